Context: an optimization exercise on an open-source flow, tuned for small area and a short achievable clock period. The choices shown serve that exercise and are no tape-out recipe.
At most, simulation tests tie the RTL to the original design; equivalence was not proved.
Runs are listed by start time; runs that overlapped did not see each other's results, and the first one shown may already differ from the original design.
The series may have gaps, and a smaller design here may also do less where the tests do not look.
Function not checked in runs 3 to 11: the RTL went through the layout flow alone.
Power is estimated from default activity; no workload was simulated.

--- design/flow/run.sh ---
#!/bin/bash
# synth_recipe.tcl (not shown) runs the flow's synth.tcl, then flattens the netlist and writes it again
# the make line also repeats each setting of config.mk as NAME=value (left out here)
make -C /OpenROAD-flow-scripts/flow DESIGN_CONFIG=/design/flow/config.mk WORK_HOME=/design/flow/orfs CLKGATE_MAP_FILE= SYNTH_SCRIPT=/design/flow/synth_recipe.tcl finish
--- design/flow/config.mk ---
export PLATFORM = sky130hd
export DESIGN_NAME = swire_decoder
export DESIGN_NICKNAME = swire_decoder
export VERILOG_FILES = /design/flow/design.v
export SDC_FILE = /design/flow/constraint.sdc
export NUM_CORES = 4
export LEC_CHECK = 0
export CAP_MARGIN = 20
export CORE_MARGIN = 2
export CORE_UTILIZATION = 40
export SLEW_MARGIN = 20
--- design/flow/constraint.sdc ---
create_clock -name core_clock -period 18.0 [get_ports {clk}]
set_input_delay 3.6000 -clock core_clock [delete_from_list [all_inputs] [get_ports {clk}]]
set_output_delay 3.6000 -clock core_clock [all_outputs]
set_load 0.01 [all_outputs]
--- design/flow/design.v ---
module swire_decoder (
    input  wire        clk,
    input  wire        rst,
    input  wire        sv,
    input  wire        din,
    input  wire        eos,
    input  wire [31:0] cfg_sample_rate,
    input  wire [31:0] cfg_bit_rate,
    input  wire [1:0]  cfg_address_bytes,
    input  wire [31:0] cfg_trig_wait,
    output reg         bits_valid,
    output reg  [1:0]  bits_class,
    output reg         bits_value,
    output reg  [31:0] bits_start,
    output reg  [31:0] bits_end,
    output reg         bytes_valid,
    output reg  [7:0]  bytes_value,
    output reg         bytes_has_cmd,
    output reg         bytes_cmd,
    output reg         bytes_framing_ok,
    output reg  [31:0] bytes_start,
    output reg  [31:0] bytes_end,
    output reg         master_valid,
    output reg  [2:0]  master_class,
    output reg  [2:0]  master_kind,
    output reg  [23:0] master_data,
    output reg  [31:0] master_start,
    output reg  [31:0] master_end,
    output reg         slave_valid,
    output reg  [7:0]  slave_value,
    output reg  [31:0] slave_start,
    output reg  [31:0] slave_end,
    output reg         txn_valid,
    output reg         txn_outcome,
    output reg  [2:0]  txn_kind,
    output reg  [23:0] txn_addr,
    output reg  [1:0]  txn_addr_cnt,
    output reg  [7:0]  txn_rw_id,
    output reg         txn_rwid_valid,
    output reg         txn_dir,
    output reg  [15:0] txn_data_cnt,
    output reg  [31:0] txn_start,
    output reg  [31:0] txn_end,
    output wire [3:0]  state,
    output wire        shape,
    output wire        txn_open,
    output wire [3:0]  cnt,
    output wire        done
);
    localparam [1:0] WAIT_FALL = 2'd0, IN_LOW = 2'd1, IN_HIGH = 2'd2;
    localparam [3:0] S_IDLE = 4'd0, S_SEEK_START = 4'd1, S_ADDR = 4'd2,
                     S_RWID = 4'd3, S_WDATA = 4'd4, S_AWAIT_TRIG = 4'd5,
                     S_RDATA = 4'd6, S_SEEK_END = 4'd7;
    localparam [1:0] B_DATA = 2'd0, B_CMD = 2'd1, B_ERR = 2'd2;
    localparam [2:0] M_START = 3'd0, M_ADDR = 3'd1, M_RWID = 3'd2, M_WDATA = 3'd3,
                     M_TRIGGER = 3'd4, M_END = 3'd5, M_ERROR = 3'd6;
    localparam [2:0] E_BAD = 3'd1, E_PEOS = 3'd2, E_UCB = 3'd3, E_MEM = 3'd4,
                     E_MT = 3'd5;
    reg [31:0] pos;
    reg        primed;
    reg        prev;
    reg [1:0]  phase;
    reg [31:0] fall_pos;
    reg [31:0] rise_pos;
    reg [3:0]  st;
    reg [3:0]  bcnt;
    reg        cmd;
    reg [7:0]  sh;
    reg [31:0] byte_start;
    reg [23:0] addr;
    reg [1:0]  addr_cnt;
    reg [31:0] addr_start;
    reg [7:0]  rw_id;
    reg        rwid_valid;
    reg        dir;
    reg [15:0] data_cnt;
    reg [31:0] txn_start_r;
    reg [31:0] wait_start;
    reg        done_r;
    reg        pend_valid;
    reg [31:0] pend_start;
    reg [31:0] pend_end;
    reg        pend_txn;
    assign state    = st;
    assign cnt      = bcnt;
    assign done     = done_r;
    assign shape    = (st == S_RDATA);
    assign txn_open = (st >= S_ADDR) && (st <= S_SEEK_END);
    wire [35:0] sr  = {4'd0, cfg_sample_rate};
    wire [35:0] t3  = sr + (sr << 1);
    wire [35:0] t5  = sr + (sr << 2);
    wire [35:0] t7  = (sr << 3) - sr;
    wire [35:0] t9  = (sr << 3) + sr;
    function [2:0] units_of;
        input [67:0] m;     
        input [35:0] u1, u3, u5, u7, u9;
        begin
            if (m < {32'd0, u1})      units_of = 3'd0;
            else if (m < {32'd0, u3}) units_of = 3'd1;
            else if (m < {32'd0, u5}) units_of = 3'd2;
            else if (m < {32'd0, u7}) units_of = 3'd3;
            else if (m < {32'd0, u9}) units_of = 3'd4;
            else                      units_of = 3'd5;
        end
    endfunction
    wire [31:0] d_low  = (phase == IN_LOW) ? (pos - fall_pos) : (rise_pos - fall_pos);
    wire [31:0] d_high = pos - rise_pos;
    wire [63:0] p_low  = cfg_bit_rate * d_low;
    wire [63:0] p_high = cfg_bit_rate * d_high;
    wire [67:0] m_low  = ({4'd0, p_low}  << 3) + ({4'd0, p_low}  << 1);
    wire [67:0] m_high = ({4'd0, p_high} << 3) + ({4'd0, p_high} << 1);
    wire [2:0] u_low  = units_of(m_low,  sr, t3, t5, t7, t9);
    wire [2:0] u_high = units_of(m_high, sr, t3, t5, t7, t9);
    wire       idle_h = p_high > {32'd0, cfg_sample_rate};
    reg [31:0] n_pos, n_fall_pos, n_rise_pos, n_byte_start, n_addr_start;
    reg [31:0] n_txn_start, n_wait_start;
    reg        n_primed, n_prev, n_cmd, n_rwid_valid, n_dir, n_done;
    reg [1:0]  n_phase, n_addr_cnt;
    reg [3:0]  n_st, n_bcnt;
    reg [7:0]  n_sh, n_rw_id;
    reg [23:0] n_addr;
    reg [15:0] n_data_cnt;
    reg        r_bits_v;   reg [1:0] r_bits_c; reg r_bits_val;
    reg [31:0] r_bits_s,   r_bits_e;
    reg        r_bytes_v;  reg [7:0] r_bytes_val; reg r_bytes_hc, r_bytes_cmd, r_bytes_fok;
    reg [31:0] r_bytes_s,  r_bytes_e;
    reg        r_m_v;      reg [2:0] r_m_c, r_m_k; reg [23:0] r_m_d;
    reg [31:0] r_m_s,      r_m_e;
    reg        r_s_v;      reg [7:0] r_s_val;
    reg [31:0] r_s_s,      r_s_e;
    reg        r_t_v, r_t_out; reg [2:0] r_t_k;
    reg [31:0] r_t_s,      r_t_e;
    reg [23:0] r_t_addr;   reg [1:0] r_t_acnt; reg [7:0] r_t_rwid;
    reg        r_t_rwv, r_t_dir; reg [15:0] r_t_dcnt;
    reg        r_peos_v, r_peos_txn; reg [31:0] r_peos_s, r_peos_e;
    reg        sym_bit, sym_bad, sym_trig, sym_idle, sym_mt, sym_fall;
    reg        bit_v;
    reg [31:0] sym_s, sym_e, p;
    reg        mid_bit;
    reg        byte_done;
    reg [7:0]  byte_val;
    reg        byte_hc, byte_c, byte_fok;
    reg        err;
    reg [2:0]  err_kind;
    reg [31:0] err_a, err_b;
    reg [7:0]  err_val;
    reg [31:0] pe_a;
    reg        open_now;
    always @* begin
        n_pos = pos; n_primed = primed; n_prev = prev; n_phase = phase;
        n_fall_pos = fall_pos; n_rise_pos = rise_pos; n_st = st; n_bcnt = bcnt;
        n_cmd = cmd; n_sh = sh; n_byte_start = byte_start; n_addr = addr;
        n_addr_cnt = addr_cnt; n_addr_start = addr_start; n_rw_id = rw_id;
        n_rwid_valid = rwid_valid; n_dir = dir; n_data_cnt = data_cnt;
        n_txn_start = txn_start_r; n_wait_start = wait_start; n_done = done_r;
        r_bits_v = 1'b0; r_bits_c = B_DATA; r_bits_val = 1'b0; r_bits_s = 32'd0; r_bits_e = 32'd0;
        r_bytes_v = 1'b0; r_bytes_val = 8'd0; r_bytes_hc = 1'b0; r_bytes_cmd = 1'b0; r_bytes_fok = 1'b0;
        r_bytes_s = 32'd0; r_bytes_e = 32'd0;
        r_m_v = 1'b0; r_m_c = M_START; r_m_k = 3'd0; r_m_d = 24'd0; r_m_s = 32'd0; r_m_e = 32'd0;
        r_s_v = 1'b0; r_s_val = 8'd0; r_s_s = 32'd0; r_s_e = 32'd0;
        r_t_v = 1'b0; r_t_out = 1'b0; r_t_k = 3'd0; r_t_s = 32'd0; r_t_e = 32'd0;
        r_t_addr = 24'd0; r_t_acnt = 2'd0; r_t_rwid = 8'd0; r_t_rwv = 1'b0; r_t_dir = 1'b0;
        r_t_dcnt = 16'd0;
        r_peos_v = 1'b0; r_peos_txn = 1'b0; r_peos_s = 32'd0; r_peos_e = 32'd0;
        sym_bit = 1'b0; sym_bad = 1'b0; sym_trig = 1'b0; sym_idle = 1'b0; sym_mt = 1'b0;
        sym_fall = 1'b0; bit_v = 1'b0; sym_s = fall_pos; sym_e = pos; p = pos;
        mid_bit = 1'b0;
        byte_done = 1'b0; byte_val = 8'd0; byte_hc = 1'b0; byte_c = 1'b0; byte_fok = 1'b0;
        err = 1'b0; err_kind = 3'd0; err_a = 32'd0; err_b = 32'd0; err_val = 8'd0;
        pe_a = 32'd0; open_now = 1'b0;
        if (done_r) begin
        end else if (eos) begin
            if (phase == IN_HIGH) begin
                if ((u_low == 3'd1 && u_high >= 3'd4) || (u_low == 3'd4 && u_high >= 3'd1)) begin
                    sym_bit = 1'b1;
                    bit_v   = (u_low == 3'd4);
                end else begin
                    mid_bit = 1'b1;
                end
            end else if (phase == IN_LOW) begin
                mid_bit = 1'b1;
            end
        end else if (sv) begin
            if (!primed) begin
                n_primed = 1'b1;
            end else begin
                case (phase)
                    WAIT_FALL: begin
                        if (prev && !din) begin
                            sym_fall = 1'b1;
                        end else if (st == S_AWAIT_TRIG && (pos - wait_start) > cfg_trig_wait) begin
                            sym_mt = 1'b1;
                        end
                    end
                    IN_LOW: begin
                        if (din) begin
                            n_rise_pos = pos;
                            if (st == S_AWAIT_TRIG && u_low == 3'd1) begin
                                sym_trig = 1'b1;
                                n_phase  = WAIT_FALL;
                            end else begin
                                n_phase  = IN_HIGH;
                            end
                        end
                    end
                    IN_HIGH: begin
                        if (idle_h) begin
                            sym_idle = 1'b1;
                            if (u_low == 3'd1) begin
                                sym_bit = 1'b1; bit_v = 1'b0;
                            end else if (u_low == 3'd4) begin
                                sym_bit = 1'b1; bit_v = 1'b1;
                            end else begin
                                sym_bad = 1'b1;
                            end
                            if (!din) sym_fall = 1'b1;
                            else      n_phase  = WAIT_FALL;
                        end else if (!din) begin
                            if (u_low == 3'd1 && u_high == 3'd4) begin
                                sym_bit = 1'b1; bit_v = 1'b0;
                            end else if (u_low == 3'd4 && u_high == 3'd1) begin
                                sym_bit = 1'b1; bit_v = 1'b1;
                            end else begin
                                sym_bad = 1'b1;
                            end
                            sym_fall = 1'b1;
                        end
                    end
                    default: ;
                endcase
            end
        end
        if (sym_bit) begin
            if (n_st == S_IDLE) n_st = S_SEEK_START;
            if (n_bcnt == 4'd0) n_byte_start = sym_s;
            r_bits_v = 1'b1; r_bits_val = bit_v; r_bits_s = sym_s; r_bits_e = sym_e;
            if (n_st != S_RDATA) begin
                if (n_bcnt == 4'd0) begin
                    n_cmd = bit_v; r_bits_c = B_CMD; n_bcnt = 4'd1;
                    if ((n_st == S_WDATA || n_st == S_AWAIT_TRIG) && bit_v)
                        n_st = S_SEEK_END;
                end else if (n_bcnt <= 4'd8) begin
                    n_sh = {n_sh[6:0], bit_v}; r_bits_c = B_DATA; n_bcnt = n_bcnt + 4'd1;
                end else begin
                    r_bits_c = B_DATA; n_bcnt = 4'd0;
                    byte_done = 1'b1; byte_val = n_sh; byte_hc = 1'b1; byte_c = n_cmd;
                    byte_fok = bit_v;
                end
            end else begin
                if (n_bcnt <= 4'd7) begin
                    n_sh = {n_sh[6:0], bit_v}; r_bits_c = B_DATA; n_bcnt = n_bcnt + 4'd1;
                end else begin
                    r_bits_c = B_DATA; n_bcnt = 4'd0;
                    byte_done = 1'b1; byte_val = n_sh; byte_hc = 1'b0; byte_c = 1'b0;
                    byte_fok = bit_v;
                end
            end
        end
        if (byte_done) begin
            r_bytes_v = 1'b1; r_bytes_val = byte_val; r_bytes_hc = byte_hc;
            r_bytes_cmd = byte_c; r_bytes_fok = byte_fok;
            r_bytes_s = n_byte_start; r_bytes_e = sym_e;
            case (n_st)
                S_SEEK_START: begin
                    if (byte_c && byte_val == 8'h5A) begin
                        r_m_v = 1'b1; r_m_c = M_START; r_m_s = n_byte_start; r_m_e = sym_e;
                        n_txn_start = n_byte_start;
                        n_addr = 24'd0; n_addr_cnt = 2'd0; n_rw_id = 8'd0; n_rwid_valid = 1'b0;
                        n_dir = 1'b0; n_data_cnt = 16'd0;
                        n_st = S_ADDR;
                    end
                end
                S_ADDR: begin
                    if (byte_c) begin
                        err = 1'b1; err_kind = E_UCB; err_a = n_byte_start; err_b = sym_e;
                        err_val = byte_val;
                    end else begin
                        if (n_addr_cnt == 2'd0) n_addr_start = n_byte_start;
                        n_addr = {n_addr[15:0], byte_val};
                        n_addr_cnt = n_addr_cnt + 2'd1;
                        if (n_addr_cnt == cfg_address_bytes) begin
                            r_m_v = 1'b1; r_m_c = M_ADDR; r_m_d = n_addr;
                            r_m_s = n_addr_start; r_m_e = sym_e;
                            n_st = S_RWID;
                        end
                    end
                end
                S_RWID: begin
                    if (byte_c) begin
                        err = 1'b1; err_kind = E_UCB; err_a = n_byte_start; err_b = sym_e;
                        err_val = byte_val;
                    end else begin
                        n_rw_id = byte_val; n_rwid_valid = 1'b1; n_dir = byte_val[7];
                        r_m_v = 1'b1; r_m_c = M_RWID; r_m_d = {16'd0, byte_val};
                        r_m_s = n_byte_start; r_m_e = sym_e;
                        if (byte_val[7]) begin
                            n_st = S_AWAIT_TRIG; n_wait_start = p;
                        end else begin
                            n_st = S_WDATA;
                        end
                    end
                end
                S_WDATA: begin
                    r_m_v = 1'b1; r_m_c = M_WDATA; r_m_d = {16'd0, byte_val};
                    r_m_s = n_byte_start; r_m_e = sym_e;
                    if (n_data_cnt != 16'hFFFF) n_data_cnt = n_data_cnt + 16'd1;
                end
                S_RDATA: begin
                    r_s_v = 1'b1; r_s_val = byte_val; r_s_s = n_byte_start; r_s_e = sym_e;
                    if (n_data_cnt != 16'hFFFF) n_data_cnt = n_data_cnt + 16'd1;
                    n_st = S_AWAIT_TRIG; n_wait_start = p;
                end
                S_SEEK_END: begin
                    if (byte_val == 8'hFF) begin
                        r_m_v = 1'b1; r_m_c = M_END; r_m_s = n_byte_start; r_m_e = sym_e;
                        r_t_v = 1'b1; r_t_out = 1'b0; r_t_k = 3'd0;
                        r_t_addr = n_addr; r_t_acnt = n_addr_cnt; r_t_rwid = n_rw_id;
                        r_t_rwv = n_rwid_valid; r_t_dir = n_dir; r_t_dcnt = n_data_cnt;
                        r_t_s = n_txn_start; r_t_e = sym_e;
                        n_st = S_IDLE;
                    end else begin
                        err = 1'b1; err_kind = E_MEM; err_a = n_byte_start; err_b = sym_e;
                        err_val = byte_val;
                    end
                end
                default: ;
            endcase
        end
        if (sym_bad) begin
            if (n_st == S_IDLE) n_st = S_SEEK_START;
            r_bits_v = 1'b1; r_bits_c = B_ERR; r_bits_val = 1'b0; r_bits_s = sym_s; r_bits_e = sym_e;
            if (n_st >= S_ADDR && n_st <= S_SEEK_END) begin
                err = 1'b1; err_kind = E_BAD; err_val = 8'd0; err_b = sym_e;
                err_a = (n_bcnt != 4'd0) ? n_byte_start : sym_s;
            end
            n_bcnt = 4'd0;
        end
        if (sym_trig) begin
            r_m_v = 1'b1; r_m_c = M_TRIGGER; r_m_s = fall_pos; r_m_e = pos;
            n_st = S_RDATA;
        end
        if (sym_mt) begin
            err = 1'b1; err_kind = E_MT; err_a = wait_start; err_b = pos; err_val = 8'd0;
        end
        if (err) begin
            r_m_v = 1'b1; r_m_c = M_ERROR; r_m_k = err_kind; r_m_d = {16'd0, err_val};
            r_m_s = err_a; r_m_e = err_b;
            if (n_st >= S_ADDR && n_st <= S_SEEK_END) begin
                r_t_v = 1'b1; r_t_out = 1'b1; r_t_k = err_kind;
                r_t_addr = n_addr; r_t_acnt = n_addr_cnt; r_t_rwid = n_rw_id;
                r_t_rwv = n_rwid_valid; r_t_dir = n_dir; r_t_dcnt = n_data_cnt;
                r_t_s = n_txn_start; r_t_e = err_b;
            end
            n_bcnt = 4'd0;
            n_st = S_SEEK_START;
        end
        if (sym_idle) begin
            if (n_st == S_SEEK_START) begin
                n_bcnt = 4'd0; n_st = S_IDLE;
            end
        end
        if (sym_fall) begin
            n_fall_pos = pos; n_phase = IN_LOW;
        end
        if (!done_r && !eos && sv) begin
            n_prev = din;
            n_pos  = pos + 32'd1;
        end
        if (!done_r && eos) begin
            open_now = (n_st >= S_ADDR && n_st <= S_SEEK_END);
            if (mid_bit || n_bcnt != 4'd0 || open_now) begin
                pe_a = (n_bcnt != 4'd0) ? n_byte_start : (mid_bit ? fall_pos : pos);
                r_peos_v = 1'b1; r_peos_s = pe_a; r_peos_e = pos;
                if (open_now) begin
                    r_peos_txn = 1'b1;
                    r_t_v = 1'b1; r_t_out = 1'b1; r_t_k = E_PEOS;
                    r_t_addr = n_addr; r_t_acnt = n_addr_cnt; r_t_rwid = n_rw_id;
                    r_t_rwv = n_rwid_valid; r_t_dir = n_dir; r_t_dcnt = n_data_cnt;
                    r_t_s = n_txn_start; r_t_e = pos;
                end
                n_st = S_SEEK_START;
            end
            n_bcnt  = 4'd0;
            n_phase = WAIT_FALL;
            n_done  = 1'b1;
        end
    end
    always @(posedge clk) begin
        if (rst) begin
            pos <= 32'd0; primed <= 1'b0; prev <= 1'b1; phase <= WAIT_FALL;
            fall_pos <= 32'd0; rise_pos <= 32'd0; st <= S_IDLE; bcnt <= 4'd0;
            cmd <= 1'b0; sh <= 8'd0; byte_start <= 32'd0; addr <= 24'd0;
            addr_cnt <= 2'd0; addr_start <= 32'd0; rw_id <= 8'd0; rwid_valid <= 1'b0;
            dir <= 1'b0; data_cnt <= 16'd0; txn_start_r <= 32'd0; wait_start <= 32'd0;
            done_r <= 1'b0;
            pend_valid <= 1'b0; pend_start <= 32'd0; pend_end <= 32'd0; pend_txn <= 1'b0;
            bits_valid <= 1'b0; bytes_valid <= 1'b0; master_valid <= 1'b0;
            slave_valid <= 1'b0; txn_valid <= 1'b0;
        end else begin
            pos <= n_pos; primed <= n_primed; prev <= n_prev; phase <= n_phase;
            fall_pos <= n_fall_pos; rise_pos <= n_rise_pos; st <= n_st; bcnt <= n_bcnt;
            cmd <= n_cmd; sh <= n_sh; byte_start <= n_byte_start; addr <= n_addr;
            addr_cnt <= n_addr_cnt; addr_start <= n_addr_start; rw_id <= n_rw_id;
            rwid_valid <= n_rwid_valid; dir <= n_dir; data_cnt <= n_data_cnt;
            txn_start_r <= n_txn_start; wait_start <= n_wait_start; done_r <= n_done;
            bits_valid <= r_bits_v;
            bits_class <= r_bits_c; bits_value <= r_bits_val;
            bits_start <= r_bits_s; bits_end <= r_bits_e;
            bytes_valid <= r_bytes_v;
            bytes_value <= r_bytes_val; bytes_has_cmd <= r_bytes_hc; bytes_cmd <= r_bytes_cmd;
            bytes_framing_ok <= r_bytes_fok; bytes_start <= r_bytes_s; bytes_end <= r_bytes_e;
            slave_valid <= r_s_v;
            slave_value <= r_s_val; slave_start <= r_s_s; slave_end <= r_s_e;
            pend_valid <= 1'b0;
            if (pend_valid) begin
                master_valid <= 1'b1; master_class <= M_ERROR; master_kind <= E_PEOS;
                master_data <= 24'd0; master_start <= pend_start; master_end <= pend_end;
                txn_valid <= pend_txn;
            end else if (r_peos_v && r_m_v) begin
                master_valid <= 1'b1; master_class <= r_m_c; master_kind <= r_m_k;
                master_data <= r_m_d; master_start <= r_m_s; master_end <= r_m_e;
                txn_valid <= 1'b0;
                pend_valid <= 1'b1; pend_start <= r_peos_s; pend_end <= r_peos_e;
                pend_txn <= r_peos_txn;
            end else if (r_peos_v) begin
                master_valid <= 1'b1; master_class <= M_ERROR; master_kind <= E_PEOS;
                master_data <= 24'd0; master_start <= r_peos_s; master_end <= r_peos_e;
                txn_valid <= r_t_v;
            end else begin
                master_valid <= r_m_v; master_class <= r_m_c; master_kind <= r_m_k;
                master_data <= r_m_d; master_start <= r_m_s; master_end <= r_m_e;
                txn_valid <= r_t_v;
            end
            if (!pend_valid) begin
                txn_outcome <= r_t_out; txn_kind <= r_t_k; txn_addr <= r_t_addr;
                txn_addr_cnt <= r_t_acnt; txn_rw_id <= r_t_rwid; txn_rwid_valid <= r_t_rwv;
                txn_dir <= r_t_dir; txn_data_cnt <= r_t_dcnt; txn_start <= r_t_s;
                txn_end <= r_t_e;
            end
        end
    end
endmodule
==> run notes, run 1 <==
Worst VDD drop: 70.0 uV
pwr/cell area: 39.6 nW/um^2
Core Footprint: 314000 um^2
Peak Freq: 0.0575 GHz
Critical path origin: cfg_bit_rate[5]
Via density: 5.38
Clock Root Buffer: clkbuf_16
period utilization: 96.6%
antenna violations before repair: 25
syn avg cell area: 8.76 um^2
Slew HR: 20.4%
shortest period the worst path allows: 17380 ps
final worst slack: 619 ps
leakage: 0.0706 uW
largest net degree at the start of global routing: 142
Multi-input gate area: 95800 um^2
Seq/Total Area, Yosys: 16.1%
final setup fails: 0
Hold Crit Class: flip-flop to flip-flop
Fin. Hold Viols: 0
post-place setup slack: -981 ps
Simple-Gate Fraction of Synth Area: 17.1%
Critical Path Sink Type: flip-flop
post-placement cell area: 143000 um^2
Total Power: 5840 uW
skew final: 42.9 ps
warning count from the yosys run: 1
syn nets: 17.5k
DRC: 0
Max-Cap Viols: 0
adder-cell area share of the yosys netlist: 41.1%
Storage cell area: 20200 um^2
critical path's largest stage delay: 730 ps
CP dominant cell by count: fa_1
Initial Utilization: 40.1%
Initial DRC Count: 7661
WP depth: 57
die area: 319000 um^2
critical path startpoint category: primary input
critical path arrival: 17920 ps
CP top delay family: adder cells
antenna-violating nets left: 0
end point of the critical path: pend_end[19]$_SDFFE_PP0P_
gpl congestion: 0.973
Chip Width: 565 um
Post-synth EDFFs: 428
grt total ovfl: 0
combinational family with the most area after synthesis: adder cells
vias in the first global route: 107k
final WL: 434000 um
Setup CP Type: primary input to flip-flop
reg-to-reg critical path startpoint: phase[1]$_SDFFE_PP0P_
H-Tree Depth: 3
r2r endpoint: pend_end[19]$_SDFFE_PP0P_
cells after synthesis: 14.4k
Slew @ Worst Pin: 1190 ps
register bit total from synthesis: 797
total global routing track utilization: 27.0%
CTS buffer count: 72
worst skew pair latency: 680 ps
number of port buffers: 546
CTS tree: done
Main synth FF type: edfxtp_1
design area: 148000 um^2
R2R depth: 79
via count: 106k
hold_buf cts: 0
Pre-Repair DR Iteration Count: 6
Post-Synthesis Cell Area: 126000 um^2
CP max stage cell: xnor2_1
fraction of registers with async set or reset after synthesis: 0%
Nets: 18.6k
WL/cell: 22.0 um
# clock sinks: 797
Placement Rows: 206
first-pass GRT wire length: 662000 um
Compound-Gate Fraction of Synth Area: 12.7%
area delta synth->final: 17.1%
r2r setup slk: 640 ps
Pins Over Slew Limit: 0
XOR/XNOR Fraction of Synth Area: 2.89%
HPWL after detailed placement: 356000 um
worst hold path depth: 2
Req. time, crit path: 18530 ps
buffers from clock root to sink, at most: 3
Worst-path clk slew: 70 ps
io pins: 547
Netlist cell types: 112
share of cells above drive strength 1: 10.9%
Max Fanout on Critical Path: 64
mux cell area share after synthesis: 0.910%
status: finished clean
die height: 565 um
worst path buffer plus inverter count: 12
filler cell count: 30.4k
[per-stage QoR]
step                      hold slack (ps)  instances  util (%)  setup TNS (ps)
final                                 456      19671      47.0               0
after global routing                  477      19661      47.0           -7560
after CTS                             461      19614      46.5               0
after detailed placement              451      19478      45.7         -317310
after global placement                441      19477      45.7         -488220
after floorplan                       432      14385         -               0
[layer usage]
layer,part of all wire (%),up-vias,global-route usage [%]
met5,0.045,-,0
met4,3.9,4,9.34
met3,6.2,670,3.16
met2,48,3478,46.5
met1,41,52865,34.8
li1,-,48779,-
[logic make-up (layout without fill, tap and decap cells)]
family / Yosys count / in the layout
AOI/OAI and AO/OA: 2418 / 2418
xor gates and xnor gates: 411 / 411
adders and majority gates: 3061 / 3061
buffers and inverters: 3060 / 4171
DFF: 797 / 797
muxes: 110 / 110
other: 0 / 15
and+or+nand+nor: 4528 / 4528
[worst min-delay path: stages (launching register included)]
cell and delay, ps:
dfxtp_1 310, nand2_1 50, a21oi_1 50
[where the power goes]
group	internal (uW)	switching [uW]
Combinational	891	1330
Clock	888	754
Sequential	1960	24.6
Total	3740	2100
[worst min path at each step]
stage / slack [ps] / start / endpoint
after CTS: 460 / wait_start[27]$_SDFFE_PP0P_ / wait_start[27]$_SDFFE_PP0P_
after detailed placement: 450 / wait_start[27]$_SDFFE_PP0P_ / wait_start[27]$_SDFFE_PP0P_
after global routing: 480 / wait_start[29]$_SDFFE_PP0P_ / wait_start[29]$_SDFFE_PP0P_
final: 460 / wait_start[29]$_SDFFE_PP0P_ / wait_start[29]$_SDFFE_PP0P_
after floorplan: 430 / wait_start[27]$_SDFFE_PP0P_ / wait_start[27]$_SDFFE_PP0P_
after global placement: 440 / wait_start[29]$_SDFFE_PP0P_ / wait_start[29]$_SDFFE_PP0P_
[cell usage in the layout, fill, tap and decap left out, types with 32 or more instances in the layout]
| master | instances |
|---|---|
| fa_1 | 1794 |
| o211ai_1 | 68 |
| clkdlybuf4s50_1 | 513 |
| nor2_1 | 653 |
| mux2i_1 | 71 |
| nand3_1 | 145 |
| and3_1 | 98 |
| a21oi_1 | 745 |
| or3_1 | 58 |
| o21bai_1 | 80 |
| a211oi_1 | 94 |
| nor3_1 | 145 |
| clkbuf_16 | 76 |
| a221oi_1 | 39 |
| nor2b_1 | 116 |
| a21o_1 | 253 |
| a22o_1 | 94 |
| inv_1 | 2302 |
| ha_1 | 1254 |
| and2_1 | 892 |
| edfxtp_1 | 428 |
| nand4_1 | 143 |
| o21ai_0 | 371 |
| o21a_1 | 78 |
| mux2_2 | 36 |
| buf_2 | 32 |
| nor4_1 | 32 |
| o2bb2ai_1 | 33 |
| nand2_1 | 1954 |
| nand2b_1 | 114 |
| a31oi_1 | 42 |
| dfxtp_1 | 367 |
| xnor2_1 | 231 |
| buf_4 | 1110 |
| o21ai_1 | 41 |
| xor2_1 | 115 |
| buf_12 | 64 |
| a22oi_1 | 37 |
[layout make-up]
| class | instances | area share [%] |
|---|---|---|
| diodes | 15 | 0.0254 |
| clock buffers | 88 | 1.32 |
| clock inverters | 44 | 0.350 |
| inverters | 2307 | 5.87 |
| multi-input cells | 10528 | 65.0 |
| flip-flops and latches | 797 | 13.7 |
| well taps | 4160 | 3.53 |
| repair buffers | 1732 | 10.2 |
[synth_stat cells (all sizes together) (27+ instances only)]
library cell  count  area, um^2
inv            2306        8660
nand2          1957        7350
fa             1800       36000
ha             1261       15800
and2            895        5600
a21oi           779        3900
clkbuf          695        2610
nor2            677        2540
edfxtp          428       12900
o21ai           422        2120
dfxtp           369        7390
xnor2           279        2460
a21o            253        1900
nor3            155         776
nand3           149         751
nand4           143         895
xor2            131        1150
nor2b           119         744
nand2b          115         719
a211oi          107         848
and3            101         632
a22o             94         823
o21bai           82         616
o21a             78         586
mux2i            74         741
o211ai           70         536
or3              60         375
buf              58         334
a31oi            46         294
nor4             43         297
a21boi           41         308
a221oi           40         350
a22oi            37         278
mux2             36         405
o2bb2ai          35         313
or2              27         169
[timing repair]
action / in CTS / in global routing
setup buffers: 4 / 38
resized for setup: 46 / 194
gates cloned: 0 / 2
setup endpoints to repair: 631 / 644
pin swaps: 7 / 86
==> run 2, diff against run 1 <==
==> design/flow/design.v (replaced) <==
module swire_decoder (
    input  wire        clk,
    input  wire        rst,
    input  wire        sv,
    input  wire        din,
    input  wire        eos,
    input  wire [31:0] cfg_sample_rate,
    input  wire [31:0] cfg_bit_rate,
    input  wire [1:0]  cfg_address_bytes,
    input  wire [31:0] cfg_trig_wait,
    output reg         bits_valid,
    output reg  [1:0]  bits_class,
    output reg         bits_value,
    output wire [31:0] bits_start,
    output wire [31:0] bits_end,
    output reg         bytes_valid,
    output wire [7:0]  bytes_value,
    output reg         bytes_has_cmd,
    output wire        bytes_cmd,
    output reg         bytes_framing_ok,
    output wire [31:0] bytes_start,
    output wire [31:0] bytes_end,
    output reg         master_valid,
    output reg  [2:0]  master_class,
    output reg  [2:0]  master_kind,
    output wire [23:0] master_data,
    output reg  [31:0] master_start,
    output wire [31:0] master_end,
    output wire        slave_valid,
    output wire [7:0]  slave_value,
    output wire [31:0] slave_start,
    output wire [31:0] slave_end,
    output reg         txn_valid,
    output wire        txn_outcome,
    output wire [2:0]  txn_kind,
    output wire [23:0] txn_addr,
    output wire [1:0]  txn_addr_cnt,
    output wire [7:0]  txn_rw_id,
    output wire        txn_rwid_valid,
    output wire        txn_dir,
    output wire [15:0] txn_data_cnt,
    output wire [31:0] txn_start,
    output wire [31:0] txn_end,
    output wire [3:0]  state,
    output wire        shape,
    output wire        txn_open,
    output wire [3:0]  cnt,
    output wire        done
);
    localparam [1:0] WAIT_FALL = 2'd0, IN_LOW = 2'd1, IN_HIGH = 2'd2;
    localparam [2:0] S_IDLE = 3'd0, S_SEEK_START = 3'd1, S_ADDR = 3'd2,
                     S_RWID = 3'd3, S_WDATA = 3'd4, S_AWAIT_TRIG = 3'd5,
                     S_RDATA = 3'd6, S_SEEK_END = 3'd7;
    localparam [1:0] B_DATA = 2'd0, B_CMD = 2'd1, B_ERR = 2'd2;
    localparam [2:0] M_START = 3'd0, M_ADDR = 3'd1, M_RWID = 3'd2, M_WDATA = 3'd3,
                     M_TRIGGER = 3'd4, M_END = 3'd5, M_ERROR = 3'd6;
    localparam [2:0] E_BAD = 3'd1, E_PEOS = 3'd2, E_UCB = 3'd3, E_MEM = 3'd4,
                     E_MT = 3'd5;
    localparam [2:0] MS_BYTE = 3'd0, MS_ADDR = 3'd1, MS_FALL = 3'd2, MS_WAIT = 3'd3,
                     MS_POS = 3'd4;
    reg [31:0] lpos;         
    reg        primed;
    reg        prev;
    reg [1:0]  phase;
    reg        fall_pend;    
    reg [31:0] fall_pos;
    reg        lo1, lo4;     
    reg [36:0] acc;          
    reg [2:0]  st;
    reg [3:0]  bcnt;
    reg        cmd;
    reg [7:0]  sh;
    reg [31:0] byte_start;
    reg [23:0] addr;
    reg [1:0]  addr_cnt;
    reg [31:0] addr_start;
    reg [7:0]  rw_id;
    reg        rwid_valid;
    reg [15:0] data_cnt;
    reg [31:0] txn_start_r;
    reg [31:0] wait_start;
    reg        done_r;
    reg        pend_valid;
    reg        pend_txn;
    reg [2:0]  msel;
    assign state    = {1'b0, st};
    assign cnt      = bcnt;
    assign done     = done_r;
    assign shape    = (st == S_RDATA);
    assign txn_open = st[2] | st[1];
    assign bits_start     = fall_pos;
    assign bits_end       = lpos;
    assign bytes_value    = sh;
    assign bytes_cmd      = cmd & bytes_has_cmd;
    assign bytes_start    = byte_start;
    assign bytes_end      = lpos;
    assign master_end     = lpos;
    assign master_data    = (master_class == M_ADDR) ? addr :
                            ((master_class == M_RWID) || (master_class == M_WDATA) ||
                             (master_class == M_ERROR && (master_kind == E_UCB || master_kind == E_MEM)))
                            ? {16'd0, sh} : 24'd0;
    always @* begin
        case (msel)
            MS_BYTE: master_start = byte_start;
            MS_ADDR: master_start = addr_start;
            MS_FALL: master_start = fall_pos;
            MS_WAIT: master_start = wait_start;
            default: master_start = lpos;
        endcase
    end
    assign slave_valid    = bytes_valid & ~bytes_has_cmd;
    assign slave_value    = sh;
    assign slave_start    = byte_start;
    assign slave_end      = lpos;
    assign txn_outcome    = |master_kind;
    assign txn_kind       = master_kind;
    assign txn_addr       = addr;
    assign txn_addr_cnt   = addr_cnt;
    assign txn_rw_id      = rw_id;
    assign txn_rwid_valid = rwid_valid;
    assign txn_dir        = rw_id[7];
    assign txn_data_cnt   = data_cnt;
    assign txn_start      = txn_start_r;
    assign txn_end        = lpos;
    wire [31:0] sr    = cfg_sample_rate;
    wire [35:0] step  = {1'b0, cfg_bit_rate, 3'd0} + {3'd0, cfg_bit_rate, 1'b0};
    wire [36:0] init  = {1'b0, step} + {5'd0, sr};
    wire [35:0] sr10  = {1'b0, sr, 3'd0} + {3'd0, sr, 1'b0};
    wire [36:0] sr11  = {1'b0, sr10} + {5'd0, sr};
    wire c1 = acc >= {4'd0, sr, 1'b0};
    wire c3 = acc >= {3'd0, sr, 2'b0};
    wire c7 = acc >= {2'd0, sr, 3'b0};
    wire c9 = acc >= {1'b0, sr10};
    wire ci = acc > sr11;
    wire u1 = c1 & ~c3;
    wire u4 = c7 & ~c9;
    wire [31:0] pos  = lpos + 32'd1;
    wire [31:0] wdur = lpos - wait_start;
    wire        mt_due = wdur >= cfg_trig_wait;
    reg [31:0] n_lpos, n_byte_start, n_addr_start, n_txn_start, n_wait_start;
    reg        n_primed, n_prev, n_cmd, n_rwid_valid, n_done, n_fall_pend, n_lo1, n_lo4;
    reg [1:0]  n_phase, n_addr_cnt;
    reg [2:0]  n_st;
    reg [3:0]  n_bcnt;
    reg [7:0]  n_sh, n_rw_id;
    reg [23:0] n_addr;
    reg [15:0] n_data_cnt;
    reg [36:0] n_acc;
    reg        r_bits_v;   reg [1:0] r_bits_c; reg r_bits_val;
    reg        r_bytes_v;  reg r_bytes_hc, r_bytes_fok;
    reg        r_m_v;      reg [2:0] r_m_c, r_m_k, r_msel;
    reg        r_t_v;
    reg        r_peos_v, r_peos_txn;
    reg [2:0]  r_peos_sel;
    reg        sym_bit, sym_bad, sym_trig, sym_idle, sym_mt, sym_fall, sym_rise;
    reg        bit_v, mid_bit, byte_done, byte_c;
    reg        err;
    reg [2:0]  err_kind, err_sel;
    reg        open_now;
    always @* begin
        n_lpos = lpos; n_primed = primed; n_prev = prev; n_phase = phase;
        n_fall_pend = 1'b0; n_lo1 = lo1; n_lo4 = lo4; n_acc = acc;
        n_st = st; n_bcnt = bcnt;
        n_cmd = cmd; n_sh = sh; n_byte_start = byte_start; n_addr = addr;
        n_addr_cnt = addr_cnt; n_addr_start = addr_start; n_rw_id = rw_id;
        n_rwid_valid = rwid_valid; n_data_cnt = data_cnt;
        n_txn_start = txn_start_r; n_wait_start = wait_start; n_done = done_r;
        r_bits_v = 1'b0; r_bits_c = B_DATA; r_bits_val = 1'b0;
        r_bytes_v = 1'b0; r_bytes_hc = 1'b0; r_bytes_fok = 1'b0;
        r_m_v = 1'b0; r_m_c = M_START; r_m_k = 3'd0; r_msel = MS_BYTE;
        r_t_v = 1'b0;
        r_peos_v = 1'b0; r_peos_txn = 1'b0; r_peos_sel = MS_POS;
        sym_bit = 1'b0; sym_bad = 1'b0; sym_trig = 1'b0; sym_idle = 1'b0; sym_mt = 1'b0;
        sym_fall = 1'b0; sym_rise = 1'b0; bit_v = 1'b0; mid_bit = 1'b0;
        byte_done = 1'b0; byte_c = 1'b0;
        err = 1'b0; err_kind = 3'd0; err_sel = MS_BYTE;
        open_now = 1'b0;
        if (done_r) begin
        end else if (eos) begin
            if (phase == IN_HIGH) begin
                if ((lo1 && c7) || (lo4 && c1)) begin
                    sym_bit = 1'b1;
                    bit_v   = lo4;
                end else begin
                    mid_bit = 1'b1;
                end
            end else if (phase == IN_LOW) begin
                mid_bit = 1'b1;
            end
        end else if (sv) begin
            if (!primed) begin
                n_primed = 1'b1;
            end else begin
                case (phase)
                    WAIT_FALL: begin
                        if (prev && !din) begin
                            sym_fall = 1'b1;
                        end else if (st == S_AWAIT_TRIG && mt_due) begin
                            sym_mt = 1'b1;
                        end
                    end
                    IN_LOW: begin
                        if (din) begin
                            if (st == S_AWAIT_TRIG && u1) begin
                                sym_trig = 1'b1;
                                n_phase  = WAIT_FALL;
                            end else begin
                                sym_rise = 1'b1;
                                n_phase  = IN_HIGH;
                                n_lo1    = u1;
                                n_lo4    = u4;
                            end
                        end
                    end
                    IN_HIGH: begin
                        if (ci) begin
                            sym_idle = 1'b1;
                            if (lo1) begin
                                sym_bit = 1'b1; bit_v = 1'b0;
                            end else if (lo4) begin
                                sym_bit = 1'b1; bit_v = 1'b1;
                            end else begin
                                sym_bad = 1'b1;
                            end
                            if (!din) sym_fall = 1'b1;
                            else      n_phase  = WAIT_FALL;
                        end else if (!din) begin
                            if (lo1 && u4) begin
                                sym_bit = 1'b1; bit_v = 1'b0;
                            end else if (lo4 && u1) begin
                                sym_bit = 1'b1; bit_v = 1'b1;
                            end else begin
                                sym_bad = 1'b1;
                            end
                            sym_fall = 1'b1;
                        end
                    end
                    default: ;
                endcase
            end
        end
        if (sym_bit) begin
            if (n_st == S_IDLE) n_st = S_SEEK_START;
            if (n_bcnt == 4'd0) n_byte_start = fall_pos;
            r_bits_v = 1'b1; r_bits_val = bit_v;
            if (n_st != S_RDATA) begin
                if (n_bcnt == 4'd0) begin
                    n_cmd = bit_v; r_bits_c = B_CMD; n_bcnt = 4'd1;
                    if ((n_st == S_WDATA || n_st == S_AWAIT_TRIG) && bit_v)
                        n_st = S_SEEK_END;
                end else if (n_bcnt <= 4'd8) begin
                    n_sh = {n_sh[6:0], bit_v}; r_bits_c = B_DATA; n_bcnt = n_bcnt + 4'd1;
                end else begin
                    r_bits_c = B_DATA; n_bcnt = 4'd0;
                    byte_done = 1'b1; byte_c = n_cmd; r_bytes_hc = 1'b1;
                    r_bytes_fok = bit_v;
                end
            end else begin
                if (n_bcnt <= 4'd7) begin
                    n_sh = {n_sh[6:0], bit_v}; r_bits_c = B_DATA; n_bcnt = n_bcnt + 4'd1;
                end else begin
                    r_bits_c = B_DATA; n_bcnt = 4'd0;
                    byte_done = 1'b1; byte_c = 1'b0; r_bytes_hc = 1'b0;
                    r_bytes_fok = bit_v;
                end
            end
        end
        if (byte_done) begin
            r_bytes_v = 1'b1;
            case (n_st)
                S_SEEK_START: begin
                    if (byte_c && n_sh == 8'h5A) begin
                        r_m_v = 1'b1; r_m_c = M_START; r_msel = MS_BYTE;
                        n_txn_start = n_byte_start;
                        n_addr = 24'd0; n_addr_cnt = 2'd0; n_rw_id = 8'd0; n_rwid_valid = 1'b0;
                        n_data_cnt = 16'd0;
                        n_st = S_ADDR;
                    end
                end
                S_ADDR: begin
                    if (byte_c) begin
                        err = 1'b1; err_kind = E_UCB; err_sel = MS_BYTE;
                    end else begin
                        if (n_addr_cnt == 2'd0) n_addr_start = n_byte_start;
                        n_addr = {n_addr[15:0], n_sh};
                        n_addr_cnt = n_addr_cnt + 2'd1;
                        if (n_addr_cnt == cfg_address_bytes) begin
                            r_m_v = 1'b1; r_m_c = M_ADDR; r_msel = MS_ADDR;
                            n_st = S_RWID;
                        end
                    end
                end
                S_RWID: begin
                    if (byte_c) begin
                        err = 1'b1; err_kind = E_UCB; err_sel = MS_BYTE;
                    end else begin
                        n_rw_id = n_sh; n_rwid_valid = 1'b1;
                        r_m_v = 1'b1; r_m_c = M_RWID; r_msel = MS_BYTE;
                        if (n_sh[7]) begin
                            n_st = S_AWAIT_TRIG; n_wait_start = pos;
                        end else begin
                            n_st = S_WDATA;
                        end
                    end
                end
                S_WDATA: begin
                    r_m_v = 1'b1; r_m_c = M_WDATA; r_msel = MS_BYTE;
                    if (n_data_cnt != 16'hFFFF) n_data_cnt = n_data_cnt + 16'd1;
                end
                S_RDATA: begin
                    if (n_data_cnt != 16'hFFFF) n_data_cnt = n_data_cnt + 16'd1;
                    n_st = S_AWAIT_TRIG; n_wait_start = pos;
                end
                S_SEEK_END: begin
                    if (n_sh == 8'hFF) begin
                        r_m_v = 1'b1; r_m_c = M_END; r_msel = MS_BYTE;
                        r_t_v = 1'b1;
                        n_st = S_IDLE;
                    end else begin
                        err = 1'b1; err_kind = E_MEM; err_sel = MS_BYTE;
                    end
                end
                default: ;
            endcase
        end
        if (sym_bad) begin
            if (n_st == S_IDLE) n_st = S_SEEK_START;
            r_bits_v = 1'b1; r_bits_c = B_ERR; r_bits_val = 1'b0;
            if (n_st >= S_ADDR) begin
                err = 1'b1; err_kind = E_BAD;
                err_sel = (n_bcnt != 4'd0) ? MS_BYTE : MS_FALL;
            end
            n_bcnt = 4'd0;
        end
        if (sym_trig) begin
            r_m_v = 1'b1; r_m_c = M_TRIGGER; r_msel = MS_FALL;
            n_st = S_RDATA;
        end
        if (sym_mt) begin
            err = 1'b1; err_kind = E_MT; err_sel = MS_WAIT;
        end
        if (err) begin
            r_m_v = 1'b1; r_m_c = M_ERROR; r_m_k = err_kind; r_msel = err_sel;
            if (n_st >= S_ADDR) r_t_v = 1'b1;
            n_bcnt = 4'd0;
            n_st = S_SEEK_START;
        end
        if (sym_idle) begin
            if (n_st == S_SEEK_START) begin
                n_bcnt = 4'd0; n_st = S_IDLE;
            end
        end
        if (sym_fall) begin
            n_fall_pend = 1'b1; n_phase = IN_LOW;
        end
        if (sym_fall || sym_rise)
            n_acc = init;
        else if (!done_r && !eos && sv && !ci)
            n_acc = acc + {1'b0, step};
        if (!done_r && !eos && sv) begin
            n_prev = din;
            n_lpos = pos;
        end
        if (!done_r && eos) begin
            open_now = (n_st >= S_ADDR);
            if (mid_bit || n_bcnt != 4'd0 || open_now) begin
                r_peos_v = 1'b1;
                r_peos_sel = (n_bcnt != 4'd0) ? MS_BYTE : (mid_bit ? MS_FALL : MS_POS);
                if (open_now) begin
                    r_peos_txn = 1'b1;
                    r_t_v = 1'b1;
                end
                n_st = S_SEEK_START;
            end
            n_bcnt  = 4'd0;
            n_phase = WAIT_FALL;
            n_done  = 1'b1;
            n_lpos  = pos;
        end
    end
    always @(posedge clk) begin
        acc <= n_acc; lo1 <= n_lo1; lo4 <= n_lo4;
        cmd <= n_cmd; sh <= n_sh; byte_start <= n_byte_start; addr <= n_addr;
        addr_cnt <= n_addr_cnt; addr_start <= n_addr_start; rw_id <= n_rw_id;
        rwid_valid <= n_rwid_valid; data_cnt <= n_data_cnt;
        txn_start_r <= n_txn_start; wait_start <= n_wait_start;
        if (fall_pend) fall_pos <= lpos;
        bits_class <= r_bits_c; bits_value <= r_bits_val;
        bytes_has_cmd <= r_bytes_hc; bytes_framing_ok <= r_bytes_fok;
        if (rst) begin
            lpos <= 32'hFFFFFFFF; primed <= 1'b0; prev <= 1'b1; phase <= WAIT_FALL;
            fall_pend <= 1'b0; st <= S_IDLE; bcnt <= 4'd0; done_r <= 1'b0;
            pend_valid <= 1'b0; pend_txn <= 1'b0;
            bits_valid <= 1'b0; bytes_valid <= 1'b0; master_valid <= 1'b0;
            txn_valid <= 1'b0;
        end else begin
            lpos <= n_lpos; primed <= n_primed; prev <= n_prev; phase <= n_phase;
            fall_pend <= n_fall_pend; st <= n_st; bcnt <= n_bcnt; done_r <= n_done;
            bits_valid  <= r_bits_v;
            bytes_valid <= r_bytes_v;
            pend_valid <= 1'b0;
            if (pend_valid) begin
                master_valid <= 1'b1; master_class <= M_ERROR; master_kind <= E_PEOS;
                msel <= MS_POS;
                txn_valid <= pend_txn;
            end else if (r_peos_v && r_m_v) begin
                master_valid <= 1'b1; master_class <= r_m_c; master_kind <= r_m_k;
                msel <= r_msel;
                txn_valid <= 1'b0;
                pend_valid <= 1'b1; pend_txn <= r_peos_txn;
            end else if (r_peos_v) begin
                master_valid <= 1'b1; master_class <= M_ERROR; master_kind <= E_PEOS;
                msel <= r_peos_sel;
                txn_valid <= r_t_v;
            end else begin
                master_valid <= r_m_v; master_class <= r_m_c; master_kind <= r_m_k;
                msel <= r_msel;
                txn_valid <= r_t_v;
            end
        end
    end
endmodule
==> run 2 against run 1 <==
  * Fmax increased by 30%
  * Critical endpoint is now msel[1]$_SDFFCE_PP0N_
  * Largest power group unchanged
  * Combinational power decreased by 49%
  * Via count down 79%
  * Hold slack improved by 13 ps
  * Wire length decreased by 81%
  * Critical path depth is 16 lower
  * Cell area down 77%
  * Cell count shrank 79%
==> run notes, run 2 <==
H-Tree Depth: 2
most common cell after layout, fill and taps aside: clkdlybuf4s50_1
leakage: 0.0141 uW
RSZ-0062 raised after global routing: false
Slew @ Worst Pin: 1020 ps
Clock Root Buffer: clkbuf_16
Seq/Total Area, Yosys: 32.3%
period utilization: 74.2%
CP max stage cell: nor3_1
Placement Rows: 95
Slew HR: 32.0%
number of port buffers: 545
cell taking the most area after synthesis: edfxtp_1
largest net degree at the start of global routing: 45
gpl congestion: 0.902
Via density: 5.52
share of cells above drive strength 1: 7.93%
Fin. Hold Viols: 0
die height: 265 um
top cells by area, synth: edfxtp_1, ha_1, dfxtp_1, buf_4, mux2_2
final WL: 83400 um
placed cells: 4045
io pins: 547
Max-Cap Viols: 0
Peak Freq: 0.0749 GHz
CTS buffer count: 37
max reg flops: 37
cells after synthesis: 2833
grt total ovfl: 0
total global routing track utilization: 23.0%
vias in the first global route: 22.5k
top-area cell type share of the netlist area: 25.2%
r2r setup slk: 9820 ps
Hold Crit Class: flip-flop to flip-flop
Initial DRC Count: 1194
via count: 22.7k
Worst VDD drop: 56.8 uV
hold_buf cts: 0
Core Footprint: 67200 um^2
DRC: 0
worst hold path depth: 1
Nets: 3683
design area: 33600 um^2
Pre-Repair DR Iteration Count: 5
Top reg by flops: acc
R2R depth: 29
shortest period the worst path allows: 13360 ps
Worst-path clk slew: 60 ps
Post-CTS Repair Setup Buffers: 0
WHS Endpoint: pend_txn$_SDFFE_PP0P_
antenna violations before repair: 8
Total Power: 2820 uW
Initial Utilization: 40.5%
Setup CP Type: primary input to flip-flop
post-CTS resize count: 0
buffers from clock root to sink, at most: 3
filler cell count: 6054
setup TNS: 0 ps
antenna-violating nets left: 0
Post-synth EDFFs: 228
HPWL after detailed placement: 67000 um
syn avg cell area: 9.59 um^2
pwr/cell area: 83.8 nW/um^2
register bit total from synthesis: 324
warning count from the yosys run: 1
CTS tree: done
fraction of registers with async set or reset after synthesis: 0%
reg-to-reg critical path startpoint: acc[32]$_DFFE_PP_
area delta synth->final: 23.8%
final core area utilization: 50.1%
critical path startpoint category: primary input
r2r endpoint: acc[35]$_DFFE_PP_
WL/cell: 20.2 um
Main synth FF type: edfxtp_1
skew final: 16.7 ps
Critical Path Sink Type: flip-flop
worst skew pair latency: 550 ps
status: finished clean
critical path arrival: 13650 ps
# clock sinks: 324
critical path's largest stage delay: 710 ps
Chip Width: 265 um
Pins Over Slew Limit: 0
final non-filler cell total: 4120
commonest non-fill, non-tap cells in the layout: clkdlybuf4s50_1, ha_1, edfxtp_1, inv_1, nor2_1
Netlist cell types: 95
first-pass GRT wire length: 128000 um
most frequent cell after synthesis: ha_1
synth cell count leaders: ha_1, edfxtp_1, inv_1
hold path start: pend_txn$_SDFFE_PP0P_
post-placement cell area: 32400 um^2
syn nets: 3303
Req. time, crit path: 18300 ps
Post-Synthesis Cell Area: 27200 um^2
die area: 70000 um^2
Max Fanout on Critical Path: 12
final setup fails: 0
[run 2: worst max-delay path: cells and delay by family]
kind	cells	cell delay (ps)
compound gates	21	4430
xor+xnor	1	260
fa+ha+maj	4	1180
buf+inv	3	910
mux	1	370
simple gates	11	2890
[run 2: layout make-up]
type | count | area [um^2] | share of cell area [%]
antenna | 6 | 15.0 | 0.0446
clock buffer | 44 | 972 | 2.89
clock inverter | 23 | 238 | 0.706
inverter | 202 | 758 | 2.25
multi-input combinational | 2089 | 16200 | 48.2
sequential | 324 | 8770 | 26.1
tap | 873 | 1090 | 3.25
timing repair buffer | 559 | 5590 | 16.6
[run 2: worst max path at each step]
stage,startpoint,endpoint,slack [ps]
2_1_floorplan,cfg_sample_rate[3],wait_start[0]$_DFFE_PP_,5890
3_3_place_gp,cfg_sample_rate[0],msel[1]$_SDFFCE_PP0N_,4550
3_5_place_dp,cfg_sample_rate[0],msel[1]$_SDFFCE_PP0N_,4220
4_1_cts,cfg_sample_rate[0],msel[1]$_SDFFCE_PP0N_,4780
5_1_grt,cfg_sample_rate[0],msel[1]$_SDFFCE_PP0N_,3760
6_report,cfg_sample_rate[2],msel[1]$_SDFFCE_PP0N_,4640
[run 2: logic make-up (layout without fill, tap and decap cells)]
kind of cell | count (synthesis) | after routing | share of synthesized area, %
compound gates | 620 | 620 | 14.9
xor+xnor | 190 | 190 | 6.12
fa+ha+maj | 367 | 367 | 17.0
buf+inv | 420 | 828 | 8.23
flops | 324 | 324 | 32.3
mux | 132 | 132 | 6.77
other cells | 2 | 8 | 0.0276
simple gates | 778 | 778 | 14.6
[run 2: routing by layer]
layer,global-route usage [%],vias to the layer above,wire length (um)
met5,0,-,40
met4,6.23,6,1870
met3,2.87,99,3900
met2,41.9,568,42000
met1,28.4,11028,35500
li1,-,11021,-
[run 2: metrics by stage]
step	hold WS (ps)	worst slack, ps
after floorplan	426	5890
after global placement	436	4550
after detailed placement	453	4220
after CTS	467	4780
after global routing	505	3760
final	469	4640
[run 2: power breakdown]
group	total [uW]	leakage (uW)	switching (uW)	internal [uW]
clock network	764	0.000568	327	436
registers	928	0.00299	80.6	848
logic	1130	0.0105	585	542
total	2820	0.0141	993	1830
==> run 3, diff against run 2 <==
--- a/design/flow/design.v
+++ b/design/flow/design.v
@@ -56,8 +56,7 @@
                      M_TRIGGER = 3'd4, M_END = 3'd5, M_ERROR = 3'd6;
     localparam [2:0] E_BAD = 3'd1, E_PEOS = 3'd2, E_UCB = 3'd3, E_MEM = 3'd4,
                      E_MT = 3'd5;
-    localparam [2:0] MS_BYTE = 3'd0, MS_ADDR = 3'd1, MS_FALL = 3'd2, MS_WAIT = 3'd3,
-                     MS_POS = 3'd4;
+    localparam [1:0] MS_BYTE = 2'd0, MS_AUX = 2'd1, MS_FALL = 2'd2, MS_POS = 2'd3;
     reg [31:0] lpos;         
     reg        primed;
     reg        prev;
@@ -66,6 +65,11 @@
     reg [31:0] fall_pos;
     reg        lo1, lo4;     
     reg [36:0] acc;          
+    reg        fresh;        
+    reg [31:0] sr_r;
+    reg [35:0] step_r;       
+    reg [31:0] tw_r;
+    reg [1:0]  ab_r;
     reg [2:0]  st;
     reg [3:0]  bcnt;
     reg        cmd;
@@ -73,16 +77,15 @@
     reg [31:0] byte_start;
     reg [23:0] addr;
     reg [1:0]  addr_cnt;
-    reg [31:0] addr_start;
+    reg [31:0] aux_start;    
     reg [7:0]  rw_id;
     reg        rwid_valid;
     reg [15:0] data_cnt;
     reg [31:0] txn_start_r;
-    reg [31:0] wait_start;
     reg        done_r;
     reg        pend_valid;
     reg        pend_txn;
-    reg [2:0]  msel;
+    reg [1:0]  msel;
     assign state    = {1'b0, st};
     assign cnt      = bcnt;
     assign done     = done_r;
@@ -102,9 +105,8 @@
     always @* begin
         case (msel)
             MS_BYTE: master_start = byte_start;
-            MS_ADDR: master_start = addr_start;
+            MS_AUX:  master_start = aux_start;
             MS_FALL: master_start = fall_pos;
-            MS_WAIT: master_start = wait_start;
             default: master_start = lpos;
         endcase
     end
@@ -122,23 +124,33 @@
     assign txn_data_cnt   = data_cnt;
     assign txn_start      = txn_start_r;
     assign txn_end        = lpos;
-    wire [31:0] sr    = cfg_sample_rate;
-    wire [35:0] step  = {1'b0, cfg_bit_rate, 3'd0} + {3'd0, cfg_bit_rate, 1'b0};
-    wire [36:0] init  = {1'b0, step} + {5'd0, sr};
-    wire [35:0] sr10  = {1'b0, sr, 3'd0} + {3'd0, sr, 1'b0};
-    wire [36:0] sr11  = {1'b0, sr10} + {5'd0, sr};
-    wire c1 = acc >= {4'd0, sr, 1'b0};
-    wire c3 = acc >= {3'd0, sr, 2'b0};
-    wire c7 = acc >= {2'd0, sr, 3'b0};
-    wire c9 = acc >= {1'b0, sr10};
-    wire ci = acc > sr11;
-    wire u1 = c1 & ~c3;
-    wire u4 = c7 & ~c9;
-    wire [31:0] pos  = lpos + 32'd1;
-    wire [31:0] wdur = lpos - wait_start;
-    wire        mt_due = wdur >= cfg_trig_wait;
-    reg [31:0] n_lpos, n_byte_start, n_addr_start, n_txn_start, n_wait_start;
-    reg        n_primed, n_prev, n_cmd, n_rwid_valid, n_done, n_fall_pend, n_lo1, n_lo4;
+    always @(posedge clk) begin
+        sr_r   <= cfg_sample_rate;
+        step_r <= {1'b0, cfg_bit_rate, 3'd0} + {3'd0, cfg_bit_rate, 1'b0};
+        tw_r   <= cfg_trig_wait;
+        ab_r   <= cfg_address_bytes;
+    end
+    wire [34:0] sr5 = {1'b0, sr_r, 2'd0} + {3'd0, sr_r};
+    wire [36:0] s   = acc + {1'b0, step_r} + {36'd0, fresh};    
+    wire [37:0] sx  = {s[36], s};
+    wire [37:0] q1  = sx + {4'd0, sr_r, 2'd0};
+    wire [37:0] q2  = sx + {5'd0, sr_r, 1'b0};
+    wire [37:0] q4  = sx - {5'd0, sr_r, 1'b0};
+    wire [37:0] q5  = sx - {4'd0, sr_r, 2'd0};
+    wire [37:0] qi  = {3'd0, sr5} - sx;
+    wire a1 = ~q1[37];
+    wire a2 = ~q2[37];
+    wire a4 = ~q4[37];
+    wire a5 = ~q5[37];
+    wire ci = qi[37];
+    wire c1 = a1, c7 = a4;
+    wire u1 = a1 & ~a2;
+    wire u4 = a4 & ~a5;
+    wire [31:0] pos = lpos + 32'd1;
+    wire [33:0] mq  = {2'd0, lpos} - {2'd0, aux_start} - {2'd0, tw_r};
+    wire        mt_due = ~mq[33];
+    reg [31:0] n_lpos, n_byte_start, n_aux_start, n_txn_start;
+    reg        n_fresh, n_primed, n_prev, n_cmd, n_rwid_valid, n_done, n_fall_pend, n_lo1, n_lo4;
     reg [1:0]  n_phase, n_addr_cnt;
     reg [2:0]  n_st;
     reg [3:0]  n_bcnt;
@@ -148,23 +160,23 @@
     reg [36:0] n_acc;
     reg        r_bits_v;   reg [1:0] r_bits_c; reg r_bits_val;
     reg        r_bytes_v;  reg r_bytes_hc, r_bytes_fok;
-    reg        r_m_v;      reg [2:0] r_m_c, r_m_k, r_msel;
+    reg        r_m_v;      reg [2:0] r_m_c, r_m_k; reg [1:0] r_msel;
     reg        r_t_v;
     reg        r_peos_v, r_peos_txn;
-    reg [2:0]  r_peos_sel;
+    reg [1:0]  r_peos_sel;
     reg        sym_bit, sym_bad, sym_trig, sym_idle, sym_mt, sym_fall, sym_rise;
     reg        bit_v, mid_bit, byte_done, byte_c;
     reg        err;
-    reg [2:0]  err_kind, err_sel;
+    reg [2:0]  err_kind; reg [1:0] err_sel;
     reg        open_now;
     always @* begin
         n_lpos = lpos; n_primed = primed; n_prev = prev; n_phase = phase;
-        n_fall_pend = 1'b0; n_lo1 = lo1; n_lo4 = lo4; n_acc = acc;
+        n_fall_pend = 1'b0; n_lo1 = lo1; n_lo4 = lo4; n_acc = acc; n_fresh = fresh;
         n_st = st; n_bcnt = bcnt;
         n_cmd = cmd; n_sh = sh; n_byte_start = byte_start; n_addr = addr;
-        n_addr_cnt = addr_cnt; n_addr_start = addr_start; n_rw_id = rw_id;
+        n_addr_cnt = addr_cnt; n_aux_start = aux_start; n_rw_id = rw_id;
         n_rwid_valid = rwid_valid; n_data_cnt = data_cnt;
-        n_txn_start = txn_start_r; n_wait_start = wait_start; n_done = done_r;
+        n_txn_start = txn_start_r; n_done = done_r;
         r_bits_v = 1'b0; r_bits_c = B_DATA; r_bits_val = 1'b0;
         r_bytes_v = 1'b0; r_bytes_hc = 1'b0; r_bytes_fok = 1'b0;
         r_m_v = 1'b0; r_m_c = M_START; r_m_k = 3'd0; r_msel = MS_BYTE;
@@ -281,11 +293,11 @@
                     if (byte_c) begin
                         err = 1'b1; err_kind = E_UCB; err_sel = MS_BYTE;
                     end else begin
-                        if (n_addr_cnt == 2'd0) n_addr_start = n_byte_start;
+                        if (n_addr_cnt == 2'd0) n_aux_start = n_byte_start;
                         n_addr = {n_addr[15:0], n_sh};
                         n_addr_cnt = n_addr_cnt + 2'd1;
-                        if (n_addr_cnt == cfg_address_bytes) begin
-                            r_m_v = 1'b1; r_m_c = M_ADDR; r_msel = MS_ADDR;
+                        if (n_addr_cnt == ab_r) begin
+                            r_m_v = 1'b1; r_m_c = M_ADDR; r_msel = MS_AUX;
                             n_st = S_RWID;
                         end
                     end
@@ -297,7 +309,7 @@
                         n_rw_id = n_sh; n_rwid_valid = 1'b1;
                         r_m_v = 1'b1; r_m_c = M_RWID; r_msel = MS_BYTE;
                         if (n_sh[7]) begin
-                            n_st = S_AWAIT_TRIG; n_wait_start = pos;
+                            n_st = S_AWAIT_TRIG; n_aux_start = pos;
                         end else begin
                             n_st = S_WDATA;
                         end
@@ -309,7 +321,7 @@
                 end
                 S_RDATA: begin
                     if (n_data_cnt != 16'hFFFF) n_data_cnt = n_data_cnt + 16'd1;
-                    n_st = S_AWAIT_TRIG; n_wait_start = pos;
+                    n_st = S_AWAIT_TRIG; n_aux_start = pos;
                 end
                 S_SEEK_END: begin
                     if (n_sh == 8'hFF) begin
@@ -337,7 +349,7 @@
             n_st = S_RDATA;
         end
         if (sym_mt) begin
-            err = 1'b1; err_kind = E_MT; err_sel = MS_WAIT;
+            err = 1'b1; err_kind = E_MT; err_sel = MS_AUX;
         end
         if (err) begin
             r_m_v = 1'b1; r_m_c = M_ERROR; r_m_k = err_kind; r_msel = err_sel;
@@ -353,10 +365,11 @@
         if (sym_fall) begin
             n_fall_pend = 1'b1; n_phase = IN_LOW;
         end
-        if (sym_fall || sym_rise)
-            n_acc = init;
-        else if (!done_r && !eos && sv && !ci)
-            n_acc = acc + {1'b0, step};
+        if (sym_fall || sym_rise) begin
+            n_acc = ~{2'd0, sr5}; n_fresh = 1'b1;
+        end else if (!done_r && !eos && sv && !ci) begin
+            n_acc = s; n_fresh = 1'b0;
+        end
         if (!done_r && !eos && sv) begin
             n_prev = din;
             n_lpos = pos;
@@ -379,11 +392,11 @@
         end
     end
     always @(posedge clk) begin
-        acc <= n_acc; lo1 <= n_lo1; lo4 <= n_lo4;
+        acc <= n_acc; fresh <= n_fresh; lo1 <= n_lo1; lo4 <= n_lo4;
         cmd <= n_cmd; sh <= n_sh; byte_start <= n_byte_start; addr <= n_addr;
-        addr_cnt <= n_addr_cnt; addr_start <= n_addr_start; rw_id <= n_rw_id;
+        addr_cnt <= n_addr_cnt; aux_start <= n_aux_start; rw_id <= n_rw_id;
         rwid_valid <= n_rwid_valid; data_cnt <= n_data_cnt;
-        txn_start_r <= n_txn_start; wait_start <= n_wait_start;
+        txn_start_r <= n_txn_start;
         if (fall_pend) fall_pos <= lpos;
         bits_class <= r_bits_c; bits_value <= r_bits_val;
         bytes_has_cmd <= r_bytes_hc; bytes_framing_ok <= r_bytes_fok;
==> run 3 against run 2 <==
  * Still clean on timing, DRC and antenna
  * Setup slack improved by 4400 ps
  * Sequential share of layout area rose by 3.2 points
  * Non-clock buffer count fell by 2
  * Clock power rose by about 20%
  * Largest power group unchanged
==> run notes, run 3 <==
CTS tree: done
sw frac: 38.7%
final core area utilization: 50.1%
commonest non-fill, non-tap cells in the layout: clkdlybuf4s50_1, ha_1, inv_1, a21oi_1, nor2_1
combinational fraction of design power: 44.0%
Top reg by flops: acc
Post-CTS Repair Setup Buffers: 0
WHS: 456 ps
DRC: 0
Peak Freq: 0.111 GHz
HPWL after detailed placement: 65700 um
CP max stage cell: nor2_2
critical path startpoint category: flip-flop
cells after synthesis: 2797
Nets: 3597
warning count from the yosys run: 1
Pre-Repair DR Iteration Count: 6
WL/cell: 20.3 um
Seq/Total Area, Yosys: 36.5%
Post-synth EDFFs: 195
pwr/cell area: 107 nW/um^2
vias in the first global route: 21.4k
share of cells above drive strength 1: 7.24%
top cells by area, synth: edfxtp_1, ha_1, dfxtp_1, buf_4, a21oi_1
CTS buffer count: 45
max reg flops: 37
via count: 21.9k
Slew HR: 28.2%
RSZ-0062 raised after global routing: false
top-area cell type share of the netlist area: 21.8%
Pins Over Slew Limit: 0
Max Fanout on Critical Path: 35
r2r setup slk: 8990 ps
H-Tree Depth: 2
Netlist cell types: 100
Via density: 5.36
WHS Endpoint: fresh$_SDFFE_PN1P_
post-CTS resize count: 0
CP dominant cell by count: a21oi_1
total global routing track utilization: 23.0%
antenna violations before repair: 0
Worst VDD drop: 62.6 uV
Req. time, crit path: 18210 ps
number of port buffers: 545
# clock sinks: 393
syn nets: 3226
grt total ovfl: 0
skew final: 28.2 ps
most frequent cell after synthesis: ha_1
Critical Path Sink Type: flip-flop
Clock Power Share: 25.6%
setup TNS: 0 ps
io pins: 547
worst hold path depth: 2
R2R depth: 32
Initial DRC Count: 1606
syn avg cell area: 9.61 um^2
period utilization: 50.0%
Slew @ Worst Pin: 1070 ps
final setup fails: 0
Initial Utilization: 40.2%
area delta synth->final: 24.7%
Main synth FF type: dfxtp_1
buffers from clock root to sink, at most: 3
hold path start: fresh$_SDFFE_PN1P_
first-pass GRT wire length: 126000 um
r2r endpoint: data_cnt[8]$_SDFFCE_PP0P_
Core Footprint: 66900 um^2
final WL: 82600 um
Critical path origin: sr_r[0]$_DFF_P_
worst skew pair latency: 610 ps
cell taking the most area after synthesis: edfxtp_1
shortest period the worst path allows: 9010 ps
Clock Root Buffer: clkbuf_16
most common cell after layout, fill and taps aside: clkdlybuf4s50_1
critical path's largest stage delay: 630 ps
hold_buf cts: 0
gpl congestion: 0.945
die height: 263 um
Largest regs: acc x37, step_r x35
register bit total from synthesis: 393
Max-Cap Viols: 0
Worst-path clk slew: 60 ps
fraction of registers with async set or reset after synthesis: 0%
reg-to-reg critical path startpoint: sr_r[0]$_DFF_P_
critical path arrival: 9220 ps
Fin. Hold Viols: 0
# diodes: 0
Reg power frac: 30.3%
Placement Rows: 95
largest net degree at the start of global routing: 72
leakage: 0.0140 uW
Post-Synthesis Cell Area: 26900 um^2
synth cell count leaders: ha_1, inv_1, a21oi_1
status: finished clean
die area: 69300 um^2
sw power: 1380 uW
Chip Width: 263 um
antenna-violating nets left: 0
Setup CP Type: flip-flop to flip-flop
internal power: 2190 uW
Hold Crit Class: flip-flop to flip-flop
[run 3: cell count changes in the layout (fill, tap and decap cells not counted), moves of 12 or more]
| cell | before | now |
|---|---|---|
| nand4_1 | 38 | 24 |
| xor2_1 | 77 | 52 |
| edfxtp_1 | 228 | 195 |
| dfxtp_1 | 95 | 197 |
| a21oi_1 | 186 | 213 |
| ha_1 | 362 | 322 |
| inv_1 | 200 | 217 |
| clkinv_2 | 1 | 15 |
| and2_1 | 57 | 45 |
| o211ai_1 | 9 | 22 |
| nand3_1 | 81 | 57 |
| or2_2 | 22 | 10 |
| mux2_2 | 92 | 34 |
| o21bai_1 | 11 | 26 |
[run 3: per-stage QoR]
step	power, uW	std cells	instance area, um^2	setup slack (ps)
finish	3570	4077	33500	8990
detailed placement	2660	3993	32000	9020
global placement	2630	3993	32000	8950
floorplan	2200	2797	26900	10340
CTS	3590	4076	33500	8960
global route	3820	4077	33500	8420
[run 3: how the worst max path moves through the flow]
stage / endpoint / slack [ps]
2_1_floorplan: data_cnt[0]$_SDFFCE_PP0P_ / 10340
3_3_place_gp: data_cnt[1]$_SDFFCE_PP0P_ / 8950
3_5_place_dp: data_cnt[5]$_SDFFCE_PP0P_ / 9020
4_1_cts: data_cnt[8]$_SDFFCE_PP0P_ / 8960
5_1_grt: data_cnt[7]$_SDFFCE_PP0P_ / 8420
6_report: data_cnt[8]$_SDFFCE_PP0P_ / 8990
[run 3: power groups by stage]
stage          combinational (uW)  sequential (uW)  clock [uW]
6_report                     1570             1080         916
5_1_grt                      1750             1090         974
4_1_cts                      1560             1080         940
3_5_place_dp                 1550             1100           0
3_3_place_gp                 1530             1100           0
2_1_floorplan                1120             1080           0
[run 3: routing by layer]
layer,global-route usage (%),up-vias,wire length [um]
li1,-,10647,-
met5,0,-,0
met2,41.1,657,40900
met3,3.03,103,3960
met4,6.29,0,2040
met1,29.1,10445,35800
[run 3: layout make-up]
cell class	count	area, um^2
clock buffers	55	1250
clock inverters	28	253
fillers	6058	33400
inverters	222	833
multi-input cells	1949	14700
flip-flops and latches	393	9820
well taps	873	1090
repair buffers	557	5570
[run 3: kinds of logic (layout without fill, tap and decap cells)]
kind of cell,Yosys count,count (layout),share of synthesized area (%)
XOR/XNOR,156,156,5.08
multiplexers,81,81,4.67
other,1,1,0.0139
adder cells (fa/ha/maj),326,326,15.3
AO/OA/AOI/OAI,672,672,16.2
flip-flops,393,393,36.5
buffers and inverters,455,862,8.90
AND/OR/NAND/NOR,713,713,13.4
[run 3: critical path, delay by kind of cell, from the launching register on]
family,cells,cell delay [ps]
compound gates,21,4810
xor+xnor,1,160
fa+ha+maj,3,780
buf+inv,2,550
flops,1,460
simple gates,5,1820
==> run 4, diff against run 3 <==
==> design/flow/design.v (replaced) <==
module swire_decoder (
    input  wire        clk,
    input  wire        rst,
    input  wire        sv,
    input  wire        din,
    input  wire        eos,
    input  wire [31:0] cfg_sample_rate,
    input  wire [31:0] cfg_bit_rate,
    input  wire [1:0]  cfg_address_bytes,
    input  wire [31:0] cfg_trig_wait,
    output reg         bits_valid,
    output reg  [1:0]  bits_class,
    output reg         bits_value,
    output wire [31:0] bits_start,
    output wire [31:0] bits_end,
    output reg         bytes_valid,
    output wire [7:0]  bytes_value,
    output reg         bytes_has_cmd,
    output reg         bytes_cmd,
    output reg         bytes_framing_ok,
    output wire [31:0] bytes_start,
    output wire [31:0] bytes_end,
    output reg         master_valid,
    output reg  [2:0]  master_class,
    output reg  [2:0]  master_kind,
    output reg  [23:0] master_data,
    output reg  [31:0] master_start,
    output wire [31:0] master_end,
    output reg         slave_valid,
    output wire [7:0]  slave_value,
    output wire [31:0] slave_start,
    output wire [31:0] slave_end,
    output reg         txn_valid,
    output reg         txn_outcome,
    output wire [2:0]  txn_kind,
    output wire [23:0] txn_addr,
    output wire [1:0]  txn_addr_cnt,
    output wire [7:0]  txn_rw_id,
    output wire        txn_rwid_valid,
    output wire        txn_dir,
    output wire [15:0] txn_data_cnt,
    output wire [31:0] txn_start,
    output wire [31:0] txn_end,
    output wire [3:0]  state,
    output reg         shape,
    output reg         txn_open,
    output wire [3:0]  cnt,
    output wire        done
);
    localparam [1:0] WAIT_FALL = 2'd0, IN_LOW = 2'd1, IN_HIGH = 2'd2;
    localparam [2:0] S_IDLE = 3'd0, S_SEEK_START = 3'd1, S_ADDR = 3'd2,
                     S_RWID = 3'd3, S_WDATA = 3'd4, S_AWAIT_TRIG = 3'd5,
                     S_RDATA = 3'd6, S_SEEK_END = 3'd7;
    localparam [2:0] M_TRIGGER = 3'd4, M_ERROR = 3'd6;
    localparam [2:0] E_PEOS = 3'd2, E_MT = 3'd5;
    localparam [1:0] MS_BYTE = 2'd0, MS_AUX = 2'd1, MS_FALL = 2'd2, MS_POS = 2'd3;
    reg [31:0] sr_r, br_r, tw_r;
    reg [1:0]  ab_r;
    reg [31:0] lpos;         
    reg        primed;
    reg        prev;
    reg [1:0]  phase;
    reg        fall_pend;    
    reg [31:0] fall_pos;
    reg        lo1, lo4;     
    reg [36:0] acc;          
    reg [2:0]  st;
    reg [3:0]  bcnt;
    reg        cmd;
    reg [7:0]  sh;
    reg [31:0] byte_start;
    reg [23:0] addr;
    reg [1:0]  addr_cnt;
    reg [31:0] aux_start;    
    reg [7:0]  rw_id;
    reg        rwid_valid;
    reg [15:0] data_cnt;
    reg [31:0] txn_start_r;
    reg        done_r;
    reg        pend_valid;
    reg        pend_txn;
    assign state    = {1'b0, st};
    assign cnt      = bcnt;
    assign done     = done_r;
    assign bits_start     = fall_pos;
    assign bits_end       = lpos;
    assign bytes_value    = sh;
    assign bytes_start    = byte_start;
    assign bytes_end      = lpos;
    assign master_end     = lpos;
    assign slave_value    = sh;
    assign slave_start    = byte_start;
    assign slave_end      = lpos;
    assign txn_kind       = master_kind;
    assign txn_addr       = addr;
    assign txn_addr_cnt   = addr_cnt;
    assign txn_rw_id      = rw_id;
    assign txn_rwid_valid = rwid_valid;
    assign txn_dir        = rw_id[7];
    assign txn_data_cnt   = data_cnt;
    assign txn_start      = txn_start_r;
    assign txn_end        = lpos;
    always @(posedge clk) begin
        sr_r <= cfg_sample_rate;
        br_r <= cfg_bit_rate;
        tw_r <= cfg_trig_wait;
        ab_r <= cfg_address_bytes;
    end
    wire [37:0] ax  = {acc[36], acc};
    wire [37:0] q1  = ax + {4'd0, sr_r, 2'd0};
    wire [37:0] q2  = ax + {5'd0, sr_r, 1'b0};
    wire [37:0] q4  = ax - {5'd0, sr_r, 1'b0};
    wire [37:0] q5  = ax - {4'd0, sr_r, 2'd0};
    wire [37:0] n4  = ~{4'd0, sr_r, 2'd0};
    wire [37:0] n1  = ~{6'd0, sr_r};
    wire [37:0] cs_s = ax ^ n4 ^ n1;
    wire [37:0] cs_c = {(ax[36:0] & n4[36:0]) | (ax[36:0] & n1[36:0]) | (n4[36:0] & n1[36:0]), 1'b1};
    wire [37:0] qi  = cs_s + cs_c;
    wire a1 = ~q1[37];
    wire a2 = ~q2[37];
    wire a4 = ~q4[37];
    wire a5 = ~q5[37];
    wire ci = ~qi[37];
    wire u1 = a1 & ~a2;
    wire u4 = a4 & ~a5;
    wire [36:0] b8  = {2'd0, br_r, 3'd0};
    wire [36:0] b2  = {4'd0, br_r, 1'b0};
    wire [36:0] av_s = acc ^ b8 ^ b2;
    wire [36:0] av_c = {(acc[35:0] & b8[35:0]) | (acc[35:0] & b2[35:0]) | (b8[35:0] & b2[35:0]), 1'b0};
    wire [36:0] adv  = av_s + av_c;
    wire [36:0] m4  = ~{3'd0, sr_r, 2'd0};
    wire [36:0] m1  = ~{5'd0, sr_r};
    wire [36:0] i1_s = b8 ^ b2 ^ m4;
    wire [36:0] i1_c = {(b8[35:0] & b2[35:0]) | (b8[35:0] & m4[35:0]) | (b2[35:0] & m4[35:0]), 1'b1};
    wire [36:0] i2_s = i1_s ^ i1_c ^ m1;
    wire [36:0] i2_c = {(i1_s[35:0] & i1_c[35:0]) | (i1_s[35:0] & m1[35:0]) | (i1_c[35:0] & m1[35:0]), 1'b1};
    wire [36:0] init = i2_s + i2_c;
    wire [31:0] pos = lpos + 32'd1;
    wire [33:0] mq  = {2'd0, lpos} - {2'd0, aux_start} - {2'd0, tw_r};
    wire        mt_due = ~mq[33];
    wire cs_bit0 = ci ? lo1 : (lo1 & u4);
    wire cs_bit1 = ci ? (lo4 & ~lo1) : (lo4 & u1);
    wire cs_bit  = cs_bit0 | cs_bit1;
    wire cs_bad  = ~cs_bit;
    wire ce_bit  = (phase == IN_HIGH) & ((lo1 & a4) | (lo4 & a1));
    wire ce_bitv = lo4;
    wire ce_mid  = (phase == IN_LOW) | ((phase == IN_HIGH) & ~ce_bit);
    wire sh_5a = (sh == 8'h5A);
    wire sh_ff = (sh == 8'hFF);
    wire dc_sat = (data_cnt == 16'hFFFF);
    wire [2:0] s_st, e_st;
    wire [3:0] s_bcnt, e_bcnt;
    wire       s_cmd, e_cmd, s_shift, e_shift, s_bsld, e_bsld;
    wire       s_aclr, e_aclr, s_ashift, e_ashift, s_auxb, e_auxb, s_auxp, e_auxp;
    wire       s_rwld, e_rwld, s_rwclr, e_rwclr, s_dclr, e_dclr, s_dinc, e_dinc, s_tld, e_tld;
    wire [1:0] s_acnt, e_acnt;
    wire       s_bits_v, e_bits_v, s_bits_val, e_bits_val;
    wire [1:0] s_bits_c, e_bits_c;
    wire       s_bytes_v, e_bytes_v, s_hc, e_hc, s_fok, e_fok, s_slave, e_slave;
    wire       s_m_v, e_m_v, s_t_v, e_t_v;
    wire [2:0] s_m_c, e_m_c, s_m_k, e_m_k;
    wire [1:0] s_msel, e_msel;
    wire [1:0] s_mdat, e_mdat;
    wire       s_peos_v, e_peos_v, s_peos_txn, e_peos_txn;
    wire [1:0] s_peos_sel, e_peos_sel;
    swire_decoder_step u_s (
        .st(st), .bcnt(bcnt), .cmd(cmd), .addr_cnt(addr_cnt), .ab(ab_r),
        .sh_5a(sh_5a), .sh_ff(sh_ff), .sh7(sh[7]), .dc_sat(dc_sat),
        .ev_bit(cs_bit), .ev_bad(cs_bad), .bit_v(cs_bit1), .idle(ci),
        .is_eos(1'b0), .mid_bit(1'b0),
        .n_st(s_st), .n_bcnt(s_bcnt), .n_cmd(s_cmd), .sh_shift(s_shift), .bs_ld(s_bsld),
        .addr_clr(s_aclr), .addr_shift(s_ashift), .n_addr_cnt(s_acnt),
        .aux_ld_byte(s_auxb), .aux_ld_pos(s_auxp), .rw_ld(s_rwld), .rw_clr(s_rwclr),
        .dc_clr(s_dclr), .dc_inc(s_dinc), .txn_ld(s_tld),
        .r_bits_v(s_bits_v), .r_bits_c(s_bits_c), .r_bits_val(s_bits_val),
        .r_bytes_v(s_bytes_v), .r_hc(s_hc), .r_fok(s_fok), .r_slave(s_slave),
        .r_m_v(s_m_v), .r_m_c(s_m_c), .r_m_k(s_m_k), .r_msel(s_msel), .r_mdat(s_mdat), .r_t_v(s_t_v),
        .r_peos_v(s_peos_v), .r_peos_txn(s_peos_txn), .r_peos_sel(s_peos_sel));
    swire_decoder_step u_e (
        .st(st), .bcnt(bcnt), .cmd(cmd), .addr_cnt(addr_cnt), .ab(ab_r),
        .sh_5a(sh_5a), .sh_ff(sh_ff), .sh7(sh[7]), .dc_sat(dc_sat),
        .ev_bit(ce_bit), .ev_bad(1'b0), .bit_v(ce_bitv), .idle(1'b0),
        .is_eos(1'b1), .mid_bit(ce_mid),
        .n_st(e_st), .n_bcnt(e_bcnt), .n_cmd(e_cmd), .sh_shift(e_shift), .bs_ld(e_bsld),
        .addr_clr(e_aclr), .addr_shift(e_ashift), .n_addr_cnt(e_acnt),
        .aux_ld_byte(e_auxb), .aux_ld_pos(e_auxp), .rw_ld(e_rwld), .rw_clr(e_rwclr),
        .dc_clr(e_dclr), .dc_inc(e_dinc), .txn_ld(e_tld),
        .r_bits_v(e_bits_v), .r_bits_c(e_bits_c), .r_bits_val(e_bits_val),
        .r_bytes_v(e_bytes_v), .r_hc(e_hc), .r_fok(e_fok), .r_slave(e_slave),
        .r_m_v(e_m_v), .r_m_c(e_m_c), .r_m_k(e_m_k), .r_msel(e_msel), .r_mdat(e_mdat), .r_t_v(e_t_v),
        .r_peos_v(e_peos_v), .r_peos_txn(e_peos_txn), .r_peos_sel(e_peos_sel));
    wire trig_c = (st == S_AWAIT_TRIG) & u1;    
    wire mt_c   = (st == S_AWAIT_TRIG) & mt_due;
    wire t_eos   = ~done_r & eos;
    wire t_smp   = ~done_r & ~eos & sv;
    wire t_s     = t_smp & primed;
    wire in_wait = (phase == WAIT_FALL);
    wire in_low  = (phase == IN_LOW);
    wire in_high = (phase == IN_HIGH);
    wire k_close = t_s & in_high & (ci | ~din);
    wire k_fall  = t_s & ~din & ((in_wait & prev) | in_high);
    wire k_rise  = t_s & in_low & din & ~trig_c;
    wire k_trig  = t_s & in_low & din & trig_c;
    wire k_mt    = t_s & in_wait & ~(prev & ~din) & mt_c;
    wire k_step  = k_close | t_eos;       
    wire [2:0] x_st    = t_eos ? e_st    : s_st;
    wire [3:0] x_bcnt  = t_eos ? e_bcnt  : s_bcnt;
    wire       x_bitv  = t_eos ? ce_bitv : cs_bit1;
    always @(posedge clk) begin
        if (k_fall | k_rise) acc <= init;
        else if (t_smp & ~ci) acc <= adv;
        if (k_rise) begin lo1 <= u1; lo4 <= u4; end
        if (fall_pend) fall_pos <= lpos;
        if (k_step & (t_eos ? e_shift : s_shift)) sh <= {sh[6:0], x_bitv};
        if (k_step) cmd <= t_eos ? e_cmd : s_cmd;
        if (k_step & (t_eos ? e_bsld : s_bsld)) byte_start <= fall_pos;
        if (k_step & (t_eos ? e_aclr : s_aclr)) addr <= 24'd0;
        else if (k_step & (t_eos ? e_ashift : s_ashift)) addr <= {addr[15:0], sh};
        if (k_step) addr_cnt <= t_eos ? e_acnt : s_acnt;
        if (k_step & (t_eos ? e_auxb : s_auxb)) aux_start <= byte_start;
        else if (k_step & (t_eos ? e_auxp : s_auxp)) aux_start <= pos;
        if (k_step & (t_eos ? e_rwclr : s_rwclr)) begin rw_id <= 8'd0; rwid_valid <= 1'b0; end
        else if (k_step & (t_eos ? e_rwld : s_rwld)) begin rw_id <= sh; rwid_valid <= 1'b1; end
        if (k_step & (t_eos ? e_dclr : s_dclr)) data_cnt <= 16'd0;
        else if (k_step & (t_eos ? e_dinc : s_dinc)) data_cnt <= data_cnt + 16'd1;
        if (k_step & (t_eos ? e_tld : s_tld)) txn_start_r <= byte_start;
        bits_class       <= t_eos ? e_bits_c : s_bits_c;
        bits_value       <= x_bitv;
        bytes_has_cmd    <= t_eos ? e_hc : s_hc;
        bytes_cmd        <= (t_eos ? e_hc : s_hc) & cmd;
        bytes_framing_ok <= x_bitv;
        if (rst) begin
            lpos <= 32'hFFFFFFFF; primed <= 1'b0; prev <= 1'b1; phase <= WAIT_FALL;
            fall_pend <= 1'b0; st <= S_IDLE; bcnt <= 4'd0; done_r <= 1'b0;
            pend_valid <= 1'b0; pend_txn <= 1'b0;
            bits_valid <= 1'b0; bytes_valid <= 1'b0; master_valid <= 1'b0;
            slave_valid <= 1'b0; txn_valid <= 1'b0;
            shape <= 1'b0; txn_open <= 1'b0;
        end else begin
            if (t_smp | t_eos) lpos <= pos;
            if (t_smp) begin primed <= 1'b1; prev <= din; end
            fall_pend <= k_fall;
            if (t_eos) done_r <= 1'b1;
            if (t_eos | k_trig | (k_close & din)) phase <= WAIT_FALL;
            else if (k_fall) phase <= IN_LOW;
            else if (k_rise) phase <= IN_HIGH;
            if (k_step) begin
                st <= x_st; bcnt <= x_bcnt;
                shape <= (x_st == S_RDATA); txn_open <= x_st[2] | x_st[1];
            end else if (k_trig) begin
                st <= S_RDATA; shape <= 1'b1; txn_open <= 1'b1;
            end else if (k_mt) begin
                st <= S_SEEK_START; bcnt <= 4'd0; shape <= 1'b0; txn_open <= 1'b0;
            end
            bits_valid  <= k_step & (t_eos ? e_bits_v : s_bits_v);
            bytes_valid <= k_step & (t_eos ? e_bytes_v : s_bytes_v);
            slave_valid <= k_step & (t_eos ? e_slave : s_slave);
            pend_valid <= 1'b0;
            if (pend_valid) begin
                master_valid <= 1'b1; master_class <= M_ERROR; master_kind <= E_PEOS;
                txn_outcome <= 1'b1; master_start <= lpos; master_data <= 24'd0;
                txn_valid <= pend_txn;
            end else if (t_eos) begin
                if (e_peos_v & e_m_v) begin
                    master_valid <= 1'b1; master_class <= e_m_c; master_kind <= e_m_k;
                    txn_outcome <= |e_m_k;
                    txn_valid <= 1'b0;
                    pend_valid <= 1'b1; pend_txn <= e_peos_txn;
                end else if (e_peos_v) begin
                    master_valid <= 1'b1; master_class <= M_ERROR; master_kind <= E_PEOS;
                    txn_outcome <= 1'b1;
                    txn_valid <= e_t_v;
                end else begin
                    master_valid <= e_m_v; master_class <= e_m_c; master_kind <= e_m_k;
                    txn_outcome <= |e_m_k;
                    txn_valid <= e_t_v;
                end
                case (e_peos_v & ~e_m_v ? e_peos_sel : e_msel)
                    MS_BYTE: master_start <= e_bsld ? fall_pos : byte_start;
                    MS_AUX:  master_start <= e_auxb ? byte_start : aux_start;
                    MS_FALL: master_start <= fall_pend ? lpos : fall_pos;
                    default: master_start <= pos;
                endcase
                master_data <= (e_peos_v & ~e_m_v) ? 24'd0 :
                               (e_mdat == 2'd1) ? {addr[15:0], sh} :
                               (e_mdat == 2'd2) ? {16'd0, sh} : 24'd0;
            end else if (k_close) begin
                master_valid <= s_m_v; master_class <= s_m_c; master_kind <= s_m_k;
                txn_outcome <= |s_m_k;
                txn_valid <= s_t_v;
                case (s_msel)
                    MS_BYTE: master_start <= byte_start;
                    MS_AUX:  master_start <= s_auxb ? byte_start : aux_start;
                    default: master_start <= fall_pos;
                endcase
                master_data <= (s_mdat == 2'd1) ? {addr[15:0], sh} :
                               (s_mdat == 2'd2) ? {16'd0, sh} : 24'd0;
            end else if (k_trig) begin
                master_valid <= 1'b1; master_class <= M_TRIGGER; master_kind <= 3'd0;
                txn_outcome <= 1'b0; txn_valid <= 1'b0;
                master_start <= fall_pend ? lpos : fall_pos;
                master_data <= 24'd0;
            end else if (k_mt) begin
                master_valid <= 1'b1; master_class <= M_ERROR; master_kind <= E_MT;
                txn_outcome <= 1'b1; txn_valid <= 1'b1;
                master_start <= aux_start;
                master_data <= 24'd0;
            end else begin
                master_valid <= 1'b0; txn_valid <= 1'b0;
            end
        end
    end
endmodule
module swire_decoder_step (
    input  wire [2:0] st,
    input  wire [3:0] bcnt,
    input  wire       cmd,
    input  wire [1:0] addr_cnt,
    input  wire [1:0] ab,
    input  wire       sh_5a,
    input  wire       sh_ff,
    input  wire       sh7,
    input  wire       dc_sat,
    input  wire       ev_bit,
    input  wire       ev_bad,
    input  wire       bit_v,
    input  wire       idle,
    input  wire       is_eos,
    input  wire       mid_bit,
    output reg  [2:0] n_st,
    output reg  [3:0] n_bcnt,
    output reg        n_cmd,
    output reg        sh_shift,
    output reg        bs_ld,
    output reg        addr_clr,
    output reg        addr_shift,
    output reg  [1:0] n_addr_cnt,
    output reg        aux_ld_byte,
    output reg        aux_ld_pos,
    output reg        rw_ld,
    output reg        rw_clr,
    output reg        dc_clr,
    output reg        dc_inc,
    output reg        txn_ld,
    output reg        r_bits_v,
    output reg  [1:0] r_bits_c,
    output reg        r_bits_val,
    output reg        r_bytes_v,
    output reg        r_hc,
    output reg        r_fok,
    output reg        r_slave,
    output reg        r_m_v,
    output reg  [2:0] r_m_c,
    output reg  [2:0] r_m_k,
    output reg  [1:0] r_msel,
    output reg  [1:0] r_mdat,      
    output reg        r_t_v,
    output reg        r_peos_v,
    output reg        r_peos_txn,
    output reg  [1:0] r_peos_sel
);
    localparam [2:0] S_IDLE = 3'd0, S_SEEK_START = 3'd1, S_ADDR = 3'd2,
                     S_RWID = 3'd3, S_WDATA = 3'd4, S_AWAIT_TRIG = 3'd5,
                     S_RDATA = 3'd6, S_SEEK_END = 3'd7;
    localparam [1:0] B_DATA = 2'd0, B_CMD = 2'd1, B_ERR = 2'd2;
    localparam [2:0] M_START = 3'd0, M_ADDR = 3'd1, M_RWID = 3'd2, M_WDATA = 3'd3,
                     M_END = 3'd5, M_ERROR = 3'd6;
    localparam [2:0] E_BAD = 3'd1, E_UCB = 3'd3, E_MEM = 3'd4;
    localparam [1:0] MS_BYTE = 2'd0, MS_AUX = 2'd1, MS_FALL = 2'd2, MS_POS = 2'd3;
    reg       byte_done, byte_c, err, bs_now;
    reg [2:0] err_kind;
    reg [1:0] err_sel;
    always @* begin
        n_st = st; n_bcnt = bcnt; n_cmd = cmd; n_addr_cnt = addr_cnt;
        sh_shift = 1'b0; bs_ld = 1'b0; addr_clr = 1'b0; addr_shift = 1'b0;
        aux_ld_byte = 1'b0; aux_ld_pos = 1'b0; rw_ld = 1'b0; rw_clr = 1'b0;
        dc_clr = 1'b0; dc_inc = 1'b0; txn_ld = 1'b0;
        r_bits_v = 1'b0; r_bits_c = B_DATA; r_bits_val = bit_v;
        r_bytes_v = 1'b0; r_hc = 1'b0; r_fok = bit_v; r_slave = 1'b0;
        r_m_v = 1'b0; r_m_c = M_START; r_m_k = 3'd0; r_msel = MS_BYTE; r_mdat = 2'd0;
        r_t_v = 1'b0;
        r_peos_v = 1'b0; r_peos_txn = 1'b0; r_peos_sel = MS_POS;
        byte_done = 1'b0; byte_c = 1'b0; err = 1'b0; err_kind = 3'd0; err_sel = MS_BYTE;
        bs_now = 1'b0;
        if (ev_bit) begin
            if (n_st == S_IDLE) n_st = S_SEEK_START;
            if (n_bcnt == 4'd0) bs_ld = 1'b1;
            r_bits_v = 1'b1;
            if (n_st != S_RDATA) begin
                if (n_bcnt == 4'd0) begin
                    n_cmd = bit_v; r_bits_c = B_CMD; n_bcnt = 4'd1;
                    if ((n_st == S_WDATA || n_st == S_AWAIT_TRIG) && bit_v)
                        n_st = S_SEEK_END;
                end else if (n_bcnt <= 4'd8) begin
                    sh_shift = 1'b1; n_bcnt = n_bcnt + 4'd1;
                end else begin
                    n_bcnt = 4'd0;
                    byte_done = 1'b1; byte_c = cmd; r_hc = 1'b1;
                end
            end else begin
                if (n_bcnt <= 4'd7) begin
                    sh_shift = 1'b1; n_bcnt = n_bcnt + 4'd1;
                end else begin
                    n_bcnt = 4'd0;
                    byte_done = 1'b1; byte_c = 1'b0; r_hc = 1'b0;
                end
            end
        end
        if (byte_done) begin
            r_bytes_v = 1'b1;
            case (n_st)
                S_SEEK_START: begin
                    if (byte_c && sh_5a) begin
                        r_m_v = 1'b1; r_m_c = M_START; r_msel = MS_BYTE;
                        txn_ld = 1'b1; addr_clr = 1'b1; n_addr_cnt = 2'd0; rw_clr = 1'b1;
                        dc_clr = 1'b1;
                        n_st = S_ADDR;
                    end
                end
                S_ADDR: begin
                    if (byte_c) begin
                        err = 1'b1; err_kind = E_UCB; err_sel = MS_BYTE;
                    end else begin
                        if (addr_cnt == 2'd0) aux_ld_byte = 1'b1;
                        addr_shift = 1'b1;
                        n_addr_cnt = addr_cnt + 2'd1;
                        if (n_addr_cnt == ab) begin
                            r_m_v = 1'b1; r_m_c = M_ADDR; r_msel = MS_AUX; r_mdat = 2'd1;
                            n_st = S_RWID;
                        end
                    end
                end
                S_RWID: begin
                    if (byte_c) begin
                        err = 1'b1; err_kind = E_UCB; err_sel = MS_BYTE;
                    end else begin
                        rw_ld = 1'b1;
                        r_m_v = 1'b1; r_m_c = M_RWID; r_msel = MS_BYTE; r_mdat = 2'd2;
                        if (sh7) begin
                            n_st = S_AWAIT_TRIG; aux_ld_pos = 1'b1;
                        end else begin
                            n_st = S_WDATA;
                        end
                    end
                end
                S_WDATA: begin
                    r_m_v = 1'b1; r_m_c = M_WDATA; r_msel = MS_BYTE; r_mdat = 2'd2;
                    if (!dc_sat) dc_inc = 1'b1;
                end
                S_RDATA: begin
                    r_slave = 1'b1;
                    if (!dc_sat) dc_inc = 1'b1;
                    n_st = S_AWAIT_TRIG; aux_ld_pos = 1'b1;
                end
                S_SEEK_END: begin
                    if (sh_ff) begin
                        r_m_v = 1'b1; r_m_c = M_END; r_msel = MS_BYTE;
                        r_t_v = 1'b1;
                        n_st = S_IDLE;
                    end else begin
                        err = 1'b1; err_kind = E_MEM; err_sel = MS_BYTE; r_mdat = 2'd2;
                    end
                end
                default: ;
            endcase
            if (err) r_mdat = 2'd2;
        end
        if (ev_bad) begin
            if (n_st == S_IDLE) n_st = S_SEEK_START;
            r_bits_v = 1'b1; r_bits_c = B_ERR; r_bits_val = 1'b0;
            if (n_st >= S_ADDR) begin
                err = 1'b1; err_kind = E_BAD; r_mdat = 2'd0;
                err_sel = (n_bcnt != 4'd0) ? MS_BYTE : MS_FALL;
            end
            n_bcnt = 4'd0;
        end
        if (err) begin
            r_m_v = 1'b1; r_m_c = M_ERROR; r_m_k = err_kind; r_msel = err_sel;
            if (n_st >= S_ADDR) r_t_v = 1'b1;
            n_bcnt = 4'd0;
            n_st = S_SEEK_START;
        end
        if (idle) begin
            if (n_st == S_SEEK_START) begin
                n_bcnt = 4'd0; n_st = S_IDLE;
            end
        end
        if (is_eos) begin
            if (mid_bit || n_bcnt != 4'd0 || n_st >= S_ADDR) begin
                r_peos_v = 1'b1;
                r_peos_sel = (n_bcnt != 4'd0) ? MS_BYTE : (mid_bit ? MS_FALL : MS_POS);
                if (n_st >= S_ADDR) begin
                    r_peos_txn = 1'b1;
                    r_t_v = 1'b1;
                end
                n_st = S_SEEK_START;
            end
            n_bcnt = 4'd0;
        end
    end
endmodule
==> run 4 against run 3 <==
  * Still clean
  * Synthesized cell count is 29% higher
  * Hold slack lost 13 ps
  * Power grew 5.8%
  * Die area grew 24%
  * Sequential share of layout area down 2.2 points
  * Fmax up 22%
  * Global-route usage is 2.8 points higher
  * Setup slack improved by 1600 ps
  * Wire length is 37% higher
  * Clock-buffer cell count is 24 higher
  * Critical path depth decreased by 20
  * Cell count is 25% higher
==> run notes, run 4 <==
final setup fails: 0
hold path start: rwid_valid$_SDFFE_PP0P_
Initial DRC Count: 2277
syn avg cell area: 9.25 um^2
Worst VDD drop: 90.4 uV
number of port buffers: 545
H-Tree Depth: 2
mux cell area share after synthesis: 4.64%
critical path startpoint category: primary input
grt total ovfl: 0
DRC: 0
Placement Rows: 106
Initial Utilization: 40.2%
synth cell count leaders: inv_1, ha_1, a21oi_1
combinational family with the most area after synthesis: adder cells
adder-cell area share of the yosys netlist: 19.0%
post-CTS resize count: 0
Main synth FF type: dfxtp_1
Via density: 5.57
gpl congestion: 0.935
shortest period the worst path allows: 7400 ps
Post-CTS Repair Setup Buffers: 0
cell taking the most area after synthesis: edfxtp_1
reg-to-reg critical path startpoint: lpos[0]$_SDFFE_PP1P_
Max-Cap Viols: 0
Peak Freq: 0.135 GHz
final non-filler cell total: 5079
CTS tree: done
R2R depth: 25
critical path arrival: 7660 ps
antenna violations before repair: 2
worst hold path depth: 2
Chip Width: 293 um
Nets: 4489
Post-Synthesis Cell Area: 33500 um^2
final core area utilization: 48.9%
Seq/Total Area, Yosys: 33.0%
die height: 293 um
Total Power: 3780 uW
r2r setup slk: 10650 ps
Simple-Gate Fraction of Synth Area: 13.6%
worst skew pair latency: 650 ps
# clock sinks: 447
Netlist cell types: 98
pwr/cell area: 92.8 nW/um^2
WL/cell: 22.3 um
vias in the first global route: 27.3k
HPWL after detailed placement: 84800 um
most frequent cell after synthesis: inv_1
Slew HR: 32.0%
Top reg by flops: acc
most common cell after layout, fill and taps aside: clkdlybuf4s50_1
top-area cell type share of the netlist area: 18.8%
max reg flops: 37
cells after synthesis: 3617
CTS buffer count: 54
status: finished clean
Post-synth EDFFs: 209
fraction of registers with async set or reset after synthesis: 0%
WHS Endpoint: rwid_valid$_SDFFE_PP0P_
Fin. Hold Viols: 0
syn nets: 4154
Critical Path Sink Type: flip-flop
XOR/XNOR Fraction of Synth Area: 3.56%
Max Fanout on Critical Path: 61
Hold Crit Class: flip-flop to flip-flop
placed cells: 4976
warning count from the yosys run: 2
Pins Over Slew Limit: 0
register bit total from synthesis: 447
total global routing track utilization: 25.9%
via count: 28.3k
Clock Root Buffer: clkbuf_16
io pins: 547
skew final: 24.0 ps
Critical path origin: eos
Pre-Repair DR Iteration Count: 6
commonest non-fill, non-tap cells in the layout: clkdlybuf4s50_1, inv_1, ha_1, a21oi_1, nor2_1
final WL: 113000 um
final worst slack: 10600 ps
period utilization: 41.1%
die area: 86000 um^2
largest net degree at the start of global routing: 77
r2r endpoint: master_data[11]$_SDFFCE_PP0P_
first-pass GRT wire length: 171000 um
RSZ-0062 raised after global routing: false
Compound-Gate Fraction of Synth Area: 16.8%
Slew @ Worst Pin: 1020 ps
Req. time, crit path: 18250 ps
Worst-path clk slew: 60 ps
post-place setup slack: 9800 ps
hold_buf cts: 0
share of cells above drive strength 1: 6.30%
antenna-violating nets left: 0
leakage: 0.0171 uW
setup TNS: 0 ps
Core Footprint: 83300 um^2
area delta synth->final: 21.8%
buffers from clock root to sink, at most: 3
top cells by area, synth: edfxtp_1, dfxtp_1, ha_1, fa_1, a21oi_1
Setup CP Type: primary input to flip-flop
## run 4: cell count changes after synthesis, sizes merged, moves of 61 or more
cell	previous run	this run
fa	4	123
inv	221	324
nand2	137	232
mux2i	14	85
clkbuf	46	111
a21oi	217	278
## run 4: layout make-up
cell class / count / area (um^2)
diodes: 1 / 2.50
clock buffers: 79 / 1580
clock inverters: 23 / 275
fillers: 7910 / 42500
inverters: 325 / 1220
multi-input cells: 2524 / 19400
flip-flops and latches: 447 / 11000
well taps: 1080 / 1350
repair buffers: 600 / 5890
## run 4: logic make-up (layout without fill, tap and decap cells)
kind of cell,after synthesis,after routing
compound gates,859,859
xor+xnor,136,136
fa+ha+maj,435,435
buf+inv,646,1027
flops,447,447
mux,147,147
other cells,1,2
simple gates,946,946
## run 4: where the power goes
part | total (uW) | leakage, uW | switching [uW] | internal [uW]
sequential | 1290 | 0.00389 | 133 | 1150
combinational | 1350 | 0.0123 | 723 | 625
clock | 1150 | 0.000902 | 475 | 670
total | 3780 | 0.0171 | 1330 | 2450
## run 4: worst max-delay path, stage by stage
cell and delay, ps:
clkdlybuf4s50_1 460, nor2_1 160, and2_1 300, nand2_1 200
a2111oi_1 820, nand3_1 190, a41oi_1 230, a211oi_1 80
a211o_1 330, and2_1 230, a21oi_4 180, buf_4 750
## run 4: how the worst max path moves through the flow
stage                                                to  depth (start not counted)
after global placement     master_data[6]$_SDFFCE_PP0P_                         12
after detailed placement   master_data[6]$_SDFFCE_PP0P_                         12
after floorplan           master_class[0]$_SDFFCE_PP0P_                          9
after global routing       master_data[0]$_SDFFCE_PP0P_                         24
after CTS                  master_data[1]$_SDFFCE_PP0P_                         12
final                     master_data[11]$_SDFFCE_PP0P_                         12
## run 4: stage by stage
stage | hold WS (ps) | cell area (um^2)
2_1_floorplan | 432 | 33500
3_3_place_gp | 437 | 38900
3_5_place_dp | 440 | 38900
4_1_cts | 450 | 40700
5_1_grt | 474 | 40700
6_report | 443 | 40700
## run 4: per-layer routing
metal,vias to the layer above,GRT usage (%),routed length (um)
met3,212,4.38,8600
met5,-,0,13
met2,1206,43.8,54200
met1,13567,33.3,46500
li1,13314,-,-
met4,2,8.97,4050
==> run 5, diff against run 4 <==
--- a/design/flow/design.v
+++ b/design/flow/design.v
@@ -191,123 +191,136 @@
         .r_peos_v(e_peos_v), .r_peos_txn(e_peos_txn), .r_peos_sel(e_peos_sel));
     wire trig_c = (st == S_AWAIT_TRIG) & u1;    
     wire mt_c   = (st == S_AWAIT_TRIG) & mt_due;
-    wire t_eos   = ~done_r & eos;
-    wire t_smp   = ~done_r & ~eos & sv;
-    wire t_s     = t_smp & primed;
     wire in_wait = (phase == WAIT_FALL);
     wire in_low  = (phase == IN_LOW);
     wire in_high = (phase == IN_HIGH);
-    wire k_close = t_s & in_high & (ci | ~din);
-    wire k_fall  = t_s & ~din & ((in_wait & prev) | in_high);
-    wire k_rise  = t_s & in_low & din & ~trig_c;
-    wire k_trig  = t_s & in_low & din & trig_c;
-    wire k_mt    = t_s & in_wait & ~(prev & ~din) & mt_c;
-    wire k_step  = k_close | t_eos;       
-    wire [2:0] x_st    = t_eos ? e_st    : s_st;
-    wire [3:0] x_bcnt  = t_eos ? e_bcnt  : s_bcnt;
-    wire       x_bitv  = t_eos ? ce_bitv : cs_bit1;
+    wire c0 = primed & in_high;                        
+    wire f0 = primed & ((in_wait & prev) | in_high);   
+    wire mt0 = primed & in_wait & ~prev & mt_c;         
+    wire c1 = primed & in_high & ci;
+    wire r1 = primed & in_low & ~trig_c;               
+    wire g1 = primed & in_low & trig_c;                
+    wire mt1 = primed & in_wait & mt_c;
+    wire [2:0] st0 = c0 ? s_st : (mt0 ? S_SEEK_START : st);
+    wire [2:0] st1 = c1 ? s_st : (g1 ? S_RDATA : (mt1 ? S_SEEK_START : st));
+    wire [3:0] bc0 = c0 ? s_bcnt : (mt0 ? 4'd0 : bcnt);
+    wire [3:0] bc1 = c1 ? s_bcnt : (mt1 ? 4'd0 : bcnt);
+    wire [1:0] ph0 = f0 ? IN_LOW : phase;
+    wire [1:0] ph1 = (c1 | g1) ? WAIT_FALL : (r1 ? IN_HIGH : phase);
+    reg        sm_v, st_v;
+    reg  [2:0] sm_c, sm_k;
+    reg [31:0] sm_start;
+    reg [23:0] sm_data;
+    always @* begin
+        if (in_high) begin
+            sm_c = s_m_c; sm_k = s_m_k; st_v = s_t_v;
+            case (s_msel)
+                MS_BYTE: sm_start = byte_start;
+                MS_AUX:  sm_start = s_auxb ? byte_start : aux_start;
+                default: sm_start = fall_pos;
+            endcase
+            sm_data = (s_mdat == 2'd1) ? {addr[15:0], sh} :
+                      (s_mdat == 2'd2) ? {16'd0, sh} : 24'd0;
+        end else if (in_low) begin
+            sm_c = M_TRIGGER; sm_k = 3'd0; st_v = 1'b0;
+            sm_start = fall_pend ? lpos : fall_pos;
+            sm_data = 24'd0;
+        end else begin
+            sm_c = M_ERROR; sm_k = E_MT; st_v = 1'b1;
+            sm_start = aux_start;
+            sm_data = 24'd0;
+        end
+    end
+    wire sm_v0 = c0 ? s_m_v : mt0;
+    wire sm_v1 = c1 ? s_m_v : (g1 | mt1);
+    wire st_v0 = c0 ? s_t_v : mt0;
+    wire st_v1 = c1 ? s_t_v : mt1;
+    wire       e_peos_only = e_peos_v & ~e_m_v;
+    wire [2:0] em_c = e_peos_only ? M_ERROR : e_m_c;
+    wire [2:0] em_k = e_peos_only ? E_PEOS : e_m_k;
+    reg [31:0] em_start;
+    always @* begin
+        case (e_peos_only ? e_peos_sel : e_msel)
+            MS_BYTE: em_start = e_bsld ? fall_pos : byte_start;
+            MS_AUX:  em_start = e_auxb ? byte_start : aux_start;
+            MS_FALL: em_start = fall_pend ? lpos : fall_pos;
+            default: em_start = pos;
+        endcase
+    end
+    wire [23:0] em_data = e_peos_only ? 24'd0 :
+                          (e_mdat == 2'd1) ? {addr[15:0], sh} :
+                          (e_mdat == 2'd2) ? {16'd0, sh} : 24'd0;
+    wire tk_e  = ~done_r & eos;
+    wire tk_s  = ~done_r & ~eos & sv;
+    wire close = tk_s & (din ? c1 : c0);
+    wire fall  = tk_s & ~din & f0;
+    wire rise  = tk_s & din & r1;
+    wire k_step = tk_e | close;
     always @(posedge clk) begin
-        if (k_fall | k_rise) acc <= init;
-        else if (t_smp & ~ci) acc <= adv;
-        if (k_rise) begin lo1 <= u1; lo4 <= u4; end
+        if (fall | rise) acc <= init;
+        else if (tk_s & ~ci) acc <= adv;
+        if (rise) begin lo1 <= u1; lo4 <= u4; end
         if (fall_pend) fall_pos <= lpos;
-        if (k_step & (t_eos ? e_shift : s_shift)) sh <= {sh[6:0], x_bitv};
-        if (k_step) cmd <= t_eos ? e_cmd : s_cmd;
-        if (k_step & (t_eos ? e_bsld : s_bsld)) byte_start <= fall_pos;
-        if (k_step & (t_eos ? e_aclr : s_aclr)) addr <= 24'd0;
-        else if (k_step & (t_eos ? e_ashift : s_ashift)) addr <= {addr[15:0], sh};
-        if (k_step) addr_cnt <= t_eos ? e_acnt : s_acnt;
-        if (k_step & (t_eos ? e_auxb : s_auxb)) aux_start <= byte_start;
-        else if (k_step & (t_eos ? e_auxp : s_auxp)) aux_start <= pos;
-        if (k_step & (t_eos ? e_rwclr : s_rwclr)) begin rw_id <= 8'd0; rwid_valid <= 1'b0; end
-        else if (k_step & (t_eos ? e_rwld : s_rwld)) begin rw_id <= sh; rwid_valid <= 1'b1; end
-        if (k_step & (t_eos ? e_dclr : s_dclr)) data_cnt <= 16'd0;
-        else if (k_step & (t_eos ? e_dinc : s_dinc)) data_cnt <= data_cnt + 16'd1;
-        if (k_step & (t_eos ? e_tld : s_tld)) txn_start_r <= byte_start;
-        bits_class       <= t_eos ? e_bits_c : s_bits_c;
-        bits_value       <= x_bitv;
-        bytes_has_cmd    <= t_eos ? e_hc : s_hc;
-        bytes_cmd        <= (t_eos ? e_hc : s_hc) & cmd;
-        bytes_framing_ok <= x_bitv;
+        if (eos ? tk_e & e_shift : close & s_shift) sh <= {sh[6:0], eos ? ce_bitv : cs_bit1};
+        if (k_step) cmd <= eos ? e_cmd : s_cmd;
+        if (eos ? tk_e & e_bsld : close & s_bsld) byte_start <= fall_pos;
+        if (eos ? tk_e & e_aclr : close & s_aclr) addr <= 24'd0;
+        else if (eos ? tk_e & e_ashift : close & s_ashift) addr <= {addr[15:0], sh};
+        if (k_step) addr_cnt <= eos ? e_acnt : s_acnt;
+        if (eos ? tk_e & e_auxb : close & s_auxb) aux_start <= byte_start;
+        else if (eos ? tk_e & e_auxp : close & s_auxp) aux_start <= pos;
+        if (eos ? tk_e & e_rwclr : close & s_rwclr) begin rw_id <= 8'd0; rwid_valid <= 1'b0; end
+        else if (eos ? tk_e & e_rwld : close & s_rwld) begin rw_id <= sh; rwid_valid <= 1'b1; end
+        if (eos ? tk_e & e_dclr : close & s_dclr) data_cnt <= 16'd0;
+        else if (eos ? tk_e & e_dinc : close & s_dinc) data_cnt <= data_cnt + 16'd1;
+        if (eos ? tk_e & e_tld : close & s_tld) txn_start_r <= byte_start;
+        bits_class       <= eos ? e_bits_c : s_bits_c;
+        bits_value       <= eos ? ce_bitv : cs_bit1;
+        bytes_has_cmd    <= eos ? e_hc : s_hc;
+        bytes_cmd        <= (eos ? e_hc : s_hc) & cmd;
+        bytes_framing_ok <= eos ? ce_bitv : cs_bit1;
+        pend_txn         <= e_peos_txn;
+        if (pend_valid) begin
+            master_class <= M_ERROR; master_kind <= E_PEOS; txn_outcome <= 1'b1;
+            master_start <= lpos; master_data <= 24'd0;
+        end else if (eos) begin
+            master_class <= em_c; master_kind <= em_k; txn_outcome <= |em_k;
+            master_start <= em_start; master_data <= em_data;
+        end else begin
+            master_class <= sm_c; master_kind <= sm_k; txn_outcome <= |sm_k;
+            master_start <= sm_start; master_data <= sm_data;
+        end
         if (rst) begin
             lpos <= 32'hFFFFFFFF; primed <= 1'b0; prev <= 1'b1; phase <= WAIT_FALL;
             fall_pend <= 1'b0; st <= S_IDLE; bcnt <= 4'd0; done_r <= 1'b0;
-            pend_valid <= 1'b0; pend_txn <= 1'b0;
+            pend_valid <= 1'b0;
             bits_valid <= 1'b0; bytes_valid <= 1'b0; master_valid <= 1'b0;
             slave_valid <= 1'b0; txn_valid <= 1'b0;
             shape <= 1'b0; txn_open <= 1'b0;
         end else begin
-            if (t_smp | t_eos) lpos <= pos;
-            if (t_smp) begin primed <= 1'b1; prev <= din; end
-            fall_pend <= k_fall;
-            if (t_eos) done_r <= 1'b1;
-            if (t_eos | k_trig | (k_close & din)) phase <= WAIT_FALL;
-            else if (k_fall) phase <= IN_LOW;
-            else if (k_rise) phase <= IN_HIGH;
-            if (k_step) begin
-                st <= x_st; bcnt <= x_bcnt;
-                shape <= (x_st == S_RDATA); txn_open <= x_st[2] | x_st[1];
-            end else if (k_trig) begin
-                st <= S_RDATA; shape <= 1'b1; txn_open <= 1'b1;
-            end else if (k_mt) begin
-                st <= S_SEEK_START; bcnt <= 4'd0; shape <= 1'b0; txn_open <= 1'b0;
-            end
-            bits_valid  <= k_step & (t_eos ? e_bits_v : s_bits_v);
-            bytes_valid <= k_step & (t_eos ? e_bytes_v : s_bytes_v);
-            slave_valid <= k_step & (t_eos ? e_slave : s_slave);
-            pend_valid <= 1'b0;
-            if (pend_valid) begin
-                master_valid <= 1'b1; master_class <= M_ERROR; master_kind <= E_PEOS;
-                txn_outcome <= 1'b1; master_start <= lpos; master_data <= 24'd0;
-                txn_valid <= pend_txn;
-            end else if (t_eos) begin
-                if (e_peos_v & e_m_v) begin
-                    master_valid <= 1'b1; master_class <= e_m_c; master_kind <= e_m_k;
-                    txn_outcome <= |e_m_k;
-                    txn_valid <= 1'b0;
-                    pend_valid <= 1'b1; pend_txn <= e_peos_txn;
-                end else if (e_peos_v) begin
-                    master_valid <= 1'b1; master_class <= M_ERROR; master_kind <= E_PEOS;
-                    txn_outcome <= 1'b1;
-                    txn_valid <= e_t_v;
-                end else begin
-                    master_valid <= e_m_v; master_class <= e_m_c; master_kind <= e_m_k;
-                    txn_outcome <= |e_m_k;
-                    txn_valid <= e_t_v;
-                end
-                case (e_peos_v & ~e_m_v ? e_peos_sel : e_msel)
-                    MS_BYTE: master_start <= e_bsld ? fall_pos : byte_start;
-                    MS_AUX:  master_start <= e_auxb ? byte_start : aux_start;
-                    MS_FALL: master_start <= fall_pend ? lpos : fall_pos;
-                    default: master_start <= pos;
-                endcase
-                master_data <= (e_peos_v & ~e_m_v) ? 24'd0 :
-                               (e_mdat == 2'd1) ? {addr[15:0], sh} :
-                               (e_mdat == 2'd2) ? {16'd0, sh} : 24'd0;
-            end else if (k_close) begin
-                master_valid <= s_m_v; master_class <= s_m_c; master_kind <= s_m_k;
-                txn_outcome <= |s_m_k;
-                txn_valid <= s_t_v;
-                case (s_msel)
-                    MS_BYTE: master_start <= byte_start;
-                    MS_AUX:  master_start <= s_auxb ? byte_start : aux_start;
-                    default: master_start <= fall_pos;
-                endcase
-                master_data <= (s_mdat == 2'd1) ? {addr[15:0], sh} :
-                               (s_mdat == 2'd2) ? {16'd0, sh} : 24'd0;
-            end else if (k_trig) begin
-                master_valid <= 1'b1; master_class <= M_TRIGGER; master_kind <= 3'd0;
-                txn_outcome <= 1'b0; txn_valid <= 1'b0;
-                master_start <= fall_pend ? lpos : fall_pos;
-                master_data <= 24'd0;
-            end else if (k_mt) begin
-                master_valid <= 1'b1; master_class <= M_ERROR; master_kind <= E_MT;
-                txn_outcome <= 1'b1; txn_valid <= 1'b1;
-                master_start <= aux_start;
-                master_data <= 24'd0;
-            end else begin
-                master_valid <= 1'b0; txn_valid <= 1'b0;
+            if (tk_s | tk_e) lpos <= pos;
+            if (tk_s) begin primed <= 1'b1; prev <= din; end
+            fall_pend <= fall;
+            if (tk_e) done_r <= 1'b1;
+            if (tk_e) begin
+                phase <= WAIT_FALL; st <= e_st; bcnt <= e_bcnt;
+                shape <= (e_st == S_RDATA); txn_open <= e_st[2] | e_st[1];
+            end else if (tk_s) begin
+                phase <= din ? ph1 : ph0;
+                st <= din ? st1 : st0;
+                bcnt <= din ? bc1 : bc0;
+                shape <= din ? (st1 == S_RDATA) : (st0 == S_RDATA);
+                txn_open <= din ? (st1[2] | st1[1]) : (st0[2] | st0[1]);
             end
+            bits_valid   <= eos ? tk_e & e_bits_v : close & s_bits_v;
+            bytes_valid  <= eos ? tk_e & e_bytes_v : close & s_bytes_v;
+            slave_valid  <= eos ? tk_e & e_slave : close & s_slave;
+            pend_valid   <= tk_e & e_peos_v & e_m_v;
+            master_valid <= pend_valid | (eos ? tk_e & (e_m_v | e_peos_v)
+                                              : tk_s & (din ? sm_v1 : sm_v0));
+            txn_valid    <= (pend_valid & pend_txn) |
+                            (eos ? tk_e & e_t_v & ~(e_peos_v & e_m_v)
+                                 : tk_s & (din ? st_v1 : st_v0));
         end
     end
 endmodule
==> run 5 against run 4 <==
  * Setup slack improved by 540 ps
  * Non-clock buffer count down 3
  * First-iteration DRC count is 13% higher
  * Sequential power is 3% lower
  * Combinational power grew 6%
  * Wire length increased by 5.4%
  * Clock-buffer cell count down 4
==> run notes, run 5 <==
Via density: 5.61
grt total ovfl: 0
final core area utilization: 49.2%
Chip Width: 291 um
end point of the critical path: bcnt[3]$_SDFFE_PP0P_
Initial Utilization: 40.3%
vias in the first global route: 28.0k
critical path arrival: 7420 ps
CTS tree: done
shortest period the worst path allows: 6860 ps
Req. time, crit path: 18550 ps
Hold Crit Class: flip-flop to flip-flop
Post-CTS Repair Setup Buffers: 0
register bit total from synthesis: 447
die height: 291 um
Max-Cap Viols: 0
Setup CP Type: flip-flop to flip-flop
top cells by area, synth: dfxtp_1, edfxtp_1, ha_1, fa_1, a21oi_1
HPWL after detailed placement: 90200 um
Critical path origin: lpos[0]$_SDFFE_PP1P_
number of port buffers: 545
Post-synth EDFFs: 146
Pins Over Slew Limit: 0
Worst-path clk slew: 60 ps
leakage: 0.0171 uW
CP top delay family: compound AO/OA/AOI/OAI gates
cells after synthesis: 3709
Top reg by flops: acc
CP Cell Sequence: inv_1 > ha_1 > inv_1 > fa_1 > a21oi_1 > o211ai_1 > o41ai_1 > o21bai_1 > a41oi_1 > a21oi_1 > a311o_1 > o31a_1 > a21o_1 > a21oi_1 > xnor2_1 > ha_1 > o2111a_1 > o21ai_0 > a211oi_1 > nor2_1 > nor3_1 > o311ai_2 > or4_1 > a21oi_1
via count: 29.0k
worst path buffer plus inverter count: 2
buffers from clock root to sink, at most: 3
Peak Freq: 0.146 GHz
period utilization: 38.1%
Clock Root Buffer: clkbuf_16
cell taking the most area after synthesis: dfxtp_1
# clock sinks: 447
CP dominant cell by count: a21oi_1
post-CTS resize count: 0
Worst VDD drop: 90.3 uV
total global routing track utilization: 27.6%
CP max stage cell: nor3_1
Fin. Hold Viols: 0
fraction of registers with async set or reset after synthesis: 0%
critical path's largest stage delay: 650 ps
final setup fails: 0
final non-filler cell total: 5161
commonest non-fill, non-tap cells in the layout: clkdlybuf4s50_1, inv_1, ha_1, dfxtp_1, a21oi_1
placed cells: 5055
setup TNS: 0 ps
R2R depth: 24
Seq/Total Area, Yosys: 31.5%
r2r endpoint: bcnt[3]$_SDFFE_PP0P_
largest net degree at the start of global routing: 77
critical path startpoint category: flip-flop
DRC: 0
Nets: 4580
Max Fanout on Critical Path: 12
area delta synth->final: 22.0%
synth cell count leaders: inv_1, ha_1, dfxtp_1
H-Tree Depth: 2
antenna-violating nets left: 0
first-pass GRT wire length: 179000 um
pwr/cell area: 95.4 nW/um^2
gpl congestion: 0.950
reg-to-reg critical path startpoint: lpos[0]$_SDFFE_PP1P_
syn nets: 4246
Critical Path Sink Type: flip-flop
antenna violations before repair: 2
Core Footprint: 82000 um^2
final WL: 120000 um
warning count from the yosys run: 2
io pins: 547
Post-Synthesis Cell Area: 33000 um^2
most frequent cell after synthesis: inv_1
r2r setup slk: 11140 ps
worst skew pair latency: 660 ps
top-area cell type share of the netlist area: 18.2%
die area: 84900 um^2
WL/cell: 23.2 um
Netlist cell types: 96
Placement Rows: 105
syn avg cell area: 8.90 um^2
Slew @ Worst Pin: 1200 ps
Pre-Repair DR Iteration Count: 7
hold_buf cts: 0
status: finished clean
skew final: 48.5 ps
share of cells above drive strength 1: 5.84%
max reg flops: 37
WP depth: 24
Main synth FF type: dfxtp_1
RSZ-0062 raised after global routing: false
CTS buffer count: 55
most common cell after layout, fill and taps aside: clkdlybuf4s50_1
Total Power: 3850 uW
Initial DRC Count: 2571
Slew HR: 20.1%
filler cell count: 7888
==> run 5: where the power goes <==
group | internal (uW) | switching, uW
combinational | 629 | 796
sequential | 1130 | 119
clock | 675 | 493
total | 2440 | 1410
==> run 5: worst min-delay path: cells and delay by family (launching register included) <==
| kind | cells | cell delay [ps] |
|---|---|---|
| AO/OA/AOI/OAI | 1 | 50 |
| flip-flops | 1 | 310 |
| AND/OR/NAND/NOR | 1 | 50 |
==> run 5: cell families (layout without fill, tap and decap cells) <==
| family | after synthesis | in the layout | share of synthesized area, % |
|---|---|---|---|
| DFF | 447 | 447 | 31.5 |
| muxes | 111 | 111 | 3.50 |
| AOI/OAI and AO/OA | 902 | 902 | 17.9 |
| adders and majority gates | 434 | 434 | 19.2 |
| and+or+nand+nor | 990 | 990 | 14.2 |
| xor gates and xnor gates | 139 | 139 | 3.69 |
| other | 1 | 2 | 0.0114 |
| buffers and inverters | 685 | 1066 | 9.90 |
==> run 5: area by class of cell <==
| class | count | area [um^2] | share of cell area, % |
|---|---|---|---|
| sequential | 447 | 10400 | 25.8 |
| multi-input combinational | 2577 | 19400 | 48.2 |
| clock buffer | 75 | 1640 | 4.07 |
| tap | 1070 | 1340 | 3.32 |
| clock inverter | 29 | 282 | 0.698 |
| timing repair buffer | 597 | 5850 | 14.5 |
| antenna | 1 | 2.50 | 0.00621 |
| inverter | 365 | 1370 | 3.40 |
==> run 5: per-layer routing <==
layer	vias up	GRT usage (%)	wire length (um)
li1	13559	-	-
met1	13785	33.2	46300
met2	1311	48.0	58000
met3	301	5.37	9450
met4	2	11.9	5700
met5	-	0	10
==> run 5: metrics by stage <==
step	instance area [um^2]	setup slack, ps	hold slack (ps)
finish	40300	11140	455
floorplan	33000	11050	480
global route	40300	10690	471
global placement	38400	10470	444
CTS	40300	11130	457
detailed placement	38400	10440	449
==> run 5: how the worst min path moves through the flow <==
stage / from / endpoint / slack (ps) / depth (start not counted)
2_1_floorplan: pend_txn$_SDFF_PN0_ / txn_valid$_SDFF_PP0_ / 480 / 2
3_3_place_gp: addr[17]$_SDFFE_PP0P_ / addr[17]$_SDFFE_PP0P_ / 440 / 2
3_5_place_dp: addr[22]$_SDFFE_PP0P_ / addr[22]$_SDFFE_PP0P_ / 450 / 2
4_1_cts: addr[19]$_SDFFE_PP0P_ / addr[19]$_SDFFE_PP0P_ / 460 / 2
5_1_grt: addr[19]$_SDFFE_PP0P_ / addr[19]$_SDFFE_PP0P_ / 470 / 2
6_report: addr[18]$_SDFFE_PP0P_ / addr[18]$_SDFFE_PP0P_ / 460 / 2
==> run 6, diff against run 5 <==
--- a/design/flow/design.v
+++ b/design/flow/design.v
@@ -106,38 +106,99 @@
         tw_r <= cfg_trig_wait;
         ab_r <= cfg_address_bytes;
     end
+    function neg38;
+        input [37:0] a, b;
+        input        cin;
+        reg   [37:0] c;
+        integer      k;
+        begin
+            c[0] = cin;
+            for (k = 0; k < 37; k = k + 1)
+                c[k+1] = (a[k] & b[k]) | ((a[k] | b[k]) & c[k]);
+            neg38 = a[37] ^ b[37] ^ c[37];
+        end
+    endfunction
+    function neg34;
+        input [33:0] a, b;
+        input        cin;
+        reg   [33:0] c;
+        integer      k;
+        begin
+            c[0] = cin;
+            for (k = 0; k < 33; k = k + 1)
+                c[k+1] = (a[k] & b[k]) | ((a[k] | b[k]) & c[k]);
+            neg34 = a[33] ^ b[33] ^ c[33];
+        end
+    endfunction
+    function [36:0] add37;
+        input [36:0] a, b;
+        input        cin;
+        reg   [36:0] g, p;
+        reg   [37:0] c;
+        reg   [9:0]  bg, bp;
+        integer      i, k;
+        begin
+            g = a & b; p = a ^ b;
+            for (k = 0; k < 10; k = k + 1) begin
+                bg[k] = 1'b0; bp[k] = 1'b1;
+                for (i = 4*k; i < 4*k + 4; i = i + 1)
+                    if (i < 37) begin bg[k] = g[i] | (p[i] & bg[k]); bp[k] = bp[k] & p[i]; end
+            end
+            c[0] = cin;
+            for (k = 0; k < 10; k = k + 1) begin
+                for (i = 4*k; i < 4*k + 4; i = i + 1)
+                    if (i < 37) c[i+1] = g[i] | (p[i] & c[i]);
+                if (4*k + 4 < 38) c[4*k+4] = bg[k] | (bp[k] & c[4*k]);
+            end
+            add37 = p ^ c[36:0];
+        end
+    endfunction
+    function [31:0] inc32;
+        input [31:0] a;
+        reg   [32:0] c;
+        reg   [7:0]  ba;
+        integer      i, k;
+        begin
+            for (k = 0; k < 8; k = k + 1) ba[k] = &a[4*k +: 4];
+            c[0] = 1'b1;
+            for (k = 0; k < 8; k = k + 1) begin
+                for (i = 4*k; i < 4*k + 4; i = i + 1) c[i+1] = a[i] & c[i];
+                c[4*k+4] = ba[k] & c[4*k];
+            end
+            inc32 = a ^ c[31:0];
+        end
+    endfunction
     wire [37:0] ax  = {acc[36], acc};
-    wire [37:0] q1  = ax + {4'd0, sr_r, 2'd0};
-    wire [37:0] q2  = ax + {5'd0, sr_r, 1'b0};
-    wire [37:0] q4  = ax - {5'd0, sr_r, 1'b0};
-    wire [37:0] q5  = ax - {4'd0, sr_r, 2'd0};
+    wire a1 = ~neg38(ax, {4'd0, sr_r, 2'd0}, 1'b0);
+    wire a2 = ~neg38(ax, {5'd0, sr_r, 1'b0}, 1'b0);
+    wire a4 = ~neg38(ax, ~{5'd0, sr_r, 1'b0}, 1'b1);
+    wire a5 = ~neg38(ax, ~{4'd0, sr_r, 2'd0}, 1'b1);
     wire [37:0] n4  = ~{4'd0, sr_r, 2'd0};
     wire [37:0] n1  = ~{6'd0, sr_r};
     wire [37:0] cs_s = ax ^ n4 ^ n1;
     wire [37:0] cs_c = {(ax[36:0] & n4[36:0]) | (ax[36:0] & n1[36:0]) | (n4[36:0] & n1[36:0]), 1'b1};
-    wire [37:0] qi  = cs_s + cs_c;
-    wire a1 = ~q1[37];
-    wire a2 = ~q2[37];
-    wire a4 = ~q4[37];
-    wire a5 = ~q5[37];
-    wire ci = ~qi[37];
+    wire ci = ~neg38(cs_s, cs_c, 1'b0);
     wire u1 = a1 & ~a2;
     wire u4 = a4 & ~a5;
     wire [36:0] b8  = {2'd0, br_r, 3'd0};
     wire [36:0] b2  = {4'd0, br_r, 1'b0};
     wire [36:0] av_s = acc ^ b8 ^ b2;
     wire [36:0] av_c = {(acc[35:0] & b8[35:0]) | (acc[35:0] & b2[35:0]) | (b8[35:0] & b2[35:0]), 1'b0};
-    wire [36:0] adv  = av_s + av_c;
+    wire [36:0] adv  = add37(av_s, av_c, 1'b0);
     wire [36:0] m4  = ~{3'd0, sr_r, 2'd0};
     wire [36:0] m1  = ~{5'd0, sr_r};
     wire [36:0] i1_s = b8 ^ b2 ^ m4;
     wire [36:0] i1_c = {(b8[35:0] & b2[35:0]) | (b8[35:0] & m4[35:0]) | (b2[35:0] & m4[35:0]), 1'b1};
     wire [36:0] i2_s = i1_s ^ i1_c ^ m1;
     wire [36:0] i2_c = {(i1_s[35:0] & i1_c[35:0]) | (i1_s[35:0] & m1[35:0]) | (i1_c[35:0] & m1[35:0]), 1'b1};
-    wire [36:0] init = i2_s + i2_c;
-    wire [31:0] pos = lpos + 32'd1;
-    wire [33:0] mq  = {2'd0, lpos} - {2'd0, aux_start} - {2'd0, tw_r};
-    wire        mt_due = ~mq[33];
+    wire [36:0] init = add37(i2_s, i2_c, 1'b0);
+    wire [31:0] pos = inc32(lpos);
+    wire [33:0] w0  = {2'd0, lpos};
+    wire [33:0] w1  = ~{2'd0, aux_start};
+    wire [33:0] w2  = ~{2'd0, tw_r};
+    wire [33:0] mw_s = w0 ^ w1 ^ w2;
+    wire [33:0] mw_c = {(w0[32:0] & w1[32:0]) | (w0[32:0] & w2[32:0]) | (w1[32:0] & w2[32:0]), 1'b1};
+    wire        mt_due = ~neg34(mw_s, mw_c, 1'b1);
     wire cs_bit0 = ci ? lo1 : (lo1 & u4);
     wire cs_bit1 = ci ? (lo4 & ~lo1) : (lo4 & u1);
     wire cs_bit  = cs_bit0 | cs_bit1;
==> run 6 against run 5 <==
  * Wire length down 14%
  * Power decreased by 17%
  * Critical endpoint is now aux_start[10]$_DFFE_PP_
  * Clock-buffer cell count grew 6
  * Non-clock buffer count down 18
  * Largest cell class unchanged
  * Critical path type is now primary input to flip-flop
  * Sequential cell count stayed put
  * Utilization rose by 0.45 points
  * Still clean on timing, DRC and antenna
  * Sequential power fell by 3%
  * Cell count shrank 9.0%
  * Sequential share of layout area grew 1.3 points
==> run notes, run 6 <==
status: finished clean
buffers from clock root to sink, at most: 3
gpl congestion: 0.945
DRC: 0
Main synth FF type: dfxtp_1
Post-CTS Repair Setup Buffers: 0
Multi-input gate area: 17900 um^2
critical path's largest stage delay: 950 ps
Fin. Hold Viols: 0
antenna-violating nets left: 0
top cells by area, synth: dfxtp_1, edfxtp_1, fa_1, ha_1, buf_4
Nets: 4149
commonest non-fill, non-tap cells in the layout: clkdlybuf4s50_1, inv_1, nand2_1, dfxtp_1, ha_1
antenna violations before repair: 2
Via density: 5.43
syn avg cell area: 9.59 um^2
die height: 284 um
syn nets: 3802
top-area cell type share of the netlist area: 19.3%
Pins Over Slew Limit: 0
Seq/Total Area, Yosys: 33.3%
Placement Rows: 102
Initial Utilization: 40.4%
Setup CP Type: primary input to flip-flop
CP Cell Sequence: clkdlybuf4s50_1 > inv_1 > o31ai_1 > or2_2 > o31ai_4 > nand3_2 > buf_4 > nand3_2
grt met2 use: 41.3%
Worst-path clk slew: 60 ps
grt total ovfl: 0
CP max stage cell: nand3_2
Req. time, crit path: 18030 ps
HPWL after detailed placement: 76800 um
number of port buffers: 545
Core Footprint: 77500 um^2
setup TNS: 0 ps
# clock sinks: 447
io pins: 547
worst hold path depth: 2
most common cell after layout, fill and taps aside: clkdlybuf4s50_1
Peak Freq: 0.140 GHz
RSZ-0062 raised after global routing: false
reg-to-reg critical path startpoint: acc[3]$_DFFE_PP_
Worst VDD drop: 70.2 uV
Post-synth EDFFs: 146
Chip Width: 284 um
Slew @ Worst Pin: 1110 ps
hold_buf cts: 0
Max-Cap Viols: 0
Max Fanout on Critical Path: 42
critical path startpoint category: primary input
CTS tree: done
largest net degree at the start of global routing: 82
CTS buffer count: 52
Clock Root Buffer: clkbuf_16
Initial DRC Count: 2088
total global routing track utilization: 25.0%
H-Tree Depth: 2
fraction of registers with async set or reset after synthesis: 0%
die area: 80500 um^2
area delta synth->final: 22.8%
pwr/cell area: 83.0 nW/um^2
Pre-Repair DR Iteration Count: 8
Netlist cell types: 100
worst skew pair latency: 630 ps
grt met3 use: 3.64%
Slew HR: 26.3%
Top reg by flops: acc
Post-Synthesis Cell Area: 31300 um^2
most frequent cell after synthesis: inv_1
r2r setup slk: 11570 ps
WHS Endpoint: addr[16]$_SDFFE_PP0P_
# diodes: 0
Storage cell area: 10400 um^2
max reg flops: 37
shortest period the worst path allows: 7130 ps
leakage: 0.0157 uW
post-CTS resize count: 0
cell taking the most area after synthesis: dfxtp_1
first-pass GRT wire length: 157000 um
hold path start: addr[16]$_SDFFE_PP0P_
skew final: 34.1 ps
final WL: 103000 um
WHS: 455 ps
critical path arrival: 7160 ps
synth cell count leaders: inv_1, nand2_1, dfxtp_1
period utilization: 39.6%
vias in the first global route: 24.9k
via count: 25.5k
filler cell count: 7308
Hold Crit Class: flip-flop to flip-flop
R2R depth: 20
Critical Path Sink Type: flip-flop
register bit total from synthesis: 447
warning count from the yosys run: 2
WL/cell: 21.9 um
final setup fails: 0
global-route met1 utilization: 34.6%
busiest metal layer after global routing: met2
final core area utilization: 49.6%
share of cells above drive strength 1: 5.83%
cells after synthesis: 3264
CP dominant cell by count: nand3_2
r2r endpoint: acc[34]$_DFFE_PP_
-- run 6: cell count changes in the layout (fill, tap and decap cells not counted), sizes merged, moves of 38 or more --
cell and change:
ha -78, nor2 -106, fa +79, inv -38, a22oi +39, xnor2 -55
o21ai -49, xor2 -51, a21oi -102
-- run 6: cells by family (layout without fill, tap and decap cells) --
kind of cell	count (synthesis)	after routing	synth area share, %
other	1	1	0.0120
multiplexers	121	121	4.06
AND/OR/NAND/NOR	818	818	12.3
flip-flops	447	447	33.3
AO/OA/AOI/OAI	770	770	16.9
XOR/XNOR	33	33	0.924
buffers and inverters	619	1009	9.70
adder cells (fa/ha/maj)	455	455	22.9
-- run 6: area by class of cell --
| class | count | area share, % |
|---|---|---|
| well taps | 1040 | 3.39 |
| flip-flops and latches | 447 | 27.1 |
| multi-input cells | 2198 | 46.6 |
| repair buffers | 579 | 14.9 |
| clock buffers | 81 | 4.17 |
| inverters | 333 | 3.25 |
| clock inverters | 16 | 0.625 |
-- run 6: power by group --
| part | total (uW) | internal [uW] | switching [uW] |
|---|---|---|---|
| sequential | 1210 | 1110 | 97.6 |
| combinational | 853 | 405 | 448 |
| clock | 1130 | 674 | 458 |
-- run 6: stage by stage --
stage | total power, uW | instances | area, um^2 | setup slack, ps
2_1_floorplan | 1780 | 3264 | 31300 | 10970
3_3_place_gp | 2070 | 4597 | 36600 | 10270
3_5_place_dp | 2080 | 4597 | 36600 | 10230
4_1_cts | 3230 | 4694 | 38400 | 10880
5_1_grt | 3380 | 4694 | 38400 | 10490
6_report | 3190 | 4694 | 38400 | 10870
-- run 6: how the worst max path moves through the flow --
stage | startpoint | end | slack, ps | cells after the start
6_report | din | aux_start[10]$_DFFE_PP_ | 10870 | 8
5_1_grt | din | aux_start[11]$_DFFE_PP_ | 10490 | 8
4_1_cts | din | aux_start[11]$_DFFE_PP_ | 10880 | 8
3_5_place_dp | din | aux_start[6]$_DFFE_PP_ | 10230 | 8
3_3_place_gp | din | aux_start[6]$_DFFE_PP_ | 10270 | 8
2_1_floorplan | eos | byte_start[0]$_DFFE_PP_ | 10970 | 5
-- run 6: metal layers --
metal  vias to the layer above  share of wire (%)  wire length (um)
met1                     12418                 44             45500
met2                       972                 47             48100
met5                         -              0.013                13
met3                       130                6.7              6910
li1                      11969                  -                 -
met4                         2                2.1              2170
-- run 6: critical path, delay by kind of cell --
family / cells / cell delay (ps)
AOI/OAI and AO/OA: 2 / 800
buffers and inverters: 3 / 1340
and+or+nand+nor: 3 / 1400
==> run 7, diff against run 6 <==
--- a/design/flow/design.v
+++ b/design/flow/design.v
@@ -72,6 +72,7 @@
     reg [23:0] addr;
     reg [1:0]  addr_cnt;
     reg [31:0] aux_start;    
+    reg        ws_pend;      
     reg [7:0]  rw_id;
     reg        rwid_valid;
     reg [15:0] data_cnt;
@@ -198,7 +199,7 @@
     wire [33:0] w2  = ~{2'd0, tw_r};
     wire [33:0] mw_s = w0 ^ w1 ^ w2;
     wire [33:0] mw_c = {(w0[32:0] & w1[32:0]) | (w0[32:0] & w2[32:0]) | (w1[32:0] & w2[32:0]), 1'b1};
-    wire        mt_due = ~neg34(mw_s, mw_c, 1'b1);
+    wire        mt_due = ws_pend ? (tw_r == 32'd0) : ~neg34(mw_s, mw_c, 1'b1);
     wire cs_bit0 = ci ? lo1 : (lo1 & u4);
     wire cs_bit1 = ci ? (lo4 & ~lo1) : (lo4 & u1);
     wire cs_bit  = cs_bit0 | cs_bit1;
@@ -288,7 +289,7 @@
             sm_data = 24'd0;
         end else begin
             sm_c = M_ERROR; sm_k = E_MT; st_v = 1'b1;
-            sm_start = aux_start;
+            sm_start = ws_pend ? lpos : aux_start;
             sm_data = 24'd0;
         end
     end
@@ -317,6 +318,7 @@
     wire fall  = tk_s & ~din & f0;
     wire rise  = tk_s & din & r1;
     wire k_step = tk_e | close;
+    wire idle_st = ~done_r & ~st[2] & ~st[1];    
     always @(posedge clk) begin
         if (fall | rise) acc <= init;
         else if (tk_s & ~ci) acc <= adv;
@@ -324,17 +326,17 @@
         if (fall_pend) fall_pos <= lpos;
         if (eos ? tk_e & e_shift : close & s_shift) sh <= {sh[6:0], eos ? ce_bitv : cs_bit1};
         if (k_step) cmd <= eos ? e_cmd : s_cmd;
-        if (eos ? tk_e & e_bsld : close & s_bsld) byte_start <= fall_pos;
-        if (eos ? tk_e & e_aclr : close & s_aclr) addr <= 24'd0;
+        if (bcnt == 4'd0) byte_start <= fall_pos;
+        if (idle_st) addr <= 24'd0;
         else if (eos ? tk_e & e_ashift : close & s_ashift) addr <= {addr[15:0], sh};
         if (k_step) addr_cnt <= eos ? e_acnt : s_acnt;
-        if (eos ? tk_e & e_auxb : close & s_auxb) aux_start <= byte_start;
-        else if (eos ? tk_e & e_auxp : close & s_auxp) aux_start <= pos;
-        if (eos ? tk_e & e_rwclr : close & s_rwclr) begin rw_id <= 8'd0; rwid_valid <= 1'b0; end
+        if (ws_pend) aux_start <= lpos;
+        else if (st == S_ADDR && addr_cnt == 2'd0) aux_start <= byte_start;
+        if (idle_st) begin rw_id <= 8'd0; rwid_valid <= 1'b0; end
         else if (eos ? tk_e & e_rwld : close & s_rwld) begin rw_id <= sh; rwid_valid <= 1'b1; end
-        if (eos ? tk_e & e_dclr : close & s_dclr) data_cnt <= 16'd0;
+        if (idle_st) data_cnt <= 16'd0;
         else if (eos ? tk_e & e_dinc : close & s_dinc) data_cnt <= data_cnt + 16'd1;
-        if (eos ? tk_e & e_tld : close & s_tld) txn_start_r <= byte_start;
+        if (idle_st) txn_start_r <= byte_start;
         bits_class       <= eos ? e_bits_c : s_bits_c;
         bits_value       <= eos ? ce_bitv : cs_bit1;
         bytes_has_cmd    <= eos ? e_hc : s_hc;
@@ -353,7 +355,7 @@
         end
         if (rst) begin
             lpos <= 32'hFFFFFFFF; primed <= 1'b0; prev <= 1'b1; phase <= WAIT_FALL;
-            fall_pend <= 1'b0; st <= S_IDLE; bcnt <= 4'd0; done_r <= 1'b0;
+            fall_pend <= 1'b0; ws_pend <= 1'b0; st <= S_IDLE; bcnt <= 4'd0; done_r <= 1'b0;
             pend_valid <= 1'b0;
             bits_valid <= 1'b0; bytes_valid <= 1'b0; master_valid <= 1'b0;
             slave_valid <= 1'b0; txn_valid <= 1'b0;
@@ -362,6 +364,7 @@
             if (tk_s | tk_e) lpos <= pos;
             if (tk_s) begin primed <= 1'b1; prev <= din; end
             fall_pend <= fall;
+            ws_pend   <= eos ? tk_e & e_auxp : close & s_auxp;
             if (tk_e) done_r <= 1'b1;
             if (tk_e) begin
                 phase <= WAIT_FALL; st <= e_st; bcnt <= e_bcnt;
==> run 7 against run 6 <==
  * Sequential share of layout area down 0.77 points
  * Critical path depth rose by 1
  * Fmax grew 8.9%
  * Critical path type unchanged
==> run notes, run 7 <==
placed cells: 4794
first-pass GRT wire length: 166000 um
Hold Crit Class: flip-flop to flip-flop
final setup fails: 0
CP Cell Sequence: buf_2 > buf_4 > nor2_1 > and2_1 > nand2_1 > or4_1 > nor2b_4 > nand2_1 > buf_4
Setup CP Type: primary input to flip-flop
Pins Over Slew Limit: 0
cells after synthesis: 3471
Via density: 5.61
Worst-path clk slew: 60 ps
r2r endpoint: acc[35]$_DFFE_PP_
grt total ovfl: 0
buffers from clock root to sink, at most: 3
Pre-Repair DR Iteration Count: 6
gpl congestion: 0.917
critical path's largest stage delay: 740 ps
register bit total from synthesis: 448
synth cell count leaders: dfxtp_1, inv_1, nand2_1
antenna violations before repair: 1
post-CTS resize count: 0
top-area cell type share of the netlist area: 18.6%
R2R depth: 23
status: finished clean
filler cell count: 7629
Clock Root Buffer: clkbuf_16
Worst VDD drop: 87.2 uV
CTS tree: done
antenna-violating nets left: 0
die height: 289 um
share of cells above drive strength 1: 6.72%
Critical Path Sink Type: flip-flop
Critical path origin: eos
Netlist cell types: 92
syn nets: 4009
final non-filler cell total: 4898
Nets: 4329
Req. time, crit path: 18280 ps
most common cell after layout, fill and taps aside: clkdlybuf4s50_1
CP max stage cell: nand2_1
hold path start: addr[16]$_SDFFE_PP0P_
Chip Width: 289 um
max reg flops: 37
Max-Cap Viols: 0
Core Footprint: 80400 um^2
area delta synth->final: 22.1%
WL/cell: 22.5 um
syn avg cell area: 9.36 um^2
H-Tree Depth: 2
Post-CTS Repair Setup Buffers: 0
vias in the first global route: 26.7k
period utilization: 36.4%
largest net degree at the start of global routing: 85
Main synth FF type: dfxtp_1
Multi-input gate area: 19100 um^2
critical path startpoint category: primary input
pwr/cell area: 87.6 nW/um^2
total global routing track utilization: 25.8%
critical path arrival: 6830 ps
CTS buffer count: 54
Slew @ Worst Pin: 1210 ps
shortest period the worst path allows: 6550 ps
Storage cell area: 10400 um^2
r2r setup slk: 11460 ps
commonest non-fill, non-tap cells in the layout: clkdlybuf4s50_1, inv_1, dfxtp_1, nand2_1, nor2_1
reg-to-reg critical path startpoint: sr_r[0]$_DFF_P_
end point of the critical path: acc[35]$_DFFE_PP_
worst skew pair latency: 640 ps
HPWL after detailed placement: 79600 um
warning count from the yosys run: 2
skew final: 35.5 ps
setup TNS: 0 ps
# clock sinks: 448
Max Fanout on Critical Path: 54
Slew HR: 18.4%
number of port buffers: 545
Initial Utilization: 40.4%
cell taking the most area after synthesis: dfxtp_1
fraction of registers with async set or reset after synthesis: 0%
die area: 83500 um^2
Fin. Hold Viols: 0
Post-synth EDFFs: 146
hold_buf cts: 0
DRC: 0
most frequent cell after synthesis: dfxtp_1
RSZ-0062 raised after global routing: false
Placement Rows: 104
Post-Synthesis Cell Area: 32500 um^2
Initial DRC Count: 2599
Seq/Total Area, Yosys: 32.1%
leakage: 0.0161 uW
via count: 27.5k
final WL: 110000 um
Peak Freq: 0.153 GHz
top cells by area, synth: dfxtp_1, edfxtp_1, fa_1, ha_1, buf_4
io pins: 547
Top reg by flops: acc
-- run 7: how the worst min path moves through the flow --
| stage | to | slack, ps | cells past startpoint |
|---|---|---|---|
| floorplan | addr[16]$_SDFFE_PP0P_ | 480 | 2 |
| global placement | rw_id[0]$_SDFFE_PP0P_ | 450 | 2 |
| detailed placement | rw_id[0]$_SDFFE_PP0P_ | 450 | 2 |
| CTS | addr[16]$_SDFFE_PP0P_ | 460 | 2 |
| global route | addr[16]$_SDFFE_PP0P_ | 470 | 2 |
| finish | addr[16]$_SDFFE_PP0P_ | 450 | 2 |
-- run 7: layer usage --
layer	wire length [um]	global-route usage, %	vias to the layer above	part of all wire, %
li1	-	-	12707	-
met5	15	0	-	0.014
met3	8590	4.63	194	7.8
met2	50800	41.5	1149	46
met1	48100	35.6	13430	44
met4	2750	7.05	2	2.5
-- run 7: cell families after synthesis --
kind of cell | after synthesis | share of synthesized area [%]
compound gates | 837 | 17.3
fa+ha+maj | 453 | 22.0
simple gates | 922 | 13.4
flops | 448 | 32.1
other cells | 1 | 0.0115
xor+xnor | 33 | 0.890
buf+inv | 623 | 9.31
mux | 154 | 5.03
-- run 7: worst max-delay path, delay by kind of cell --
family | cells | cell delay (ps)
buffers and inverters | 3 | 900
AND/OR/NAND/NOR | 6 | 2250
-- run 7: area by class of cell --
cell class,count,area share [%]
antenna,1,0.00631
clock buffer,85,4.35
clock inverter,17,0.423
inverter,302,2.86
multi-input combinational,2400,48.2
sequential,448,26.3
tap,1060,3.34
timing repair buffer,585,14.5
-- run 7: power by group --
group          internal (uW)  total, uW  switching, uW
Sequential              1150       1300            146
Clock                    676       1150            474
Combinational            518       1030            511
Total                   2340       3470           1130
-- run 7: per-stage QoR --
stage | utilization [%] | instance area [um^2] | total power, uW | setup slack (ps) | hold slack [ps]
after floorplan | - | 32500 | 1940 | 11590 | 476
after global placement | 46.9 | 37700 | 2330 | 10920 | 446
after detailed placement | 46.9 | 37700 | 2340 | 10850 | 449
after CTS | 49.3 | 39600 | 3510 | 11390 | 456
after global routing | 49.3 | 39700 | 3680 | 10980 | 467
final | 49.3 | 39700 | 3470 | 11450 | 453
==> run 8, diff against run 7 <==
==> design/flow/config.mk (replaced) <==
export PLATFORM = sky130hd
export DESIGN_NAME = swire_decoder
export DESIGN_NICKNAME = swire_decoder
export VERILOG_FILES = /design/flow/design.v
export SDC_FILE = /design/flow/constraint.sdc
export NUM_CORES = 4
export LEC_CHECK = 0
export CAP_MARGIN = 80
export CORE_MARGIN = 2
export CORE_UTILIZATION = 60
export CTS_BUF_LIST = sky130_fd_sc_hd__clkbuf_4 sky130_fd_sc_hd__clkbuf_8
export SLEW_MARGIN = 80
==> run 8 against run 7 <==
  * Critical path depth rose by 12
  * Combinational power up 18%
  * Cell area is 8.0% higher
  * Area after synthesis stayed put
  * Sequential share of layout area is 1.5 points lower
  * Synthesized cell count stayed put
==> run notes, run 8 <==
Post-Synthesis Cell Area: 32500 um^2
Clock Power Share: 29.8%
Core Footprint: 53700 um^2
# clock sinks: 448
H-Tree Depth: 3
CTS buffer count: 80
number of port buffers: 545
post-CTS resize count: 0
final non-filler cell total: 4782
routed length on met2: 54900 um
Storage cell area: 10600 um^2
reg-to-reg critical path startpoint: acc[20]$_DFFE_PP_
placed cells: 4609
Worst-path clk slew: 70 ps
pwr/cell area: 82.9 nW/um^2
Post-synth EDFFs: 146
worst path buffer plus inverter count: 10
io pins: 547
WL/cell: 24.2 um
synth cell count leaders: dfxtp_1, inv_1, nand2_1
leakage: 0.0174 uW
combinational fraction of design power: 34.3%
Pre-Repair DR Iteration Count: 12
buffers from clock root to sink, at most: 3
share of cells above drive strength 1: 18.1%
CP dominant cell by count: clkdlybuf4s50_1
area delta synth->final: 31.8%
max reg flops: 37
r2r endpoint: master_start[23]$_DFF_P_
internal power: 2330 uW
Initial DRC Count: 3626
DRC: 0
status: finished clean
Fin. Hold Viols: 0
commonest non-fill, non-tap cells in the layout: clkdlybuf4s50_1, nand2_1, inv_1, ha_1, dfxtp_1
filler cell count: 3214
CP Cell Sequence: clkdlybuf4s15_2 > clkdlybuf4s15_2 > fa_1 > a22oi_1 > o21ai_1 > a222oi_1 > clkdlybuf4s50_1 > clkdlybuf4s50_1 > a2111oi_4 > a21o_1 > a22o_1 > o31ai_4 > buf_2 > clkdlybuf4s15_2 > nor4_2 > clkdlybuf4s50_1 > clkdlybuf4s50_1 > clkdlybuf4s50_1 > buf_1 > a221oi_1 > a21oi_1
most common cell after layout, fill and taps aside: clkdlybuf4s50_1
Critical Path Sink Type: flip-flop
shortest period the worst path allows: 7000 ps
RSZ-0062 raised after global routing: false
Clock Root Buffer: clkbuf_8
Netlist cell types: 92
gpl congestion: 0.945
total global routing track utilization: 39.6%
M1 WL: 41100 um
worst hold path depth: 2
met3 wire len: 12100 um
period utilization: 38.9%
fraction of registers with async set or reset after synthesis: 0%
Reg power frac: 35.9%
Max Fanout on Critical Path: 6
Pins Over Slew Limit: 0
top cells by area, synth: dfxtp_1, edfxtp_1, fa_1, ha_1, buf_4
Initial Utilization: 60.5%
critical path's largest stage delay: 590 ps
first-pass GRT wire length: 173000 um
Chip Width: 237 um
sw power: 1220 uW
critical path startpoint category: flip-flop
CTS tree: done
skew final: 34.0 ps
register bit total from synthesis: 448
syn nets: 4009
die height: 237 um
sw frac: 34.4%
die area: 56000 um^2
largest net degree at the start of global routing: 37
hold_buf cts: 0
cells after synthesis: 3471
Top reg by flops: acc
Nets: 4556
Req. time, crit path: 18550 ps
antenna-violating nets left: 0
grt total ovfl: 0
worst skew pair latency: 710 ps
Total Power: 3550 uW
Via density: 6.42
highest metal used: met5
Max-Cap Viols: 0
Setup CP Type: flip-flop to flip-flop
Main synth FF type: dfxtp_1
final WL: 116000 um
HPWL after detailed placement: 85800 um
syn avg cell area: 9.36 um^2
r2r setup slk: 11000 ps
cell taking the most area after synthesis: dfxtp_1
final setup fails: 0
vias in the first global route: 30.7k
hold path start: rw_id[5]$_SDFFE_PP0P_
via count: 30.7k
CP max stage cell: clkdlybuf4s50_1
critical path arrival: 7540 ps
Peak Freq: 0.143 GHz
antenna violations before repair: 2
CP top delay family: buffers and inverters
Multi-input gate area: 20600 um^2
warning count from the yosys run: 2
Worst VDD drop: 102 uV
Seq/Total Area, Yosys: 32.1%
R2R depth: 21
WHS Endpoint: rw_id[5]$_SDFFE_PP0P_
Placement Rows: 85
Hold Crit Class: flip-flop to flip-flop
setup TNS: 0 ps
top-area cell type share of the netlist area: 18.6%
most frequent cell after synthesis: dfxtp_1
Post-CTS Repair Setup Buffers: 0
## run 8: cell counts after synthesis
Identical to the previous run, type by type.
## run 8: metal layers
layer  vias up  GRT usage, %
met5         -             0
met4         2          23.9
met3       614          8.86
met2      2262          65.2
met1     14649          47.5
li1      13193             -
## run 8: tightest hold or removal path: cells and delay by family (launching register included)
kind | cells | cell delay (ps)
simple gates | 1 | 50
compound gates | 1 | 50
flops | 1 | 320
## run 8: logic make-up (layout without fill, tap and decap cells)
family	count (synthesis)	after routing	synth area share, %
XOR/XNOR	33	33	0.890
AO/OA/AOI/OAI	837	837	17.3
flip-flops	448	448	32.1
buffers and inverters	623	1237	9.31
adder cells (fa/ha/maj)	453	453	22.0
AND/OR/NAND/NOR	922	922	13.4
multiplexers	154	154	5.03
other	1	2	0.0115
## run 8: power by group through the flow
stage	registers (uW)	clock network, uW	logic (uW)
2_1_floorplan	1290	0	656
3_3_place_gp	1310	0	995
3_5_place_dp	1300	0	1140
4_1_cts	1270	1060	1160
5_1_grt	1280	1110	1320
6_report	1280	1060	1220
## run 8: worst max-delay path by stage
stage / startpoint / endpoint / cells past startpoint
after floorplan: eos / acc[10]$_DFFE_PP_ / 10
after global placement: eos / acc[32]$_DFFE_PP_ / 10
after detailed placement: acc[20]$_DFFE_PP_ / master_start[31]$_DFF_P_ / 21
after CTS: acc[5]$_DFFE_PP_ / master_start[23]$_DFF_P_ / 24
after global routing: acc[5]$_DFFE_PP_ / master_start[23]$_DFF_P_ / 24
final: acc[20]$_DFFE_PP_ / master_start[23]$_DFF_P_ / 21
## run 8: final cells by class
| class | instances | area share, % |
|---|---|---|
| diodes | 1 | 0.00584 |
| clock buffers | 109 | 3.18 |
| clock inverters | 40 | 0.882 |
| inverters | 302 | 2.66 |
| multi-input cells | 2400 | 48.2 |
| flip-flops and latches | 448 | 24.8 |
| well taps | 696 | 2.03 |
| repair buffers | 786 | 18.3 |
## run 8: stage by stage
stage          util [%]  cell area, um^2  setup slack, ps  hold slack (ps)
2_1_floorplan         -            32500            11590              476
3_3_place_gp       69.3            37200            11280              443
3_5_place_dp       75.1            40300            11210              453
4_1_cts            78.3            42000            11160              465
5_1_grt            79.8            42800            10800              483
6_report           79.8            42800            11000              464
==> run 9, diff against run 8 <==
==> design/flow/flow/run.sh (new file) <==
#!/bin/bash
# The standard layout, with the port buffers made from buf_1 cells instead of
# ORFS's default delay buffers. Everything else is standard.sh.
set -euo pipefail
cd "$(dirname "$0")/.."
export BUFFER_PORTS_ARGS="-buffer_cell sky130_fd_sc_hd__buf_1"
bash standard.sh > orfs_make.log 2>&1
==> design/flow/standard.sh (new file) <==
#!/bin/bash
# synth_recipe.tcl (not shown) runs the flow's synth.tcl, then flattens the netlist and writes it again
# the make line also repeats each setting of config.mk as NAME=value (left out here)
make -C /OpenROAD-flow-scripts/flow DESIGN_CONFIG=/design/flow/config.mk WORK_HOME=/design/flow/orfs CLKGATE_MAP_FILE= SYNTH_SCRIPT=/design/flow/synth_recipe.tcl "${@:-finish}"
==> design/flow/config.mk (replaced) <==
export PLATFORM = sky130hd
export DESIGN_NAME = swire_decoder
export DESIGN_NICKNAME = swire_decoder
export VERILOG_FILES = /design/flow/design.v
export SDC_FILE = /design/flow/constraint.sdc
export NUM_CORES = 4
export LEC_CHECK = 0
export CAP_MARGIN = 20
export CORE_MARGIN = 2
export CORE_UTILIZATION = 40
export SLEW_MARGIN = 20
removed: design/flow/run.sh
==> run 9 against run 8 <==
  * Still clean on timing, DRC and antenna
  * Area after synthesis unchanged
  * Register-to-register slack improved by 590 ps
  * Sequential power about the same
  * Cell count increased by 2.4%
  * Critical path depth decreased by 12
  * Combinational power decreased by 27%
  * Sequential share of layout area increased by 4.0 points
  * Die area increased by 49%
  * Global-route usage decreased by 14 points
  * First-iteration DRC count decreased by 28%
  * Power decreased by 6.4%
  * Cell area decreased by 15%
  * Critical endpoint is now acc[2]$_DFFE_PP_
==> run notes, run 9 <==
total global routing track utilization: 25.3%
post-placement cell area: 34400 um^2
grt total ovfl: 0
Peak Freq: 0.154 GHz
Req. time, crit path: 18280 ps
internal power: 2200 uW
Top reg by flops: acc
worst hold path depth: 2
vias in the first global route: 26.0k
Reg power frac: 39.0%
buffers from clock root to sink, at most: 3
synth cell count leaders: dfxtp_1, inv_1, nand2_1
period utilization: 36.0%
Post-synth EDFFs: 146
area delta synth->final: 11.5%
skew final: 39.2 ps
# clock sinks: 448
critical path's largest stage delay: 750 ps
Pins Over Slew Limit: 0
Worst VDD drop: 81.0 uV
antenna violations before repair: 6
fraction of registers with async set or reset after synthesis: 0%
io pins: 547
die area: 83500 um^2
WL/cell: 22.2 um
sw power: 1120 uW
via count: 27.7k
Hold Crit Class: flip-flop to flip-flop
most frequent cell after synthesis: dfxtp_1
top-area cell type share of the netlist area: 18.6%
combinational fraction of design power: 26.8%
Fin. Hold Viols: 0
Initial DRC Count: 2623
final setup fails: 0
r2r endpoint: acc[35]$_DFFE_PP_
Total Power: 3320 uW
largest net degree at the start of global routing: 81
CP max stage cell: nand2_1
share of cells above drive strength 1: 6.70%
warning count from the yosys run: 2
reg-to-reg critical path startpoint: sr_r[0]$_DFF_P_
leakage: 0.0147 uW
Max Fanout on Critical Path: 54
shortest period the worst path allows: 6470 ps
Max-Cap Viols: 0
setup TNS: 0 ps
WHS Endpoint: rw_id[5]$_SDFFE_PP0P_
Critical Path Sink Type: flip-flop
die height: 289 um
Nets: 4328
gpl congestion: 0.937
hold_buf cts: 0
DRC: 0
cells after synthesis: 3471
Slew @ Worst Pin: 1170 ps
syn nets: 4009
post-CTS resize count: 0
Core Footprint: 80400 um^2
Netlist cell types: 92
hold path start: rw_id[5]$_SDFFE_PP0P_
worst skew pair latency: 640 ps
pwr/cell area: 91.7 nW/um^2
r2r setup slk: 11590 ps
most common cell after layout, fill and taps aside: buf_1
CP top delay family: simple AND/OR/NAND/NOR gates
Setup CP Type: primary input to flip-flop
H-Tree Depth: 2
Slew HR: 22.2%
number of port buffers: 545
top cells by area, synth: dfxtp_1, edfxtp_1, fa_1, ha_1, buf_4
Worst-path clk slew: 60 ps
R2R depth: 23
CP Cell Sequence: clkbuf_2 > buf_4 > nor2_1 > and2_1 > nand2_1 > nor3_1 > nor2b_4 > nand2_1 > buf_4
syn avg cell area: 9.36 um^2
max reg flops: 37
register bit total from synthesis: 448
critical path startpoint category: primary input
Via density: 5.66
final core area utilization: 45.0%
Main synth FF type: dfxtp_1
sw frac: 33.8%
HPWL after detailed placement: 77900 um
worst path buffer plus inverter count: 3
commonest non-fill, non-tap cells in the layout: buf_1, inv_1, dfxtp_1, nand2_1, nor2_1
Post-Synthesis Cell Area: 32500 um^2
CTS buffer count: 52
Placement Rows: 104
RSZ-0062 raised after global routing: false
critical path arrival: 6750 ps
first-pass GRT wire length: 163000 um
antenna-violating nets left: 0
final WL: 108000 um
status: finished clean
Initial Utilization: 40.4%
design area: 36200 um^2
Pre-Repair DR Iteration Count: 6
cell taking the most area after synthesis: dfxtp_1
Seq/Total Area, Yosys: 32.1%
Chip Width: 289 um
Clock Power Share: 34.2%
Post-CTS Repair Setup Buffers: 0
CTS tree: done
Clock Root Buffer: clkbuf_16
-- run 9: layer usage --
| layer | vias to the layer above | global-route usage [%] | share of wire, % | routed length (um) |
|---|---|---|---|---|
| li1 | 12732 | - | - | - |
| met1 | 13440 | 35.8 | 44 | 47300 |
| met2 | 1289 | 39.1 | 45 | 48300 |
| met3 | 214 | 4.51 | 8.6 | 9370 |
| met4 | 8 | 8.02 | 3.1 | 3370 |
| met5 | - | 0 | 0.042 | 46 |
-- run 9: cells by family after synthesis --
logic type	after synthesis	share of synthesized area [%]
adders and majority gates	453	22.0
AOI/OAI and AO/OA	837	17.3
DFF	448	32.1
other	1	0.0115
and+or+nand+nor	922	13.4
xor gates and xnor gates	33	0.890
muxes	154	5.03
buffers and inverters	623	9.31
-- run 9: how the worst max path moves through the flow --
stage	from	endpoint	slack [ps]	depth (start not counted)
2_1_floorplan	eos	acc[10]$_DFFE_PP_	11590	10
3_3_place_gp	eos	acc[2]$_DFFE_PP_	10930	9
3_5_place_dp	eos	acc[2]$_DFFE_PP_	10930	9
4_1_cts	sr_r[0]$_DFF_P_	acc[35]$_DFFE_PP_	11580	23
5_1_grt	sr_r[0]$_DFF_P_	acc[35]$_DFFE_PP_	11240	23
6_report	eos	acc[2]$_DFFE_PP_	11530	9
-- run 9: area by class of cell --
cell class | instances | area, um^2
timing repair buffer | 586 | 2370
inverter | 302 | 1130
clock buffer | 73 | 1560
sequential | 448 | 10400
clock inverter | 25 | 289
antenna | 1 | 2.50
tap | 1060 | 1330
multi-input combinational | 2400 | 19100
fill | 7871 | 44200
-- run 9: through the flow --
step	cells	setup WS (ps)	hold slack [ps]
detailed placement	4795	10930	445
CTS	4893	11580	454
floorplan	3471	11590	476
global route	4894	11240	475
finish	4895	11530	451
global placement	4795	10930	442
-- run 9: tightest hold or removal path, delay by kind of cell (launching register included) --
kind,cells,cell delay (ps)
compound gates,1,50
flops,1,310
simple gates,1,50
-- run 9: power by group through the flow --
stage               Combinational, uW  Clock [uW]  Sequential (uW)
finish                            891        1140             1300
global route                     1020        1200             1310
CTS                               894        1160             1300
detailed placement                885           0             1320
global placement                  877           0             1320
floorplan                         656           0             1290
==> run 10, diff against run 9 <==
--- a/design/flow/design.v
+++ b/design/flow/design.v
@@ -320,9 +320,8 @@
     wire k_step = tk_e | close;
     wire idle_st = ~done_r & ~st[2] & ~st[1];    
     always @(posedge clk) begin
-        if (fall | rise) acc <= init;
-        else if (tk_s & ~ci) acc <= adv;
-        if (rise) begin lo1 <= u1; lo4 <= u4; end
+        if (tk_s) acc <= (din ? r1 : f0) ? init : (ci ? acc : adv);
+        if (in_low) begin lo1 <= u1; lo4 <= u4; end
         if (fall_pend) fall_pos <= lpos;
         if (eos ? tk_e & e_shift : close & s_shift) sh <= {sh[6:0], eos ? ce_bitv : cs_bit1};
         if (k_step) cmd <= eos ? e_cmd : s_cmd;
==> run 10 against run 9 <==
  * Wire length down 6.8%
  * Global-route usage down 1.2 points
  * Hold slack better by 3.1 ps
  * Register-to-register slack better by 150 ps
  * Sequential share of layout area up 0.57 points
  * First-iteration DRC count down 15%
  * Cell area down 2.0%
  * Non-clock buffer count down 8
  * Die area down 2.1%
  * Largest cell class unchanged
  * Largest power group unchanged
==> run notes, run 10 <==
highest metal used: met5
mux cell area share after synthesis: 3.28%
share of cells above drive strength 1: 5.71%
top-area cell type share of the netlist area: 19.0%
first-pass GRT wire length: 153000 um
CP top delay family: compound AO/OA/AOI/OAI gates
Chip Width: 286 um
die area: 81700 um^2
commonest non-fill, non-tap cells in the layout: buf_1, inv_1, dfxtp_1, a21oi_1, ha_1
status: finished clean
Initial DRC Count: 2236
Pins Over Slew Limit: 0
met3 wire len: 6980 um
Max-Cap Viols: 0
pwr/cell area: 98.4 nW/um^2
Setup CP Type: flip-flop to flip-flop
Req. time, crit path: 18350 ps
final setup fails: 0
antenna violations before repair: 2
HPWL after detailed placement: 74600 um
combinational family with the most area after synthesis: adder cells
syn avg cell area: 9.37 um^2
Netlist cell types: 95
worst skew pair latency: 660 ps
worst path buffer plus inverter count: 1
critical path arrival: 6610 ps
Simple-Gate Fraction of Synth Area: 12.5%
Nets: 4257
Top reg by flops: acc
max reg flops: 37
Core Footprint: 78900 um^2
syn nets: 3929
Slew HR: 27.0%
area delta synth->final: 11.7%
critical path startpoint category: flip-flop
grt total ovfl: 0
Main synth FF type: dfxtp_1
final core area utilization: 45.0%
Slew @ Worst Pin: 1090 ps
Clock Root Buffer: clkbuf_16
warning count from the yosys run: 2
final WL: 101000 um
antenna-violating nets left: 0
final non-filler cell total: 4816
Total Power: 3490 uW
io pins: 547
vias in the first global route: 25.0k
Critical Path Sink Type: flip-flop
leakage: 0.0142 uW
buffers from clock root to sink, at most: 3
CTS buffer count: 54
Compound-Gate Fraction of Synth Area: 18.0%
Pre-Repair DR Iteration Count: 6
Hold Crit Class: flip-flop to flip-flop
cells after synthesis: 3391
setup TNS: 0 ps
Post-synth EDFFs: 146
Peak Freq: 0.160 GHz
Worst-path clk slew: 60 ps
WL/cell: 21.0 um
die height: 286 um
number of port buffers: 545
top cells by area, synth: dfxtp_1, edfxtp_1, fa_1, ha_1, buf_4
fraction of registers with async set or reset after synthesis: 0%
most common cell after layout, fill and taps aside: buf_1
total global routing track utilization: 24.1%
H-Tree Depth: 2
M1 WL: 44700 um
critical path's largest stage delay: 810 ps
Seq/Total Area, Yosys: 32.8%
period utilization: 34.8%
Max Fanout on Critical Path: 8
Worst VDD drop: 86.7 uV
via count: 26.2k
Post-CTS Repair Setup Buffers: 0
Fin. Hold Viols: 0
Via density: 5.45
post-place setup slack: 11580 ps
CTS tree: done
skew final: 56.8 ps
Initial Utilization: 40.3%
cell taking the most area after synthesis: dfxtp_1
DRC: 0
RSZ-0062 raised after global routing: false
CP max stage cell: a2111oi_0
CP Cell Sequence: fa_1 > fa_1 > a21o_1 > a21o_1 > a21o_1 > a21o_1 > a21oi_1 > o21ai_0 > a2111oi_0 > o41ai_1 > or3b_2 > a211oi_1 > o211ai_1 > nand4b_1 > a21o_1 > fa_1 > fa_1 > inv_1 > fa_1 > xor2_1 > a21oi_1
gpl congestion: 0.918
routed length on met2: 46400 um
shortest period the worst path allows: 6260 ps
most frequent cell after synthesis: inv_1
placed cells: 4713
hold_buf cts: 0
XOR/XNOR Fraction of Synth Area: 1.10%
synth cell count leaders: inv_1, dfxtp_1, a21oi_1
# clock sinks: 448
Placement Rows: 103
final worst slack: 11740 ps
Post-Synthesis Cell Area: 31800 um^2
adder-cell area share of the yosys netlist: 22.6%
register bit total from synthesis: 448
largest net degree at the start of global routing: 79
post-CTS resize count: 0
## run 10: cell count changes after synthesis, moves of 20 or more
cell      previous run  this run
nand2_1            283       220
nand3_1             68        39
a221o_1              4        30
a211oi_1            50        30
inv_1              301       331
o21ai_0            166       224
mux2_2              75        34
## run 10: path summary, 6_finish.rpt
| kind | cells past startpoint | slack (ps) | end | start |
|---|---|---|---|---|
| max | 21 | 11740 | acc[35]$_DFFE_PP_ | acc[3]$_DFFE_PP_ |
| min | 2 | 450 | rwid_valid$_SDFFE_PP0P_ | rwid_valid$_SDFFE_PP0P_ |
| max reg2reg | 21 | 11740 | acc[35]$_DFFE_PP_ | acc[3]$_DFFE_PP_ |
| min reg2reg | 2 | 450 | rwid_valid$_SDFFE_PP0P_ | rwid_valid$_SDFFE_PP0P_ |
## run 10: worst reg2reg max path, delay by kind of cell, from the launching register on
family | cells | cell delay (ps)
compound gates | 12 | 2820
flops | 1 | 550
fa+ha+maj | 5 | 1990
xor+xnor | 1 | 170
buf+inv | 1 | 80
simple gates | 2 | 390
## run 10: layer usage
| layer | vias up | global-route usage, % |
|---|---|---|
| met3 | 173 | 3.60 |
| met2 | 1021 | 39.0 |
| met5 | - | 0 |
| met1 | 12630 | 33.1 |
| li1 | 12406 | - |
| met4 | 2 | 7.55 |
## run 10: area by class of cell
| cell class | instances | area, um^2 |
|---|---|---|
| clock buffers | 68 | 1460 |
| fillers | 7709 | 43400 |
| well taps | 1050 | 1310 |
| flip-flops and latches | 448 | 10400 |
| multi-input cells | 2302 | 18300 |
| repair buffers | 578 | 2300 |
| diodes | 1 | 2.50 |
| inverters | 335 | 1260 |
| clock inverters | 34 | 434 |
## run 10: cell families after synthesis
| logic type | count (synthesis) |
|---|---|
| AO/OA/AOI/OAI | 882 |
| XOR/XNOR | 40 |
| adder cells (fa/ha/maj) | 458 |
| buffers and inverters | 641 |
| flip-flops | 448 |
| multiplexers | 100 |
| other | 1 |
| AND/OR/NAND/NOR | 821 |
## run 10: per-stage QoR
| step | instance area [um^2] | hold slack [ps] |
|---|---|---|
| after floorplan | 31800 | 441 |
| after global placement | 33600 | 436 |
| after detailed placement | 33600 | 444 |
| after CTS | 35500 | 452 |
| after global routing | 35500 | 470 |
| final | 35500 | 454 |
## run 10: power by group
| part | switching [uW] | internal, uW | leakage (uW) | total (uW) |
|---|---|---|---|---|
| sequential | 161 | 1160 | 0.00397 | 1320 |
| clock | 478 | 680 | 0.000905 | 1160 |
| combinational | 576 | 435 | 0.00934 | 1010 |
==> run 11, diff against run 10 <==
--- a/design/flow/design.v
+++ b/design/flow/design.v
@@ -320,8 +320,9 @@
     wire k_step = tk_e | close;
     wire idle_st = ~done_r & ~st[2] & ~st[1];    
     always @(posedge clk) begin
-        if (tk_s) acc <= (din ? r1 : f0) ? init : (ci ? acc : adv);
-        if (in_low) begin lo1 <= u1; lo4 <= u4; end
+        if (fall | rise) acc <= init;
+        else if (tk_s & ~ci) acc <= adv;
+        if (rise) begin lo1 <= u1; lo4 <= u4; end
         if (fall_pend) fall_pos <= lpos;
         if (eos ? tk_e & e_shift : close & s_shift) sh <= {sh[6:0], eos ? ce_bitv : cs_bit1};
         if (k_step) cmd <= eos ? e_cmd : s_cmd;
==> design/flow/flow/run.sh (replaced) <==
#!/bin/bash
# The standard layout (standard.sh), with two changes to how it is
# made: the port buffers are buf_1 cells instead of ORFS's default delay
# buffers, and ORFS's own repair_timing steps aim for extra setup slack.
set -euo pipefail
cd "$(dirname "$0")/.."
export BUFFER_PORTS_ARGS="-buffer_cell sky130_fd_sc_hd__buf_1"
export SETUP_SLACK_MARGIN=12
bash standard.sh > orfs_make.log 2>&1
==> run 11 against run 10 <==
  * Still clean
  * Register-to-register slack better by 480 ps
  * Wire length increased by 8.0%
  * Fmax increased by 7.3%
  * Cell count rose by 1.8%
  * Utilization is 0.20 points higher
  * Synthesized cell count up 2.4%
  * Clock skew rose by 11 ps
  * Via count up 4.3%
  * Area after synthesis is 2.2% higher
  * Clock-buffer cell count increased by 9
  * Die area up 2.2%
  * Largest cell class unchanged
  * Highest routed layer unchanged
==> run notes, run 11 <==
post-place setup slack: 11210 ps
critical path arrival: 6180 ps
Setup CP Type: primary input to flip-flop
cell taking the most area after synthesis: dfxtp_1
leakage: 0.0147 uW
antenna violations before repair: 6
cells after synthesis: 3471
top cells by area, synth: dfxtp_1, edfxtp_1, fa_1, ha_1, buf_4
Worst-path clk slew: 60 ps
area delta synth->final: 11.9%
Netlist cell types: 92
RSZ-0062 raised after global routing: true
die height: 289 um
pwr/cell area: 92.1 nW/um^2
Seq/Total Area, Yosys: 32.1%
first-pass GRT wire length: 163000 um
antenna-violating nets left: 0
total global routing track utilization: 25.3%
register bit total from synthesis: 448
final core area utilization: 45.2%
Nets: 4335
Initial Utilization: 40.4%
via count: 27.3k
syn avg cell area: 9.36 um^2
max reg flops: 37
Post-Synthesis Cell Area: 32500 um^2
Hold Crit Class: flip-flop to flip-flop
Req. time, crit path: 18340 ps
status: finished clean
final worst slack: 12160 ps
Placement Rows: 104
Peak Freq: 0.171 GHz
buffers from clock root to sink, at most: 3
DRC: 0
skew final: 68.2 ps
Slew HR: 23.1%
fraction of registers with async set or reset after synthesis: 0%
CTS tree: done
# clock sinks: 448
period utilization: 32.4%
Critical Path Sink Type: flip-flop
Max Fanout on Critical Path: 54
Via density: 5.58
share of cells above drive strength 1: 7.42%
syn nets: 4009
most frequent cell after synthesis: dfxtp_1
Post-synth EDFFs: 146
critical path startpoint category: primary input
Clock Root Buffer: clkbuf_16
number of port buffers: 545
vias in the first global route: 26.2k
Slew @ Worst Pin: 1140 ps
Worst VDD drop: 87.3 uV
worst skew pair latency: 660 ps
H-Tree Depth: 2
most common cell after layout, fill and taps aside: buf_1
final setup fails: 0
Initial DRC Count: 2274
final non-filler cell total: 4905
HPWL after detailed placement: 77600 um
CTS buffer count: 54
Fin. Hold Viols: 0
warning count from the yosys run: 2
synth cell count leaders: dfxtp_1, inv_1, nand2_1
Chip Width: 289 um
WL/cell: 22.3 um
Pins Over Slew Limit: 0
Core Footprint: 80400 um^2
placed cells: 4793
Top reg by flops: acc
Max-Cap Viols: 0
die area: 83500 um^2
top-area cell type share of the netlist area: 18.6%
Pre-Repair DR Iteration Count: 6
gpl congestion: 0.939
grt total ovfl: 0
setup TNS: 0 ps
shortest period the worst path allows: 5840 ps
final WL: 109000 um
largest net degree at the start of global routing: 78
Main synth FF type: dfxtp_1
commonest non-fill, non-tap cells in the layout: buf_1, inv_1, dfxtp_1, nand2_1, nor2_1
io pins: 547
## run 11: cell types whose count changed in the layout (fill, tap and decap cells not counted), moves of 26 or more
cell	delta
mux2_2	+41
o21ai_0	-62
inv_1	-30
nand2_1	+62
a221o_1	-26
nand3_1	+28
## run 11: layout make-up
class,count,area [um^2]
antenna,2,5.00
clock buffer,77,1570
clock inverter,25,300
fill,7937,44000
inverter,302,1130
multi-input combinational,2401,19200
sequential,448,10400
tap,1060,1330
timing repair buffer,590,2380
## run 11: cells by family after synthesis
| kind of cell | after synthesis | share of synthesized area [%] |
|---|---|---|
| other cells | 1 | 0.0115 |
| fa+ha+maj | 453 | 22.0 |
| mux | 154 | 5.03 |
| compound gates | 837 | 17.3 |
| flops | 448 | 32.1 |
| buf+inv | 623 | 9.31 |
| simple gates | 922 | 13.4 |
| xor+xnor | 33 | 0.890 |
## run 11: repair_timing
action                                  CTS  global route
hold endpoints to repair                  0             0
pin swaps                                 1             3
endpoints found under the setup margin   54           117
hold buffers                              0             0
gates cloned                              1             0
setup buffers                             1             5
resized for setup                         8            16
## run 11: path summary, 6_finish.rpt
| check | endpoint | cells after the start | slack [ps] | start |
|---|---|---|---|---|
| max | acc[36]$_DFFE_PP_ | 10 | 12160 | eos |
| min | addr[17]$_SDFFE_PP0P_ | 2 | 450 | addr[17]$_SDFFE_PP0P_ |
| max reg2reg | acc[35]$_DFFE_PP_ | 23 | 12220 | sr_r[0]$_DFF_P_ |
| min reg2reg | addr[17]$_SDFFE_PP0P_ | 2 | 450 | addr[17]$_SDFFE_PP0P_ |
## run 11: per-stage QoR
stage | total power (uW) | hold WS [ps] | instance area, um^2
finish | 3350 | 446 | 36400
floorplan | 1940 | 476 | 32500
global route | 3550 | 470 | 36400
CTS | 3360 | 451 | 36300
global placement | 2190 | 438 | 34400
detailed placement | 2200 | 443 | 34400
## run 11: worst max-delay path, stage by stage
cell and delay [ps]:
clkbuf_2 90, buf_4 330, nor2_2 220, and2_2 300, nand2_1 140, or4_1 630
nor2b_4 220, buf_4 270, inv_2 220, o21ai_0 110
## run 11: power by group
group	leakage, uW	switching (uW)	internal, uW
Clock	0.000916	489	659
Combinational	0.00983	516	389
Sequential	0.00397	146	1150
Total	0.0147	1150	2200
## run 11: metal layers
metal | wire, um | vias up | part of all wire [%] | track usage, %
met1 | 48000 | 13337 | 44 | 35.2
met4 | 2640 | 10 | 2.4 | 6.78
met2 | 49800 | 1113 | 46 | 40.3
met5 | 69 | - | 0.063 | 0
met3 | 8630 | 166 | 7.9 | 4.94
li1 | - | 12721 | - | -
==> run 12, diff against run 11 <==
--- a/design/flow/design.v
+++ b/design/flow/design.v
@@ -23,7 +23,7 @@
     output reg         master_valid,
     output reg  [2:0]  master_class,
     output reg  [2:0]  master_kind,
-    output reg  [23:0] master_data,
+    output wire [23:0] master_data,
     output reg  [31:0] master_start,
     output wire [31:0] master_end,
     output reg         slave_valid,
@@ -80,6 +80,8 @@
     reg        done_r;
     reg        pend_valid;
     reg        pend_txn;
+    reg [1:0]  msel;         
+    reg [1:0]  mdat;         
     assign state    = {1'b0, st};
     assign cnt      = bcnt;
     assign done     = done_r;
@@ -89,6 +91,15 @@
     assign bytes_start    = byte_start;
     assign bytes_end      = lpos;
     assign master_end     = lpos;
+    assign master_data    = (mdat == 2'd1) ? addr : (mdat == 2'd2) ? {16'd0, sh} : 24'd0;
+    always @* begin
+        case (msel)
+            MS_BYTE: master_start = byte_start;
+            MS_AUX:  master_start = aux_start;
+            MS_FALL: master_start = fall_pos;
+            default: master_start = lpos;
+        endcase
+    end
     assign slave_value    = sh;
     assign slave_start    = byte_start;
     assign slave_end      = lpos;
@@ -271,26 +282,18 @@
     wire [1:0] ph1 = (c1 | g1) ? WAIT_FALL : (r1 ? IN_HIGH : phase);
     reg        sm_v, st_v;
     reg  [2:0] sm_c, sm_k;
-    reg [31:0] sm_start;
-    reg [23:0] sm_data;
+    reg  [1:0] sm_sel, sm_dat;
     always @* begin
         if (in_high) begin
             sm_c = s_m_c; sm_k = s_m_k; st_v = s_t_v;
-            case (s_msel)
-                MS_BYTE: sm_start = byte_start;
-                MS_AUX:  sm_start = s_auxb ? byte_start : aux_start;
-                default: sm_start = fall_pos;
-            endcase
-            sm_data = (s_mdat == 2'd1) ? {addr[15:0], sh} :
-                      (s_mdat == 2'd2) ? {16'd0, sh} : 24'd0;
+            sm_sel = s_auxb ? MS_BYTE : s_msel;
+            sm_dat = s_mdat;
         end else if (in_low) begin
             sm_c = M_TRIGGER; sm_k = 3'd0; st_v = 1'b0;
-            sm_start = fall_pend ? lpos : fall_pos;
-            sm_data = 24'd0;
+            sm_sel = MS_FALL; sm_dat = 2'd0;
         end else begin
             sm_c = M_ERROR; sm_k = E_MT; st_v = 1'b1;
-            sm_start = ws_pend ? lpos : aux_start;
-            sm_data = 24'd0;
+            sm_sel = MS_AUX; sm_dat = 2'd0;
         end
     end
     wire sm_v0 = c0 ? s_m_v : mt0;
@@ -300,18 +303,9 @@
     wire       e_peos_only = e_peos_v & ~e_m_v;
     wire [2:0] em_c = e_peos_only ? M_ERROR : e_m_c;
     wire [2:0] em_k = e_peos_only ? E_PEOS : e_m_k;
-    reg [31:0] em_start;
-    always @* begin
-        case (e_peos_only ? e_peos_sel : e_msel)
-            MS_BYTE: em_start = e_bsld ? fall_pos : byte_start;
-            MS_AUX:  em_start = e_auxb ? byte_start : aux_start;
-            MS_FALL: em_start = fall_pend ? lpos : fall_pos;
-            default: em_start = pos;
-        endcase
-    end
-    wire [23:0] em_data = e_peos_only ? 24'd0 :
-                          (e_mdat == 2'd1) ? {addr[15:0], sh} :
-                          (e_mdat == 2'd2) ? {16'd0, sh} : 24'd0;
+    wire [1:0] e_sel0 = e_peos_only ? e_peos_sel : e_msel;
+    wire [1:0] em_sel = (e_sel0 == MS_AUX && e_auxb) ? MS_BYTE : e_sel0;
+    wire [1:0] em_dat = e_peos_only ? 2'd0 : e_mdat;
     wire tk_e  = ~done_r & eos;
     wire tk_s  = ~done_r & ~eos & sv;
     wire close = tk_s & (din ? c1 : c0);
@@ -320,9 +314,8 @@
     wire k_step = tk_e | close;
     wire idle_st = ~done_r & ~st[2] & ~st[1];    
     always @(posedge clk) begin
-        if (fall | rise) acc <= init;
-        else if (tk_s & ~ci) acc <= adv;
-        if (rise) begin lo1 <= u1; lo4 <= u4; end
+        if (tk_s) acc <= (din ? r1 : f0) ? init : (ci ? acc : adv);
+        if (in_low) begin lo1 <= u1; lo4 <= u4; end
         if (fall_pend) fall_pos <= lpos;
         if (eos ? tk_e & e_shift : close & s_shift) sh <= {sh[6:0], eos ? ce_bitv : cs_bit1};
         if (k_step) cmd <= eos ? e_cmd : s_cmd;
@@ -345,13 +338,13 @@
         pend_txn         <= e_peos_txn;
         if (pend_valid) begin
             master_class <= M_ERROR; master_kind <= E_PEOS; txn_outcome <= 1'b1;
-            master_start <= lpos; master_data <= 24'd0;
+            msel <= MS_POS; mdat <= 2'd0;
         end else if (eos) begin
             master_class <= em_c; master_kind <= em_k; txn_outcome <= |em_k;
-            master_start <= em_start; master_data <= em_data;
+            msel <= em_sel; mdat <= em_dat;
         end else begin
             master_class <= sm_c; master_kind <= sm_k; txn_outcome <= |sm_k;
-            master_start <= sm_start; master_data <= sm_data;
+            msel <= sm_sel; mdat <= sm_dat;
         end
         if (rst) begin
             lpos <= 32'hFFFFFFFF; primed <= 1'b0; prev <= 1'b1; phase <= WAIT_FALL;
==> run 12 against run 11 <==
  * Still clean on timing, DRC and antenna
  * Sequential cell count decreased by 52
  * Register-to-register slack better by 70 ps
  * Hold slack better by 25 ps
  * Non-clock buffer count fell by 25
  * Combinational power down 11%
  * Critical path type is now flip-flop to output pin
  * Largest power group unchanged
==> run notes, run 12 <==
grt total ovfl: 0
worst hold path depth: 0
DRC: 0
status: finished clean
Max Fanout on Critical Path: 32
final WL: 84500 um
hold_buf cts: 0
via count: 21.0k
skew final: 31.8 ps
WL/cell: 21.5 um
RSZ-0062 raised after global routing: true
total global routing track utilization: 23.3%
buffers from clock root to sink, at most: 3
gpl congestion: 0.905
Chip Width: 267 um
Placement Rows: 96
Main synth FF type: dfxtp_1
fraction of registers with async set or reset after synthesis: 0%
cell taking the most area after synthesis: edfxtp_1
CP Cell Sequence: buf_6 > mux4_2 > buf_1
Seq/Total Area, Yosys: 35.1%
Max-Cap Viols: 0
WHS Endpoint: byte_start[31]$_DFFE_PN_
Setup CP Type: flip-flop to output pin
hold path start: fall_pos[31]$_DFFE_PP_
share of cells above drive strength 1: 8.20%
setup TNS: 0 ps
Post-Synthesis Cell Area: 27700 um^2
r2r endpoint: acc[35]$_DFFE_PP_
Req. time, crit path: 14400 ps
syn avg cell area: 10.8 um^2
register bit total from synthesis: 396
number of port buffers: 545
Post-synth EDFFs: 178
leakage: 0.0125 uW
CP max stage cell: mux4_2
antenna-violating nets left: 0
cells after synthesis: 2573
H-Tree Depth: 2
Initial DRC Count: 1564
Netlist cell types: 100
pwr/cell area: 94.8 nW/um^2
warning count from the yosys run: 2
syn nets: 3111
Initial Utilization: 40.3%
Pins Over Slew Limit: 0
Worst VDD drop: 80.0 uV
area delta synth->final: 13.3%
shortest period the worst path allows: 5810 ps
WHS: 472 ps
die height: 267 um
Slew HR: 28.7%
critical path arrival: 2210 ps
Clock Root Buffer: clkbuf_16
die area: 71300 um^2
reg-to-reg critical path startpoint: sr_r[0]$_DFF_P_
CTS tree: done
CTS buffer count: 49
Worst-path clk slew: 60 ps
Pre-Repair DR Iteration Count: 6
period utilization: 32.3%
synth cell count leaders: inv_1, ha_1, dfxtp_1
top-area cell type share of the netlist area: 19.3%
io pins: 547
Nets: 3496
worst skew pair latency: 630 ps
first-pass GRT wire length: 128000 um
Fin. Hold Viols: 0
critical path startpoint category: flip-flop
largest net degree at the start of global routing: 54
# clock sinks: 396
Hold Crit Class: flip-flop to flip-flop
Peak Freq: 0.172 GHz
final setup fails: 0
most frequent cell after synthesis: inv_1
vias in the first global route: 21.0k
max reg flops: 37
Via density: 5.34
R2R depth: 24
Critical Path Sink Type: output pin
r2r setup slk: 12290 ps
commonest non-fill, non-tap cells in the layout: buf_1, inv_1, ha_1, dfxtp_1, fa_1
Top reg by flops: acc
Slew @ Worst Pin: 1070 ps
antenna violations before repair: 1
most common cell after layout, fill and taps aside: buf_1
HPWL after detailed placement: 65100 um
top cells by area, synth: edfxtp_1, dfxtp_1, fa_1, ha_1, buf_4
# diodes: 0
critical path's largest stage delay: 680 ps
Core Footprint: 68600 um^2
run 12: cell count changes after synthesis, moves of 37 or more:
cell      delta
nand3_1     -38
a221oi_1    -37
o21ai_0     -96
dfxtp_1     -84
a21oi_1    -127
clkbuf_1    -76
nand2_1    -134
nor2_1      -89
mux2i_1     -43
a211oi_1    -41
run 12: worst max path at each step:
stage	from	slack [ps]	end
finish	msel[0]$_SDFF_PP1_	12190	master_start[5]
global placement	eos	11630	acc[19]$_DFFE_PP_
detailed placement	eos	11590	acc[19]$_DFFE_PP_
CTS	msel[0]$_SDFF_PP1_	12020	master_start[5]
global route	sr_r[0]$_DFF_P_	11920	acc[35]$_DFFE_PP_
floorplan	eos	12280	acc[10]$_DFFE_PP_
run 12: cells by family (layout without fill, tap and decap cells):
kind of cell / Yosys count / in the layout / share of synthesized area, %
and+or+nand+nor: 578 / 578 / 10.2
buffers and inverters: 512 / 938 / 9.43
AOI/OAI and AO/OA: 475 / 475 / 12.2
adders and majority gates: 454 / 454 / 25.9
DFF: 396 / 396 / 35.1
muxes: 123 / 123 / 6.16
xor gates and xnor gates: 34 / 34 / 1.08
other: 1 / 1 / 0.0136
run 12: stage by stage:
step                      total power [uW]  cells  setup WS (ps)  util [%]  instance area [um^2]
after floorplan                       1700   2573          12280         -                 27700
after global placement                1880   3835          11630      43.0                 29500
after detailed placement              1910   3837          11590      43.1                 29500
after CTS                             3000   3929          12020      45.7                 31300
after global routing                  3170   3930          11920      45.7                 31300
final                                 2970   3930          12190      45.7                 31300
run 12: timing repair:
action | in CTS | in global routing
pin swaps | 0 | 1
setup buffers | 0 | 1
endpoints found under the setup margin | 11 | 14
resized for setup | 3 | 6
run 12: per-layer routing:
metal | share of wire [%] | GRT usage (%)
met1 | 43 | 30.9
met2 | 47 | 37.5
met4 | 4.3 | 9.79
met3 | 6.0 | 4.30
met5 | 0.018 | 0
run 12: power breakdown:
group          total [uW]  internal [uW]  switching [uW]
clock network        1070            647             427
logic                 805            359             447
registers            1090            996            96.4
total                2970           2000             970
run 12: final cells by class:
class                      instances  area (um^2)
timing repair buffer             565         2240
tap                              931         1160
inverter                         281         1050
multi-input combinational       1665        15400
fill                            6434        37200
clock inverter                    28          434
sequential                       396         9720
clock buffer                      64         1330
run 12: critical path, delay by kind of cell (launching register included):
kind	cells	cell delay, ps
buf+inv	2	580
flops	1	320
mux	1	680
==> run 13, diff against run 12 <==
==> design/flow/run.sh (new file) <==
#!/bin/bash
# synth_recipe.tcl (not shown) runs the flow's synth.tcl, then flattens the netlist and writes it again
# the make line also repeats each setting of config.mk as NAME=value (left out here)
make -C /OpenROAD-flow-scripts/flow DESIGN_CONFIG=/design/flow/config.mk WORK_HOME=/design/flow/orfs CLKGATE_MAP_FILE= SYNTH_SCRIPT=/design/flow/synth_recipe.tcl finish
removed: design/flow/flow/run.sh
removed: design/flow/standard.sh
==> run 13 against run 12 <==
  * Critical path depth is 4 higher
  * Highest routed layer unchanged
  * Cell count about the same
  * Synthesized cell count unchanged
  * Largest power group unchanged
  * Sequential cell count unchanged
  * Die area did not move
  * Setup slack got worse by 590 ps
==> run notes, run 13 <==
Worst-path clk slew: 50 ps
CP Cell Sequence: clkdlybuf4s50_1 > nor2_1 > nand2_1 > a21oi_1 > a21boi_0 > a21o_1 > buf_4
syn nets: 3111
Critical path origin: eos
Setup CP Type: primary input to flip-flop
Critical Path Sink Type: flip-flop
setup TNS: 0 ps
fraction of registers with async set or reset after synthesis: 0%
hold path start: rwid_valid$_SDFFE_PP0P_
Post-CTS Repair Setup Buffers: 0
share of cells above drive strength 1: 7.58%
warning count from the yosys run: 2
pwr/cell area: 85.1 nW/um^2
final setup fails: 0
WL/cell: 21.9 um
mux cell area share after synthesis: 6.16%
CTS tree: done
Slew HR: 26.5%
Netlist cell types: 100
period utilization: 35.6%
global-route met1 utilization: 31.5%
cells after synthesis: 2573
register bit total from synthesis: 396
Hold Crit Class: flip-flop to flip-flop
antenna violations before repair: 2
grt met3 use: 3.67%
Top reg by flops: acc
design area: 34500 um^2
Max-Cap Viols: 0
cell taking the most area after synthesis: edfxtp_1
commonest non-fill, non-tap cells in the layout: clkdlybuf4s50_1, inv_1, ha_1, dfxtp_1, fa_1
Main synth FF type: dfxtp_1
final WL: 86200 um
HPWL after detailed placement: 67500 um
Simple-Gate Fraction of Synth Area: 10.2%
busiest metal layer after global routing: met2
Req. time, crit path: 18280 ps
Post-Synthesis Cell Area: 27700 um^2
gpl congestion: 0.922
DRC: 0
skew final: 20.9 ps
antenna-violating nets left: 0
Chip Width: 267 um
XOR/XNOR Fraction of Synth Area: 1.08%
Clock Root Buffer: clkbuf_16
CTS buffer count: 48
number of port buffers: 545
critical path's largest stage delay: 790 ps
vias in the first global route: 21.1k
Initial DRC Count: 1407
Core Footprint: 68600 um^2
critical path startpoint category: primary input
syn avg cell area: 10.8 um^2
CP max stage cell: clkdlybuf4s50_1
post-placement cell area: 32900 um^2
Initial Utilization: 40.3%
buffers from clock root to sink, at most: 3
post-CTS resize count: 0
shortest period the worst path allows: 6400 ps
largest net degree at the start of global routing: 82
hold_buf cts: 0
Via density: 5.30
die height: 267 um
Placement Rows: 96
H-Tree Depth: 2
Slew @ Worst Pin: 1100 ps
grt met2 use: 40.2%
critical path arrival: 6680 ps
via count: 20.8k
Compound-Gate Fraction of Synth Area: 12.2%
reg-to-reg critical path startpoint: sr_r[0]$_DFF_P_
most frequent cell after synthesis: inv_1
worst skew pair latency: 610 ps
synth cell count leaders: inv_1, ha_1, dfxtp_1
Pre-Repair DR Iteration Count: 5
combinational family with the most area after synthesis: adder cells
max reg flops: 37
first-pass GRT wire length: 131000 um
grt total ovfl: 0
die area: 71300 um^2
most common cell after layout, fill and taps aside: clkdlybuf4s50_1
area delta synth->final: 24.7%
adder-cell area share of the yosys netlist: 25.9%
io pins: 547
total global routing track utilization: 24.0%
Post-synth EDFFs: 178
top-area cell type share of the netlist area: 19.3%
Fin. Hold Viols: 0
Peak Freq: 0.156 GHz
Nets: 3492
leakage: 0.0139 uW
Seq/Total Area, Yosys: 35.1%
Worst VDD drop: 70.2 uV
status: finished clean
top cells by area, synth: edfxtp_1, dfxtp_1, fa_1, ha_1, buf_4
Max Fanout on Critical Path: 21
RSZ-0062 raised after global routing: false
Total Power: 2940 uW
filler cell count: 6121
# clock sinks: 396
Pins Over Slew Limit: 0
-- run 13: cell counts after synthesis --
No cell type changed its count.
-- run 13: per-layer routing --
metal / routed length (um) / vias up
met5: 24 / -
met4: 2640 / 4
met3: 4680 / 127
met2: 41700 / 667
met1: 37100 / 10378
li1: - / 9625
-- run 13: final timing paths --
path                                           endpoint  slack [ps]  cells past startpoint
worst max-delay path                  acc[34]$_DFFE_PP_       11600                      7
worst min register to register  rwid_valid$_SDFFE_PP0P_         470                      2
worst min-delay path            rwid_valid$_SDFFE_PP0P_         470                      2
worst max register to register        acc[35]$_DFFE_PP_       11670                     24
-- run 13: per-stage QoR --
step | utilization [%] | hold slack [ps] | setup WS, ps | std cells
after floorplan | - | 482 | 12280 | 2573
after global placement | 48.0 | 456 | 11080 | 3835
after detailed placement | 48.0 | 461 | 10930 | 3835
after CTS | 50.3 | 475 | 11590 | 3925
after global routing | 50.3 | 491 | 11360 | 3925
final | 50.3 | 472 | 11600 | 3927
-- run 13: cells by family after synthesis --
kind of cell | after synthesis
simple gates | 578
buf+inv | 512
xor+xnor | 34
other cells | 1
flops | 396
compound gates | 475
fa+ha+maj | 454
mux | 123
-- run 13: where the power goes --
group / total, uW / internal [uW] / switching, uW / leakage (uW)
clock network: 972 / 566 / 407 / 0.000775
registers: 1090 / 997 / 96.1 / 0.00349
logic: 870 / 424 / 446 / 0.00963
-- run 13: area by class of cell --
| cell class | count | area, um^2 | share of cell area, % |
|---|---|---|---|
| Inverter | 281 | 1050 | 3.06 |
| Tap cell | 931 | 1160 | 3.38 |
| Clock buffer | 67 | 1370 | 3.96 |
| Multi-Input combinational cell | 1665 | 15400 | 44.6 |
| Timing Repair Buffer | 562 | 5580 | 16.2 |
| Antenna cell | 2 | 5.00 | 0.0145 |
| Clock inverter | 23 | 235 | 0.682 |
| Sequential cell | 396 | 9710 | 28.2 |
-- run 13: critical path: cells and delay by family --
kind | cells | cell delay [ps]
AO/OA/AOI/OAI | 3 | 1260
AND/OR/NAND/NOR | 2 | 550
buffers and inverters | 2 | 1230
==> run 14, diff against run 13 <==
==> design/flow/flow/run.sh (new file) <==
#!/bin/bash
# The standard layout (standard.sh), with two changes to how it is
# made: the port buffers are buf_1 cells instead of ORFS's default delay
# buffers, and ORFS's own repair_timing steps aim for extra setup slack.
set -euo pipefail
cd "$(dirname "$0")/.."
export BUFFER_PORTS_ARGS="-buffer_cell sky130_fd_sc_hd__buf_1"
export SETUP_SLACK_MARGIN=13
bash standard.sh > orfs_make.log 2>&1
==> design/flow/standard.sh (new file) <==
#!/bin/bash
# synth_recipe.tcl (not shown) runs the flow's synth.tcl, then flattens the netlist and writes it again
# the make line also repeats each setting of config.mk as NAME=value (left out here)
make -C /OpenROAD-flow-scripts/flow DESIGN_CONFIG=/design/flow/config.mk WORK_HOME=/design/flow/orfs CLKGATE_MAP_FILE= SYNTH_SCRIPT=/design/flow/synth_recipe.tcl "${@:-finish}"
removed: design/flow/run.sh
==> run 14 against run 13 <==
  * Clock power rose by 4%
  * Utilization down 2.7 points
  * Combinational power decreased by 2%
  * Critical endpoint is now master_start[15]
  * Largest cell class unchanged
  * Highest routed layer is now met4
==> run notes, run 14 <==
Pins Over Slew Limit: 0
Worst VDD drop: 84.9 uV
Setup CP Type: flip-flop to output pin
syn avg cell area: 10.8 um^2
register bit total from synthesis: 396
grt total ovfl: 0
largest net degree at the start of global routing: 68
Multi-input gate area: 15800 um^2
Max Fanout on Critical Path: 8
setup TNS: 0 ps
share of cells above drive strength 1: 16.4%
HPWL after detailed placement: 64900 um
WL/cell: 21.7 um
period utilization: 30.7%
Hold Crit Class: flip-flop to flip-flop
filler cell count: 6244
via count: 21.7k
# clock sinks: 396
die area: 71300 um^2
Top reg by flops: acc
H-Tree Depth: 2
CTS tree: done
RSZ-0062 raised after global routing: true
Req. time, crit path: 14400 ps
Main synth FF type: dfxtp_1
cells after synthesis: 2573
Initial DRC Count: 1619
Core Footprint: 68600 um^2
Slew HR: 22.4%
Placement Rows: 96
gpl congestion: 0.913
Slew @ Worst Pin: 1150 ps
leakage: 0.0131 uW
synth cell count leaders: inv_1, ha_1, dfxtp_1
buffers from clock root to sink, at most: 3
io pins: 547
Post-synth EDFFs: 178
warning count from the yosys run: 2
post-placement cell area: 29600 um^2
design area: 32600 um^2
worst skew pair latency: 620 ps
Clock Root Buffer: clkbuf_16
CTS buffer count: 46
shortest period the worst path allows: 5530 ps
vias in the first global route: 21.7k
top-area cell type share of the netlist area: 19.3%
Fin. Hold Viols: 0
DRC: 0
max reg flops: 37
Initial Utilization: 40.3%
number of port buffers: 545
Via density: 5.42
Peak Freq: 0.181 GHz
critical path startpoint category: flip-flop
commonest non-fill, non-tap cells in the layout: buf_1, inv_1, ha_1, fa_1, edfxtp_1
antenna-violating nets left: 0
final setup fails: 0
Post-Synthesis Cell Area: 27700 um^2
status: finished clean
critical path arrival: 1930 ps
die height: 267 um
r2r setup slk: 12860 ps
syn nets: 3111
skew final: 22.1 ps
area delta synth->final: 18.0%
Seq/Total Area, Yosys: 35.1%
Pre-Repair DR Iteration Count: 6
cell taking the most area after synthesis: edfxtp_1
Max-Cap Viols: 0
Chip Width: 267 um
top cells by area, synth: edfxtp_1, dfxtp_1, fa_1, ha_1, buf_4
most common cell after layout, fill and taps aside: buf_1
pwr/cell area: 90.4 nW/um^2
Worst-path clk slew: 60 ps
first-pass GRT wire length: 131000 um
antenna violations before repair: 2
total global routing track utilization: 23.8%
Nets: 3571
Netlist cell types: 100
Storage cell area: 9850 um^2
Critical Path Sink Type: output pin
most frequent cell after synthesis: inv_1
fraction of registers with async set or reset after synthesis: 0%
final WL: 86800 um
## run 14: cell counts after synthesis
No cell type changed its count.
## run 14: final timing paths
check,depth (start not counted),to,from
setup / recovery,4,master_start[15],msel[0]$_SDFF_PP1_
hold / removal,0,byte_start[18]$_DFFE_PN_,fall_pos[18]$_DFFE_PP_
setup reg to reg,24,acc[35]$_DFFE_PP_,br_r[1]$_DFF_P_
hold reg to reg,0,byte_start[18]$_DFFE_PN_,fall_pos[18]$_DFFE_PP_
## run 14: final cells by class
type / count / area share [%]
well taps: 931 / 3.57
clock inverters: 26 / 1.03
flip-flops and latches: 396 / 30.2
clock buffers: 60 / 3.97
multi-input cells: 1670 / 48.3
diodes: 1 / 0.00767
inverters: 281 / 3.28
repair buffers: 638 / 9.66
## run 14: power by group
group,switching [uW],leakage (uW),internal [uW]
logic,465,0.00884,388
clock network,419,0.000797,588
registers,93.5,0.00349,997
total,977,0.0131,1970
## run 14: per-layer routing
| metal | track usage [%] | wire [um] | up-vias |
|---|---|---|---|
| li1 | - | - | 9791 |
| met1 | 31.2 | 36400 | 10932 |
| met2 | 40.3 | 42400 | 810 |
| met3 | 4.41 | 5690 | 144 |
| met4 | 6.67 | 2410 | 0 |
| met5 | 0 | 0 | - |
## run 14: cell families after synthesis
logic type / count (synthesis) / share of synthesized area (%)
multiplexers: 123 / 6.16
AND/OR/NAND/NOR: 578 / 10.2
AO/OA/AOI/OAI: 475 / 12.2
XOR/XNOR: 34 / 1.08
adder cells (fa/ha/maj): 454 / 25.9
flip-flops: 396 / 35.1
other: 1 / 0.0136
buffers and inverters: 512 / 9.43
## run 14: timing repair
item                                    in CTS  in global routing
gates cloned                                 6                  1
pin swaps                                   43                 31
hold buffers                                 0                  0
setup buffers                               43                 28
gates resized for setup                    179                 79
endpoints found under the setup margin     311                176
## run 14: critical path, cell delays in order, from the launching register on
cell	delay, ps
dfxtp_4	410
buf_12	120
buf_16	140
mux4_2	500
clkbuf_2	140
## run 14: stage by stage
stage	utilization [%]	total power, uW	setup slack (ps)	hold slack [ps]	instances
5_1_grt	47.6	3140	12390	491	4002
2_1_floorplan	-	1700	12760	482	2573
4_1_cts	46.9	2960	12440	476	3973
3_3_place_gp	43.2	1880	11890	457	3838
3_5_place_dp	43.2	1910	11780	463	3838
6_report	47.6	2950	12470	469	4003
==> run 15, diff against run 14 <==
--- a/design/flow/design.v
+++ b/design/flow/design.v
@@ -80,7 +80,7 @@
     reg        done_r;
     reg        pend_valid;
     reg        pend_txn;
-    reg [1:0]  msel;         
+    reg [3:0]  msel;         
     reg [1:0]  mdat;         
     assign state    = {1'b0, st};
     assign cnt      = bcnt;
@@ -91,15 +91,9 @@
     assign bytes_start    = byte_start;
     assign bytes_end      = lpos;
     assign master_end     = lpos;
-    assign master_data    = (mdat == 2'd1) ? addr : (mdat == 2'd2) ? {16'd0, sh} : 24'd0;
-    always @* begin
-        case (msel)
-            MS_BYTE: master_start = byte_start;
-            MS_AUX:  master_start = aux_start;
-            MS_FALL: master_start = fall_pos;
-            default: master_start = lpos;
-        endcase
-    end
+    assign master_data    = ({24{mdat[0]}} & addr) | {16'd0, {8{mdat[1]}} & sh};
+    always @* master_start = ({32{msel[0]}} & byte_start) | ({32{msel[1]}} & aux_start) |
+                             ({32{msel[2]}} & fall_pos)   | ({32{msel[3]}} & lpos);
     assign slave_value    = sh;
     assign slave_start    = byte_start;
     assign slave_end      = lpos;
@@ -338,13 +332,13 @@
         pend_txn         <= e_peos_txn;
         if (pend_valid) begin
             master_class <= M_ERROR; master_kind <= E_PEOS; txn_outcome <= 1'b1;
-            msel <= MS_POS; mdat <= 2'd0;
+            msel <= 4'b1000; mdat <= 2'd0;
         end else if (eos) begin
             master_class <= em_c; master_kind <= em_k; txn_outcome <= |em_k;
-            msel <= em_sel; mdat <= em_dat;
+            msel <= 4'b0001 << em_sel; mdat <= em_dat;
         end else begin
             master_class <= sm_c; master_kind <= sm_k; txn_outcome <= |sm_k;
-            msel <= sm_sel; mdat <= sm_dat;
+            msel <= 4'b0001 << sm_sel; mdat <= sm_dat;
         end
         if (rst) begin
             lpos <= 32'hFFFFFFFF; primed <= 1'b0; prev <= 1'b1; phase <= WAIT_FALL;
==> run 15 against run 14 <==
  * Still clean
  * Die area fell by 0.26%
  * Global-route usage down 1.0 points
  * Cell area increased by 0.44%
  * Fmax grew 3.0%
  * Utilization up 0.29 points
  * Hold slack worse by 1.1 ps
  * Clock power barely moved
  * Combinational power grew 7.7%
  * Sequential cell count grew 2
  * Area after synthesis is 0.27% lower
  * Highest routed layer unchanged
==> run notes, run 15 <==
status: finished clean
final WL: 82600 um
Pins Over Slew Limit: 0
Hold Crit Class: flip-flop to flip-flop
Critical Path Sink Type: flip-flop
first-pass GRT wire length: 126000 um
Main synth FF type: dfxtp_1
Max-Cap Viols: 0
most frequent cell after synthesis: inv_1
period utilization: 29.8%
warning count from the yosys run: 2
final setup fails: 0
worst path buffer plus inverter count: 3
sw power: 1020 uW
critical path arrival: 5720 ps
WL/cell: 20.4 um
Max Fanout on Critical Path: 3
Seq/Total Area, Yosys: 35.3%
internal power: 2010 uW
Clock Root Buffer: clkbuf_16
most common cell after layout, fill and taps aside: buf_1
gpl congestion: 0.940
Reg power frac: 36.8%
Post-synth EDFFs: 178
critical path's largest stage delay: 420 ps
sw frac: 33.6%
Chip Width: 267 um
Worst-path clk slew: 60 ps
top-area cell type share of the netlist area: 19.4%
critical path startpoint category: flip-flop
synth cell count leaders: inv_1, ha_1, dfxtp_1
Clock Power Share: 32.9%
Initial Utilization: 40.3%
grt total ovfl: 0
area delta synth->final: 18.8%
vias in the first global route: 20.9k
post-place setup slack: 11560 ps
Via density: 5.30
commonest non-fill, non-tap cells in the layout: buf_1, inv_1, ha_1, fa_1, nand2_1
DRC: 0
Worst VDD drop: 83.3 uV
Top reg by flops: acc
largest net degree at the start of global routing: 70
Pre-Repair DR Iteration Count: 5
leakage: 0.0134 uW
number of port buffers: 545
Peak Freq: 0.186 GHz
worst skew pair latency: 610 ps
CP top delay family: adder cells
buffers from clock root to sink, at most: 3
CTS tree: done
Post-Synthesis Cell Area: 27600 um^2
shortest period the worst path allows: 5370 ps
via count: 21.4k
total global routing track utilization: 22.8%
Slew HR: 26.1%
combinational fraction of design power: 30.3%
io pins: 547
Netlist cell types: 107
CTS buffer count: 48
Placement Rows: 96
Fin. Hold Viols: 0
Nets: 3661
share of cells above drive strength 1: 16.3%
Initial DRC Count: 1551
syn avg cell area: 10.4 um^2
Setup CP Type: flip-flop to flip-flop
Req. time, crit path: 18350 ps
antenna-violating nets left: 0
final worst slack: 12630 ps
antenna violations before repair: 1
setup TNS: 0 ps
cells after synthesis: 2665
# diodes: 0
hold_buf cts: 0
register bit total from synthesis: 398
CP max stage cell: fa_1
Slew @ Worst Pin: 1100 ps
die height: 267 um
skew final: 22.7 ps
HPWL after detailed placement: 60500 um
syn nets: 3203
top cells by area, synth: edfxtp_1, dfxtp_1, fa_1, ha_1, buf_4
H-Tree Depth: 2
CP Cell Sequence: inv_6 > ha_4 > fa_1 > inv_2 > fa_2 > inv_2 > fa_2 > a21o_1 > a21o_1 > a21o_1 > a21o_1 > a21oi_2 > o21ai_2 > a21o_1 > a221oi_2 > a21oi_2 > o31a_1 > fa_2 > fa_2 > fa_2 > mux2_4
Core Footprint: 68500 um^2
cell taking the most area after synthesis: edfxtp_1
pwr/cell area: 92.6 nW/um^2
RSZ-0062 raised after global routing: true
max reg flops: 37
# clock sinks: 398
die area: 71100 um^2
fraction of registers with async set or reset after synthesis: 0%
==> run 15: layout make-up <==
cell class	count	area (um^2)
timing repair buffer	647	3370
tap	882	1100
clock buffer	66	1310
multi-input combinational	1740	15700
fill	6477	35700
clock inverter	24	303
sequential	398	9860
inverter	288	1090
==> run 15: worst paths after layout <==
check,depth (start not counted),end,slack (ps),start
setup reg to reg,21,acc[30]$_DFFE_PP_,12630,sr_r[0]$_DFF_P_
setup / recovery,21,acc[30]$_DFFE_PP_,12630,sr_r[0]$_DFF_P_
hold reg to reg,2,rwid_valid$_SDFFE_PP0P_,470,rwid_valid$_SDFFE_PP0P_
hold / removal,2,rwid_valid$_SDFFE_PP0P_,470,rwid_valid$_SDFFE_PP0P_
==> run 15: kinds of logic (layout without fill, tap and decap cells) <==
family	Yosys count	after routing	synth area share (%)
other	1	1	0.0136
muxes	89	89	3.47
and+or+nand+nor	616	617	10.9
DFF	398	398	35.3
xor gates and xnor gates	29	29	0.921
buffers and inverters	528	1025	9.71
adders and majority gates	451	451	25.8
AOI/OAI and AO/OA	553	553	13.8
==> run 15: power groups by stage <==
stage	combinational [uW]	clock (uW)	sequential [uW]
finish	919	1000	1120
CTS	906	1030	1120
detailed placement	857	0	1130
global route	1050	1060	1130
global placement	848	0	1130
floorplan	673	0	1100
==> run 15: through the flow <==
step	instances	instance area, um^2	power (uW)	hold slack (ps)	util (%)
after detailed placement	3872	29400	1990	464	42.9
after floorplan	2665	27700	1770	462	-
after CTS	4026	32300	3050	476	47.1
final	4045	32800	3030	468	47.9
after global routing	4045	32800	3240	499	47.9
after global placement	3872	29400	1980	457	42.9
==> run 15: metal layers <==
layer,GRT usage (%),share of wire [%],vias to the layer above
met2,37.9,47,759
met1,30.2,43,10451
met4,7.73,3.4,0
met3,3.57,6.2,149
li1,-,-,10079
met5,0,0,-
==> run 15: worst min-delay path: stages (launching register included) <==
cell     delay, ps
dfxtp_1        320
inv_1           50
a21oi_1         50
==> run 15: what timing repair did <==
item / CTS / global route
setup buffers: 56 / 18
endpoints found under the hold margin: 0 / 0
resized for setup: 222 / 111
gates cloned: 8 / 1
endpoints found under the setup margin: 361 / 190
pin swaps: 87 / 38
==> run 16, diff against run 15 <==
--- a/design/flow/config.mk
+++ b/design/flow/config.mk
@@ -7,5 +7,5 @@
 export LEC_CHECK = 0
 export CAP_MARGIN = 20
 export CORE_MARGIN = 2
-export CORE_UTILIZATION = 40
+export CORE_UTILIZATION = 55
 export SLEW_MARGIN = 20
==> run 16 against run 15 <==
  * Register-to-register slack gained 20 ps
  * Fmax grew 0.38%
  * Non-clock buffer count grew 7
  * Critical path depth grew 1
  * Critical path type unchanged
  * Largest power group unchanged
==> run notes, run 16 <==
pwr/cell area: 91.7 nW/um^2
Worst VDD drop: 95.6 uV
commonest non-fill, non-tap cells in the layout: buf_1, inv_1, ha_1, fa_1, nand2_1
Req. time, crit path: 18350 ps
WL/cell: 22.1 um
# clock sinks: 398
total global routing track utilization: 32.1%
fraction of registers with async set or reset after synthesis: 0%
DRC: 0
grt total ovfl: 0
critical path arrival: 5690 ps
CP Cell Sequence: buf_6 > clkinvlp_4 > ha_1 > inv_1 > ha_2 > fa_2 > inv_2 > fa_2 > a21o_1 > a21o_1 > a21o_1 > a21o_1 > a21oi_2 > o21ai_2 > a21o_1 > a221oi_2 > a21oi_2 > o31a_1 > fa_2 > fa_2 > fa_2 > mux2_4
largest net degree at the start of global routing: 82
CP top delay family: adder cells
Peak Freq: 0.187 GHz
register bit total from synthesis: 398
worst path buffer plus inverter count: 4
Max-Cap Viols: 0
Top reg by flops: acc
Fin. Hold Viols: 0
synth cell count leaders: inv_1, ha_1, dfxtp_1
shortest period the worst path allows: 5350 ps
top-area cell type share of the netlist area: 19.4%
post-placement cell area: 29100 um^2
final non-filler cell total: 3836
CP max stage cell: fa_2
number of port buffers: 545
buffers from clock root to sink, at most: 3
Worst-path clk slew: 60 ps
area delta synth->final: 17.8%
HPWL after detailed placement: 61700 um
share of cells above drive strength 1: 16.5%
antenna-violating nets left: 0
via count: 22.2k
Placement Rows: 82
worst hold path depth: 0
CTS tree: done
reg-to-reg critical path startpoint: sr_r[1]$_DFF_P_
Main synth FF type: dfxtp_1
die area: 52000 um^2
skew final: 19.7 ps
r2r endpoint: acc[30]$_DFFE_PP_
Seq/Total Area, Yosys: 35.3%
syn avg cell area: 10.4 um^2
Chip Width: 228 um
Slew HR: 25.5%
leakage: 0.0134 uW
H-Tree Depth: 2
most frequent cell after synthesis: inv_1
syn nets: 3203
warning count from the yosys run: 2
top cells by area, synth: edfxtp_1, dfxtp_1, fa_1, ha_1, buf_4
Netlist cell types: 107
Initial DRC Count: 1539
critical path startpoint category: flip-flop
WHS Endpoint: byte_start[7]$_DFFE_PN_
Critical Path Sink Type: flip-flop
most common cell after layout, fill and taps aside: buf_1
Via density: 5.78
max reg flops: 37
cell taking the most area after synthesis: edfxtp_1
Pre-Repair DR Iteration Count: 6
Clock Root Buffer: clkbuf_16
Core Footprint: 49900 um^2
die height: 228 um
first-pass GRT wire length: 130000 um
Slew @ Worst Pin: 1120 ps
cells after synthesis: 2665
final WL: 84700 um
Pins Over Slew Limit: 0
gpl congestion: 0.930
Post-synth EDFFs: 178
vias in the first global route: 22.2k
r2r setup slk: 12650 ps
RSZ-0062 raised after global routing: true
filler cell count: 4066
Storage cell area: 9880 um^2
worst skew pair latency: 610 ps
antenna violations before repair: 1
Total Power: 2980 uW
setup TNS: 0 ps
CTS buffer count: 45
critical path's largest stage delay: 440 ps
status: finished clean
Initial Utilization: 55.3%
# diodes: 0
placed cells: 3662
Nets: 3665
io pins: 547
hold path start: fall_pos[7]$_DFFE_PP_
Setup CP Type: flip-flop to flip-flop
final setup fails: 0
R2R depth: 22
Multi-input gate area: 15700 um^2
design area: 32500 um^2
Hold Crit Class: flip-flop to flip-flop
Max Fanout on Critical Path: 5
period utilization: 29.7%
Post-Synthesis Cell Area: 27600 um^2
## run 16: cell counts after synthesis
Identical to the previous run, type by type.
## run 16: kinds of logic after synthesis
logic type      after synthesis  synth area share [%]
mux                          89                  3.47
simple gates                616                  10.9
xor+xnor                     29                 0.921
buf+inv                     528                  9.71
compound gates              553                  13.8
fa+ha+maj                   451                  25.8
flops                       398                  35.3
other cells                   1                0.0136
## run 16: area by class of cell
cell class	count	share of cell area (%)
multi-input combinational	1740	48.5
sequential	398	30.4
timing repair buffer	654	10.6
clock buffer	62	3.85
inverter	288	3.41
tap	672	2.59
clock inverter	22	0.651
## run 16: through the flow
step	util, %	setup slack (ps)	hold slack (ps)
floorplan	-	12350	462
finish	65.2	12650	476
global placement	58.4	11900	437
CTS	63.8	12580	453
detailed placement	58.4	11770	445
global route	65.2	12480	483
## run 16: power by group
group	total [uW]	internal [uW]	switching, uW
Clock	905	509	396
Combinational	957	431	526
Sequential	1120	1010	107
Total	2980	1950	1030
## run 16: worst max-delay path by stage
stage / cells past startpoint / endpoint / slack (ps) / startpoint
6_report: 22 / acc[30]$_DFFE_PP_ / 12650 / sr_r[1]$_DFF_P_
5_1_grt: 21 / acc[30]$_DFFE_PP_ / 12480 / sr_r[0]$_DFF_P_
4_1_cts: 19 / acc[30]$_DFFE_PP_ / 12580 / br_r[0]$_DFF_P_
3_5_place_dp: 9 / rw_id[3]$_SDFFE_PP0P_ / 11770 / din
3_3_place_gp: 9 / rw_id[0]$_SDFFE_PP0P_ / 11900 / din
2_1_floorplan: 11 / data_cnt[11]$_SDFFE_PP0P_ / 12350 / eos
## run 16: metal layers
metal,vias to the layer above,wire length (um),track usage (%)
li1,10075,-,-
met1,11123,35200,41.9
met2,790,41800,54.6
met3,169,4780,4.99
met4,2,2980,11.1
met5,-,13,0
## run 16: what timing repair did
action                     CTS  global route
pin swaps                   70            47
setup buffers               49            32
resized for setup          222           141
setup endpoints to repair  318           206
hold buffers                 0             0
gates cloned                 9             0

## port drivers added, routing unchanged
In the flow no input, the clock included, has a driving cell. The finished layouts below were timed again as built, in two steps.
Step 1 sets driving cells, clkbuf_16 on the clock port and buf_2 on the other inputs (assumed; they add their load-dependent delay and slew).
Step 2, shift: input delay + t, output delay - t, t = (earliest + latest rising clock arrival at the registers) / 2. This alone moves slack from input paths to output paths.
Slacks: ideal / step 1 / step 2; pairs: ideal / step 1.
| run | shift t [ns] | setup WS [ns] | clock arrival spread, ns | cell pins on the clock port's net |
|---|---|---|---|---|
| run 1 | 0.746 | 0.619 / 0.639 / -0.069 | 0.043 / 0.044 | 1 |
| run 2 | 0.598 | 4.641 / 4.667 / 4.069 | 0.018 / 0.018 | 1 |
| run 3 | 0.644 | 8.992 / 8.992 / 8.992 | 0.028 / 0.028 | 1 |
| run 4 | 0.698 | 10.598 / 10.639 / 9.941 | 0.024 / 0.024 | 1 |
| run 5 | 0.707 | 11.136 / 11.136 / 10.573 | 0.049 / 0.049 | 1 |
| run 6 | 0.688 | 10.872 / 10.885 / 10.197 | 0.034 / 0.034 | 1 |
| run 7 | 0.694 | 11.453 / 11.462 / 10.804 | 0.037 / 0.036 | 1 |
| run 8 | 0.749 | 11.004 / 11.004 / 11.004 | 0.034 / 0.034 | 1 |
| run 9 | 0.691 | 11.527 / 11.545 / 10.855 | 0.043 / 0.043 | 1 |
| run 10 | 0.696 | 11.740 / 11.740 / 11.441 | 0.057 / 0.057 | 1 |
| run 11 | 0.695 | 12.165 / 12.190 / 11.495 | 0.069 / 0.068 | 1 |
| run 12 | 0.676 | 12.189 / 12.124 / 11.595 | 0.034 / 0.034 | 1 |
| run 13 | 0.663 | 11.597 / 11.594 / 10.930 | 0.021 / 0.021 | 1 |
| run 14 | 0.671 | 12.471 / 12.409 / 12.440 | 0.024 / 0.023 | 1 |
| run 15 | 0.661 | 12.633 / 12.619 / 12.222 | 0.022 / 0.023 | 1 |
| run 16 | 0.659 | 12.653 / 12.653 / 12.289 | 0.024 / 0.023 | 1 |
Met with ideal ports but missed after step 2: setup timing in run 1. For run 1, which loses most, drivers alone change the setup slack by +0.020 ns; drivers and shift together by -0.688 ns.
